Background: an optimization exercise with open tools, aiming at small area, a short achievable clock period and few clock cycles per item. Do not read the settings as production practice. RTL that was checked went through simulation tests only; none was proved equivalent to the original. Runs are listed by start time; runs that overlapped did not see each other's results, and the first one shown may already differ from the original design. Some runs may be left out. An edit can pass the tests and still lose a function that they never use. Function not checked in runs 2 and 3: the RTL went through the layout flow alone.

**flow/config.mk**
```make
export PLATFORM = sky130hd
export DESIGN_NAME = ft8_textcodec
export DESIGN_NICKNAME = ft8_textcodec
export VERILOG_FILES = /design/flow/design.v
export SDC_FILE = /design/flow/constraint.sdc
export NUM_CORES = 4
export LEC_CHECK = 0
export CAP_MARGIN = 20
export CORE_MARGIN = 2
export CORE_UTILIZATION = 40
export SLEW_MARGIN = 20
```
**flow/constraint.sdc**
```tcl
create_clock -name core_clock -period 58.0 [get_ports {clk}]
set_input_delay 11.6000 -clock core_clock [delete_from_list [all_inputs] [get_ports {clk}]]
set_output_delay 11.6000 -clock core_clock [all_outputs]
set_load 0.01 [all_outputs]
```
**flow/design.v**
```verilog
module ft8_textcodec (
    input  wire        clk,
    input  wire        rst,
    input  wire        start,
    input  wire [1:0]  op,
    input  wire [90:0] din,
    output wire        ready,
    output reg         done,
    output reg         ok,
    output reg         crc_ok,
    output reg  [90:0] dout
);
    localparam OP_PACK   = 2'd0;
    localparam OP_UNPACK = 2'd1;
    localparam OP_HASH   = 2'd2;
    localparam [2:0] S_IDLE   = 3'd0;
    localparam [2:0] S_HORNER = 3'd1;   
    localparam [2:0] S_CRC    = 3'd2;   
    localparam [2:0] S_CHECK  = 3'd3;   
    localparam [2:0] S_DIGITS = 3'd4;   
    localparam [2:0] S_MULT   = 3'd5;   
    localparam [2:0] S_FINISH = 3'd6;   
    localparam [13:0] CRC_POLY  = 14'h2757;
    localparam [70:0] F71_LIMIT = 71'd1283997101947010102272;   
    localparam [35:0] HASH_MULT = 36'd47055833459;
    function [6:0] upcase(input [6:0] c);
        upcase = (c >= 7'h61 && c <= 7'h7a) ? c - 7'd32 : c;
    endfunction
    function [5:0] idx42(input [6:0] c_in);
        reg [6:0] c;
        begin
            c = upcase(c_in);
            if (c >= "0" && c <= "9")      idx42 = c - "0" + 6'd1;
            else if (c >= "A" && c <= "Z") idx42 = c - "A" + 6'd11;
            else if (c == "+")             idx42 = 6'd37;
            else if (c == "-")             idx42 = 6'd38;
            else if (c == ".")             idx42 = 6'd39;
            else if (c == "/")             idx42 = 6'd40;
            else if (c == "?")             idx42 = 6'd41;
            else                           idx42 = 6'd0;
        end
    endfunction
    function [6:0] idx38(input [6:0] c_in);
        reg [6:0] c;
        begin
            c = upcase(c_in);
            if (c == " ")                  idx38 = 7'd0;
            else if (c >= "0" && c <= "9") idx38 = c - "0" + 7'd1;
            else if (c >= "A" && c <= "Z") idx38 = c - "A" + 7'd11;
            else if (c == "/")             idx38 = 7'd37;
            else                           idx38 = 7'h40;
        end
    endfunction
    function [6:0] chr42(input [5:0] i);
        begin
            if (i == 6'd0)       chr42 = " ";
            else if (i <= 6'd10) chr42 = "0" + i - 6'd1;
            else if (i <= 6'd36) chr42 = "A" + i - 6'd11;
            else if (i == 6'd37) chr42 = "+";
            else if (i == 6'd38) chr42 = "-";
            else if (i == 6'd39) chr42 = ".";
            else if (i == 6'd40) chr42 = "/";
            else                 chr42 = "?";
        end
    endfunction
    function [76:0] divmod42(input [70:0] n);
        reg [70:0] q;
        reg [6:0]  r;
        integer    i;
        begin
            r = 7'd0;
            for (i = 70; i >= 0; i = i - 1) begin
                r = {r[5:0], n[i]};
                if (r >= 7'd42) begin
                    r = r - 7'd42;
                    q[i] = 1'b1;
                end else begin
                    q[i] = 1'b0;
                end
            end
            divmod42 = {q, r[5:0]};
        end
    endfunction
    reg [2:0]  state;
    reg [1:0]  cur_op;
    reg [6:0]  cnt;
    reg [90:0] src;       
    reg [70:0] acc;       
    reg        valid;     
    reg [76:0] crc_bits;  
    reg [13:0] crc;
    reg [90:0] text;      
    wire [5:0]  c42  = idx42(src[90:84]);
    wire [6:0]  c38  = idx38(src[90:84]);
    wire [76:0] dm   = divmod42(acc);
    wire        crc_in = (cnt < 7'd77) ? crc_bits[76] : 1'b0;
    wire [13:0] crc_next = {crc[12:0], crc_in} ^ (crc[13] ? CRC_POLY : 14'd0);
    wire [63:0] hash_prod = acc[57:0] * HASH_MULT;
    assign ready = (state == S_IDLE);
    always @(posedge clk) begin
        if (rst) begin
            state <= S_IDLE;
            done  <= 1'b0;
        end else begin
            done <= 1'b0;
            case (state)
                S_IDLE: begin
                    if (start) begin
                        cur_op   <= op;
                        src      <= din;
                        acc      <= 71'd0;
                        valid    <= 1'b1;
                        cnt      <= 7'd0;
                        crc      <= 14'd0;
                        crc_bits <= din[90:14];
                        case (op)
                            OP_PACK:   state <= S_HORNER;
                            OP_UNPACK: state <= S_CRC;
                            OP_HASH:   state <= S_HORNER;
                            default:   state <= S_FINISH;
                        endcase
                    end
                end
                S_HORNER: begin
                    if (cur_op == OP_PACK)
                        acc <= acc * 71'd42 + {65'd0, c42};
                    else begin
                        acc   <= acc * 71'd38 + {65'd0, c38[5:0]};
                        valid <= valid & ~c38[6];
                    end
                    src <= {src[83:0], 7'd0};
                    cnt <= cnt + 7'd1;
                    if ((cur_op == OP_PACK && cnt == 7'd12) ||
                        (cur_op == OP_HASH && cnt == 7'd10)) begin
                        cnt <= 7'd0;
                        if (cur_op == OP_PACK) begin
                            crc_bits <= {acc * 71'd42 + {65'd0, c42}, 6'd0};
                            state    <= S_CRC;
                        end else begin
                            state <= S_MULT;
                        end
                    end
                end
                S_CRC: begin
                    crc      <= crc_next;
                    crc_bits <= {crc_bits[75:0], 1'b0};
                    cnt      <= cnt + 7'd1;
                    if (cnt == 7'd95) begin
                        cnt <= 7'd0;
                        if (cur_op == OP_PACK) begin
                            dout   <= {acc, 6'd0, crc_next};
                            ok     <= 1'b1;
                            crc_ok <= 1'b1;
                            done   <= 1'b1;
                            state  <= S_IDLE;
                        end else begin
                            crc_ok <= (crc_next == src[13:0]);
                            state  <= S_CHECK;
                        end
                    end
                end
                S_CHECK: begin
                    acc <= src[90:20];
                    if (src[19:14] != 6'd0 || src[90:20] >= F71_LIMIT) begin
                        dout  <= 91'd0;
                        ok    <= 1'b0;
                        done  <= 1'b1;
                        state <= S_IDLE;
                    end else begin
                        state <= S_DIGITS;
                    end
                end
                S_DIGITS: begin
                    acc  <= dm[76:6];
                    text <= {chr42(dm[5:0]), text[90:7]};
                    cnt  <= cnt + 7'd1;
                    if (cnt == 7'd12) begin
                        cnt   <= 7'd0;
                        dout  <= {chr42(dm[5:0]), text[90:7]};
                        ok    <= 1'b1;
                        done  <= 1'b1;
                        state <= S_IDLE;
                    end
                end
                S_MULT: begin
                    dout   <= valid ? {hash_prod[63:42], hash_prod[63:52],
                                       hash_prod[63:54], 47'd0} : 91'd0;
                    ok     <= valid;
                    crc_ok <= 1'b0;
                    done   <= 1'b1;
                    state  <= S_IDLE;
                end
                default: begin   
                    dout   <= 91'd0;
                    ok     <= 1'b0;
                    crc_ok <= 1'b0;
                    done   <= 1'b1;
                    state  <= S_IDLE;
                end
            endcase
        end
    end
endmodule
```
**flow/run.sh**
```bash
#!/bin/bash
# synth_recipe.tcl (not shown) runs the flow's synth.tcl, then flattens the netlist and writes it again
# the make line also repeats each setting of config.mk as NAME=value (left out here)
make -C /OpenROAD-flow-scripts/flow DESIGN_CONFIG=/design/flow/config.mk WORK_HOME=/design/flow/orfs CLKGATE_MAP_FILE= SYNTH_SCRIPT=/design/flow/synth_recipe.tcl finish
```
==> summary.md, run 1 <==
| Metric | Value |
|---|---|
| WL per Instance | `24.9 um` |
| Area Growth Syn to Fin | `9.80%` |
| Fmax | `0.0180 GHz` |
| Hold Path Sink | `text[65]` |
| Asr flop ratio synth | `0` |
| Initial core utilization | `0.403` |
| Routed vias | `67700` |
| Syn_area_per_cell | `9.23 um2` |
| Hold Startpoint | `text[72]` |
| Final wirelength | `294 mm` |
| Netlist Area Pre-Place | `0.0817 mm2` |
| Number of instances in the placed design | `11600` |
| Initial antenna violation count | `19` |
| Fin area | `0.0897 mm2` |
| Hpwl dp | `237 mm` |
| Clock root cell | `clkbuf_16` |
| Rows | `165` |
| FF-to-FF Start | `acc[66]` |
| Synth warnings | `1` |
| CP Capture Type | `flop` |
| Largest net degree at the start of global routing | `108` |
| Total CTS buffers | `57` |
| Slowest stage delay, CP | `0.58 ns` |
| GR Overflow Total | `0` |
| Critical Setup Path Class | `flop to flop` |
| PortBufs | `190` |
| Worst path most repeated cell | `ha_1` |
| Post-synth EDFFs | `440` |
| Clk_skew | `0.0905 ns` |
| Count of cell types in the netlist | `203` |
| Antenna-violating nets left | `0` |
| Io pins | `191` |
| Clock Latency Late Sink | `0.74 ns` |
| CP Max Fanout | `20` |
| WP data arrival | `56.16 ns` |
| Core Area | `0.203 mm2` |
| FF-to-FF path depth | `219` |
| Share of layout cells above drive strength 1 | `0.106` |
| Max cap viols | `0` |
| Startpoint Class | `flop` |
| DRT Pass-1 Iters | `6` |
| Iteration-0 DRC Markers | `5654` |
| Synth area leader | `fa_1` |
| Crit path required time | `58.46 ns` |
| Fillers | `19700` |
| Placed Instance Area | `0.0863 mm2` |
| GRT Util Overall | `0.276` |
| Top cell type's share of synthesized area | `0.225` |
| Vias in the first global route | `66900` |
| Top post-synthesis cells by area | `fa_1, edfxtp_1, ha_1` |
| # DRC | `0` |
| Slew @ Worst Pin | `1.14 ns` |
| Final worst-path cycle share | `0.960` |
| CTS max path bufs | `3` |
| HP Class | `flop to flop` |
| Ys flop type | `edfxtp_1` |
| H-tree Lvls | `2` |
| Final setup violation count | `0` |
| Die width | `456 um` |
| R2R Setup Slk | `2.30 ns` |
| FF+latch count, synth | `444` |
| WHS | `0.428 ns` |
| WHS Path Cells | `0` |
| CP max stage cell | `o311ai_1` |
| First-pass GRT wire length | `435 mm` |
| Hold Fails Final Rpt | `0` |
| Nets | `10800` |
| Reg-to-reg endpoint | `text[87]` |
| Outcome | `no timing/DRC/antenna violations` |
| Clk slew on worst S/H paths | `0.06 ns` |
| Fin. max-slew vios | `0` |
| Vias per inst | `5.74` |
| Final min period | `55.70 ns` |
| DIE HEIGHT | `456 um` |
| CTS Sinks | `444` |
| Final instance count without filler cells | `11800` |
| Mapped Cells | `8850` |
| Die area | `0.208 mm2` |
| TritonCTS clock tree | `built` |
| Max_slew headroom | `0.235` |
| Routability cong. | `1.03` |
| Seq/Total Area, Yosys | `0.163` |
[metal layers]
| metal | track usage | wire length, um |
|---|---|---|
| met1 | 0.362 | 122000 |
| met5 | 0 | 108 |
| met4 | 0.149 | 18600 |
| met3 | 0.0374 | 18900 |
| met2 | 0.441 | 135000 |
[cells in the mapped netlist, types with 49 or more instances]
cell type,instances
a31oi_1,52
fa_1,917
o22ai_1,68
clkbuf_1,127
a211oi_1,59
ha_1,759
and3_1,67
a21oi_1,414
or3_1,55
a221o_1,86
nand2_1,761
xor2_1,176
buf_6,61
a21o_1,66
nand3_1,155
o211ai_1,77
o21ai_0,274
nor2_1,376
mux2i_1,73
o21ai_1,67
inv_1,1684
a22oi_1,70
nor3_1,114
o21bai_1,134
and2_1,74
xnor2_1,291
clkbuf_8,49
edfxtp_1,440
[worst max-delay path by stage]
stage / start / endpoint / slack (ns) / depth (start not counted)
after floorplan: acc[67] / dout[84] / 5.63 / 229
after global placement: acc[66] / dout[85] / 1.18 / 216
after detailed placement: acc[66] / dout[84] / -0.64 / 216
after CTS: acc[66] / dout[84] / 0.02 / 218
after global routing: acc[66] / dout[84] / -0.41 / 223
final: acc[66] / text[87] / 2.30 / 219
[flip-flops by register name, summed over array words and instances (netlist names)]
| signal | count |
|---|---|
| valid | 1 |
| cnt | 7 |
| crc_ok | 1 |
| text | 84 |
| state | 3 |
| acc | 71 |
| ok | 1 |
| src | 91 |
| crc_bits | 77 |
| crc | 14 |
| done | 1 |
| cur_op | 2 |
| dout | 91 |
[final cells by class]
| class | instances | area [um2] | area share |
|---|---|---|---|
| multi-input combinational | 6407 | 60900 | 0.678 |
| tap | 2672 | 3340 | 0.0373 |
| timing repair buffer | 439 | 3870 | 0.0432 |
| clock buffer | 64 | 1450 | 0.0162 |
| inverter | 1709 | 6430 | 0.0717 |
| clock inverter | 36 | 442 | 0.00492 |
| sequential | 444 | 13300 | 0.148 |
| antenna | 9 | 22.5 | 0.000251 |
[cells in the final DEF (no fill, tap or decap), types with 28 or more instances in the layout]
master           Yosys  routed
a21oi_1            414     410
o21ai_1             67      67
o21ai_0            274     268
clkbuf_16            0      57
o21a_1              34      33
edfxtp_1           440     440
ha_1               759     758
mux2_2              34      34
nor2_1             376     368
o21bai_1           134     134
and2_1              74      71
a22oi_1             70      68
o22ai_1             68      67
inv_1             1684    1682
nor4_1              43      38
nand2b_1            47      46
fa_1               917     917
a211oi_1            59      54
a21o_1              66      64
buf_4               13     240
nor2b_1             30      29
o211ai_1            77      77
xnor2_1            291     277
clkdlybuf4s50_1      2     190
a221o_1             86      86
xor2_1             176     175
nand2_1            761     754
o31ai_1             38      36
and3_1              67      65
nand3_1            155     154
or3_1               55      54
nor3_1             114     110
mux2i_1             73      67
nand4_1             45      45
a31oi_1             52      48
o2111ai_1           28      28
[worst max-delay path, delay by kind of cell (launching register included)]
family,cells,cell delay [ns]
AOI/OAI and AO/OA,112,29.50
xor gates and xnor gates,10,1.84
adders and majority gates,15,3.76
buffers and inverters,21,3.29
DFF,1,0.49
muxes,16,4.77
and+or+nand+nor,45,11.66
[logic make-up after synthesis]
kind of cell / count (synthesis) / share of synthesized area
buffers and inverters: 2003 / 0.106
flip-flops: 444 / 0.163
adder cells (fa/ha/maj): 1697 / 0.344
AND/OR/NAND/NOR: 2004 / 0.121
multiplexers: 152 / 0.0216
XOR/XNOR: 492 / 0.0557
AO/OA/AOI/OAI: 2058 / 0.190
[stage by stage]
step                setup WS, ns  utilization  setup TNS (ns)
floorplan                   5.63            -               0
global placement            1.18        0.426               0
detailed placement        -0.640        0.426           -5.69
CTS                       0.0150        0.436               0
global route              -0.410        0.443           -2.72
finish                      2.30        0.443               0
[repair_timing]
| item | 4_1_cts | 5_1_grt |
|---|---|---|
| gates resized for setup | 8 | 153 |
| setup buffers | 4 | 51 |
| endpoints found under the setup margin | 14 | 16 |
| pin swaps | 1 | 30 |
| endpoints found under the hold margin | 0 | 0 |
| hold buffers | 0 | 0 |
| cloned | 0 | 4 |
Testbench counts, summed over its fixed seeds: cycles 245,360, items 3,200.
Power of run 1 is left out: the tool's default activity adds up to more than one toggle a clock period on the data nets, which glitch-free logic cannot reach.
==> inputs of run 2 (changes only) <==
==> flow/design.v (replaced) <==
module ft8_textcodec (
    input  wire        clk,
    input  wire        rst,
    input  wire        start,
    input  wire [1:0]  op,
    input  wire [90:0] din,
    output wire        ready,
    output reg         done,
    output reg         ok,
    output reg         crc_ok,
    output reg  [90:0] dout
);
    localparam integer KS = 9;                
    localparam integer NC = (71 + KS - 1) / KS;  
    localparam integer NH = (64 + KS - 1) / KS;  
    localparam integer W  = NC * KS;             
    localparam integer PB = W - NH * KS;         
    localparam [13:0] CRC_POLY  = 14'h2757;
    localparam [70:0] F71_LIMIT = 71'd1283997101947010102272;
    function [13:0] mulx(input [13:0] v);
        mulx = {v[12:0], 1'b0} ^ (v[13] ? CRC_POLY : 14'd0);
    endfunction
    function [13:0] divx(input [13:0] v);
        divx = v[0] ? ({1'b1, 13'd0} | ((v ^ CRC_POLY) >> 1)) : (v >> 1);
    endfunction
    function [13:0] xpow(input integer n);
        integer i;
        begin
            xpow = 14'd1;
            for (i = 0; i < n; i = i + 1) xpow = mulx(xpow);
        end
    endfunction
    localparam [13:0] C_FWD = xpow(25);        
    localparam [13:0] C_REV = xpow(24 + W);    
    reg         busy;
    reg  [1:0]  cur_op;
    reg  [3:0]  cnt;
    reg  [77:0] dg;        
    reg  [W-1:0] b;        
    reg  [13:0] crc;       
    reg  [13:0] rxc;       
    reg         tbad;      
    reg         ovf;       
    reg         valid;     
    reg  [36:0] ms, mc;    
    wire is_pack = (cur_op == 2'd0);
    wire is_unp  = (cur_op == 2'd1);
    wire is_hash = (cur_op == 2'd2);
    wire last = (cur_op == 2'd3) | (is_hash ? (cnt == NH - 1) : (cnt == NC - 1));
    assign ready = ~busy | last;
    wire [77:0] fst [0:KS];
    assign fst[0] = dg;
    genvar s, j;
    generate
        for (s = 0; s < KS; s = s + 1) begin : fstep
            for (j = 0; j < 13; j = j + 1) begin : fdig
                wire ci = (j == 12) ? b[s] : fst[s][6*(11-j)+5];
                ft8_fcell u_cell (
                    .x ({ci, fst[s][6*(12-j) +: 5]}),
                    .q (fst[s+1][6*(12-j) +: 6])
                );
            end
        end
    endgenerate
    wire [77:0] rst_d [0:KS];
    wire [13:0] par   [0:KS-1];
    wire [36:0] mss   [0:KS];
    wire [36:0] mcs   [0:KS];
    wire [KS-1:0] obits, pbits;
    assign rst_d[0] = dg;
    assign mss[0]   = ms;
    assign mcs[0]   = mc;
    generate
        for (s = 0; s < KS; s = s + 1) begin : rstep
            assign par[s][0] = 1'b0;
            for (j = 0; j < 13; j = j + 1) begin : rdig
                ft8_rcell u_cell (
                    .r    (rst_d[s][6*(12-j) +: 5]),
                    .a    (rst_d[s][6*(12-j)+5]),
                    .h    (is_hash),
                    .q    (rst_d[s+1][6*(12-j) +: 5]),
                    .pout (par[s][j+1])
                );
                assign rst_d[s+1][6*(12-j)+5] = par[s][j];
            end
            assign obits[s] = par[s][13];
            ft8_mstep u_mul (
                .s (mss[s]), .c (mcs[s]), .bit_in (obits[s]),
                .s_n (mss[s+1]), .c_n (mcs[s+1]), .p (pbits[s])
            );
        end
    endgenerate
    reg [13:0]  crc_f, crc_r;
    reg [70:0]  f71;
    integer     i;
    always @* begin
        crc_f = crc;
        crc_r = crc;
        for (i = 0; i < KS; i = i + 1) begin
            crc_f = mulx(crc_f) ^ (b[i] ? C_FWD : 14'd0);
            crc_r = divx(crc_r) ^ (obits[i] ? C_REV : 14'd0);
        end
        for (i = 0; i < 71; i = i + 1) f71[70-i] = b[W-71+i];
    end
    wire        ovf_n = (cnt == 4'd0) ? (f71 >= F71_LIMIT) : ovf;
    wire [77:0] dn    = is_unp ? fst[KS] : rst_d[KS];
    wire [13:0] crc_n = is_unp ? crc_f : crc_r;
    wire [W-1:0] bn   = {is_hash ? pbits : obits, b[W-1:KS]};
    wire [90:0] text;
    generate
        for (j = 0; j < 13; j = j + 1) begin : tchr
            ft8_chr42 u_chr (.x (dn[6*(12-j) +: 6]), .q (text[90-7*j -: 7]));
        end
    endgenerate
    wire ok_u = ~tbad & ~ovf_n;
    wire sel_p = is_pack;
    wire sel_u = is_unp & ok_u;
    wire sel_h = is_hash & valid;
    wire [90:0] res_dout =
          ({91{sel_p}} & {bn[70:0], 6'd0, crc_n})
        | ({91{sel_u}} & text)
        | ({91{sel_h}} & {bn[PB+63 -: 22], bn[PB+63 -: 12], bn[PB+63 -: 10], 47'd0});
    wire res_ok  = sel_p | sel_u | sel_h;
    wire res_crc = sel_p | (is_unp & (crc_n == rxc));
    wire [77:0] q42;
    wire [76:0] q38;
    generate
        for (j = 0; j < 13; j = j + 1) begin : lc42
            ft8_code42 u_c (.c (din[90-7*j -: 7]), .q (q42[6*(12-j) +: 6]));
        end
        for (j = 0; j < 11; j = j + 1) begin : lc38
            ft8_code38 u_c (.c (din[90-7*j -: 7]), .q (q38[7*(10-j) +: 7]));
        end
    endgenerate
    reg [77:0]  dl;
    reg [W-1:0] bl;
    reg [13:0]  rxl;
    reg         vl;
    always @* begin
        dl = 78'd0;
        vl = 1'b1;
        for (i = 0; i < 11; i = i + 1) vl = vl & ~q38[7*i+6];
        if (op == 2'd0) dl = q42;
        if (op == 2'd2)
            for (i = 0; i < 11; i = i + 1) dl[6*i +: 6] = q38[7*i +: 6];
        bl = {W{1'b0}};
        for (i = 0; i < 71; i = i + 1) bl[W-71+i] = din[90-i];
        rxl = din[13:0];
        for (i = 0; i < 6; i = i + 1)
            if (din[19-i]) rxl = rxl ^ xpow(24-i);
    end
    wire accept = start & ready;
    always @(posedge clk) begin
        if (rst) begin
            busy <= 1'b0;
            done <= 1'b0;
        end else begin
            done <= busy & last;
            if (accept)    busy <= 1'b1;
            else if (last) busy <= 1'b0;
        end
    end
    always @(posedge clk) begin
        dout   <= res_dout;
        ok     <= res_ok;
        crc_ok <= res_crc;
        if (accept) begin
            cur_op <= op;
            cnt    <= 4'd0;
            dg     <= dl;
            b      <= bl;
            crc    <= 14'd0;
            rxc    <= rxl;
            tbad   <= (din[19:14] != 6'd0);
            ovf    <= 1'b0;
            valid  <= vl;
            ms     <= 37'd0;
            mc     <= 37'd0;
        end else begin
            cnt    <= cnt + 4'd1;
            dg     <= dn;
            b      <= bn;
            crc    <= crc_n;
            ovf    <= ovf_n;
            ms     <= mss[KS];
            mc     <= mcs[KS];
        end
    end
endmodule
module ft8_code42 (input wire [6:0] c, output wire [5:0] q);
    assign q[0] = (~c[0] & ~c[3] & c[4] & c[6]) | (c[0] & ~c[3] & ~c[4] & c[6]) | (~c[0] & ~c[2] & c[4] & c[6]) | (~c[0] & ~c[3] & c[4] & c[5]) | (~c[0] & c[2] & c[3] & ~c[4] & c[6]) | (c[0] & ~c[1] & ~c[2] & ~c[4] & c[6]) | (c[0] & c[2] & c[3] & ~c[4] & c[5] & ~c[6]) | (~c[0] & ~c[1] & ~c[2] & c[4] & c[5]);
    assign q[1] = (c[0] & ~c[1] & ~c[2] & c[6]) | (c[0] & ~c[1] & ~c[3] & c[6]) | (~c[0] & c[1] & ~c[3] & c[4] & c[6]) | (c[0] & ~c[1] & ~c[4] & c[6]) | (c[0] & ~c[1] & ~c[3] & c[4] & c[5]) | (~c[0] & c[1] & ~c[3] & c[4] & c[5]) | (~c[1] & c[2] & ~c[3] & ~c[4] & c[6]) | (~c[1] & ~c[2] & c[3] & ~c[4] & c[6]) | (~c[0] & c[1] & ~c[2] & c[4] & c[6]) | (c[1] & c[2] & c[3] & ~c[4] & c[5] & ~c[6]) | (~c[0] & c[1] & c[2] & c[3] & ~c[4] & c[6]) | (c[0] & ~c[1] & ~c[2] & c[4] & c[5]);
    assign q[2] = (~c[0] & ~c[2] & c[4] & c[6]) | (~c[1] & ~c[2] & c[4] & c[6]) | (~c[0] & c[1] & ~c[2] & c[6]) | (~c[1] & c[2] & ~c[3] & ~c[4] & c[6]) | (c[1] & ~c[2] & ~c[3] & ~c[4] & c[6]) | (~c[1] & c[2] & ~c[3] & c[4] & c[5] & ~c[6]) | (c[0] & c[1] & c[2] & ~c[3] & c[4] & c[6]) | (c[0] & c[1] & c[2] & c[3] & ~c[4] & c[6]) | (~c[0] & c[2] & ~c[3] & c[4] & c[5] & ~c[6]) | (c[0] & c[1] & c[2] & c[3] & c[4] & c[5] & ~c[6]) | (c[0] & c[1] & ~c[2] & ~c[3] & c[4] & c[5] & ~c[6]);
    assign q[3] = (~c[1] & c[2] & ~c[3] & c[6]) | (c[2] & ~c[3] & c[4] & c[6]) | (~c[1] & ~c[2] & c[3] & c[4] & c[5]) | (c[1] & ~c[2] & ~c[3] & ~c[4] & c[6]) | (~c[0] & ~c[2] & c[3] & c[4] & c[6]) | (c[0] & c[1] & ~c[3] & c[4] & c[6]) | (c[0] & ~c[1] & ~c[3] & ~c[4] & c[6]) | (~c[1] & ~c[2] & c[3] & c[4] & c[6]) | (c[0] & c[1] & c[2] & ~c[3] & c[4] & c[5]);
    assign q[4] = (~c[1] & ~c[2] & c[3] & ~c[4] & c[6]) | (c[1] & c[2] & ~c[3] & ~c[4] & c[6]) | (~c[0] & ~c[2] & c[3] & ~c[4] & c[6]) | (c[0] & c[2] & c[3] & ~c[4] & c[5] & ~c[6]) | (c[1] & c[2] & c[3] & ~c[4] & c[5] & ~c[6]) | (c[0] & c[1] & c[3] & ~c[4] & c[5] & ~c[6]) | (c[0] & c[1] & c[2] & c[3] & c[5] & ~c[6]);
    assign q[5] = (~c[3] & c[4] & c[6]) | (c[2] & c[3] & ~c[4] & c[6]) | (~c[0] & ~c[2] & c[4] & c[6]) | (c[0] & c[1] & c[3] & ~c[4] & c[5]) | (~c[1] & ~c[2] & c[4] & c[6]) | (c[1] & c[2] & c[3] & ~c[4] & c[5]) | (c[0] & c[2] & c[3] & ~c[4] & c[5]) | (c[0] & c[1] & c[3] & ~c[4] & c[6]) | (c[0] & c[1] & c[2] & c[3] & c[5] & ~c[6]);
endmodule
module ft8_code38 (input wire [6:0] c, output wire [6:0] q);
    assign q[0] = (~c[0] & ~c[3] & c[4] & c[6]) | (c[0] & ~c[3] & ~c[4] & c[6]) | (~c[0] & ~c[2] & c[4] & c[6]) | (~c[0] & ~c[3] & c[4] & c[5]) | (~c[0] & c[1] & c[3] & ~c[4] & c[6]) | (~c[0] & c[2] & c[3] & ~c[4] & c[6]) | (~c[0] & ~c[1] & ~c[2] & c[4] & c[5]);
    assign q[1] = (~c[0] & ~c[1] & ~c[2] & c[4] & c[6]) | (~c[1] & c[2] & ~c[3] & ~c[4] & c[6]) | (c[0] & c[1] & ~c[3] & c[4] & c[6]) | (~c[0] & ~c[1] & c[3] & ~c[4] & c[6]) | (c[0] & c[1] & c[3] & ~c[4] & c[6]) | (~c[0] & ~c[1] & ~c[3] & c[4] & c[6]) | (c[0] & ~c[1] & ~c[3] & ~c[4] & c[6]) | (~c[0] & c[1] & ~c[3] & c[4] & c[5] & ~c[6]) | (c[0] & ~c[1] & ~c[2] & c[4] & c[5] & ~c[6]) | (c[0] & c[1] & c[2] & c[3] & ~c[4] & c[5]) | (c[0] & ~c[1] & ~c[3] & c[4] & c[5] & ~c[6]);
    assign q[2] = (c[1] & ~c[2] & ~c[3] & ~c[4] & c[6]) | (c[0] & c[2] & c[3] & ~c[4] & c[6]) | (~c[0] & ~c[1] & ~c[2] & c[4] & c[6]) | (~c[1] & c[2] & ~c[3] & ~c[4] & c[6]) | (c[1] & c[2] & ~c[3] & c[4] & c[6]) | (c[1] & c[2] & c[3] & ~c[4] & c[6]) | (c[0] & ~c[1] & c[2] & ~c[3] & c[6]) | (~c[1] & c[2] & ~c[3] & c[4] & c[5] & ~c[6]) | (~c[0] & c[1] & c[2] & ~c[3] & c[4] & c[5]) | (c[0] & c[1] & ~c[2] & ~c[3] & c[4] & c[5] & ~c[6]);
    assign q[3] = (~c[1] & c[2] & ~c[3] & c[6]) | (c[0] & ~c[2] & ~c[3] & c[6]) | (c[1] & ~c[3] & c[4] & c[6]) | (c[1] & ~c[2] & ~c[3] & c[6]) | (~c[1] & ~c[2] & c[3] & c[4] & c[5] & ~c[6]) | (~c[0] & ~c[1] & ~c[2] & c[3] & c[4] & c[6]) | (c[0] & c[1] & c[2] & ~c[3] & c[4] & c[5]);
    assign q[4] = (c[1] & c[2] & ~c[3] & ~c[4] & c[6]) | (~c[0] & ~c[1] & ~c[2] & c[3] & ~c[4] & c[6]) | (c[0] & ~c[1] & ~c[2] & c[3] & c[4] & c[6]) | (~c[0] & c[1] & ~c[2] & c[3] & c[4] & c[6]) | (c[0] & c[1] & c[2] & c[3] & ~c[4] & c[5] & ~c[6]);
    assign q[5] = (~c[3] & c[4] & c[6]) | (c[0] & c[3] & ~c[4] & c[6]) | (~c[0] & ~c[2] & c[4] & c[6]) | (c[2] & c[3] & ~c[4] & c[6]) | (~c[1] & ~c[2] & c[4] & c[6]) | (c[1] & c[3] & ~c[4] & c[6]) | (c[0] & c[1] & c[2] & c[3] & ~c[4] & c[5]);
    assign q[6] = (~c[5] & ~c[6]) | (c[2] & c[3] & c[4]) | (c[2] & ~c[3] & ~c[4] & ~c[6]) | (c[1] & ~c[2] & c[3] & ~c[6]) | (~c[1] & c[3] & ~c[4] & ~c[6]) | (c[0] & c[1] & c[3] & c[4]) | (c[1] & ~c[3] & ~c[4] & ~c[6]) | (~c[0] & ~c[1] & ~c[2] & ~c[3] & ~c[4] & c[6]) | (~c[0] & c[1] & c[3] & ~c[6]) | (c[0] & ~c[3] & ~c[4] & ~c[6]);
endmodule
module ft8_chr42 (input wire [5:0] x, output wire [6:0] q);
    assign q[0] = (x[1] & ~x[2] & x[4]) | (~x[1] & x[2] & x[3]) | (x[0] & x[1] & x[3]) | (~x[2] & x[4] & x[5]) | (x[1] & x[2] & ~x[3] & ~x[4]) | (x[0] & ~x[1] & ~x[2] & ~x[3] & ~x[5]) | (x[2] & x[3] & ~x[5]) | (x[1] & x[4] & x[5]) | (x[1] & ~x[2] & x[3] & x[5]) | (x[0] & x[2] & ~x[4] & x[5]) | (~x[0] & ~x[1] & x[2] & x[4] & ~x[5]) | (~x[0] & ~x[1] & ~x[2] & ~x[3] & x[5]);
    assign q[1] = (~x[0] & ~x[1] & x[3]) | (~x[1] & ~x[3] & ~x[4] & x[5]) | (~x[0] & ~x[2] & x[3]) | (x[1] & x[2] & x[4]) | (x[0] & x[1] & ~x[3] & ~x[4]) | (x[0] & ~x[2] & x[4] & ~x[5]) | (~x[0] & x[3] & ~x[5]) | (~x[0] & ~x[1] & x[2] & x[5]) | (~x[1] & x[2] & x[3] & x[5]) | (x[0] & x[2] & ~x[3] & ~x[4]) | (x[0] & ~x[1] & ~x[2] & x[4]);
    assign q[2] = (x[1] & ~x[2] & ~x[3] & x[5]) | (~x[1] & x[2] & ~x[4] & x[5]) | (x[0] & x[4] & ~x[5]) | (x[0] & x[3] & x[5]) | (~x[0] & x[2] & x[4] & x[5]) | (~x[0] & ~x[2] & x[3] & ~x[5]) | (~x[1] & ~x[2] & x[4] & ~x[5]) | (x[1] & x[2] & ~x[3] & ~x[4] & ~x[5]) | (x[0] & ~x[1] & ~x[2] & ~x[3] & ~x[5]);
    assign q[3] = (x[2] & x[3] & x[5]) | (x[1] & x[4] & x[5]) | (~x[0] & ~x[1] & x[2] & ~x[3] & ~x[4]) | (x[0] & ~x[2] & ~x[3] & ~x[4] & x[5]) | (~x[0] & ~x[1] & ~x[2] & ~x[3] & x[5]) | (x[1] & x[2] & x[4]) | (x[0] & x[2] & x[3]) | (x[0] & ~x[1] & x[3] & x[5]) | (~x[0] & x[1] & x[3] & x[5]) | (x[0] & x[1] & x[3] & ~x[5]) | (~x[0] & x[1] & ~x[2] & ~x[3] & ~x[4] & ~x[5]);
    assign q[4] = (~x[1] & x[4] & x[5]) | (~x[0] & x[1] & ~x[3] & ~x[4]) | (x[0] & ~x[1] & x[4]) | (x[0] & x[1] & x[3]) | (x[1] & x[2] & x[5]) | (~x[1] & ~x[2] & x[3] & ~x[5]) | (x[0] & ~x[1] & ~x[3] & x[5]) | (~x[0] & ~x[1] & x[3] & ~x[5]) | (x[1] & ~x[3] & ~x[4] & ~x[5]) | (~x[0] & ~x[1] & ~x[2] & x[3]) | (~x[0] & x[1] & ~x[2] & ~x[3] & ~x[5]);
    assign q[5] = (x[1] & ~x[3] & ~x[4] & ~x[5]) | (~x[1] & ~x[2] & x[3] & ~x[5]) | (x[0] & ~x[1] & x[4] & ~x[5]) | (x[0] & x[1] & x[4] & x[5]) | (~x[0] & ~x[1] & x[3] & ~x[5]) | (x[0] & x[1] & x[3] & ~x[5]) | (x[1] & x[2] & x[4] & x[5]) | (x[0] & x[2] & x[3] & x[5]) | (~x[0] & x[1] & ~x[2] & x[3] & x[5]) | (~x[0] & x[1] & ~x[2] & ~x[3] & ~x[5]) | (~x[0] & ~x[2] & ~x[3] & ~x[4] & ~x[5]) | (~x[0] & ~x[1] & x[2] & ~x[3] & ~x[4] & x[5]);
    assign q[6] = (~x[1] & ~x[2] & x[5]) | (~x[0] & ~x[1] & x[4]) | (x[1] & ~x[3] & ~x[4] & x[5]) | (x[0] & ~x[1] & ~x[3] & ~x[4]) | (x[1] & x[2] & x[3]) | (~x[1] & x[4] & x[5]) | (x[0] & ~x[2] & ~x[4] & x[5]) | (~x[0] & ~x[1] & x[3] & x[5]) | (~x[0] & x[1] & x[3] & ~x[5]) | (~x[0] & ~x[2] & x[4] & x[5]) | (x[0] & x[2] & ~x[4] & ~x[5]) | (x[0] & x[1] & x[4] & ~x[5]) | (x[1] & x[2] & x[4] & ~x[5]) | (~x[1] & x[2] & ~x[3] & ~x[4] & ~x[5]);
endmodule
module ft8_fcell (input wire [5:0] x, output wire [5:0] q);
    assign q[0] = (x[2] & ~x[5]) | (~x[0] & ~x[2] & x[5]) | (~x[1] & ~x[2] & x[5]);
    assign q[1] = (x[0] & ~x[5]) | (~x[0] & x[2] & x[5]) | (x[0] & ~x[1] & ~x[2]);
    assign q[2] = (~x[0] & x[1]) | (x[1] & ~x[5]) | (x[0] & x[2] & x[5]);
    assign q[3] = (x[4] & ~x[5]) | (~x[3] & ~x[4] & x[5]);
    assign q[4] = (x[4] & x[5]) | (x[3] & ~x[5]);
    assign q[5] = (~x[0] & x[1] & x[3]) | (~x[0] & x[2] & x[4]) | (x[0] & x[2] & ~x[4]) | (~x[0] & ~x[1] & x[4]) | (x[0] & x[1] & x[4]) | (~x[0] & ~x[1] & x[2] & ~x[3]) | (x[0] & ~x[1] & ~x[3] & ~x[4]) | (x[1] & x[3] & x[5]);
endmodule
module ft8_rcell (input wire [4:0] r, input wire a, input wire h,
                  output wire [4:0] q, output wire pout);
    assign q[0] = (r[1] & ~a) | (~r[0] & r[1] & ~h) | (r[0] & ~r[1] & a & ~h) | (~r[0] & ~r[1] & a & h) | (r[0] & r[1] & h);
    assign q[1] = (r[2] & ~a) | (~r[0] & r[1] & ~r[2] & a) | (~r[1] & ~r[2] & a & ~h) | (r[0] & ~r[2] & a & h) | (r[0] & r[1] & r[2] & ~h) | (~r[0] & ~r[1] & r[2] & h);
    assign q[2] = (r[3] & ~a) | (r[2] & ~r[3] & a & ~h) | (~r[0] & ~r[2] & r[3]) | (~r[1] & ~r[2] & r[3]) | (r[1] & r[2] & ~r[3] & a) | (r[0] & r[1] & ~r[3] & a & ~h) | (~r[2] & r[3] & h) | (~r[0] & ~r[1] & r[3] & h) | (r[0] & r[2] & ~r[3] & a);
    assign q[3] = (~r[3] & ~r[4] & a) | (r[4] & ~a) | (~r[2] & ~r[4] & a & h) | (~r[1] & ~r[2] & r[3] & a) | (~r[0] & ~r[2] & r[3] & a) | (~r[0] & ~r[1] & ~r[4] & a & h);
    assign q[4] = (r[4] & a) | (r[1] & r[2] & r[3] & a) | (r[2] & r[3] & a & ~h) | (r[0] & r[2] & r[3] & a) | (r[0] & r[1] & r[3] & a & ~h);
    assign pout = a ^ r[0];
endmodule
module ft8_mstep (input wire [36:0] s, input wire [36:0] c, input wire bit_in,
                  output wire [36:0] s_n, output wire [36:0] c_n, output wire p);
    localparam [36:0] K = 37'd47055833459;
    wire [36:0] k = bit_in ? K : 37'd0;
    wire [36:0] t = s ^ c ^ k;
    assign c_n = (s & c) | ((s | c) & k);
    assign s_n = {1'b0, t[36:1]};
    assign p   = t[0];
endmodule
--- a/flow/config.mk
+++ b/flow/config.mk
@@ -5,7 +5,9 @@
 export SDC_FILE = /design/flow/constraint.sdc
 export NUM_CORES = 4
 export LEC_CHECK = 0
+export ABC_CLOCK_PERIOD_IN_PS = 13000
 export CAP_MARGIN = 20
 export CORE_MARGIN = 2
 export CORE_UTILIZATION = 40
 export SLEW_MARGIN = 20
+export SYNTH_HIERARCHICAL = 1
==> run 2 against run 1 <==
Net effect:
- still clean on timing, DRC and antenna
- worst hold slack better by 0.031 ns
- die area hardly changed
- non-clock buffer count is 138 lower
- via count is 19% higher
- global-route usage is 4.4 points lower
- synthesized cell count is 25% higher
- core utilization is 3.0 points lower
- sequential share of layout area is 6.1 points lower
- critical path type is now flop to output pin
==> summary.md, run 2 <==
| Metric | Value |
|---|---|
| Outcome | `no timing/DRC/antenna violations` |
| DIE HEIGHT | `456 um` |
| Reg-to-reg endpoint | `crc_ok` |
| Fmax | `0.0699 GHz` |
| CTS max path bufs | `3` |
| WL per Instance | `19.3 um` |
| H-tree Lvls | `2` |
| Largest net degree at the start of global routing | `204` |
| Fin Setup TNS | `0 ns` |
| Synth warnings | `7` |
| Final min period | `14.31 ns` |
| First-pass GRT wire length | `400 mm` |
| Vias per inst | `6.09` |
| TritonCTS clock tree | `built` |
| Final wirelength | `255 mm` |
| Most frequent cells in the layout | `nand2_1, o21ai_0, o211ai_1` |
| Critical Setup Path Class | `flop to output pin` |
| Routed vias | `80300` |
| Largest register by flop count | `dout` |
| # hold bufs at CTS | `0` |
| PostCTS Resize Cnt | `0` |
| RSZ-0062 raised after global routing | `no` |
| Share of layout cells above drive strength 1 | `0.105` |
| Initial antenna violation count | `16` |
| GR Overflow Total | `0` |
| WP data arrival | `2.71 ns` |
| Max cap viols | `0` |
| CP Max Fanout | `4` |
| Final setup violation count | `0` |
| Total CTS buffers | `47` |
| Clock Latency Late Sink | `0.67 ns` |
| Setup Buffers After CTS | `0` |
| Iteration-0 DRC Markers | `7022` |
| Max_slew headroom | `0.232` |
| Syn_area_per_cell | `7.36 um2` |
| FF-to-FF Start | `cur_op[1]` |
| Fin. max-slew vios | `0` |
| Netlist Area Pre-Place | `0.0817 mm2` |
| FF-to-FF path depth | `36` |
| Die width | `456 um` |
| Mapped Cells | `11100` |
| Hpwl dp | `190 mm` |
| Hold Startpoint | `cnt[0]` |
| Vias in the first global route | `73200` |
| CP Capture Type | `output pin` |
| Slew @ Worst Pin | `1.15 ns` |
| HP Class | `flop to flop` |
| Final worst-path cycle share | `0.247` |
| Area Growth Syn to Fin | `2.38%` |
| Die area | `0.208 mm2` |
| DRT Pass-1 Iters | `8` |
| Hold Path Sink | `cnt[0]` |
| GRT Util Overall | `0.232` |
| CTS Sinks | `356` |
| Startpoint Class | `flop` |
| Io pins | `191` |
| Routability cong. | `0.917` |
| Initial core utilization | `0.403` |
| Nets | `10900` |
| WHS Path Cells | `1` |
| Most common cell after layout, fill and taps aside | `nand2_1` |
| Clk_skew | `0.0651 ns` |
| R2R Setup Slk | `44.62 ns` |
| Antenna-violating nets left | `0` |
| # DRC | `0` |
| Core Area | `0.203 mm2` |
| PortBufs | `190` |
| Clk slew on worst S/H paths | `0.06 ns` |
| Hold Fails Final Rpt | `0` |
| Largest register FFs | `91` |
| Crit path required time | `46.40 ns` |
| Largest registers | `dout (91), dg (78), b (72)` |
| Rows | `165` |
| Clock root cell | `clkbuf_16` |
## run 2: routing by layer
layer / part of all wire / up-vias / global-route usage
met1: 0.42 / 38400 / 0.288
li1: - / 39200 / -
met5: 0.000051 / - / 0
met2: 0.47 / 2115 / 0.388
met4: 0.063 / 2 / 0.137
met3: 0.047 / 458 / 0.0221
## run 2: how the worst max path moves through the flow
stage              start      to  slack (ns)  cells after the start
2_1_floorplan  cur_op[0]  crc_ok       27.72                     35
3_3_place_gp     din[21]   valid       43.51                      9
3_5_place_dp     din[16]   valid       43.46                      9
4_1_cts           cnt[0]   ready       43.67                      6
5_1_grt           cnt[0]   ready       43.59                      6
6_report          cnt[0]   ready       43.69                      6
## run 2: critical path: stages, from the launching register on
cell and delay [ns]:
dfxtp_1 0.33, ha_1 0.23, nand2_1 0.08, nor2_1 0.08, a21oi_1 0.64, nand2_1 0.17
clkdlybuf4s50_1 0.52
## run 2: layout make-up
class                      count  area, um2
fill                       20400     119000
multi-input combinational   9301      66900
sequential                   356       7310
tap                         2672       3340
timing repair buffer         301       2740
inverter                     458       1720
clock buffer                  60       1340
clock inverter                26        280
antenna                       13       32.5
## run 2: metrics by stage
stage | worst slack [ns] | util | hold WS, ns | cell area, um2 | cells
2_1_floorplan | 27.72 | - | 0.430 | 81700 | 11100
3_3_place_gp | 43.51 | 0.405 | 0.443 | 82000 | 13100
3_5_place_dp | 43.46 | 0.405 | 0.449 | 82000 | 13100
4_1_cts | 43.67 | 0.413 | 0.462 | 83600 | 13200
5_1_grt | 43.59 | 0.413 | 0.500 | 83600 | 13200
6_report | 43.69 | 0.413 | 0.459 | 83600 | 13200
Power of run 2 is left out for the same reason.
==> inputs of run 3 (changes only) <==
--- a/flow/design.v
+++ b/flow/design.v
@@ -10,7 +10,7 @@
     output reg         crc_ok,
     output reg  [90:0] dout
 );
-    localparam integer KS = 9;                
+    localparam integer KS = 12;                
     localparam integer NC = (71 + KS - 1) / KS;  
     localparam integer NH = (64 + KS - 1) / KS;  
     localparam integer W  = NC * KS;             
==> run 3 against run 2 <==
Net effect:
- wire length up 13%
- core utilization shrank 0.42 points
- synthesized area rose by 19%
- critical path type is now flop to flop
- worst setup slack got worse by 2.6 ns
- cell area up 19%
- final cell count up 19%
- flip-flop and latch count did not move
==> summary.md, run 3 <==
| Metric | Value |
|---|---|
| Outcome | `no timing/DRC/antenna violations` |
| Final min period | `16.90 ns` |
| Fmax | `0.0592 GHz` |
| Total CTS buffers | `49` |
| WP data arrival | `17.45 ns` |
| Largest register by flop count | `dout` |
| Die area | `0.248 mm2` |
| Largest net degree at the start of global routing | `173` |
| CTS Sinks | `356` |
| Hold Fails Final Rpt | `0` |
| Core Area | `0.243 mm2` |
| Area Growth Syn to Fin | `1.81%` |
| Fillers | `25200` |
| Nets | `13000` |
| Clk_skew | `0.0300 ns` |
| Fin Setup TNS | `0 ns` |
| Routability cong. | `0.922` |
| Mapped Cells | `13200` |
| Rows | `181` |
| CTS max path bufs | `3` |
| Hold Startpoint | `cnt[0]` |
| R2R Setup Slk | `41.10 ns` |
| Final setup violation count | `0` |
| Largest register FFs | `91` |
| Die width | `498 um` |
| CP max stage cell | `buf_4` |
| # DRC | `0` |
| DRT Pass-1 Iters | `6` |
| Clock Latency Late Sink | `0.65 ns` |
| Netlist Area Pre-Place | `0.0976 mm2` |
| Crit path required time | `58.55 ns` |
| Reg-to-reg endpoint | `dout[76]` |
| Vias per inst | `5.91` |
| M2 GR Usage | `0.359` |
| Layer with the highest usage | `met2` |
| TritonCTS clock tree | `built` |
| Share of layout cells above drive strength 1 | `0.106` |
| FF-to-FF Start | `cur_op[1]` |
| Max_slew headroom | `0.258` |
| HP Class | `flop to flop` |
| Critical Setup Path Class | `flop to flop` |
| H-tree Lvls | `2` |
| Global routing met3 resource utilization | `0.0146` |
| Most frequent cells in the layout | `nand2_1, o21ai_0, o211ai_1` |
| FF-to-FF path depth | `47` |
| CP Max Fanout | `74` |
| GRT Util Overall | `0.219` |
| GR Overflow Total | `0` |
| Hpwl dp | `215 mm` |
| Setup Buffers After CTS | `0` |
| Antenna-violating nets left | `0` |
| Fin. max-slew vios | `0` |
| Initial antenna violation count | `31` |
| Vias in the first global route | `80400` |
| Slew @ Worst Pin | `1.11 ns` |
| Synth warnings | `7` |
| RSZ-0062 raised after global routing | `no` |
| Iteration-0 DRC Markers | `7910` |
| Io pins | `191` |
| Final worst-path cycle share | `0.291` |
| PostCTS Resize Cnt | `0` |
| PortBufs | `190` |
| Hold Path Sink | `cnt[0]` |
| Clock root cell | `clkbuf_16` |
| Final wirelength | `288 mm` |
| Startpoint Class | `flop` |
| Largest registers | `dout (91), dg (78), b (72)` |
| Grt met1 use | `0.294` |
| DIE HEIGHT | `498 um` |
| First-pass GRT wire length | `454 mm` |
| Initial core utilization | `0.402` |
| WHS Path Cells | `1` |
| Routed vias | `92900` |
| # hold bufs at CTS | `0` |
| CP Capture Type | `flop` |
| Slowest stage delay, CP | `0.87 ns` |
| WL per Instance | `18.3 um` |
| Most common cell after layout, fill and taps aside | `nand2_1` |
| Syn_area_per_cell | `7.38 um2` |
| Clk slew on worst S/H paths | `0.07 ns` |
| Max cap viols | `0` |
-- run 3: worst max path at each step --
stage,start,endpoint,slack (ns),cells past startpoint
6_report,cur_op[1],dout[76],41.10,47
5_1_grt,cur_op[1],dout[76],39.41,45
4_1_cts,cur_op[1],dout[76],41.23,47
3_5_place_dp,cur_op[1],dout[76],41.29,45
3_3_place_gp,cur_op[1],dout[76],41.50,47
2_1_floorplan,cur_op[0],crc_ok,16.47,45
-- run 3: worst max-delay path, delay by kind of cell (launching register included) --
family	cells	cell delay (ns)
xor+xnor	12	5.96
flops	1	0.53
buf+inv	6	4.10
compound gates	15	2.21
simple gates	14	3.89
-- run 3: routing by layer --
layer / wire length [um] / up-vias
met1: 131000 / 43900
li1: - / 46800
met4: 12900 / 0
met5: 0 / -
met2: 134000 / 1946
met3: 10600 / 339
-- run 3: final cells by class --
cell class | count | area, um2 | area share
Antenna cell | 24 | 60.1 | 0.000605
Clock buffer | 61 | 1350 | 0.0136
Clock inverter | 27 | 344 | 0.00346
Inverter | 576 | 2160 | 0.0218
Multi-Input combinational cell | 11200 | 81300 | 0.819
Sequential cell | 356 | 7310 | 0.0736
Tap cell | 3202 | 4010 | 0.0403
Timing Repair Buffer | 304 | 2760 | 0.0278
-- run 3: through the flow --
stage	cell area (um2)	hold WS, ns	setup WS (ns)	cells	util
5_1_grt	99300	0.553	39.41	15700	0.409
6_report	99300	0.490	41.10	15700	0.409
4_1_cts	99300	0.489	41.23	15700	0.409
3_5_place_dp	97600	0.475	41.29	15600	0.402
2_1_floorplan	97600	0.445	16.47	13200	-
3_3_place_gp	97600	0.464	41.50	15600	0.402
Power of run 3 is left out for the same reason.
==> inputs of run 4 (changes only) <==
==> flow/design.v (replaced) <==
module ft8_textcodec (
    input  wire        clk,
    input  wire        rst,
    input  wire        start,
    input  wire [1:0]  op,
    input  wire [90:0] din,
    output wire        ready,
    output reg         done,
    output reg         ok,
    output reg         crc_ok,
    output reg  [90:0] dout
);
    localparam integer KS = 9;                
    localparam integer NC = (71 + KS - 1) / KS;  
    localparam integer NH = (64 + KS - 1) / KS;  
    localparam integer W  = NC * KS;             
    localparam integer PB = W - NH * KS;         
    localparam [13:0] CRC_POLY  = 14'h2757;
    localparam [70:0] F71_LIMIT = 71'd1283997101947010102272;
    function [13:0] mulx(input [13:0] v);
        mulx = {v[12:0], 1'b0} ^ (v[13] ? CRC_POLY : 14'd0);
    endfunction
    function [13:0] divx(input [13:0] v);
        divx = v[0] ? ({1'b1, 13'd0} | ((v ^ CRC_POLY) >> 1)) : (v >> 1);
    endfunction
    function [13:0] xpow(input integer n);
        integer i;
        begin
            xpow = 14'd1;
            for (i = 0; i < n; i = i + 1) xpow = mulx(xpow);
        end
    endfunction
    localparam [13:0] C_FWD = xpow(25);        
    localparam [13:0] C_REV = xpow(24 + W);    
    reg         busy;
    reg  [1:0]  cur_op;
    reg  [3:0]  cnt;
    reg  [77:0] dg;        
    reg  [W-1:0] b;        
    reg  [13:0] crc;       
    reg  [13:0] rxc;       
    reg         tbad;      
    reg         ovf;       
    reg         valid;     
    reg  [36:0] ms, mc;    
    reg  [KS-1:0] hr;      
    reg         rdy;       
    reg         lastr;     
    wire is_pack = (cur_op == 2'd0);
    wire is_unp  = (cur_op == 2'd1);
    wire is_hash = (cur_op == 2'd2);
    wire last = lastr;
    wire last_n = is_hash ? (cnt == NH - 2) : (cnt == NC - 2);
    assign ready = rdy;
    wire [77:0] fst [0:KS];
    assign fst[0] = dg;
    genvar s, j;
    generate
        for (s = 0; s < KS; s = s + 1) begin : fstep
            for (j = 0; j < 13; j = j + 1) begin : fdig
                wire ci = (j == 12) ? b[s] : fst[s][6*(11-j)+5];
                ft8_fcell u_cell (
                    .x ({ci, fst[s][6*(12-j) +: 5]}),
                    .q (fst[s+1][6*(12-j) +: 6])
                );
            end
        end
    endgenerate
    wire [77:0] rst_d [0:KS];
    wire [13:0] par   [0:KS-1];
    wire [36:0] mss   [0:KS];
    wire [36:0] mcs   [0:KS];
    wire [KS-1:0] obits, pbits;
    assign rst_d[0] = dg;
    assign mss[0]   = ms;
    assign mcs[0]   = mc;
    generate
        for (s = 0; s < KS; s = s + 1) begin : rstep
            assign par[s][0] = 1'b0;
            for (j = 0; j < 13; j = j + 1) begin : rdig
                ft8_rcell u_cell (
                    .x ({hr[s], rst_d[s][6*(12-j) +: 6]}),
                    .q (rst_d[s+1][6*(12-j) +: 5])
                );
                assign par[s][j+1] = rst_d[s][6*(12-j)+5] ^ rst_d[s][6*(12-j)];
                assign rst_d[s+1][6*(12-j)+5] = par[s][j];
            end
            assign obits[s] = par[s][13];
            ft8_mstep u_mul (
                .s (mss[s]), .c (mcs[s]), .bit_in (obits[s]),
                .s_n (mss[s+1]), .c_n (mcs[s+1]), .p (pbits[s])
            );
        end
    endgenerate
    reg [13:0]  crc_f, crc_r;
    reg [70:0]  f71;
    integer     i;
    always @* begin
        crc_f = crc;
        crc_r = crc;
        for (i = 0; i < KS; i = i + 1) begin
            crc_f = mulx(crc_f) ^ (b[i] ? C_FWD : 14'd0);
            crc_r = divx(crc_r) ^ (obits[i] ? C_REV : 14'd0);
        end
        for (i = 0; i < 71; i = i + 1) f71[70-i] = b[W-71+i];
    end
    wire        ovf_n = (cnt == 4'd0) ? (f71 >= F71_LIMIT) : ovf;
    wire [77:0] dn    = is_unp ? fst[KS] : rst_d[KS];
    wire [13:0] crc_n = is_unp ? crc_f : crc_r;
    wire [W-1:0] bn   = {is_hash ? pbits : obits, b[W-1:KS]};
    wire [90:0] text;
    generate
        for (j = 0; j < 13; j = j + 1) begin : tchr
            ft8_chr42 u_chr (.x (dn[6*(12-j) +: 6]), .q (text[90-7*j -: 7]));
        end
    endgenerate
    wire ok_u = ~tbad & ~ovf_n;
    wire sel_p = is_pack;
    wire sel_u = is_unp & ok_u;
    wire sel_h = is_hash & valid;
    wire [90:0] res_dout =
          ({91{sel_p}} & {bn[70:0], 6'd0, crc_n})
        | ({91{sel_u}} & text)
        | ({91{sel_h}} & {bn[PB+63 -: 22], bn[PB+63 -: 12], bn[PB+63 -: 10], 47'd0});
    wire res_ok  = sel_p | sel_u | sel_h;
    wire res_crc = sel_p | (is_unp & (crc_n == rxc));
    wire [77:0] q42;     
    wire [76:0] q38;     
    generate
        for (j = 0; j < 11; j = j + 1) begin : lcc
            ft8_ccode u_c (.c (din[90-7*j -: 7]),
                           .q ({q42[6*(12-j) +: 6], q38[7*(10-j) +: 7]}));
        end
        for (j = 11; j < 13; j = j + 1) begin : lc42
            ft8_code42 u_c (.c (din[90-7*j -: 7]), .q (q42[6*(12-j) +: 6]));
        end
    endgenerate
    reg [77:0]  dl;
    reg [W-1:0] bl;
    reg [13:0]  rxl;
    reg         vl;
    always @* begin
        dl = 78'd0;
        vl = 1'b1;
        for (i = 0; i < 11; i = i + 1) vl = vl & ~q38[7*i+6];
        if (op == 2'd0) dl = q42;
        if (op == 2'd2)
            for (i = 0; i < 11; i = i + 1) dl[6*i +: 6] = q38[7*i +: 6];
        bl = {W{1'b0}};
        for (i = 0; i < 71; i = i + 1) bl[W-71+i] = din[90-i];
        rxl = din[13:0];
        for (i = 0; i < 6; i = i + 1)
            if (din[19-i]) rxl = rxl ^ xpow(24-i);
    end
    wire accept = start & ready;
    always @(posedge clk) begin
        if (rst) begin
            busy  <= 1'b0;
            done  <= 1'b0;
            rdy   <= 1'b1;
            lastr <= 1'b0;
        end else begin
            done <= busy & last;
            if (accept) begin
                busy  <= 1'b1;
                lastr <= (op == 2'd3);
                rdy   <= (op == 2'd3);
            end else if (~busy | last) begin
                busy  <= 1'b0;
                lastr <= 1'b0;
                rdy   <= 1'b1;
            end else begin
                lastr <= last_n;
                rdy   <= last_n;
            end
        end
    end
    always @(posedge clk) begin
        dout   <= res_dout;
        ok     <= res_ok;
        crc_ok <= res_crc;
        if (accept) begin
            cur_op <= op;
            cnt    <= 4'd0;
            dg     <= dl;
            b      <= bl;
            crc    <= 14'd0;
            rxc    <= rxl;
            tbad   <= (din[19:14] != 6'd0);
            ovf    <= 1'b0;
            valid  <= vl;
            ms     <= 37'd0;
            mc     <= 37'd0;
            hr     <= {KS{op == 2'd2}};
        end else begin
            cnt    <= cnt + 4'd1;
            dg     <= dn;
            b      <= bn;
            crc    <= crc_n;
            ovf    <= ovf_n;
            ms     <= mss[KS];
            mc     <= mcs[KS];
            hr     <= {hr[0], hr[KS-1:1]};
        end
    end
endmodule
module ft8_ccode (input wire [6:0] c, output wire [12:0] q);
    wire new_n21, new_n22, new_n23, new_n24, new_n25, new_n26, new_n27, new_n28, new_n29, new_n30, new_n31, new_n32, new_n33, new_n34, new_n35, new_n36, new_n37, new_n38, new_n39, new_n41, new_n42, new_n43, new_n44, new_n45, new_n47, new_n48, new_n49, new_n51, new_n52, new_n53, new_n54, new_n55, new_n56, new_n57, new_n58, new_n59, new_n60, new_n61, new_n62, new_n63, new_n64, new_n65, new_n66, new_n67, new_n69, new_n70, new_n71, new_n72, new_n73, new_n74, new_n75, new_n76, new_n77, new_n78, new_n79, new_n80, new_n81, new_n82, new_n83, new_n84, new_n85, new_n87, new_n88, new_n90, new_n91, new_n93, new_n95, new_n96, new_n97, new_n99, new_n100, new_n101, new_n102, new_n104, new_n105, new_n107, new_n108, new_n109, new_n111;
    assign new_n21 = c[1] & c[0];
    assign new_n22 = ~c[2] & ~new_n21;
    assign new_n23 = c[3] & ~new_n22;
    assign new_n24 = ~c[4] & ~new_n23;
    assign new_n25 = c[6] & new_n24;
    assign new_n26 = c[4] & new_n23;
    assign new_n27 = ~c[1] & ~c[0];
    assign new_n28 = c[6] & ~new_n27;
    assign new_n29 = ~c[6] & c[5];
    assign new_n30 = ~c[6] & ~c[2];
    assign new_n31 = c[6] & c[2];
    assign new_n32 = ~new_n30 & ~new_n31;
    assign new_n33 = ~new_n21 & new_n32;
    assign new_n34 = ~new_n30 & ~new_n33;
    assign new_n35 = new_n29 & new_n34;
    assign new_n36 = ~new_n28 & ~new_n35;
    assign new_n37 = c[3] & ~new_n36;
    assign new_n38 = c[6] & ~new_n24;
    assign new_n39 = ~new_n37 & ~new_n38;
    assign q[5] = ~new_n26 & ~new_n39;
    assign new_n41 = c[4] & new_n36;
    assign new_n42 = ~new_n27 & new_n29;
    assign new_n43 = new_n23 & new_n42;
    assign new_n44 = ~new_n41 & new_n43;
    assign new_n45 = ~q[5] & ~new_n44;
    assign q[12] = ~new_n25 & ~new_n45;
    assign new_n47 = c[2] & c[1];
    assign new_n48 = ~c[3] & ~new_n47;
    assign new_n49 = new_n25 & ~new_n48;
    assign q[11] = new_n44 | new_n49;
    assign new_n51 = ~c[3] & ~c[2];
    assign new_n52 = new_n27 & new_n51;
    assign new_n53 = c[6] & ~new_n52;
    assign new_n54 = c[3] & c[1];
    assign new_n55 = c[5] & ~new_n54;
    assign new_n56 = ~c[6] & ~new_n55;
    assign new_n57 = c[3] & c[2];
    assign new_n58 = c[4] & ~new_n57;
    assign new_n59 = ~new_n56 & new_n58;
    assign new_n60 = ~q[5] & ~new_n59;
    assign new_n61 = ~new_n53 & new_n60;
    assign new_n62 = ~new_n26 & ~new_n61;
    assign new_n63 = ~c[3] & ~new_n34;
    assign new_n64 = c[4] & ~new_n63;
    assign new_n65 = new_n62 & new_n64;
    assign new_n66 = ~c[4] & new_n48;
    assign new_n67 = new_n53 & new_n66;
    assign q[10] = new_n65 | new_n67;
    assign new_n69 = new_n21 & ~new_n32;
    assign new_n70 = ~new_n33 & ~new_n69;
    assign new_n71 = new_n59 & ~new_n70;
    assign new_n72 = ~c[2] & ~c[1];
    assign new_n73 = ~new_n47 & ~new_n72;
    assign new_n74 = new_n25 & new_n73;
    assign new_n75 = ~new_n71 & ~new_n74;
    assign new_n76 = ~c[0] & ~new_n60;
    assign new_n77 = ~c[4] & new_n29;
    assign new_n78 = new_n57 & new_n77;
    assign new_n79 = c[1] & ~new_n78;
    assign new_n80 = new_n62 & ~new_n78;
    assign new_n81 = ~c[1] & ~new_n80;
    assign new_n82 = ~new_n79 & ~new_n81;
    assign new_n83 = ~new_n76 & new_n82;
    assign new_n84 = ~new_n25 & new_n76;
    assign new_n85 = ~new_n82 & new_n84;
    assign q[8] = new_n83 | new_n85;
    assign new_n87 = q[12] & new_n47;
    assign new_n88 = ~q[8] & new_n87;
    assign q[9] = ~new_n75 | new_n88;
    assign new_n90 = ~new_n25 & ~new_n78;
    assign new_n91 = c[0] & ~new_n90;
    assign q[7] = new_n84 | new_n91;
    assign new_n93 = new_n29 & new_n52;
    assign q[6] = ~new_n62 & ~new_n93;
    assign new_n95 = ~new_n37 & ~new_n49;
    assign new_n96 = new_n37 & ~new_n78;
    assign new_n97 = ~new_n65 & new_n96;
    assign q[4] = ~new_n95 & ~new_n97;
    assign new_n99 = ~c[3] & new_n25;
    assign new_n100 = ~new_n26 & new_n28;
    assign new_n101 = ~new_n99 & new_n100;
    assign new_n102 = ~q[10] & ~new_n101;
    assign q[3] = ~new_n37 & ~new_n102;
    assign new_n104 = new_n75 & ~new_n101;
    assign new_n105 = ~c[2] & new_n101;
    assign q[2] = ~new_n104 & ~new_n105;
    assign new_n107 = ~new_n54 & q[8];
    assign new_n108 = ~q[5] & ~new_n107;
    assign new_n109 = ~new_n21 & new_n101;
    assign q[1] = ~new_n108 & ~new_n109;
    assign new_n111 = c[0] & new_n99;
    assign q[0] = new_n76 | new_n111;
endmodule
module ft8_code42 (input wire [6:0] c, output wire [5:0] q);
    assign q[0] = (~c[0] & ~c[3] & c[4] & c[6]) | (c[0] & ~c[3] & ~c[4] & c[6]) | (~c[0] & ~c[2] & c[4] & c[6]) | (~c[0] & ~c[3] & c[4] & c[5]) | (~c[0] & c[2] & c[3] & ~c[4] & c[6]) | (c[0] & ~c[1] & ~c[2] & ~c[4] & c[6]) | (c[0] & c[2] & c[3] & ~c[4] & c[5] & ~c[6]) | (~c[0] & ~c[1] & ~c[2] & c[4] & c[5]);
    assign q[1] = (c[0] & ~c[1] & ~c[2] & c[6]) | (c[0] & ~c[1] & ~c[3] & c[6]) | (~c[0] & c[1] & ~c[3] & c[4] & c[6]) | (c[0] & ~c[1] & ~c[4] & c[6]) | (c[0] & ~c[1] & ~c[3] & c[4] & c[5]) | (~c[0] & c[1] & ~c[3] & c[4] & c[5]) | (~c[1] & c[2] & ~c[3] & ~c[4] & c[6]) | (~c[1] & ~c[2] & c[3] & ~c[4] & c[6]) | (~c[0] & c[1] & ~c[2] & c[4] & c[6]) | (c[1] & c[2] & c[3] & ~c[4] & c[5] & ~c[6]) | (~c[0] & c[1] & c[2] & c[3] & ~c[4] & c[6]) | (c[0] & ~c[1] & ~c[2] & c[4] & c[5]);
    assign q[2] = (~c[0] & ~c[2] & c[4] & c[6]) | (~c[1] & ~c[2] & c[4] & c[6]) | (~c[0] & c[1] & ~c[2] & c[6]) | (~c[1] & c[2] & ~c[3] & ~c[4] & c[6]) | (c[1] & ~c[2] & ~c[3] & ~c[4] & c[6]) | (~c[1] & c[2] & ~c[3] & c[4] & c[5] & ~c[6]) | (c[0] & c[1] & c[2] & ~c[3] & c[4] & c[6]) | (c[0] & c[1] & c[2] & c[3] & ~c[4] & c[6]) | (~c[0] & c[2] & ~c[3] & c[4] & c[5] & ~c[6]) | (c[0] & c[1] & c[2] & c[3] & c[4] & c[5] & ~c[6]) | (c[0] & c[1] & ~c[2] & ~c[3] & c[4] & c[5] & ~c[6]);
    assign q[3] = (~c[1] & c[2] & ~c[3] & c[6]) | (c[2] & ~c[3] & c[4] & c[6]) | (~c[1] & ~c[2] & c[3] & c[4] & c[5]) | (c[1] & ~c[2] & ~c[3] & ~c[4] & c[6]) | (~c[0] & ~c[2] & c[3] & c[4] & c[6]) | (c[0] & c[1] & ~c[3] & c[4] & c[6]) | (c[0] & ~c[1] & ~c[3] & ~c[4] & c[6]) | (~c[1] & ~c[2] & c[3] & c[4] & c[6]) | (c[0] & c[1] & c[2] & ~c[3] & c[4] & c[5]);
    assign q[4] = (~c[1] & ~c[2] & c[3] & ~c[4] & c[6]) | (c[1] & c[2] & ~c[3] & ~c[4] & c[6]) | (~c[0] & ~c[2] & c[3] & ~c[4] & c[6]) | (c[0] & c[2] & c[3] & ~c[4] & c[5] & ~c[6]) | (c[1] & c[2] & c[3] & ~c[4] & c[5] & ~c[6]) | (c[0] & c[1] & c[3] & ~c[4] & c[5] & ~c[6]) | (c[0] & c[1] & c[2] & c[3] & c[5] & ~c[6]);
    assign q[5] = (~c[3] & c[4] & c[6]) | (c[2] & c[3] & ~c[4] & c[6]) | (~c[0] & ~c[2] & c[4] & c[6]) | (c[0] & c[1] & c[3] & ~c[4] & c[5]) | (~c[1] & ~c[2] & c[4] & c[6]) | (c[1] & c[2] & c[3] & ~c[4] & c[5]) | (c[0] & c[2] & c[3] & ~c[4] & c[5]) | (c[0] & c[1] & c[3] & ~c[4] & c[6]) | (c[0] & c[1] & c[2] & c[3] & c[5] & ~c[6]);
endmodule
module ft8_chr42 (input wire [5:0] x, output wire [6:0] q);
    assign q[0] = (~x[0] & ~x[4] & x[5]) | (x[0] & x[4]) | (~x[0] & ~x[2] & x[3]) | (~x[1] & x[4] & x[5]) | (x[0] & x[1] & x[3] & ~x[5]) | (~x[0] & x[1] & ~x[3] & ~x[4]) | (~x[0] & x[2] & ~x[3] & ~x[4]) | (x[0] & x[2] & x[3] & ~x[5]);
    assign q[1] = (~x[0] & ~x[1] & x[2]) | (x[0] & x[1] & x[5]) | (~x[0] & ~x[1] & x[5]) | (~x[1] & x[4] & ~x[5]) | (x[0] & x[1] & ~x[3] & ~x[4]) | (~x[0] & x[4] & x[5]) | (~x[0] & ~x[1] & x[3]) | (~x[1] & x[2] & x[3] & ~x[5]);
    assign q[2] = (x[0] & ~x[2] & x[5]) | (x[1] & x[2] & ~x[5]) | (x[1] & ~x[2] & x[5]) | (~x[0] & ~x[1] & x[2] & x[5]) | (~x[1] & ~x[2] & x[4] & ~x[5]) | (x[0] & x[2] & ~x[3] & ~x[5]) | (~x[0] & ~x[1] & ~x[2] & x[3] & ~x[5]);
    assign q[3] = (~x[2] & ~x[3] & x[5]) | (x[2] & x[4]) | (x[1] & x[4]) | (x[1] & x[2] & x[3] & x[5]) | (~x[0] & ~x[1] & ~x[3] & x[5]) | (x[0] & x[2] & x[3] & x[5]) | (x[0] & ~x[1] & ~x[2] & x[3] & ~x[5]) | (~x[0] & x[1] & ~x[2] & x[3] & ~x[5]);
    assign q[4] = (x[3] & x[5]) | (x[0] & x[2] & ~x[3]) | (x[1] & ~x[3] & ~x[4] & ~x[5]) | (~x[1] & ~x[2] & x[3]) | (x[2] & x[4] & x[5]) | (x[1] & x[2] & ~x[3]) | (~x[0] & ~x[2] & x[3]) | (x[2] & ~x[3] & ~x[4] & ~x[5]) | (x[0] & ~x[3] & ~x[4] & ~x[5]);
    assign q[5] = (~x[3] & ~x[4] & ~x[5]) | (x[4] & x[5]) | (~x[0] & ~x[2] & ~x[4] & ~x[5]) | (~x[1] & ~x[2] & x[3] & ~x[5]);
    assign q[6] = (~x[4] & x[5]) | (x[4] & ~x[5]) | (x[2] & x[3]) | (x[0] & x[1] & x[3]);
endmodule
module ft8_fcell (input wire [5:0] x, output wire [5:0] q);
    assign q[0] = (~x[3] & ~x[4] & x[5]) | (x[4] & ~x[5]) | (x[2] & x[3] & ~x[5]) | (~x[1] & ~x[2] & x[3] & x[5]) | (x[0] & x[1] & x[3] & ~x[5]);
    assign q[1] = (x[0] & x[5]) | (x[0] & ~x[3] & ~x[4]) | (~x[0] & x[4] & ~x[5]) | (~x[0] & x[2] & x[3] & ~x[5]) | (x[0] & ~x[1] & ~x[2] & x[3]);
    assign q[2] = (x[1] & ~x[3] & ~x[4]) | (~x[1] & x[4] & x[5]) | (~x[0] & x[1] & ~x[5]) | (~x[1] & x[2] & x[3] & x[5]) | (x[0] & ~x[1] & x[4]) | (x[0] & ~x[1] & x[2] & x[3]);
    assign q[3] = (x[2] & ~x[3] & ~x[4]) | (~x[1] & ~x[2] & x[4]) | (x[1] & x[2] & x[5]) | (x[0] & x[1] & x[2]) | (~x[0] & ~x[2] & x[4] & ~x[5]);
    assign q[4] = (~x[1] & ~x[2] & x[3]) | (x[2] & x[4]) | (x[0] & x[1] & x[4]) | (x[1] & x[4] & x[5]) | (~x[0] & ~x[2] & x[3] & ~x[5]);
    assign q[5] = (x[4]) | (x[2] & x[3]) | (x[0] & x[1] & x[3]) | (x[1] & x[3] & x[5]);
endmodule
module ft8_rcell (input wire [6:0] x, output wire [4:0] q);
    assign q[0] = (x[1] & ~x[5]) | (~x[0] & x[1] & ~x[6]) | (x[0] & ~x[1] & x[5] & ~x[6]) | (~x[0] & ~x[1] & x[5] & x[6]) | (x[0] & x[1] & x[6]);
    assign q[1] = (x[2] & ~x[5]) | (~x[0] & x[1] & ~x[2] & x[5]) | (~x[1] & ~x[2] & x[5] & ~x[6]) | (x[0] & ~x[2] & x[5] & x[6]) | (x[0] & x[1] & x[2] & ~x[6]) | (~x[0] & ~x[1] & x[2] & x[6]);
    assign q[2] = (x[3] & ~x[5]) | (x[2] & ~x[3] & x[5] & ~x[6]) | (~x[0] & ~x[2] & x[3]) | (~x[1] & ~x[2] & x[3]) | (x[1] & x[2] & ~x[3] & x[5]) | (x[0] & x[1] & ~x[3] & x[5] & ~x[6]) | (~x[2] & x[3] & x[6]) | (~x[0] & ~x[1] & x[3] & x[6]) | (x[0] & x[2] & ~x[3] & x[5]);
    assign q[3] = (~x[3] & ~x[4] & x[5]) | (x[4] & ~x[5]) | (~x[2] & ~x[4] & x[5] & x[6]) | (~x[1] & ~x[2] & x[3] & x[5]) | (~x[0] & ~x[2] & x[3] & x[5]) | (~x[0] & ~x[1] & ~x[4] & x[5] & x[6]);
    assign q[4] = (x[4] & x[5]) | (x[1] & x[2] & x[3] & x[5]) | (x[2] & x[3] & x[5] & ~x[6]) | (x[0] & x[2] & x[3] & x[5]) | (x[0] & x[1] & x[3] & x[5] & ~x[6]);
endmodule
module ft8_mstep (input wire [36:0] s, input wire [36:0] c, input wire bit_in,
                  output wire [36:0] s_n, output wire [36:0] c_n, output wire p);
    localparam [36:0] K = 37'd47055833459;
    wire [36:0] k = bit_in ? K : 37'd0;
    wire [36:0] t = s ^ c ^ k;
    assign c_n = (s & c) | ((s | c) & k);
    assign s_n = {1'b0, t[36:1]};
    assign p   = t[0];
endmodule
--- a/flow/config.mk
+++ b/flow/config.mk
@@ -8,6 +8,6 @@
 export ABC_CLOCK_PERIOD_IN_PS = 13000
 export CAP_MARGIN = 20
 export CORE_MARGIN = 2
-export CORE_UTILIZATION = 40
+export CORE_UTILIZATION = 50
 export SLEW_MARGIN = 20
 export SYNTH_HIERARCHICAL = 1
==> run 4 against run 3 <==
Net effect:
- first-iteration DRC count down 13%
- still clean
- critical endpoint is now valid
- via count down 21%
- synthesized area shrank 25%
- clock skew rose by 0.028 ns
- count of clock-buffer cells in the layout down 5
==> summary.md, run 4 <==
| Metric | Value |
|---|---|
| Final worst-path cycle share | `0.250` |
| Syn_area_per_cell | `7.51 um2` |
| Mapped Cells | `9679` |
| TritonCTS clock tree | `built` |
| GR Overflow Total | `0` |
| Synth warnings | `7` |
| Clock root cell | `clkbuf_16` |
| Share of layout cells above drive strength 1 | `0.120` |
| GRT Util Overall | `0.313` |
| Nets | `9786` |
| Routability cong. | `0.959` |
| Area Growth Syn to Fin | `4.84%` |
| WP data arrival | `14.94 ns` |
| Fillers | `13900` |
| PortBufs | `190` |
| CTS max path bufs | `3` |
| Critical Path Start | `din[15]` |
| Vias per inst | `6.46` |
| CP Capture Type | `flop` |
| DRT Pass-1 Iters | `8` |
| Most frequent cells in the layout | `nand2_1, inv_1, nor2_1` |
| Crit path required time | `58.44 ns` |
| Netlist Area Pre-Place | `0.0727 mm2` |
| CTS Sinks | `367` |
| Total CTS buffers | `46` |
| Largest registers | `dout (91), dg (78), b (72)` |
| Largest register by flop count | `dout` |
| Initial core utilization | `0.505` |
| CP Max Fanout | `13` |
| Final wirelength | `245 mm` |
| Slew @ Worst Pin | `1.12 ns` |
| PostCTS Resize Cnt | `0` |
| Core Area | `0.144 mm2` |
| Clk_skew | `0.0577 ns` |
| Outcome | `no timing/DRC/antenna violations` |
| Critical Setup Path Class | `primary input to flop` |
| Sequential cell area | `0.00754 mm2` |
| Antenna-violating nets left | `0` |
| Rows | `139` |
| DIE HEIGHT | `385 um` |
| FF-to-FF Start | `dg[35]` |
| Fin. max-slew vios | `0` |
| Most common cell after layout, fill and taps aside | `nand2_1` |
| Startpoint Class | `primary input` |
| Hold Startpoint | `lastr` |
| Routed vias | `72900` |
| Hold Fails Final Rpt | `0` |
| HP Class | `flop to flop` |
| # DRC | `0` |
| Io pins | `191` |
| Hpwl dp | `190 mm` |
| # hold bufs at CTS | `0` |
| Fmax | `0.0690 GHz` |
| Final min period | `14.50 ns` |
| Fin Setup TNS | `0 ns` |
| Largest register FFs | `91` |
| Vias in the first global route | `65200` |
| Clock Latency Late Sink | `0.67 ns` |
| H-tree Lvls | `2` |
| Initial antenna violation count | `29` |
| Iteration-0 DRC Markers | `6887` |
| Setup Buffers After CTS | `0` |
| Die area | `0.149 mm2` |
| Multi-input logic area | `0.0599 mm2` |
| Max cap viols | `0` |
| Clk slew on worst S/H paths | `0.06 ns` |
| First-pass GRT wire length | `374 mm` |
| RSZ-0062 raised after global routing | `no` |
| Largest net degree at the start of global routing | `100` |
| Die width | `385 um` |
| WL per Instance | `21.7 um` |
| Final setup violation count | `0` |
| Max_slew headroom | `0.244` |
[run 4: cell count changes in the layout (fill, tap and decap cells not counted), sizes merged, moves of 149 or more]
cell | previous run | this run
nand2 | 1395 | 741
and2b | 158 | 2
mux2 | 549 | 139
a21o | 26 | 190
nand3 | 222 | 39
o211ai | 953 | 600
nand2b | 394 | 238
o21ai | 1334 | 821
a31oi | 509 | 264
a22o | 57 | 206
a211oi | 21 | 254
nor2b | 621 | 381
[run 4: final cells by class]
cell class | instances | area share
Timing Repair Buffer | 261 | 0.0319
Inverter | 605 | 0.0298
Tap cell | 1903 | 0.0312
Multi-Input combinational cell | 8051 | 0.785
Antenna cell | 12 | 0.000394
Sequential cell | 367 | 0.0989
Clock buffer | 56 | 0.0168
Clock inverter | 30 | 0.00561
[run 4: worst max-delay path, cell delays in order]
cell	delay, ns
clkdlybuf4s50_1	0.83
nand2_1	0.19
fa_1	0.48
nor2b_1	0.13
o21ai_0	0.11
o211ai_1	0.23
o21ai_1	0.15
o31a_1	0.18
nor4_1	0.66
nand2_1	0.13
nor4_1	0.25
[run 4: metal layers]
metal,track usage,up-vias,routed length (um)
met1,0.426,35200,110000
met4,0.112,36,9090
met2,0.508,2024,110000
met5,0,-,218
met3,0.0402,339,15000
li1,-,35300,-
[run 4: metrics by stage]
| step | hold WS (ns) | util | setup WS [ns] | cells | cell area [um2] |
|---|---|---|---|---|---|
| 2_1_floorplan | 0.410 | - | 44.18 | 9742 | 73000 |
| 4_1_cts | 0.437 | 0.529 | 43.72 | 11300 | 76100 |
| 3_5_place_dp | 0.428 | 0.517 | 43.13 | 11200 | 74400 |
| 6_report | 0.436 | 0.529 | 43.50 | 11300 | 76200 |
| 3_3_place_gp | 0.421 | 0.517 | 43.14 | 11200 | 74400 |
| 5_1_grt | 0.471 | 0.529 | 43.51 | 11300 | 76200 |
[run 4: final timing paths]
path / end / slack, ns / depth (start not counted)
max: valid / 43.50 / 11
min reg2reg: done / 0.44 / 2
min: done / 0.44 / 2
max reg2reg: dout[65] / 46.07 / 28
Testbench counts for the RTL of run 4, summed over its fixed seeds: cycles 25,616, items 3,200.
Power of run 4 is left out for the same reason.
==> inputs of run 5 (changes only) <==
--- a/flow/design.v
+++ b/flow/design.v
@@ -12,9 +12,8 @@
 );
     localparam integer KS = 9;                
     localparam integer NC = (71 + KS - 1) / KS;  
-    localparam integer NH = (64 + KS - 1) / KS;  
     localparam integer W  = NC * KS;             
-    localparam integer PB = W - NH * KS;         
+    localparam integer PB = W - NC * KS;         
     localparam [13:0] CRC_POLY  = 14'h2757;
     localparam [70:0] F71_LIMIT = 71'd1283997101947010102272;
     function [13:0] mulx(input [13:0] v);
@@ -32,33 +31,35 @@
     endfunction
     localparam [13:0] C_FWD = xpow(25);        
     localparam [13:0] C_REV = xpow(24 + W);    
-    reg         busy;
-    reg  [1:0]  cur_op;
-    reg  [3:0]  cnt;
-    reg  [77:0] dg;        
-    reg  [W-1:0] b;        
-    reg  [13:0] crc;       
-    reg  [13:0] rxc;       
-    reg         tbad;      
-    reg         ovf;       
-    reg         valid;     
-    reg  [36:0] ms, mc;    
-    reg  [KS-1:0] hr;      
-    reg         rdy;       
-    reg         lastr;     
-    wire is_pack = (cur_op == 2'd0);
-    wire is_unp  = (cur_op == 2'd1);
-    wire is_hash = (cur_op == 2'd2);
-    wire last = lastr;
-    wire last_n = is_hash ? (cnt == NH - 2) : (cnt == NC - 2);
+    integer i;
+    genvar  s, j;
+    reg         bv;        
+    reg  [1:0]  bop;
+    reg  [90:0] bdin;
+    reg         rdy;
+    reg         ubusy, ulast;    
+    reg         rbusy, rlast;    
+    wire ufree = ~ubusy | ulast;       
+    wire rfree = ~rbusy | rlast;
+    wire to_u  = (bop == 2'd1);
+    wire go_u  = bv & to_u & ufree;    
+    wire go_r  = bv & ~to_u & rfree;
+    wire disp  = go_u | go_r;
     assign ready = rdy;
+    wire accept = start & rdy;
+    reg  [3:0]   ucnt;
+    reg  [77:0]  udg;      
+    reg  [W-1:0] ub;       
+    reg  [13:0]  ucrc;
+    reg  [13:0]  rxc;      
+    reg          tbad;     
+    reg          ovf;      
     wire [77:0] fst [0:KS];
-    assign fst[0] = dg;
-    genvar s, j;
+    assign fst[0] = udg;
     generate
         for (s = 0; s < KS; s = s + 1) begin : fstep
             for (j = 0; j < 13; j = j + 1) begin : fdig
-                wire ci = (j == 12) ? b[s] : fst[s][6*(11-j)+5];
+                wire ci = (j == 12) ? ub[s] : fst[s][6*(11-j)+5];
                 ft8_fcell u_cell (
                     .x ({ci, fst[s][6*(12-j) +: 5]}),
                     .q (fst[s+1][6*(12-j) +: 6])
@@ -66,12 +67,66 @@
             end
         end
     endgenerate
+    reg [13:0] ucrc_n;
+    reg [70:0] f71;
+    always @* begin
+        ucrc_n = ucrc;
+        for (i = 0; i < KS; i = i + 1)
+            ucrc_n = mulx(ucrc_n) ^ (ub[i] ? C_FWD : 14'd0);
+        for (i = 0; i < 71; i = i + 1) f71[70-i] = ub[W-71+i];
+    end
+    wire ovf_n = (ucnt == 4'd0) ? (f71 >= F71_LIMIT) : ovf;
+    wire [90:0] text;
+    generate
+        for (j = 0; j < 13; j = j + 1) begin : tchr
+            ft8_chr42 u_chr (.x (fst[KS][6*(12-j) +: 6]), .q (text[90-7*j -: 7]));
+        end
+    endgenerate
+    wire        u_ok   = ~tbad & ~ovf_n;
+    wire [90:0] u_dout = {91{u_ok}} & text;
+    wire        u_crc  = (ucrc_n == rxc);
+    reg [W-1:0] ubl;
+    reg [13:0]  rxl;
+    always @* begin
+        ubl = {W{1'b0}};
+        for (i = 0; i < 71; i = i + 1) ubl[W-71+i] = bdin[90-i];
+        rxl = bdin[13:0];
+        for (i = 0; i < 6; i = i + 1)
+            if (bdin[19-i]) rxl = rxl ^ xpow(24-i);
+    end
+    always @(posedge clk) begin
+        if (go_u) begin
+            ucnt <= 4'd0;
+            udg  <= 78'd0;
+            ub   <= ubl;
+            ucrc <= 14'd0;
+            rxc  <= rxl;
+            tbad <= (bdin[19:14] != 6'd0);
+            ovf  <= 1'b0;
+        end else begin
+            ucnt <= ucnt + 4'd1;
+            udg  <= fst[KS];
+            ub   <= {{KS{1'b0}}, ub[W-1:KS]};
+            ucrc <= ucrc_n;
+            ovf  <= ovf_n;
+        end
+    end
+    reg  [1:0]   rop;
+    reg  [3:0]   rcnt;
+    reg  [77:0]  rdg;      
+    reg  [W-1:0] rb;       
+    reg  [13:0]  rcrc;
+    reg          valid;    
+    reg  [36:0]  ms, mc;   
+    reg  [KS-1:0] hr;      
+    wire r_pack = (rop == 2'd0);
+    wire r_hash = (rop == 2'd2);
     wire [77:0] rst_d [0:KS];
     wire [13:0] par   [0:KS-1];
     wire [36:0] mss   [0:KS];
     wire [36:0] mcs   [0:KS];
     wire [KS-1:0] obits, pbits;
-    assign rst_d[0] = dg;
+    assign rst_d[0] = rdg;
     assign mss[0]   = ms;
     assign mcs[0]   = mc;
     generate
@@ -92,116 +147,92 @@
             );
         end
     endgenerate
-    reg [13:0]  crc_f, crc_r;
-    reg [70:0]  f71;
-    integer     i;
+    reg [13:0] rcrc_n;
     always @* begin
-        crc_f = crc;
-        crc_r = crc;
-        for (i = 0; i < KS; i = i + 1) begin
-            crc_f = mulx(crc_f) ^ (b[i] ? C_FWD : 14'd0);
-            crc_r = divx(crc_r) ^ (obits[i] ? C_REV : 14'd0);
-        end
-        for (i = 0; i < 71; i = i + 1) f71[70-i] = b[W-71+i];
-    end
-    wire        ovf_n = (cnt == 4'd0) ? (f71 >= F71_LIMIT) : ovf;
-    wire [77:0] dn    = is_unp ? fst[KS] : rst_d[KS];
-    wire [13:0] crc_n = is_unp ? crc_f : crc_r;
-    wire [W-1:0] bn   = {is_hash ? pbits : obits, b[W-1:KS]};
-    wire [90:0] text;
-    generate
-        for (j = 0; j < 13; j = j + 1) begin : tchr
-            ft8_chr42 u_chr (.x (dn[6*(12-j) +: 6]), .q (text[90-7*j -: 7]));
-        end
-    endgenerate
-    wire ok_u = ~tbad & ~ovf_n;
-    wire sel_p = is_pack;
-    wire sel_u = is_unp & ok_u;
-    wire sel_h = is_hash & valid;
-    wire [90:0] res_dout =
-          ({91{sel_p}} & {bn[70:0], 6'd0, crc_n})
-        | ({91{sel_u}} & text)
-        | ({91{sel_h}} & {bn[PB+63 -: 22], bn[PB+63 -: 12], bn[PB+63 -: 10], 47'd0});
-    wire res_ok  = sel_p | sel_u | sel_h;
-    wire res_crc = sel_p | (is_unp & (crc_n == rxc));
+        rcrc_n = rcrc;
+        for (i = 0; i < KS; i = i + 1)
+            rcrc_n = divx(rcrc_n) ^ (obits[i] ? C_REV : 14'd0);
+    end
+    wire [W-1:0] rbn = {r_hash ? pbits : obits, rb[W-1:KS]};
+    wire         selh = r_hash & valid;
+    wire [90:0]  r_dout = ({91{r_pack}} & {rbn[70:0], 6'd0, rcrc_n})
+                        | ({91{selh}} & {rbn[PB+63 -: 22], rbn[PB+63 -: 12], rbn[PB+63 -: 10], 47'd0});
+    wire         r_ok   = r_pack | selh;
+    wire         r_crc  = r_pack;
     wire [77:0] q42;     
     wire [76:0] q38;     
     generate
         for (j = 0; j < 11; j = j + 1) begin : lcc
-            ft8_ccode u_c (.c (din[90-7*j -: 7]),
+            ft8_ccode u_c (.c (bdin[90-7*j -: 7]),
                            .q ({q42[6*(12-j) +: 6], q38[7*(10-j) +: 7]}));
         end
         for (j = 11; j < 13; j = j + 1) begin : lc42
-            ft8_code42 u_c (.c (din[90-7*j -: 7]), .q (q42[6*(12-j) +: 6]));
+            ft8_code42 u_c (.c (bdin[90-7*j -: 7]), .q (q42[6*(12-j) +: 6]));
         end
     endgenerate
-    reg [77:0]  dl;
-    reg [W-1:0] bl;
-    reg [13:0]  rxl;
-    reg         vl;
+    reg [77:0] rdl;
+    reg        vl;
     always @* begin
-        dl = 78'd0;
-        vl = 1'b1;
+        rdl = 78'd0;
+        vl  = 1'b1;
         for (i = 0; i < 11; i = i + 1) vl = vl & ~q38[7*i+6];
-        if (op == 2'd0) dl = q42;
-        if (op == 2'd2)
-            for (i = 0; i < 11; i = i + 1) dl[6*i +: 6] = q38[7*i +: 6];
-        bl = {W{1'b0}};
-        for (i = 0; i < 71; i = i + 1) bl[W-71+i] = din[90-i];
-        rxl = din[13:0];
-        for (i = 0; i < 6; i = i + 1)
-            if (din[19-i]) rxl = rxl ^ xpow(24-i);
+        if (bop == 2'd0) rdl = q42;
+        if (bop == 2'd2)
+            for (i = 0; i < 11; i = i + 1) rdl[6*i +: 6] = q38[7*i +: 6];
     end
-    wire accept = start & ready;
     always @(posedge clk) begin
-        if (rst) begin
-            busy  <= 1'b0;
-            done  <= 1'b0;
-            rdy   <= 1'b1;
-            lastr <= 1'b0;
+        if (go_r) begin
+            rop   <= bop;
+            rcnt  <= 4'd0;
+            rdg   <= rdl;
+            rcrc  <= 14'd0;
+            valid <= vl;
+            ms    <= 37'd0;
+            mc    <= 37'd0;
+            hr    <= {KS{bop == 2'd2}};
         end else begin
-            done <= busy & last;
-            if (accept) begin
-                busy  <= 1'b1;
-                lastr <= (op == 2'd3);
-                rdy   <= (op == 2'd3);
-            end else if (~busy | last) begin
-                busy  <= 1'b0;
-                lastr <= 1'b0;
-                rdy   <= 1'b1;
-            end else begin
-                lastr <= last_n;
-                rdy   <= last_n;
-            end
+            rcnt  <= rcnt + 4'd1;
+            rdg   <= rst_d[KS];
+            rcrc  <= rcrc_n;
+            ms    <= mss[KS];
+            mc    <= mcs[KS];
+            hr    <= {hr[0], hr[KS-1:1]};
         end
+        rb <= rbn;
     end
+    wire bv_n   = accept | (bv & ~disp);
+    wire [1:0] bop_n = accept ? op : bop;
+    wire ubusy_n = go_u | (ubusy & ~ulast);
+    wire rbusy_n = go_r | (rbusy & ~rlast);
+    wire ulast_n = ~go_u & ubusy & ~ulast & (ucnt == NC - 2);
+    wire rlast_n = ~go_r & rbusy & ~rlast & (rcnt == NC - 2);
+    wire rdy_n   = ~bv_n | ((bop_n == 2'd1) ? (~ubusy_n | ulast_n)
+                                            : (~rbusy_n | rlast_n));
     always @(posedge clk) begin
-        dout   <= res_dout;
-        ok     <= res_ok;
-        crc_ok <= res_crc;
-        if (accept) begin
-            cur_op <= op;
-            cnt    <= 4'd0;
-            dg     <= dl;
-            b      <= bl;
-            crc    <= 14'd0;
-            rxc    <= rxl;
-            tbad   <= (din[19:14] != 6'd0);
-            ovf    <= 1'b0;
-            valid  <= vl;
-            ms     <= 37'd0;
-            mc     <= 37'd0;
-            hr     <= {KS{op == 2'd2}};
+        if (rst) begin
+            bv    <= 1'b0;
+            rdy   <= 1'b1;
+            ubusy <= 1'b0;
+            ulast <= 1'b0;
+            rbusy <= 1'b0;
+            rlast <= 1'b0;
+            done  <= 1'b0;
         end else begin
-            cnt    <= cnt + 4'd1;
-            dg     <= dn;
-            b      <= bn;
-            crc    <= crc_n;
-            ovf    <= ovf_n;
-            ms     <= mss[KS];
-            mc     <= mcs[KS];
-            hr     <= {hr[0], hr[KS-1:1]};
+            bv    <= bv_n;
+            rdy   <= rdy_n;
+            ubusy <= ubusy_n;
+            ulast <= ulast_n;
+            rbusy <= rbusy_n;
+            rlast <= rlast_n;
+            done  <= (ubusy & ulast) | (rbusy & rlast);
+        end
+        if (accept) begin
+            bop  <= op;
+            bdin <= din;
         end
+        dout   <= (ubusy & ulast) ? u_dout : r_dout;
+        ok     <= (ubusy & ulast) ? u_ok   : r_ok;
+        crc_ok <= (ubusy & ulast) ? u_crc  : r_crc;
     end
 endmodule
 module ft8_ccode (input wire [6:0] c, output wire [12:0] q);
==> run 5 against run 4 <==
Net effect:
- worst hold slack got worse by 0.085 ns
- critical path depth fell by 10
- fmax up 9.9%
- core utilization up 0.43 points
- still clean
- count of clock-buffer cells in the layout is 41 higher
==> summary.md, run 5 <==
| Metric | Value |
|---|---|
| Outcome | `no timing/DRC/antenna violations` |
| Final wirelength | `221 mm` |
| Max_slew headroom | `0.219` |
| PostCTS Resize Cnt | `0` |
| Final worst-path cycle share | `0.227` |
| TritonCTS clock tree | `built` |
| WP data arrival | `1.59 ns` |
| Fmax | `0.0758 GHz` |
| Initial core utilization | `0.503` |
| Slowest stage delay, CP | `0.54 ns` |
| PortBufs | `190` |
| RSZ-0062 raised after global routing | `no` |
| WL per Instance | `19.0 um` |
| HP Class | `flop to flop` |
| Final setup violation count | `0` |
| Most common cell after layout, fill and taps aside | `inv_1` |
| Vias per inst | `6.34` |
| Initial antenna violation count | `14` |
| Critical path buffer and inverter count | `1` |
| Max cap viols | `0` |
| CTS Sinks | `621` |
| Layer with the highest usage | `met2` |
| Startpoint Class | `flop` |
| CTS max path bufs | `3` |
| Grt met1 use | `0.384` |
| Slew @ Worst Pin | `1.16 ns` |
| Largest net degree at the start of global routing | `92` |
| Rows | `146` |
| Final core occ | `0.534` |
| CP Max Fanout | `1` |
| # DRC | `0` |
| Clk_skew | `0.0411 ns` |
| Clk slew on worst S/H paths | `0.06 ns` |
| Clock Latency Late Sink | `0.73 ns` |
| GRT Util Overall | `0.261` |
| Synth warnings | `7` |
| GR Overflow Total | `0` |
| Netlist Area Pre-Place | `0.0795 mm2` |
| Critical Setup Path Class | `flop to output pin` |
| Clock root cell | `clkbuf_16` |
| Global routing met3 resource utilization | `0.0308` |
| DRT Pass-1 Iters | `8` |
| Hold Fails Final Rpt | `0` |
| Largest registers | `bdin (91), dout (91), rdg (78)` |
| Syn_area_per_cell | `8.13 um2` |
| Iteration-0 DRC Markers | `6603` |
| M2 GR Usage | `0.404` |
| Final min period | `13.19 ns` |
| Most frequent cells in the layout | `inv_1, nor2_1, dfxtp_1` |
| Mapped Cells | `9768` |
| H-tree Lvls | `3` |
| Nets | `9915` |
| DIE HEIGHT | `403 um` |
| Routed vias | `73600` |
| Core Area | `0.158 mm2` |
| Crit path required time | `46.40 ns` |
| Routability cong. | `0.919` |
| First-pass GRT wire length | `353 mm` |
| Vias in the first global route | `66300` |
| CP Capture Type | `output pin` |
| Io pins | `191` |
| Share of layout cells above drive strength 1 | `0.142` |
| Setup Buffers After CTS | `0` |
| CP max stage cell | `clkdlybuf4s50_1` |
| Crit path max-delay family | `buffers and inverters` |
| Die area | `0.162 mm2` |
| # hold bufs at CTS | `0` |
| Total CTS buffers | `80` |
| Cells along the critical path | `clkdlybuf4s50_1` |
| Area Growth Syn to Fin | `6.15%` |
| Antenna-violating nets left | `0` |
| Fin. max-slew vios | `0` |
| Fin Setup TNS | `0 ns` |
| Hpwl dp | `165 mm` |
| Die width | `403 um` |
## run 5: changes by cell type in the layout (fill, tap and decap cells not counted), moves of 41 or more
| cell | delta |
|---|---|
| o21ai_0 | -46 |
| edfxtp_1 | +91 |
| nand2_1 | -381 |
| dfxtp_1 | +161 |
| mux2_2 | +41 |
| o31ai_1 | +64 |
| nor2b_1 | +105 |
## run 5: worst reg2reg max path, cell delays in order, from the launching register on
cell       delay, ns
dfxtp_1         0.48
a21oi_1         0.12
o31ai_1         0.93
a211oi_1        0.18
a2111oi_1       0.90
o21ai_1         0.21
nor2b_4         0.20
o21bai_1        0.51
nor2_1          0.14
o31ai_1         0.86
a21oi_1         0.17
o31ai_1         0.85
a21oi_1         0.15
o31ai_1         0.81
a21oi_1         0.16
o31ai_1         0.84
a211oi_1        0.18
a2111oi_1       0.87
a21o_2          0.23
a211oi_1        0.07
a21oi_1         0.86
nor4b_1         0.14
a2111o_1        0.42
a22o_1          0.21
a221o_1         0.40
## run 5: cell type report
| type | count | area (um2) |
|---|---|---|
| clock inverters | 53 | 688 |
| multi-input cells | 7871 | 60500 |
| flip-flops and latches | 621 | 13500 |
| diodes | 4 | 10.0 |
| inverters | 612 | 2300 |
| well taps | 2072 | 2590 |
| clock buffers | 97 | 2180 |
| repair buffers | 273 | 2540 |
| fillers | 14600 | 73700 |
## run 5: through the flow
stage	setup WS, ns	hold WS (ns)	cell area, um2	std cells
CTS	44.74	0.352	84200	11600
global route	44.73	0.364	84300	11600
detailed placement	44.11	0.341	81300	11400
finish	44.81	0.351	84300	11600
global placement	44.14	0.341	81300	11400
floorplan	44.08	0.332	79700	9831
## run 5: path summary, 6_finish.rpt
path / from / end / slack, ns / depth (start not counted)
max: dout[86] / dout[86] / 44.81 / 1
min: rb[20] / rb[11] / 0.35 / 0
max reg2reg: fst[0][62] / dout[79] / 46.92 / 24
min reg2reg: rb[20] / rb[11] / 0.35 / 0
## run 5: layer usage
metal	up-vias	wire, um
met5	-	22
met3	270	12600
met2	2023	97000
met4	4	4930
met1	35300	106000
li1	36000	-
Testbench counts for the RTL of run 5, summed over its fixed seeds: cycles 18,074, items 3,200.
Power of run 5 is left out for the same reason.
==> inputs of run 6 (changes only) <==
--- a/flow/design.v
+++ b/flow/design.v
@@ -10,7 +10,7 @@
     output reg         crc_ok,
     output reg  [90:0] dout
 );
-    localparam integer KS = 9;                
+    localparam integer KS = 12;                
     localparam integer NC = (71 + KS - 1) / KS;  
     localparam integer W  = NC * KS;             
     localparam integer PB = W - NC * KS;         
--- a/flow/config.mk
+++ b/flow/config.mk
@@ -8,6 +8,6 @@
 export ABC_CLOCK_PERIOD_IN_PS = 13000
 export CAP_MARGIN = 20
 export CORE_MARGIN = 2
-export CORE_UTILIZATION = 50
+export CORE_UTILIZATION = 55
 export SLEW_MARGIN = 20
 export SYNTH_HIERARCHICAL = 1
==> run 6 against run 5 <==
Net effect:
- synthesized area increased by 22%
- count of clock-buffer cells in the layout increased by 4
- cell area increased by 20%
- wire length is 25% higher
- register-to-register slack got worse by 2.9 ns
- synthesized cell count increased by 24%
- global-route usage grew 3.5 points
- critical path depth up 29
- worst hold slack about the same
- critical path type is now flop to flop
- largest cell class unchanged
- die area rose by 11%
- sequential share of layout area down 2.7 points
- still clean on timing, DRC and antenna
- non-clock buffer count up 2
==> summary.md, run 6 <==
| Metric | Value |
|---|---|
| Largest net degree at the start of global routing | `78` |
| Core Area | `0.174 mm2` |
| DIE HEIGHT | `423 um` |
| Crit path required time | `58.57 ns` |
| RSZ-0062 raised after global routing | `no` |
| Most common cell after layout, fill and taps aside | `inv_1` |
| Fmax | `0.0717 GHz` |
| Final worst-path cycle share | `0.241` |
| WHS | `0.351 ns` |
| Fin Setup TNS | `0 ns` |
| Hold Fails Final Rpt | `0` |
| Routability cong. | `0.918` |
| Slew @ Worst Pin | `1.19 ns` |
| Largest registers | `bdin (91), dout (91), rdg (78)` |
| Rows | `153` |
| Final min period | `13.95 ns` |
| Worst path most repeated cell | `o31ai_1` |
| Clock Latency Late Sink | `0.71 ns` |
| PortBufs | `190` |
| CTS Sinks | `621` |
| Clk_skew | `0.0317 ns` |
| Syn_area_per_cell | `8.01 um2` |
| H-tree Lvls | `3` |
| WHS Path Cells | `0` |
| Startpoint Class | `flop` |
| Initial antenna violation count | `8` |
| Hpwl dp | `211 mm` |
| Synth warnings | `7` |
| TritonCTS clock tree | `built` |
| Final setup violation count | `0` |
| CP Max Fanout | `19` |
| PostCTS Resize Cnt | `0` |
| Clock root cell | `clkbuf_16` |
| # hold bufs at CTS | `0` |
| GRT Util Overall | `0.296` |
| Slowest stage delay, CP | `0.92 ns` |
| Antenna-violating nets left | `0` |
| CP max stage cell | `o21bai_1` |
| CP Capture Type | `flop` |
| Max cap viols | `0` |
| WP data arrival | `14.53 ns` |
| Iteration-0 DRC Markers | `7383` |
| Fin. max-slew vios | `0` |
| Max_slew headroom | `0.203` |
| HP Class | `flop to flop` |
| Io pins | `191` |
| Most frequent cells in the layout | `inv_1, nor2_1, o211ai_1` |
| GR Overflow Total | `0` |
| Mapped Cells | `12100` |
| Critical Setup Path Class | `flop to flop` |
| First-pass GRT wire length | `444 mm` |
| Final wirelength | `276 mm` |
| Setup Buffers After CTS | `0` |
| Clk slew on worst S/H paths | `0.06 ns` |
| CTS max path bufs | `3` |
| Die area | `0.179 mm2` |
| Initial core utilization | `0.555` |
| Netlist Area Pre-Place | `0.0967 mm2` |
| FF-to-FF path depth | `30` |
| Nets | `12200` |
| Total CTS buffers | `80` |
| Vias in the first global route | `83400` |
| Outcome | `no timing/DRC/antenna violations` |
| Final core occ | `0.581` |
| Die width | `423 um` |
| Area Growth Syn to Fin | `4.66%` |
| DRT Pass-1 Iters | `6` |
| Share of layout cells above drive strength 1 | `0.145` |
| Vias per inst | `6.52` |
| Routed vias | `91300` |
| WL per Instance | `19.7 um` |
| # DRC | `0` |
==> run 6: cell types whose count changed in the layout (fill, tap and decap cells not counted), moves of 76 or more <==
cell,previous run,this run
a211oi_1,235,313
a21oi_1,464,589
a31oi_1,287,363
inv_1,600,763
nor2_1,530,668
o211ai_1,471,628
o21ai_0,486,614
o21ai_1,259,338
xnor2_1,407,520
==> run 6: metal layers <==
metal  track usage  part of all wire  wire length, um  vias up
met3        0.0324             0.050            13700      393
met5             0          0.000043               12        -
met4        0.0929             0.032             8940        2
met1         0.396              0.45           124000    44000
met2         0.497              0.47           130000     2358
li1              -                 -                -    44500
==> run 6: worst max-delay path, delay by kind of cell (launching register included) <==
kind	cells	cell delay [ns]
simple gates	4	0.70
compound gates	26	12.64
flops	1	0.47
==> run 6: area by class of cell <==
class                   count  area (um2)
diodes                      3        7.51
clock buffers             101        2180
clock inverters            47         587
fillers                 15700       73000
inverters                 779        2930
multi-input cells        9844       76500
flip-flops and latches    621       13500
well taps                2325        2910
repair buffers            275        2540
==> run 6: worst paths after layout <==
kind / from / endpoint / slack [ns]
min: rb[52] / rb[40] / 0.35
max: fst[0][62] / dout[79] / 44.05
min reg2reg: rb[52] / rb[40] / 0.35
max reg2reg: fst[0][62] / dout[79] / 44.05
==> run 6: stage by stage <==
| step | std cells | instance area, um2 | setup WS, ns |
|---|---|---|---|
| detailed placement | 13800 | 98200 | 44.04 |
| finish | 14000 | 101000 | 44.05 |
| floorplan | 12200 | 97000 | 44.08 |
| global route | 14000 | 101000 | 42.84 |
| global placement | 13800 | 98200 | 44.25 |
| CTS | 14000 | 101000 | 44.02 |
Testbench counts for the RTL of run 6, summed over its fixed seeds: cycles 13,688, items 3,200.
Power of run 6 is left out for the same reason.
==> inputs of run 7 (changes only) <==
==> flow/design.v (replaced) <==
module ft8_textcodec (
    input  wire        clk,
    input  wire        rst,
    input  wire        start,
    input  wire [1:0]  op,
    input  wire [90:0] din,
    output wire        ready,
    output reg         done,
    output reg         ok,
    output reg         crc_ok,
    output reg  [90:0] dout
);
    localparam integer KS = 9;                
    localparam integer NC = (71 + KS - 1) / KS;  
    localparam integer W  = NC * KS;             
    localparam integer PB = W - NC * KS;         
    localparam [13:0] CRC_POLY  = 14'h2757;
    localparam [70:0] F71_LIMIT = 71'd1283997101947010102272;
    function [13:0] mulx(input [13:0] v);
        mulx = {v[12:0], 1'b0} ^ (v[13] ? CRC_POLY : 14'd0);
    endfunction
    function [13:0] divx(input [13:0] v);
        divx = v[0] ? ({1'b1, 13'd0} | ((v ^ CRC_POLY) >> 1)) : (v >> 1);
    endfunction
    function [13:0] xpow(input integer n);
        integer i;
        begin
            xpow = 14'd1;
            for (i = 0; i < n; i = i + 1) xpow = mulx(xpow);
        end
    endfunction
    localparam [13:0] C_FWD = xpow(25);        
    localparam [13:0] C_REV = xpow(24 + W);    
    integer i;
    genvar  s, j;
    reg         bv;        
    reg  [1:0]  bop;
    reg  [90:0] bdin;
    reg         rdy;
    reg         ubusy, ulast;    
    reg         rbusy, rlast;    
    wire ufree = ~ubusy | ulast;       
    wire rfree = ~rbusy | rlast;
    wire to_u  = (bop == 2'd1);
    wire go_u  = bv & to_u & ufree;    
    wire go_r  = bv & ~to_u & rfree;
    wire disp  = go_u | go_r;
    assign ready = rdy;
    wire accept = start & rdy;
    reg  [3:0]   ucnt;
    reg  [77:0]  udg;      
    reg  [W-1:0] ub;       
    reg  [13:0]  ucrc;
    reg  [13:0]  rxc;      
    reg          tbad;     
    reg          ovf;      
    wire [77:0] fst [0:KS];
    assign fst[0] = udg;
    generate
        for (s = 0; s < KS; s = s + 1) begin : fstep
            for (j = 0; j < 13; j = j + 1) begin : fdig
                wire ci = (j == 12) ? ub[s] : fst[s][6*(11-j)+5];
                ft8_fcell u_cell (
                    .x ({ci, fst[s][6*(12-j) +: 5]}),
                    .q (fst[s+1][6*(12-j) +: 6])
                );
            end
        end
    endgenerate
    reg [13:0] ucrc_n;
    reg [70:0] f71;
    always @* begin
        ucrc_n = ucrc;
        for (i = 0; i < KS; i = i + 1)
            ucrc_n = mulx(ucrc_n) ^ (ub[i] ? C_FWD : 14'd0);
        for (i = 0; i < 71; i = i + 1) f71[70-i] = ub[W-71+i];
    end
    wire ovf_n = (ucnt == 4'd0) ? (f71 >= F71_LIMIT) : ovf;
    wire [90:0] text;
    generate
        for (j = 0; j < 13; j = j + 1) begin : tchr
            ft8_chr42 u_chr (.x (fst[KS][6*(12-j) +: 6]), .q (text[90-7*j -: 7]));
        end
    endgenerate
    wire        u_ok   = ~tbad & ~ovf_n;
    wire [90:0] u_dout = {91{u_ok}} & text;
    wire        u_crc  = (ucrc_n == rxc);
    reg [W-1:0] ubl;
    reg [13:0]  rxl;
    always @* begin
        ubl = {W{1'b0}};
        for (i = 0; i < 71; i = i + 1) ubl[W-71+i] = bdin[90-i];
        rxl = bdin[13:0];
        for (i = 0; i < 6; i = i + 1)
            if (bdin[19-i]) rxl = rxl ^ xpow(24-i);
    end
    always @(posedge clk) begin
        if (go_u) begin
            ucnt <= 4'd0;
            udg  <= {13{6'd14}};        
            ub   <= ubl;
            ucrc <= 14'd0;
            rxc  <= rxl;
            tbad <= (bdin[19:14] != 6'd0);
            ovf  <= 1'b0;
        end else begin
            ucnt <= ucnt + 4'd1;
            udg  <= fst[KS];
            ub   <= {{KS{1'b0}}, ub[W-1:KS]};
            ucrc <= ucrc_n;
            ovf  <= ovf_n;
        end
    end
    reg  [1:0]   rop;
    reg  [3:0]   rcnt;
    reg  [77:0]  rdg;      
    reg  [W-1:0] rb;       
    reg  [13:0]  rcrc;
    reg          valid;    
    reg  [36:0]  ms, mc;   
    reg  [KS-1:0] hr;      
    wire r_pack = (rop == 2'd0);
    wire r_hash = (rop == 2'd2);
    wire [77:0] rst_d [0:KS];
    wire [13:0] par   [0:KS-1];
    wire [36:0] mss   [0:KS];
    wire [36:0] mcs   [0:KS];
    wire [KS-1:0] obits, pbits;
    assign rst_d[0] = rdg;
    assign mss[0]   = ms;
    assign mcs[0]   = mc;
    generate
        for (s = 0; s < KS; s = s + 1) begin : rstep
            assign par[s][0] = 1'b0;
            for (j = 0; j < 13; j = j + 1) begin : rdig
                ft8_rcell u_cell (
                    .x ({hr[s], rst_d[s][6*(12-j) +: 6]}),
                    .q (rst_d[s+1][6*(12-j) +: 5])
                );
                assign par[s][j+1] = rst_d[s][6*(12-j)+5] ^ rst_d[s][6*(12-j)];
                assign rst_d[s+1][6*(12-j)+5] = par[s][j];
            end
            assign obits[s] = par[s][13];
            ft8_mstep u_mul (
                .s (mss[s]), .c (mcs[s]), .bit_in (obits[s]),
                .s_n (mss[s+1]), .c_n (mcs[s+1]), .p (pbits[s])
            );
        end
    endgenerate
    reg [13:0] rcrc_n;
    always @* begin
        rcrc_n = rcrc;
        for (i = 0; i < KS; i = i + 1)
            rcrc_n = divx(rcrc_n) ^ (obits[i] ? C_REV : 14'd0);
    end
    wire [W-1:0] rbn = {r_hash ? pbits : obits, rb[W-1:KS]};
    wire         selh = r_hash & valid;
    wire [90:0]  r_dout = ({91{r_pack}} & {rbn[70:0], 6'd0, rcrc_n})
                        | ({91{selh}} & {rbn[PB+63 -: 22], rbn[PB+63 -: 12], rbn[PB+63 -: 10], 47'd0});
    wire         r_ok   = r_pack | selh;
    wire         r_crc  = r_pack;
    wire [77:0] q42;     
    wire [76:0] q38;     
    generate
        for (j = 0; j < 11; j = j + 1) begin : lcc
            ft8_ccode u_c (.c (bdin[90-7*j -: 7]),
                           .q ({q42[6*(12-j) +: 6], q38[7*(10-j) +: 7]}));
        end
        for (j = 11; j < 13; j = j + 1) begin : lc42
            ft8_code42 u_c (.c (bdin[90-7*j -: 7]), .q (q42[6*(12-j) +: 6]));
        end
    endgenerate
    reg [77:0] rdl;
    reg        vl;
    always @* begin
        rdl = {13{6'd14}};              
        vl  = 1'b1;
        for (i = 0; i < 11; i = i + 1) vl = vl & ~q38[7*i+6];
        if (bop == 2'd0) rdl = q42;
        if (bop == 2'd2)
            for (i = 0; i < 11; i = i + 1) rdl[6*i +: 6] = q38[7*i +: 6];
    end
    always @(posedge clk) begin
        if (go_r) begin
            rop   <= bop;
            rcnt  <= 4'd0;
            rdg   <= rdl;
            rcrc  <= 14'd0;
            valid <= vl;
            ms    <= 37'd0;
            mc    <= 37'd0;
            hr    <= {KS{bop == 2'd2}};
        end else begin
            rcnt  <= rcnt + 4'd1;
            rdg   <= rst_d[KS];
            rcrc  <= rcrc_n;
            ms    <= mss[KS];
            mc    <= mcs[KS];
            hr    <= {hr[0], hr[KS-1:1]};
        end
        rb <= rbn;
    end
    wire bv_n   = accept | (bv & ~disp);
    wire [1:0] bop_n = accept ? op : bop;
    wire ubusy_n = go_u | (ubusy & ~ulast);
    wire rbusy_n = go_r | (rbusy & ~rlast);
    wire ulast_n = ~go_u & ubusy & ~ulast & (ucnt == NC - 2);
    wire rlast_n = ~go_r & rbusy & ~rlast & (rcnt == NC - 2);
    wire rdy_n   = ~bv_n | ((bop_n == 2'd1) ? (~ubusy_n | ulast_n)
                                            : (~rbusy_n | rlast_n));
    always @(posedge clk) begin
        if (rst) begin
            bv    <= 1'b0;
            rdy   <= 1'b1;
            ubusy <= 1'b0;
            ulast <= 1'b0;
            rbusy <= 1'b0;
            rlast <= 1'b0;
            done  <= 1'b0;
        end else begin
            bv    <= bv_n;
            rdy   <= rdy_n;
            ubusy <= ubusy_n;
            ulast <= ulast_n;
            rbusy <= rbusy_n;
            rlast <= rlast_n;
            done  <= (ubusy & ulast) | (rbusy & rlast);
        end
        if (accept) begin
            bop  <= op;
            bdin <= din;
        end
        dout   <= (ubusy & ulast) ? u_dout : r_dout;
        ok     <= (ubusy & ulast) ? u_ok   : r_ok;
        crc_ok <= (ubusy & ulast) ? u_crc  : r_crc;
    end
endmodule
module ft8_ccode (input wire [6:0] c, output wire [12:0] q);
    wire new_n21, new_n22, new_n23, new_n24, new_n25, new_n26, new_n27, new_n28, new_n29, new_n30, new_n31, new_n32, new_n33, new_n34, new_n35, new_n36, new_n37, new_n38, new_n39, new_n40, new_n41, new_n42, new_n43, new_n44, new_n45, new_n46, new_n47, new_n48, new_n49, new_n51, new_n52, new_n53, new_n54, new_n55, new_n56, new_n57, new_n58, new_n59, new_n60, new_n61, new_n64, new_n65, new_n66, new_n67, new_n68, new_n69, new_n72, new_n73, new_n74, new_n75, new_n76, new_n77, new_n78, new_n79, new_n80, new_n82, new_n83, new_n85, new_n86, new_n87, new_n88, new_n89, new_n90, new_n91, new_n92, new_n93, new_n94, new_n95, new_n96, new_n98, new_n99, new_n100, new_n102, new_n103, new_n104, new_n106, new_n108, new_n109, new_n110, new_n111, new_n112, new_n114, new_n115, new_n116, new_n117, new_n118;
    assign new_n21 = ~c[4] & ~c[3];
    assign new_n22 = c[2] & c[1];
    assign new_n23 = c[0] & new_n22;
    assign new_n24 = c[3] & new_n23;
    assign new_n25 = c[5] & new_n24;
    assign new_n26 = ~c[2] & ~c[1];
    assign new_n27 = ~c[2] & ~c[0];
    assign new_n28 = ~new_n26 & ~new_n27;
    assign new_n29 = ~c[1] & ~c[0];
    assign new_n30 = ~new_n28 & ~new_n29;
    assign new_n31 = ~c[3] & new_n30;
    assign new_n32 = c[6] & ~new_n31;
    assign new_n33 = ~new_n25 & ~new_n32;
    assign new_n34 = c[6] & ~c[4];
    assign new_n35 = ~c[3] & ~new_n22;
    assign new_n36 = new_n34 & new_n35;
    assign new_n37 = c[6] & new_n28;
    assign new_n38 = ~c[3] & ~new_n23;
    assign new_n39 = ~new_n37 & new_n38;
    assign new_n40 = c[4] & ~new_n39;
    assign new_n41 = ~new_n36 & ~new_n40;
    assign new_n42 = ~new_n30 & ~new_n41;
    assign new_n43 = ~new_n33 & ~new_n42;
    assign new_n44 = c[3] & ~new_n26;
    assign new_n45 = c[6] & ~new_n44;
    assign new_n46 = ~new_n43 & ~new_n45;
    assign new_n47 = ~c[4] & ~c[2];
    assign new_n48 = new_n29 & new_n47;
    assign new_n49 = ~new_n46 & ~new_n48;
    assign q[5] = ~new_n21 & new_n49;
    assign new_n51 = c[0] & ~new_n21;
    assign new_n52 = ~c[1] & ~new_n51;
    assign new_n53 = ~c[4] & ~new_n27;
    assign new_n54 = new_n44 & new_n53;
    assign new_n55 = ~new_n52 & new_n54;
    assign new_n56 = ~new_n24 & ~new_n55;
    assign new_n57 = ~c[6] & c[5];
    assign new_n58 = ~new_n56 & new_n57;
    assign new_n59 = ~q[5] & ~new_n58;
    assign new_n60 = new_n34 & ~new_n35;
    assign new_n61 = ~new_n54 & new_n60;
    assign q[12] = ~new_n59 & ~new_n61;
    assign q[11] = new_n58 | new_n61;
    assign new_n64 = c[4] & ~new_n44;
    assign new_n65 = ~c[3] & ~c[1];
    assign new_n66 = new_n27 & new_n65;
    assign new_n67 = ~new_n64 & ~new_n66;
    assign new_n68 = new_n57 & ~new_n67;
    assign new_n69 = ~new_n49 & ~new_n68;
    assign q[6] = ~new_n61 & new_n69;
    assign q[10] = new_n41 | q[6];
    assign new_n72 = ~new_n23 & new_n28;
    assign new_n73 = ~c[3] & new_n72;
    assign new_n74 = ~new_n24 & ~new_n73;
    assign new_n75 = ~new_n49 & new_n74;
    assign new_n76 = ~new_n57 & ~new_n74;
    assign new_n77 = ~new_n53 & ~new_n76;
    assign new_n78 = new_n34 & ~new_n61;
    assign new_n79 = ~new_n74 & new_n78;
    assign new_n80 = ~new_n77 & ~new_n79;
    assign q[9] = new_n75 | new_n80;
    assign new_n82 = ~c[0] & new_n21;
    assign new_n83 = ~new_n51 & ~new_n82;
    assign q[0] = ~new_n69 & new_n83;
    assign new_n85 = ~q[11] & ~q[0];
    assign new_n86 = c[3] & c[2];
    assign new_n87 = ~c[4] & ~new_n86;
    assign new_n88 = c[4] & new_n86;
    assign new_n89 = c[1] & ~new_n88;
    assign new_n90 = ~new_n87 & ~new_n89;
    assign new_n91 = new_n87 & new_n89;
    assign new_n92 = ~new_n90 & ~new_n91;
    assign new_n93 = ~new_n85 & new_n92;
    assign new_n94 = ~c[1] & ~new_n47;
    assign new_n95 = ~new_n69 & new_n94;
    assign new_n96 = new_n85 & new_n95;
    assign q[8] = ~new_n93 & ~new_n96;
    assign new_n98 = c[1] & q[6];
    assign new_n99 = ~c[0] & q[11];
    assign new_n100 = ~new_n85 & ~new_n99;
    assign q[7] = ~new_n98 & new_n100;
    assign new_n102 = ~new_n30 & q[11];
    assign new_n103 = new_n30 & ~q[11];
    assign new_n104 = ~new_n102 & ~new_n103;
    assign q[4] = new_n43 & ~new_n104;
    assign new_n106 = new_n41 & new_n68;
    assign q[3] = new_n43 | new_n106;
    assign new_n108 = ~new_n68 & q[8];
    assign new_n109 = ~new_n72 & ~new_n108;
    assign new_n110 = ~new_n61 & ~new_n80;
    assign new_n111 = new_n49 & ~new_n110;
    assign new_n112 = q[8] & new_n111;
    assign q[2] = new_n109 | new_n112;
    assign new_n114 = c[1] & new_n51;
    assign new_n115 = ~new_n52 & ~new_n88;
    assign new_n116 = ~new_n114 & new_n115;
    assign new_n117 = ~new_n68 & ~new_n116;
    assign new_n118 = ~c[6] & new_n116;
    assign q[1] = ~new_n117 & ~new_n118;
endmodule
module ft8_code42 (input wire [6:0] c, output wire [5:0] q);
    assign q[0] = (~c[0] & ~c[3] & c[4] & c[6]) | (c[0] & ~c[3] & ~c[4] & c[6]) | (~c[0] & ~c[2] & c[4] & c[6]) | (~c[0] & ~c[3] & c[4] & c[5]) | (~c[0] & c[2] & c[3] & ~c[4] & c[6]) | (c[0] & ~c[1] & ~c[2] & ~c[4] & c[6]) | (c[0] & c[2] & c[3] & ~c[4] & c[5] & ~c[6]) | (~c[0] & ~c[1] & ~c[2] & c[4] & c[5]);
    assign q[1] = (~c[5] & ~c[6]) | (c[0] & c[1] & c[6]) | (~c[0] & ~c[1] & c[4]) | (~c[3] & ~c[4] & ~c[6]) | (c[2] & c[3] & c[4]) | (c[1] & ~c[2] & ~c[4]) | (~c[1] & ~c[4] & ~c[6]) | (c[0] & c[1] & c[4]) | (c[1] & ~c[3] & ~c[4]) | (~c[0] & ~c[1] & ~c[2] & ~c[3]) | (~c[0] & ~c[1] & c[2] & c[3]) | (c[1] & ~c[2] & c[3] & ~c[6]);
    assign q[2] = (~c[5] & ~c[6]) | (~c[4] & ~c[6]) | (~c[1] & c[2] & c[3]) | (~c[1] & ~c[2] & ~c[4]) | (~c[0] & c[1] & c[2] & c[6]) | (c[0] & c[1] & ~c[2] & c[3]) | (~c[1] & ~c[2] & ~c[6]) | (~c[1] & c[2] & c[4] & c[6]) | (~c[0] & ~c[2] & ~c[6]) | (c[2] & c[3] & c[4] & c[6]) | (c[1] & c[2] & ~c[3] & ~c[4]) | (c[0] & c[1] & ~c[2] & c[4] & c[6]) | (~c[0] & c[2] & c[3]) | (c[0] & c[1] & c[2] & ~c[3] & ~c[6]);
    assign q[3] = (c[3] & ~c[4]) | (~c[5] & ~c[6]) | (c[2] & c[3]) | (~c[4] & ~c[6]) | (~c[1] & ~c[2] & ~c[3] & c[4]) | (c[1] & c[2] & ~c[4]) | (c[1] & ~c[2] & ~c[6]) | (~c[0] & c[2] & ~c[6]) | (c[0] & c[1] & c[3]) | (~c[0] & ~c[1] & ~c[2] & ~c[3]) | (~c[0] & ~c[2] & ~c[3] & c[4]) | (~c[1] & c[2] & ~c[6]);
    assign q[4] = (~c[1] & ~c[2] & c[3] & ~c[4] & c[6]) | (c[1] & c[2] & ~c[3] & ~c[4] & c[6]) | (~c[0] & ~c[2] & c[3] & ~c[4] & c[6]) | (c[0] & c[2] & c[3] & ~c[4] & c[5] & ~c[6]) | (c[1] & c[2] & c[3] & ~c[4] & c[5] & ~c[6]) | (c[0] & c[1] & c[3] & ~c[4] & c[5] & ~c[6]) | (c[0] & c[1] & c[2] & c[3] & c[5] & ~c[6]);
    assign q[5] = (~c[3] & c[4] & c[6]) | (c[2] & c[3] & ~c[4] & c[6]) | (~c[0] & ~c[2] & c[4] & c[6]) | (c[0] & c[1] & c[3] & ~c[4] & c[5]) | (~c[1] & ~c[2] & c[4] & c[6]) | (c[1] & c[2] & c[3] & ~c[4] & c[5]) | (c[0] & c[2] & c[3] & ~c[4] & c[5]) | (c[0] & c[1] & c[3] & ~c[4] & c[6]) | (c[0] & c[1] & c[2] & c[3] & c[5] & ~c[6]);
endmodule
module ft8_chr42 (input wire [5:0] x, output wire [6:0] q);
    assign q[0] = (~x[0] & ~x[4] & x[5]) | (x[0] & x[4]) | (x[1] & x[4] & x[5]) | (~x[0] & x[2] & ~x[3]) | (x[0] & ~x[2] & ~x[3] & ~x[5]) | (~x[0] & ~x[1] & x[3] & ~x[4]) | (x[0] & ~x[1] & ~x[3] & ~x[5]) | (~x[0] & ~x[2] & x[3] & ~x[4]);
    assign q[1] = (~x[0] & x[1] & x[5]) | (x[0] & ~x[1] & x[5]) | (x[1] & x[4] & ~x[5]) | (~x[0] & x[1] & ~x[3]) | (x[0] & ~x[1] & x[3] & ~x[4]) | (~x[0] & x[4] & x[5]) | (~x[0] & x[1] & ~x[2]) | (x[1] & ~x[2] & ~x[3] & ~x[5]);
    assign q[2] = (x[0] & x[2] & x[5]) | (~x[1] & ~x[2] & ~x[5]) | (~x[1] & x[2] & x[5]) | (~x[0] & x[1] & ~x[2] & x[5]) | (x[1] & x[2] & x[4] & ~x[5]) | (x[0] & ~x[2] & x[3] & ~x[5]) | (~x[0] & x[1] & x[2] & ~x[3] & ~x[5]);
    assign q[3] = (x[2] & x[3] & x[5]) | (~x[1] & x[4]) | (~x[2] & x[4]) | (~x[1] & ~x[2] & ~x[3] & x[5]) | (x[0] & ~x[2] & ~x[3] & x[5]) | (~x[0] & x[1] & x[3] & x[5]) | (~x[0] & ~x[1] & x[2] & ~x[3] & ~x[5]) | (x[0] & x[1] & x[2] & ~x[3] & ~x[5]);
    assign q[4] = (~x[3] & x[5]) | (~x[1] & ~x[2] & x[3]) | (x[0] & x[3] & ~x[4] & ~x[5]) | (x[1] & x[2] & ~x[3]) | (~x[0] & ~x[1] & x[2] & ~x[4] & ~x[5]) | (~x[2] & x[4] & x[5]) | (x[0] & ~x[2] & x[5]) | (~x[2] & x[3] & ~x[4] & ~x[5]);
    assign q[5] = (x[3] & ~x[4] & ~x[5]) | (x[4] & x[5]) | (~x[0] & x[2] & ~x[4] & ~x[5]) | (x[1] & x[2] & ~x[3] & ~x[5]);
    assign q[6] = (~x[4] & x[5]) | (x[4] & ~x[5]) | (~x[2] & ~x[3]) | (x[0] & ~x[1] & ~x[3]);
endmodule
module ft8_fcell (input wire [5:0] x, output wire [5:0] q);
    assign q[0] = (x[3] & ~x[4] & x[5]) | (x[4] & ~x[5]) | (~x[2] & ~x[3] & ~x[5]) | (x[1] & x[2] & ~x[4] & x[5]) | (x[0] & ~x[1] & ~x[3] & ~x[5]);
    assign q[1] = (~x[0] & x[5]) | (~x[0] & x[2] & ~x[4]) | (~x[0] & x[3] & ~x[4]) | (x[0] & x[4] & ~x[5]) | (x[0] & ~x[2] & ~x[3] & ~x[5]) | (x[0] & ~x[1] & ~x[3] & ~x[5]);
    assign q[2] = (x[1] & x[3] & ~x[4]) | (x[1] & x[2] & ~x[4]) | (~x[1] & ~x[3] & x[5]) | (~x[0] & x[1] & ~x[5]) | (~x[1] & x[4] & x[5]) | (x[0] & ~x[1] & ~x[3]) | (x[0] & ~x[1] & x[4]);
    assign q[3] = (x[2] & ~x[4]) | (x[1] & ~x[3]) | (~x[2] & x[4]) | (x[0] & ~x[1] & x[2]) | (~x[1] & x[4] & x[5]) | (~x[0] & ~x[3] & ~x[5]);
    assign q[4] = (x[1] & x[2] & ~x[3]) | (~x[2] & x[4]) | (x[0] & ~x[1] & x[4]) | (~x[1] & x[4] & x[5]) | (~x[0] & x[2] & ~x[3] & ~x[5]);
    assign q[5] = (x[4]) | (~x[2] & ~x[3]) | (x[0] & ~x[1] & ~x[3]) | (~x[1] & ~x[3] & x[5]);
endmodule
module ft8_rcell (input wire [6:0] x, output wire [4:0] q);
    assign q[0] = (~x[1] & ~x[5]) | (~x[0] & ~x[1] & ~x[6]) | (x[0] & x[1] & x[5] & ~x[6]) | (~x[0] & x[1] & x[5] & x[6]) | (x[0] & ~x[1] & x[6]);
    assign q[1] = (x[2] & ~x[5]) | (x[1] & ~x[2] & x[5] & ~x[6]) | (x[0] & ~x[2] & x[5] & x[6]) | (~x[0] & ~x[1] & ~x[2] & x[5]) | (x[0] & ~x[1] & x[2] & ~x[6]) | (~x[0] & x[1] & x[2] & x[6]);
    assign q[2] = (x[3] & ~x[5]) | (x[1] & x[2] & x[3]) | (~x[0] & x[2] & x[3]) | (~x[1] & ~x[2] & ~x[3] & x[5]) | (x[0] & ~x[2] & ~x[3] & x[5]) | (x[2] & x[3] & x[6]) | (~x[0] & x[1] & x[3] & x[6]) | (~x[2] & ~x[3] & x[5] & ~x[6]) | (x[0] & ~x[1] & ~x[3] & x[5] & ~x[6]);
    assign q[3] = (~x[4] & ~x[5]) | (x[4] & x[5]) | (~x[1] & ~x[2] & ~x[3]) | (x[0] & ~x[2] & ~x[3]) | (~x[2] & ~x[3] & ~x[6]) | (x[0] & ~x[1] & ~x[3] & ~x[6]);
    assign q[4] = (x[4] & x[5]) | (~x[1] & ~x[2] & ~x[3] & x[5]) | (x[0] & ~x[2] & ~x[3] & x[5]) | (~x[2] & ~x[3] & x[5] & ~x[6]) | (x[0] & ~x[1] & ~x[3] & x[5] & ~x[6]);
endmodule
module ft8_mstep (input wire [36:0] s, input wire [36:0] c, input wire bit_in,
                  output wire [36:0] s_n, output wire [36:0] c_n, output wire p);
    localparam [36:0] K = 37'd47055833459;
    wire [36:0] k = bit_in ? K : 37'd0;
    wire [36:0] t = s ^ c ^ k;
    assign c_n = (s & c) | ((s | c) & k);
    assign s_n = {1'b0, t[36:1]};
    assign p   = t[0];
endmodule
==> run 7 against run 6 <==
Net effect:
- synthesized cell count down 31%
- first-iteration DRC count is 36% lower
- non-clock buffer count is 4 lower
- via count decreased by 32%
- die area down 28%
- core utilization is 1.6 points higher
- count of clock-buffer cells in the layout down 4
- flip-flop and latch count is the same
- synthesized area is 28% lower
- register-to-register slack better by 4.1 ns
- worst setup slack better by 0.69 ns
- fmax grew 5.2%
- critical path type is now primary input to flop
==> summary.md, run 7 <==
| Metric | Value |
|---|---|
| Outcome | `no timing/DRC/antenna violations` |
| GR Overflow Total | `0` |
| Fillers | `11300` |
| Netlist Area Pre-Place | `0.0692 mm2` |
| DRT Pass-1 Iters | `6` |
| Setup Buffers After CTS | `0` |
| Slowest stage delay, CP | `0.73 ns` |
| FF-to-FF path depth | `30` |
| Cells along the critical path | `clkdlybuf4s50_1, nand2_1, inv_4, buf_4` |
| Routed vias | `62300` |
| Clock Latency Late Sink | `0.68 ns` |
| CP Capture Type | `flop` |
| CTS max path bufs | `3` |
| Crit path required time | `58.29 ns` |
| Vias per inst | `6.13` |
| Mapped Cells | `8365` |
| PostCTS Resize Cnt | `0` |
| HP Class | `flop to flop` |
| Rows | `130` |
| First-pass GRT wire length | `299 mm` |
| WHS Path Cells | `0` |
| Most frequent cells in the layout | `a21oi_1, o21ai_0, nor2_1` |
| Die width | `359 um` |
| Fin Setup TNS | `0 ns` |
| Most common cell after layout, fill and taps aside | `a21oi_1` |
| # hold bufs at CTS | `0` |
| Largest net degree at the start of global routing | `141` |
| TritonCTS clock tree | `built` |
| Initial core utilization | `0.552` |
| Nets | `9013` |
| Hold Path Sink | `rb[12]` |
| RSZ-0062 raised after global routing | `no` |
| Fmax | `0.0754 GHz` |
| CTS Sinks | `621` |
| Antenna-violating nets left | `0` |
| Clock root cell | `clkbuf_16` |
| Final worst-path cycle share | `0.229` |
| Sequential cell area | `0.0135 mm2` |
| Clk_skew | `0.0270 ns` |
| H-tree Lvls | `3` |
| Fin. max-slew vios | `0` |
| Area Growth Syn to Fin | `7.99%` |
| FF-to-FF Start | `fst[0][35]` |
| DIE HEIGHT | `359 um` |
| Final wirelength | `190 mm` |
| Share of layout cells above drive strength 1 | `0.114` |
| Max_slew headroom | `0.257` |
| GRT Util Overall | `0.284` |
| Iteration-0 DRC Markers | `4731` |
| Hpwl dp | `142 mm` |
| Core Area | `0.125 mm2` |
| Slew @ Worst Pin | `1.11 ns` |
| R2R Setup Slk | `48.13 ns` |
| Final min period | `13.26 ns` |
| Syn_area_per_cell | `8.27 um2` |
| Routability cong. | `0.912` |
| Critical Setup Path Class | `primary input to flop` |
| Hold Fails Final Rpt | `0` |
| Final core occ | `0.597` |
| Max cap viols | `0` |
| Total CTS buffers | `76` |
| WL per Instance | `18.7 um` |
| Multi-input logic area | `0.0523 mm2` |
| WP data arrival | `13.55 ns` |
| Io pins | `191` |
| PortBufs | `190` |
| Synth warnings | `7` |
| Reg-to-reg endpoint | `dout[88]` |
| # DRC | `0` |
| Final setup violation count | `0` |
| Initial antenna violation count | `3` |
| Hold Startpoint | `rb[21]` |
| Die area | `0.129 mm2` |
| Vias in the first global route | `56300` |
| Startpoint Class | `primary input` |
| Largest registers | `bdin (91), dout (91), rdg (78)` |
| CP max stage cell | `buf_4` |
| Clk slew on worst S/H paths | `0.06 ns` |
| CP Max Fanout | `57` |
==> run 7: final cells by class <==
class,instances,share of cell area
Clock buffer,97,0.0287
Sequential cell,621,0.181
Multi-Input combinational cell,7053,0.700
Inverter,428,0.0215
Timing Repair Buffer,271,0.0337
Tap cell,1650,0.0276
Antenna cell,1,0.0000335
Clock inverter,43,0.00698
==> run 7: stage by stage <==
stage / setup WS, ns / cell area [um2] / hold slack [ns] / std cells
after floorplan: 44.08 / 69300 / 0.331 / 8396
after global placement: 44.11 / 72000 / 0.333 / 10000
after detailed placement: 44.05 / 72000 / 0.336 / 10000
after CTS: 44.78 / 74700 / 0.349 / 10200
after global routing: 44.67 / 74700 / 0.350 / 10200
final: 44.74 / 74700 / 0.351 / 10200
==> run 7: routing by layer <==
layer | part of all wire | GRT usage
met5 | 0.000047 | 0
met4 | 0.027 | 0.0850
met3 | 0.044 | 0.0296
met2 | 0.47 | 0.476
met1 | 0.46 | 0.386
==> run 7: worst max-delay path: cells and delay by family <==
family,cells,cell delay (ns)
buf+inv,3,1.64
simple gates,1,0.15
==> run 7: how the worst max path moves through the flow <==
stage / slack, ns / depth (start not counted) / endpoint / from
after global routing: 44.67 / 4 / bdin[0] / start
after CTS: 44.78 / 4 / bdin[3] / start
after global placement: 44.11 / 4 / bdin[6] / start
final: 44.74 / 4 / bdin[4] / start
after detailed placement: 44.05 / 4 / bdin[0] / start
after floorplan: 44.08 / 2 / bdin[0] / start
Testbench counts for the RTL of run 7, summed over its fixed seeds: cycles 18,074, items 3,200.
Power of run 7 is left out for the same reason.
==> inputs of run 8 (changes only) <==
--- a/flow/design.v
+++ b/flow/design.v
@@ -10,7 +10,7 @@
     output reg         crc_ok,
     output reg  [90:0] dout
 );
-    localparam integer KS = 9;                
+    localparam integer KS = 12;                
     localparam integer NC = (71 + KS - 1) / KS;  
     localparam integer W  = NC * KS;             
     localparam integer PB = W - NC * KS;         
==> run 8 against run 7 <==
Net effect:
- count of clock-buffer cells in the layout is 3 lower
- final cell count is 18% higher
- worst hold slack about the same
- critical path type is now flop to output pin
- still clean on timing, DRC and antenna
==> summary.md, run 8 <==
| Metric | Value |
|---|---|
| Max_slew headroom | `0.252` |
| # DRC | `0` |
| Die width | `389 um` |
| Initial core utilization | `0.554` |
| Slowest stage delay, CP | `0.54 ns` |
| PostCTS Resize Cnt | `0` |
| Total CTS buffers | `76` |
| GR Overflow Total | `0` |
| Mapped Cells | `9896` |
| TritonCTS clock tree | `built` |
| Netlist Area Pre-Place | `0.0817 mm2` |
| Critical path buffer and inverter count | `1` |
| RSZ-0062 raised after global routing | `no` |
| First-pass GRT wire length | `354 mm` |
| HP Class | `flop to flop` |
| Antenna-violating nets left | `0` |
| Initial antenna violation count | `5` |
| Iteration-0 DRC Markers | `5321` |
| Final setup violation count | `0` |
| Io pins | `191` |
| Hold Path Sink | `rb[40]` |
| CTS max path bufs | `3` |
| Clock root cell | `clkbuf_16` |
| FF-to-FF Start | `ub[0]` |
| DIE HEIGHT | `389 um` |
| Most common cell after layout, fill and taps aside | `o21ai_0` |
| Share of layout cells above drive strength 1 | `0.114` |
| Rows | `141` |
| Pre-CTS WS | `44.27 ns` |
| Hpwl dp | `170 mm` |
| Final worst-path cycle share | `0.227` |
| Clk slew on worst S/H paths | `0.06 ns` |
| WHS Path Cells | `0` |
| H-tree Lvls | `3` |
| Crit path max-delay family | `buffers and inverters` |
| Routed vias | `73500` |
| Final wirelength | `221 mm` |
| PortBufs | `190` |
| CP Capture Type | `output pin` |
| Max cap viols | `0` |
| Clock Latency Late Sink | `0.70 ns` |
| Setup Buffers After CTS | `0` |
| Fin. max-slew vios | `0` |
| Fin Setup TNS | `0 ns` |
| Largest net degree at the start of global routing | `112` |
| Nets | `10700` |
| FF-to-FF path depth | `39` |
| Synth warnings | `7` |
| Crit path required time | `46.40 ns` |
| Core Area | `0.147 mm2` |
| Die area | `0.152 mm2` |
| Hold Startpoint | `rb[52]` |
| Number of instances in the placed design | `11800` |
| Hold Fails Final Rpt | `0` |
| WL per Instance | `18.4 um` |
| R2R Setup Slk | `45.93 ns` |
| DRT Pass-1 Iters | `6` |
| Vias in the first global route | `67900` |
| WHS | `0.351 ns` |
| Slew @ Worst Pin | `1.12 ns` |
| Vias per inst | `6.13` |
| Routability cong. | `0.924` |
| Final WS setup | `44.84 ns` |
| Final min period | `13.16 ns` |
| Clk_skew | `0.0514 ns` |
| Fmax | `0.0760 GHz` |
| Reg-to-reg endpoint | `dout[76]` |
| # hold bufs at CTS | `0` |
| CTS Sinks | `621` |
| WP data arrival | `1.56 ns` |
| CP Max Fanout | `1` |
| Area Growth Syn to Fin | `7.24%` |
| GRT Util Overall | `0.280` |
| Outcome | `no timing/DRC/antenna violations` |
| Final instance count without filler cells | `12000` |
| Syn_area_per_cell | `8.25 um2` |
| Cells along the critical path | `clkdlybuf4s50_1` |
| CP max stage cell | `clkdlybuf4s50_1` |
| Startpoint Class | `flop` |
| Critical Setup Path Class | `flop to output pin` |
| Most frequent cells in the layout | `o21ai_0, a21oi_1, nand2_1` |
| Largest registers | `bdin (91), dout (91), rdg (78)` |
==> run 8: worst max path at each step <==
stage	end	depth (start not counted)	startpoint	slack (ns)
floorplan	bdin[0]	2	start	44.08
global placement	bdin[75]	4	start	44.34
detailed placement	bdin[78]	4	start	44.27
CTS	dout[62]	1	dout[62]	44.79
global route	dout[62]	1	dout[62]	44.77
finish	dout[62]	1	dout[62]	44.84
==> run 8: final cells by class <==
cell class / count / area, um2
diodes: 4 / 10.0
clock buffers: 94 / 2020
clock inverters: 45 / 603
fillers: 13400 / 59900
inverters: 425 / 1600
multi-input cells: 8594 / 64800
flip-flops and latches: 621 / 13500
well taps: 1930 / 2410
repair buffers: 278 / 2560
==> run 8: layer usage <==
metal | global-route usage | share of wire | vias to the layer above
li1 | - | - | 36600
met1 | 0.376 | 0.46 | 35200
met2 | 0.467 | 0.46 | 1512
met3 | 0.0267 | 0.041 | 293
met4 | 0.100 | 0.036 | 0
met5 | 0 | 0 | -
==> run 8: metrics by stage <==
| step | util | area, um2 |
|---|---|---|
| 6_report | 0.594 | 87600 |
| 5_1_grt | 0.594 | 87600 |
| 4_1_cts | 0.593 | 87500 |
| 3_5_place_dp | 0.575 | 84900 |
| 3_3_place_gp | 0.575 | 84900 |
| 2_1_floorplan | - | 81800 |
Testbench counts for the RTL of run 8, summed over its fixed seeds: cycles 13,688, items 3,200.
Power of run 8 is left out for the same reason.
==> inputs of run 9 (changes only) <==
--- a/flow/design.v
+++ b/flow/design.v
@@ -11,9 +11,10 @@
     output reg  [90:0] dout
 );
     localparam integer KS = 12;                
+    localparam integer NU = 2;                
+    localparam integer NR = 2;                
     localparam integer NC = (71 + KS - 1) / KS;  
     localparam integer W  = NC * KS;             
-    localparam integer PB = W - NC * KS;         
     localparam [13:0] CRC_POLY  = 14'h2757;
     localparam [70:0] F71_LIMIT = 71'd1283997101947010102272;
     function [13:0] mulx(input [13:0] v);
@@ -32,59 +33,29 @@
     localparam [13:0] C_FWD = xpow(25);        
     localparam [13:0] C_REV = xpow(24 + W);    
     integer i;
-    genvar  s, j;
+    genvar  e, s, j;
     reg         bv;        
     reg  [1:0]  bop;
     reg  [90:0] bdin;
     reg         rdy;
-    reg         ubusy, ulast;    
-    reg         rbusy, rlast;    
-    wire ufree = ~ubusy | ulast;       
-    wire rfree = ~rbusy | rlast;
-    wire to_u  = (bop == 2'd1);
-    wire go_u  = bv & to_u & ufree;    
-    wire go_r  = bv & ~to_u & rfree;
-    wire disp  = go_u | go_r;
-    assign ready = rdy;
-    wire accept = start & rdy;
-    reg  [3:0]   ucnt;
-    reg  [77:0]  udg;      
-    reg  [W-1:0] ub;       
-    reg  [13:0]  ucrc;
-    reg  [13:0]  rxc;      
-    reg          tbad;     
-    reg          ovf;      
-    wire [77:0] fst [0:KS];
-    assign fst[0] = udg;
+    wire [NU-1:0] ubusy, ulast, ufin, ubusy_n, ulast_n, go_u;
+    wire [NR-1:0] rbusy, rlast, rfin, rbusy_n, rlast_n, go_r;
+    wire [NU-1:0] ufree = ~ubusy | ulast;      
+    wire [NR-1:0] rfree = ~rbusy | rlast;
+    wire to_u = (bop == 2'd1);
     generate
-        for (s = 0; s < KS; s = s + 1) begin : fstep
-            for (j = 0; j < 13; j = j + 1) begin : fdig
-                wire ci = (j == 12) ? ub[s] : fst[s][6*(11-j)+5];
-                ft8_fcell u_cell (
-                    .x ({ci, fst[s][6*(12-j) +: 5]}),
-                    .q (fst[s+1][6*(12-j) +: 6])
-                );
-            end
+        for (e = 0; e < NU; e = e + 1) begin : gu
+            if (e == 0) assign go_u[e] = bv & to_u & ufree[e];
+            else        assign go_u[e] = bv & to_u & ufree[e] & ~|ufree[e-1:0];
         end
-    endgenerate
-    reg [13:0] ucrc_n;
-    reg [70:0] f71;
-    always @* begin
-        ucrc_n = ucrc;
-        for (i = 0; i < KS; i = i + 1)
-            ucrc_n = mulx(ucrc_n) ^ (ub[i] ? C_FWD : 14'd0);
-        for (i = 0; i < 71; i = i + 1) f71[70-i] = ub[W-71+i];
-    end
-    wire ovf_n = (ucnt == 4'd0) ? (f71 >= F71_LIMIT) : ovf;
-    wire [90:0] text;
-    generate
-        for (j = 0; j < 13; j = j + 1) begin : tchr
-            ft8_chr42 u_chr (.x (fst[KS][6*(12-j) +: 6]), .q (text[90-7*j -: 7]));
+        for (e = 0; e < NR; e = e + 1) begin : gr
+            if (e == 0) assign go_r[e] = bv & ~to_u & rfree[e];
+            else        assign go_r[e] = bv & ~to_u & rfree[e] & ~|rfree[e-1:0];
         end
     endgenerate
-    wire        u_ok   = ~tbad & ~ovf_n;
-    wire [90:0] u_dout = {91{u_ok}} & text;
-    wire        u_crc  = (ucrc_n == rxc);
+    wire disp = |go_u | |go_r;
+    assign ready = rdy;
+    wire accept = start & rdy;
     reg [W-1:0] ubl;
     reg [13:0]  rxl;
     always @* begin
@@ -94,71 +65,93 @@
         for (i = 0; i < 6; i = i + 1)
             if (bdin[19-i]) rxl = rxl ^ xpow(24-i);
     end
-    always @(posedge clk) begin
-        if (go_u) begin
-            ucnt <= 4'd0;
-            udg  <= {13{6'd14}};        
-            ub   <= ubl;
-            ucrc <= 14'd0;
-            rxc  <= rxl;
-            tbad <= (bdin[19:14] != 6'd0);
-            ovf  <= 1'b0;
-        end else begin
-            ucnt <= ucnt + 4'd1;
-            udg  <= fst[KS];
-            ub   <= {{KS{1'b0}}, ub[W-1:KS]};
-            ucrc <= ucrc_n;
-            ovf  <= ovf_n;
-        end
-    end
-    reg  [1:0]   rop;
-    reg  [3:0]   rcnt;
-    reg  [77:0]  rdg;      
-    reg  [W-1:0] rb;       
-    reg  [13:0]  rcrc;
-    reg          valid;    
-    reg  [36:0]  ms, mc;   
-    reg  [KS-1:0] hr;      
-    wire r_pack = (rop == 2'd0);
-    wire r_hash = (rop == 2'd2);
-    wire [77:0] rst_d [0:KS];
-    wire [13:0] par   [0:KS-1];
-    wire [36:0] mss   [0:KS];
-    wire [36:0] mcs   [0:KS];
-    wire [KS-1:0] obits, pbits;
-    assign rst_d[0] = rdg;
-    assign mss[0]   = ms;
-    assign mcs[0]   = mc;
+    wire tbl = (bdin[19:14] != 6'd0);
+    wire [77:0] ufinal [0:NU-1];    
+    wire [NU-1:0] u_ok, u_crc;
     generate
-        for (s = 0; s < KS; s = s + 1) begin : rstep
-            assign par[s][0] = 1'b0;
-            for (j = 0; j < 13; j = j + 1) begin : rdig
-                ft8_rcell u_cell (
-                    .x ({hr[s], rst_d[s][6*(12-j) +: 6]}),
-                    .q (rst_d[s+1][6*(12-j) +: 5])
-                );
-                assign par[s][j+1] = rst_d[s][6*(12-j)+5] ^ rst_d[s][6*(12-j)];
-                assign rst_d[s+1][6*(12-j)+5] = par[s][j];
+        for (e = 0; e < NU; e = e + 1) begin : ue
+            reg          busy, last;
+            reg  [3:0]   cnt;
+            reg  [77:0]  dg;       
+            reg  [W-1:0] b;        
+            reg  [13:0]  crc;
+            reg  [13:0]  rxc;      
+            reg          tbad;     
+            reg          ovf;      
+            integer      k;
+            assign ubusy[e] = busy;
+            assign ulast[e] = last;
+            assign ufin[e]  = busy & last;
+            assign ubusy_n[e] = go_u[e] | (busy & ~last);
+            assign ulast_n[e] = ~go_u[e] & busy & ~last & (cnt == NC - 2);
+            wire [77:0] fst [0:KS];
+            assign fst[0] = dg;
+            for (s = 0; s < KS; s = s + 1) begin : fstep
+                for (j = 0; j < 13; j = j + 1) begin : fdig
+                    wire ci = (j == 12) ? b[s] : fst[s][6*(11-j)+5];
+                    ft8_fcell u_cell (
+                        .x ({ci, fst[s][6*(12-j) +: 5]}),
+                        .q (fst[s+1][6*(12-j) +: 6])
+                    );
+                end
+            end
+            assign ufinal[e] = fst[KS];
+            reg [13:0] crc_n;
+            reg [70:0] f71;
+            always @* begin
+                crc_n = crc;
+                for (k = 0; k < KS; k = k + 1)
+                    crc_n = mulx(crc_n) ^ (b[k] ? C_FWD : 14'd0);
+                for (k = 0; k < 71; k = k + 1) f71[70-k] = b[W-71+k];
+            end
+            wire ovf_n = (cnt == 4'd0) ? (f71 >= F71_LIMIT) : ovf;
+            assign u_ok[e]  = ~tbad & ~ovf_n;
+            assign u_crc[e] = (crc_n == rxc);
+            always @(posedge clk) begin
+                if (rst) begin
+                    busy <= 1'b0;
+                    last <= 1'b0;
+                end else begin
+                    busy <= ubusy_n[e];
+                    last <= ulast_n[e];
+                end
+                if (go_u[e]) begin
+                    cnt  <= 4'd0;
+                    dg   <= {13{6'd14}};        
+                    b    <= ubl;
+                    crc  <= 14'd0;
+                    rxc  <= rxl;
+                    tbad <= tbl;
+                    ovf  <= 1'b0;
+                end else begin
+                    cnt  <= cnt + 4'd1;
+                    dg   <= fst[KS];
+                    b    <= {{KS{1'b0}}, b[W-1:KS]};
+                    crc  <= crc_n;
+                    ovf  <= ovf_n;
+                end
             end
-            assign obits[s] = par[s][13];
-            ft8_mstep u_mul (
-                .s (mss[s]), .c (mcs[s]), .bit_in (obits[s]),
-                .s_n (mss[s+1]), .c_n (mcs[s+1]), .p (pbits[s])
-            );
         end
     endgenerate
-    reg [13:0] rcrc_n;
+    reg [77:0] udig;
+    reg        uok, ucrc;
     always @* begin
-        rcrc_n = rcrc;
-        for (i = 0; i < KS; i = i + 1)
-            rcrc_n = divx(rcrc_n) ^ (obits[i] ? C_REV : 14'd0);
+        udig = 78'd0;
+        uok  = 1'b0;
+        ucrc = 1'b0;
+        for (i = 0; i < NU; i = i + 1)
+            if (ufin[i]) begin
+                udig = udig | ufinal[i];
+                uok  = uok  | u_ok[i];
+                ucrc = ucrc | u_crc[i];
+            end
     end
-    wire [W-1:0] rbn = {r_hash ? pbits : obits, rb[W-1:KS]};
-    wire         selh = r_hash & valid;
-    wire [90:0]  r_dout = ({91{r_pack}} & {rbn[70:0], 6'd0, rcrc_n})
-                        | ({91{selh}} & {rbn[PB+63 -: 22], rbn[PB+63 -: 12], rbn[PB+63 -: 10], 47'd0});
-    wire         r_ok   = r_pack | selh;
-    wire         r_crc  = r_pack;
+    wire [90:0] text;
+    generate
+        for (j = 0; j < 13; j = j + 1) begin : tchr
+            ft8_chr42 u_chr (.x (udig[6*(12-j) +: 6]), .q (text[90-7*j -: 7]));
+        end
+    endgenerate
     wire [77:0] q42;     
     wire [76:0] q38;     
     generate
@@ -180,59 +173,126 @@
         if (bop == 2'd2)
             for (i = 0; i < 11; i = i + 1) rdl[6*i +: 6] = q38[7*i +: 6];
     end
-    always @(posedge clk) begin
-        if (go_r) begin
-            rop   <= bop;
-            rcnt  <= 4'd0;
-            rdg   <= rdl;
-            rcrc  <= 14'd0;
-            valid <= vl;
-            ms    <= 37'd0;
-            mc    <= 37'd0;
-            hr    <= {KS{bop == 2'd2}};
-        end else begin
-            rcnt  <= rcnt + 4'd1;
-            rdg   <= rst_d[KS];
-            rcrc  <= rcrc_n;
-            ms    <= mss[KS];
-            mc    <= mcs[KS];
-            hr    <= {hr[0], hr[KS-1:1]};
+    wire [90:0] r_dout [0:NR-1];
+    wire [NR-1:0] r_ok, r_crc;
+    generate
+        for (e = 0; e < NR; e = e + 1) begin : re
+            reg          busy, last;
+            reg  [1:0]   op_r;
+            reg  [3:0]   cnt;
+            reg  [77:0]  dg;       
+            reg  [W-1:0] b;        
+            reg  [13:0]  crc;
+            reg          valid;    
+            reg  [36:0]  ms, mc;   
+            reg  [KS-1:0] hr;      
+            integer      k;
+            assign rbusy[e] = busy;
+            assign rlast[e] = last;
+            assign rfin[e]  = busy & last;
+            assign rbusy_n[e] = go_r[e] | (busy & ~last);
+            assign rlast_n[e] = ~go_r[e] & busy & ~last & (cnt == NC - 2);
+            wire is_pack = (op_r == 2'd0);
+            wire is_hash = (op_r == 2'd2);
+            wire [77:0] rst_d [0:KS];
+            wire [13:0] par   [0:KS-1];
+            wire [36:0] mss   [0:KS];
+            wire [36:0] mcs   [0:KS];
+            wire [KS-1:0] obits, pbits;
+            assign rst_d[0] = dg;
+            assign mss[0]   = ms;
+            assign mcs[0]   = mc;
+            for (s = 0; s < KS; s = s + 1) begin : rstep
+                assign par[s][0] = 1'b0;
+                for (j = 0; j < 13; j = j + 1) begin : rdig
+                    ft8_rcell u_cell (
+                        .x ({hr[s], rst_d[s][6*(12-j) +: 6]}),
+                        .q (rst_d[s+1][6*(12-j) +: 5])
+                    );
+                    assign par[s][j+1] = rst_d[s][6*(12-j)+5] ^ rst_d[s][6*(12-j)];
+                    assign rst_d[s+1][6*(12-j)+5] = par[s][j];
+                end
+                assign obits[s] = par[s][13];
+                ft8_mstep u_mul (
+                    .s (mss[s]), .c (mcs[s]), .bit_in (obits[s]),
+                    .s_n (mss[s+1]), .c_n (mcs[s+1]), .p (pbits[s])
+                );
+            end
+            reg [13:0] crc_n;
+            always @* begin
+                crc_n = crc;
+                for (k = 0; k < KS; k = k + 1)
+                    crc_n = divx(crc_n) ^ (obits[k] ? C_REV : 14'd0);
+            end
+            wire [W-1:0] bn = {is_hash ? pbits : obits, b[W-1:KS]};
+            wire selh = is_hash & valid;
+            assign r_dout[e] = ({91{is_pack}} & {bn[70:0], 6'd0, crc_n})
+                             | ({91{selh}} & {bn[63 -: 22], bn[63 -: 12], bn[63 -: 10], 47'd0});
+            assign r_ok[e]  = is_pack | selh;
+            assign r_crc[e] = is_pack;
+            always @(posedge clk) begin
+                if (rst) begin
+                    busy <= 1'b0;
+                    last <= 1'b0;
+                end else begin
+                    busy <= rbusy_n[e];
+                    last <= rlast_n[e];
+                end
+                if (go_r[e]) begin
+                    op_r  <= bop;
+                    cnt   <= 4'd0;
+                    dg    <= rdl;
+                    crc   <= 14'd0;
+                    valid <= vl;
+                    ms    <= 37'd0;
+                    mc    <= 37'd0;
+                    hr    <= {KS{bop == 2'd2}};
+                end else begin
+                    cnt   <= cnt + 4'd1;
+                    dg    <= rst_d[KS];
+                    crc   <= crc_n;
+                    ms    <= mss[KS];
+                    mc    <= mcs[KS];
+                    hr    <= {hr[0], hr[KS-1:1]};
+                end
+                b <= bn;
+            end
         end
-        rb <= rbn;
+    endgenerate
+    reg [90:0] rres;
+    reg        rok, rcrc;
+    always @* begin
+        rres = 91'd0;
+        rok  = 1'b0;
+        rcrc = 1'b0;
+        for (i = 0; i < NR; i = i + 1)
+            if (rfin[i]) begin
+                rres = rres | r_dout[i];
+                rok  = rok  | r_ok[i];
+                rcrc = rcrc | r_crc[i];
+            end
     end
-    wire bv_n   = accept | (bv & ~disp);
+    wire       bv_n  = accept | (bv & ~disp);
     wire [1:0] bop_n = accept ? op : bop;
-    wire ubusy_n = go_u | (ubusy & ~ulast);
-    wire rbusy_n = go_r | (rbusy & ~rlast);
-    wire ulast_n = ~go_u & ubusy & ~ulast & (ucnt == NC - 2);
-    wire rlast_n = ~go_r & rbusy & ~rlast & (rcnt == NC - 2);
-    wire rdy_n   = ~bv_n | ((bop_n == 2'd1) ? (~ubusy_n | ulast_n)
-                                            : (~rbusy_n | rlast_n));
+    wire       rdy_n = ~bv_n | ((bop_n == 2'd1) ? |(~ubusy_n | ulast_n)
+                                                : |(~rbusy_n | rlast_n));
     always @(posedge clk) begin
         if (rst) begin
-            bv    <= 1'b0;
-            rdy   <= 1'b1;
-            ubusy <= 1'b0;
-            ulast <= 1'b0;
-            rbusy <= 1'b0;
-            rlast <= 1'b0;
-            done  <= 1'b0;
+            bv   <= 1'b0;
+            rdy  <= 1'b1;
+            done <= 1'b0;
         end else begin
-            bv    <= bv_n;
-            rdy   <= rdy_n;
-            ubusy <= ubusy_n;
-            ulast <= ulast_n;
-            rbusy <= rbusy_n;
-            rlast <= rlast_n;
-            done  <= (ubusy & ulast) | (rbusy & rlast);
+            bv   <= bv_n;
+            rdy  <= rdy_n;
+            done <= |ufin | |rfin;
         end
         if (accept) begin
             bop  <= op;
             bdin <= din;
         end
-        dout   <= (ubusy & ulast) ? u_dout : r_dout;
-        ok     <= (ubusy & ulast) ? u_ok   : r_ok;
-        crc_ok <= (ubusy & ulast) ? u_crc  : r_crc;
+        dout   <= ({91{uok}} & text) | rres;
+        ok     <= uok | rok;
+        crc_ok <= ucrc | rcrc;
     end
 endmodule
 module ft8_ccode (input wire [6:0] c, output wire [12:0] q);
==> run 9 against run 8 <==
Net effect:
- still clean
- core utilization decreased by 0.36 points
- synthesized area increased by 77%
- synthesized cell count increased by 80%
- fmax decreased by 3.5%
==> summary.md, run 9 <==
| Metric | Value |
|---|---|
| Outcome | `no timing/DRC/antenna violations` |
| Largest registers | `re.dg (156), ue.dg (154), ue.b (144)` |
| Clock root cell | `clkbuf_16` |
| Netlist Area Pre-Place | `0.145 mm2` |
| Most frequent cells in the layout | `o21ai_0, a21oi_1, nand2_1` |
| CP max stage cell | `clkdlybuf4s50_1` |
| Largest register by flop count | `re.dg` |
| Max_slew headroom | `0.0931` |
| Die width | `517 um` |
| Crit path max-delay family | `buffers and inverters` |
| Core Area | `0.262 mm2` |
| Crit path required time | `46.40 ns` |
| Largest net degree at the start of global routing | `178` |
| RSZ-0062 raised after global routing | `no` |
| Final wirelength | `404 mm` |
| Vias per inst | `5.94` |
| HP Class | `flop to flop` |
| CP Capture Type | `output pin` |
| DIE HEIGHT | `517 um` |
| Slew @ Worst Pin | `1.36 ns` |
| DRT Pass-1 Iters | `9` |
| PortBufs | `190` |
| WP data arrival | `2.04 ns` |
| Pre-CTS WS | `44.25 ns` |
| Nets | `19200` |
| WHS | `0.351 ns` |
| Area Growth Syn to Fin | `6.92%` |
| Fin Setup TNS | `0 ns` |
| Synth warnings | `7` |
| Clock Latency Late Sink | `0.87 ns` |
| Fin. max-slew vios | `0` |
| Clk slew on worst S/H paths | `0.06 ns` |
| Mapped Cells | `17800` |
| Die area | `0.267 mm2` |
| Syn_area_per_cell | `8.14 um2` |
| Vias in the first global route | `116000` |
| Clk_skew | `0.102 ns` |
| Critical path buffer and inverter count | `1` |
| Antenna-violating nets left | `0` |
| PostCTS Resize Cnt | `0` |
| GRT Util Overall | `0.292` |
| Initial antenna violation count | `21` |
| Final min period | `13.64 ns` |
| Largest register FFs | `156` |
| Routability cong. | `0.931` |
| Hold Fails Final Rpt | `0` |
| Total CTS buffers | `140` |
| Cells along the critical path | `clkdlybuf4s50_1` |
| Max cap viols | `0` |
| Io pins | `191` |
| Startpoint Class | `flop` |
| Most common cell after layout, fill and taps aside | `o21ai_0` |
| Final WS setup | `44.36 ns` |
| # DRC | `0` |
| CP Max Fanout | `1` |
| Final instance count without filler cells | `21500` |
| TritonCTS clock tree | `built` |
| Final setup violation count | `0` |
| CTS Sinks | `1053` |
| WL per Instance | `18.8 um` |
| Final worst-path cycle share | `0.235` |
| Routed vias | `128000` |
| Initial core utilization | `0.552` |
| Rows | `188` |
| Critical Setup Path Class | `flop to output pin` |
| Hpwl dp | `320 mm` |
| Number of instances in the placed design | `21300` |
| # hold bufs at CTS | `0` |
| Setup Buffers After CTS | `0` |
| H-tree Lvls | `4` |
| GR Overflow Total | `0` |
| Iteration-0 DRC Markers | `8993` |
| CTS max path bufs | `4` |
| Fillers | `24500` |
| Slowest stage delay, CP | `0.62 ns` |
| First-pass GRT wire length | `636 mm` |
| Fmax | `0.0733 GHz` |
| Share of layout cells above drive strength 1 | `0.0990` |
[run 9: worst reg2reg max path, delay by kind of cell (launching register included)]
family / cells / cell delay, ns
buffers and inverters: 1 / 0.19
AOI/OAI and AO/OA: 28 / 10.34
and+or+nand+nor: 12 / 1.86
DFF: 1 / 0.49
[run 9: final timing paths]
kind | start | to | cells after the start | slack, ns
min reg2reg | re[0].b[37] | re[0].b[25] | 0 | 0.35
max | done | done | 1 | 44.36
max reg2reg | ue[0].b[0] | dout[82] | 41 | 44.95
min | re[0].b[37] | re[0].b[25] | 0 | 0.35
[run 9: layer usage]
layer | routed length [um] | track usage | vias to the layer above
li1 | - | - | 65000
met1 | 183000 | 0.382 | 60100
met2 | 188000 | 0.495 | 2356
met5 | 13 | 0 | -
met3 | 16600 | 0.0288 | 532
met4 | 16700 | 0.111 | 2
[run 9: metrics by stage]
step                      utilization  instance area [um2]
after floorplan                     -               145000
after global placement          0.572               150000
after detailed placement        0.572               150000
after CTS                       0.590               155000
after global routing            0.590               155000
final                           0.590               155000
[run 9: cell type report]
class | count | area [um2] | area share
diodes | 12 | 30.0 | 0.000194
clock buffers | 178 | 3810 | 0.0246
clock inverters | 64 | 835 | 0.00540
inverters | 879 | 3300 | 0.0213
multi-input cells | 15500 | 117000 | 0.757
flip-flops and latches | 1053 | 22400 | 0.145
well taps | 3515 | 4400 | 0.0284
repair buffers | 298 | 2750 | 0.0178
Testbench counts for the RTL of run 9, summed over its fixed seeds: cycles 6,845, items 3,200.
Power of run 9 is left out for the same reason.
==> inputs of run 10 (changes only) <==
--- a/flow/design.v
+++ b/flow/design.v
@@ -12,7 +12,7 @@
 );
     localparam integer KS = 12;                
     localparam integer NU = 2;                
-    localparam integer NR = 2;                
+    localparam integer NR = 3;                
     localparam integer NC = (71 + KS - 1) / KS;  
     localparam integer W  = NC * KS;             
     localparam [13:0] CRC_POLY  = 14'h2757;
==> run 10 against run 9 <==
Net effect:
- global-route usage about the same
- still clean on timing, DRC and antenna
- clock skew about the same
- synthesized cell count increased by 23%
==> summary.md, run 10 <==
| Metric | Value |
|---|---|
| CP max stage cell | `clkdlybuf4s50_1` |
| Largest register FFs | `234` |
| # hold bufs at CTS | `0` |
| Final min period | `13.77 ns` |
| Setup Buffers After CTS | `0` |
| Clk slew on worst S/H paths | `0.06 ns` |
| Slew @ Worst Pin | `1.35 ns` |
| GR Overflow Total | `0` |
| Initial core utilization | `0.551` |
| PostCTS Resize Cnt | `0` |
| Most common cell after layout, fill and taps aside | `o21ai_0` |
| Nets | `24000` |
| Final setup violation count | `0` |
| Final worst-path cycle share | `0.237` |
| TritonCTS clock tree | `built` |
| Die width | `576 um` |
| Syn_area_per_cell | `8.26 um2` |
| WP data arrival | `2.17 ns` |
| Critical path buffer and inverter count | `1` |
| Max_slew headroom | `0.0952` |
| CP Max Fanout | `1` |
| Outcome | `no timing/DRC/antenna violations` |
| Iteration-0 DRC Markers | `11700` |
| Hpwl dp | `399 mm` |
| Max cap viols | `0` |
| FF-to-FF Start | `ue[0].dg[5]` |
| Multi-input logic area | `0.147 mm2` |
| CTS Sinks | `1300` |
| WHS Path Cells | `0` |
| Share of layout cells above drive strength 1 | `0.0940` |
| Fillers | `30000` |
| Reg-to-reg endpoint | `dout[86]` |
| Initial antenna violation count | `43` |
| Clk_skew | `0.102 ns` |
| Vias per inst | `5.91` |
| Vias in the first global route | `143000` |
| Clock root cell | `clkbuf_16` |
| Antenna-violating nets left | `0` |
| Largest net degree at the start of global routing | `119` |
| Fin. max-slew vios | `0` |
| First-pass GRT wire length | `790 mm` |
| Hold Fails Final Rpt | `0` |
| Routability cong. | `0.958` |
| Critical Setup Path Class | `flop to output pin` |
| Hold Path Sink | `re[0].b[35]` |
| # DRC | `0` |
| Crit path max-delay family | `buffers and inverters` |
| Fin Setup TNS | `0 ns` |
| RSZ-0062 raised after global routing | `no` |
| H-tree Lvls | `4` |
| CP Capture Type | `output pin` |
| Cells along the critical path | `clkdlybuf4s50_1` |
| Pre-CTS WS | `44.44 ns` |
| Largest register by flop count | `re.dg` |
| DRT Pass-1 Iters | `10` |
| Die area | `0.332 mm2` |
| Area Growth Syn to Fin | `7.13%` |
| Clock Latency Late Sink | `0.93 ns` |
| HP Class | `flop to flop` |
| GRT Util Overall | `0.293` |
| Most frequent cells in the layout | `o21ai_0, a21oi_1, nand2_1` |
| WL per Instance | `19.0 um` |
| Fmax | `0.0726 GHz` |
| CTS max path bufs | `4` |
| Synth warnings | `7` |
| PortBufs | `190` |
| Sequential cell area | `0.0274 mm2` |
| Total CTS buffers | `170` |
| Final wirelength | `503 mm` |
| Io pins | `191` |
| Core Area | `0.327 mm2` |
| DIE HEIGHT | `576 um` |
| Hold Startpoint | `re[0].b[47]` |
| Crit path required time | `46.40 ns` |
| R2R Setup Slk | `44.97 ns` |
| FF-to-FF path depth | `41` |
| Startpoint Class | `flop` |
| Netlist Area Pre-Place | `0.180 mm2` |
| Final WS setup | `44.23 ns` |
| Rows | `210` |
| Slowest stage delay, CP | `0.64 ns` |
| Largest registers | `re.dg (234), re.b (180), ue.dg (154)` |
| Final core occ | `0.591` |
| Mapped Cells | `21800` |
| Routed vias | `157000` |
[run 10: worst reg2reg max path: cells and delay by family, from the launching register on]
kind	cells	cell delay, ns
AO/OA/AOI/OAI	27	10.32
flip-flops	1	0.36
AND/OR/NAND/NOR	14	2.22
[run 10: how the worst max path moves through the flow]
stage	startpoint	end	slack, ns	depth (start not counted)
2_1_floorplan	start	bdin[0]	44.08	2
3_3_place_gp	start	bdin[21]	44.45	4
3_5_place_dp	start	bdin[53]	44.44	4
4_1_cts	done	done	44.15	1
5_1_grt	done	done	44.18	1
6_report	done	done	44.23	1
[run 10: cell type report]
| class | instances | share of cell area |
|---|---|---|
| sequential | 1300 | 0.142 |
| antenna | 15 | 0.000195 |
| multi-input combinational | 19200 | 0.763 |
| inverter | 1026 | 0.0200 |
| tap | 4346 | 0.0282 |
| clock inverter | 89 | 0.00605 |
| timing repair buffer | 362 | 0.0166 |
| clock buffer | 218 | 0.0243 |
[run 10: through the flow]
| step | std cells | hold slack, ns | instance area [um2] |
|---|---|---|---|
| after floorplan | 21900 | 0.330 | 181000 |
| after global placement | 26200 | 0.332 | 187000 |
| after detailed placement | 26200 | 0.335 | 187000 |
| after CTS | 26500 | 0.331 | 193000 |
| after global routing | 26500 | 0.341 | 193000 |
| final | 26500 | 0.346 | 193000 |
[run 10: layer usage]
layer,wire (um),up-vias,GRT usage
met4,20200,12,0.108
met1,230000,73800,0.394
li1,-,79100,-
met3,25500,620,0.0334
met2,227000,3276,0.482
met5,77,-,0
Testbench counts for the RTL of run 10, summed over its fixed seeds: cycles 5,372, items 3,200.
Power of run 10 is left out for the same reason.
==> inputs of run 11 (changes only) <==
--- a/flow/design.v
+++ b/flow/design.v
@@ -11,8 +11,8 @@
     output reg  [90:0] dout
 );
     localparam integer KS = 12;                
-    localparam integer NU = 2;                
-    localparam integer NR = 3;                
+    localparam integer NU = 3;                
+    localparam integer NR = 4;                
     localparam integer NC = (71 + KS - 1) / KS;  
     localparam integer W  = NC * KS;             
     localparam [13:0] CRC_POLY  = 14'h2757;
==> run 11 against run 10 <==
Net effect:
- still clean
- worst setup slack improved by 0.083 ns
- critical path depth stayed put
- worst hold slack lost 0.071 ns
- final cell count rose by 37%
- non-clock buffer count rose by 31
- synthesized cell count up 37%
- highest routed layer unchanged
==> summary.md, run 11 <==
| Metric | Value |
|---|---|
| WHS Path Cells | `0` |
| Die width | `669 um` |
| Vias in the first global route | `198000` |
| Clock root cell | `clkbuf_16` |
| Critical Path Start | `rdy` |
| Fin Setup TNS | `0 ns` |
| Critical path buffer and inverter count | `1` |
| Final instance count without filler cells | `36200` |
| Fillers | `40400` |
| CP Capture Type | `output pin` |
| Area Growth Syn to Fin | `7.00%` |
| Clk slew on worst S/H paths | `0.06 ns` |
| GRT Util Overall | `0.296` |
| PostCTS Resize Cnt | `0` |
| Routability cong. | `0.924` |
| Number of instances in the placed design | `35800` |
| Slew @ Worst Pin | `1.29 ns` |
| Iteration-0 DRC Markers | `15200` |
| Max_slew headroom | `0.139` |
| Antenna-violating nets left | `0` |
| Initial antenna violation count | `67` |
| Core Area | `0.441 mm2` |
| RSZ-0062 raised after global routing | `no` |
| First-pass GRT wire length | `1080 mm` |
| Pre-CTS WS | `43.81 ns` |
| Initial core utilization | `0.552` |
| Die area | `0.448 mm2` |
| Sequential cell area | `0.0362 mm2` |
| Fin. max-slew vios | `0` |
| Outcome | `no timing/DRC/antenna violations` |
| Rows | `244` |
| Largest registers | `re.dg (312), re.b (240), ue.dg (231)` |
| Share of layout cells above drive strength 1 | `0.0915` |
| TritonCTS clock tree | `built` |
| Slowest stage delay, CP | `0.63 ns` |
| Final setup violation count | `0` |
| Io pins | `191` |
| Crit path max-delay family | `buffers and inverters` |
| PortBufs | `190` |
| Critical Setup Path Class | `flop to output pin` |
| Total CTS buffers | `217` |
| FF-to-FF path depth | `40` |
| Final worst-path cycle share | `0.236` |
| Fmax | `0.0731 GHz` |
| Startpoint Class | `flop` |
| Final wirelength | `687 mm` |
| Multi-input logic area | `0.200 mm2` |
| Largest net degree at the start of global routing | `140` |
| Crit path required time | `46.40 ns` |
| Most frequent cells in the layout | `o21ai_0, a21oi_1, nand2_1` |
| HP Class | `flop to flop` |
| Clock Latency Late Sink | `1.00 ns` |
| Netlist Area Pre-Place | `0.243 mm2` |
| Max cap viols | `0` |
| Hold Fails Final Rpt | `0` |
| Hpwl dp | `536 mm` |
| # hold bufs at CTS | `0` |
| WP data arrival | `2.09 ns` |
| CTS Sinks | `1732` |
| Setup Buffers After CTS | `0` |
| Routed vias | `215000` |
| GR Overflow Total | `0` |
| Nets | `32600` |
| DRT Pass-1 Iters | `7` |
| FF-to-FF Start | `ue[0].b[0]` |
| Most common cell after layout, fill and taps aside | `o21ai_0` |
| Synth warnings | `7` |
| R2R Setup Slk | `45.14 ns` |
| Final WS setup | `44.31 ns` |
| CP Max Fanout | `2` |
| H-tree Lvls | `4` |
| Largest register FFs | `312` |
| CP max stage cell | `clkdlybuf4s50_1` |
| # DRC | `0` |
| Final min period | `13.69 ns` |
| Vias per inst | `5.93` |
| Cells along the critical path | `clkdlybuf4s50_1` |
| Final core occ | `0.590` |
| Reg-to-reg endpoint | `dout[52]` |
| CTS max path bufs | `4` |
| Largest register by flop count | `re.dg` |
| Clk_skew | `0.143 ns` |
| Crit path to | `ready` |
| Syn_area_per_cell | `8.15 um2` |
| DIE HEIGHT | `669 um` |
| WL per Instance | `19.0 um` |
| Mapped Cells | `29900` |
| CP Depth | `1` |
==> run 11: final cells by class <==
| class | count | share of cell area |
|---|---|---|
| multi-input cells | 26400 | 0.770 |
| flip-flops and latches | 1732 | 0.139 |
| well taps | 5904 | 0.0284 |
| clock buffers | 284 | 0.0234 |
| inverters | 1383 | 0.0200 |
| repair buffers | 393 | 0.0133 |
| clock inverters | 114 | 0.00551 |
| diodes | 50 | 0.000481 |
==> run 11: worst min path at each step <==
stage	from	to	slack (ns)
floorplan	re[0].b[24]	re[0].b[12]	0.33
global placement	re[2].b[37]	re[2].b[25]	0.34
detailed placement	re[1].b[32]	re[1].b[20]	0.34
CTS	re[1].b[43]	re[1].b[31]	0.28
global route	re[0].b[36]	re[0].b[24]	0.28
finish	re[0].b[36]	re[0].b[24]	0.28
==> run 11: per-layer routing <==
metal  global-route usage  up-vias  part of all wire  wire (um)
li1                     -   108000                 -          -
met1                0.393   102000              0.46     313000
met2                0.497     4336              0.46     315000
met3               0.0326      856             0.048      33000
met4                0.102        8             0.037      25500
met5                    0        -          0.000073         50
==> run 11: metrics by stage <==
step	hold WS (ns)	area [um2]
floorplan	0.331	244000
global placement	0.335	252000
detailed placement	0.336	253000
CTS	0.281	260000
global route	0.279	260000
finish	0.275	260000
Testbench counts for the RTL of run 11, summed over its fixed seeds: cycles 3,939, items 3,200.
Power of run 11 is left out for the same reason.
==> inputs of run 12 (changes only) <==
--- a/flow/design.v
+++ b/flow/design.v
@@ -11,8 +11,8 @@
     output reg  [90:0] dout
 );
     localparam integer KS = 12;                
-    localparam integer NU = 3;                
-    localparam integer NR = 4;                
+    localparam integer NU = 2;                
+    localparam integer NR = 2;                
     localparam integer NC = (71 + KS - 1) / KS;  
     localparam integer W  = NC * KS;             
     localparam [13:0] CRC_POLY  = 14'h2757;
@@ -38,6 +38,7 @@
     reg  [1:0]  bop;
     reg  [90:0] bdin;
     reg         rdy;
+    reg  [NC-1:0] dpipe;   
     wire [NU-1:0] ubusy, ulast, ufin, ubusy_n, ulast_n, go_u;
     wire [NR-1:0] rbusy, rlast, rfin, rbusy_n, rlast_n, go_r;
     wire [NU-1:0] ufree = ~ubusy | ulast;      
@@ -278,13 +279,15 @@
                                                 : |(~rbusy_n | rlast_n));
     always @(posedge clk) begin
         if (rst) begin
-            bv   <= 1'b0;
-            rdy  <= 1'b1;
-            done <= 1'b0;
+            bv    <= 1'b0;
+            rdy   <= 1'b1;
+            dpipe <= {NC{1'b0}};
+            done  <= 1'b0;
         end else begin
-            bv   <= bv_n;
-            rdy  <= rdy_n;
-            done <= |ufin | |rfin;
+            bv    <= bv_n;
+            rdy   <= rdy_n;
+            dpipe <= {dpipe[NC-2:0], disp};
+            done  <= dpipe[NC-1];         
         end
         if (accept) begin
             bop  <= op;
==> run 12 against run 11 <==
Net effect:
- clock skew shrank 0.065 ns
- core utilization grew 0.17 points
- global-route usage grew 0.19 points
- final cell count shrank 40%
- worst hold slack gained 0.060 ns
- synthesized cell count shrank 40%
- wire length shrank 40%
- via count shrank 40%
- critical endpoint is now ok
- highest routed layer unchanged
==> summary.md, run 12 <==
| Metric | Value |
|---|---|
| HP Class | `flop to flop` |
| Outcome | `no timing/DRC/antenna violations` |
| Fmax | `0.0750 GHz` |
| Fillers | `24500` |
| Clk_skew | `0.0780 ns` |
| Initial core utilization | `0.552` |
| Critical Setup Path Class | `flop to output pin` |
| Rows | `188` |
| CTS max path bufs | `4` |
| Total CTS buffers | `139` |
| # hold bufs at CTS | `0` |
| Global routing met3 resource utilization | `0.0256` |
| Most common cell after layout, fill and taps aside | `o21ai_0` |
| Layer with the highest usage | `met2` |
| TritonCTS clock tree | `built` |
| Most frequent cells in the layout | `o21ai_0, a21oi_1, xnor2_1` |
| Critical Path Start | `ok` |
| Antenna-violating nets left | `0` |
| Clock Latency Late Sink | `0.86 ns` |
| Critical path buffer and inverter count | `1` |
| Final wirelength | `413 mm` |
| Share of layout cells above drive strength 1 | `0.102` |
| Vias in the first global route | `116000` |
| Netlist Area Pre-Place | `0.145 mm2` |
| Clk slew on worst S/H paths | `0.06 ns` |
| Mapped Cells | `17800` |
| GR Overflow Total | `0` |
| Hold Startpoint | `re[0].b[36]` |
| Fin Setup TNS | `0 ns` |
| Startpoint Class | `flop` |
| Slowest stage delay, CP | `0.56 ns` |
| RSZ-0062 raised after global routing | `no` |
| GRT Util Overall | `0.298` |
| FF-to-FF Start | `ue[0].dg[17]` |
| Slew @ Worst Pin | `1.25 ns` |
| WHS | `0.335 ns` |
| CTS Sinks | `1059` |
| Iteration-0 DRC Markers | `8771` |
| DIE HEIGHT | `517 um` |
| PostCTS Resize Cnt | `0` |
| Routability cong. | `0.937` |
| CP Max Fanout | `1` |
| Setup Buffers After CTS | `0` |
| Final worst-path cycle share | `0.230` |
| Die area | `0.267 mm2` |
| Fin. max-slew vios | `0` |
| Syn_area_per_cell | `8.11 um2` |
| Io pins | `191` |
| WL per Instance | `19.1 um` |
| Vias per inst | `5.95` |
| Max_slew headroom | `0.163` |
| Largest net degree at the start of global routing | `106` |
| Largest register by flop count | `re.dg` |
| Hpwl dp | `324 mm` |
| Largest register FFs | `156` |
| CP Capture Type | `output pin` |
| First-pass GRT wire length | `644 mm` |
| CP max stage cell | `clkdlybuf4s50_1` |
| Nets | `19300` |
| PortBufs | `190` |
| Area Growth Syn to Fin | `7.20%` |
| M2 GR Usage | `0.497` |
| Final min period | `13.33 ns` |
| Grt met1 use | `0.388` |
| Core Area | `0.262 mm2` |
| Clock root cell | `clkbuf_16` |
| Die width | `517 um` |
| Cells along the critical path | `clkdlybuf4s50_1` |
| Max cap viols | `0` |
| Routed vias | `129000` |
| H-tree Lvls | `4` |
| DRT Pass-1 Iters | `6` |
| Crit path max-delay family | `buffers and inverters` |
| Final setup violation count | `0` |
| Synth warnings | `7` |
| WP data arrival | `1.73 ns` |
| Crit path required time | `46.40 ns` |
| Largest registers | `re.dg (156), ue.dg (154), ue.b (144)` |
| Hold Fails Final Rpt | `0` |
| # DRC | `0` |
| Initial antenna violation count | `17` |
==> run 12: through the flow <==
step,setup slack [ns],utilization,instances,area [um2]
3_3_place_gp,44.30,0.573,21400,150000
2_1_floorplan,44.08,-,17900,145000
4_1_cts,44.61,0.592,21600,155000
3_5_place_dp,44.28,0.573,21400,150000
5_1_grt,43.84,0.592,21600,155000
6_report,44.67,0.592,21600,155000
==> run 12: final timing paths <==
| check | end | slack [ns] | depth (start not counted) |
|---|---|---|---|
| worst min-delay path | re[0].b[24] | 0.33 | 0 |
| worst max register to register | dout[87] | 44.86 | 41 |
| worst max-delay path | ok | 44.67 | 1 |
| worst min register to register | re[0].b[24] | 0.33 | 0 |
==> run 12: metal layers <==
layer,wire [um],share of wire
met1,185000,0.45
met5,13,0.000031
met3,16900,0.041
met2,190000,0.46
met4,21200,0.051
==> run 12: final cells by class <==
cell class / count / area (um2) / share of cell area
antenna: 32 / 80.1 / 0.000516
clock buffer: 181 / 3900 / 0.0251
clock inverter: 71 / 987 / 0.00636
inverter: 885 / 3330 / 0.0214
multi-input combinational: 15600 / 117000 / 0.755
sequential: 1059 / 22500 / 0.145
tap: 3515 / 4400 / 0.0283
timing repair buffer: 306 / 2770 / 0.0179
Testbench counts for the RTL of run 12, summed over its fixed seeds: cycles 6,845, items 3,200.
Power of run 12 is left out for the same reason.
==> inputs of run 13 (changes only) <==
--- a/flow/design.v
+++ b/flow/design.v
@@ -12,7 +12,7 @@
 );
     localparam integer KS = 12;                
     localparam integer NU = 2;                
-    localparam integer NR = 2;                
+    localparam integer NR = 3;                
     localparam integer NC = (71 + KS - 1) / KS;  
     localparam integer W  = NC * KS;             
     localparam [13:0] CRC_POLY  = 14'h2757;
==> run 13 against run 12 <==
Net effect:
- fmax fell by 1.3%
- global-route usage fell by 1.3 points
- flip-flop and latch count rose by 247
- cell area rose by 24%
- first-iteration DRC count rose by 22%
- die area rose by 24%
- worst setup slack got worse by 0.17 ns
- largest cell class unchanged
==> summary.md, run 13 <==
| Metric | Value |
|---|---|
| Mapped Cells | `21800` |
| WP data arrival | `1.90 ns` |
| Fin. max-slew vios | `0` |
| Sequential cell area | `0.0275 mm2` |
| Largest net degree at the start of global routing | `94` |
| Fmax | `0.0741 GHz` |
| Final setup violation count | `0` |
| CP max stage cell | `clkdlybuf4s50_1` |
| Hpwl dp | `383 mm` |
| CTS max path bufs | `4` |
| Crit path max-delay family | `buffers and inverters` |
| Fin Setup TNS | `0 ns` |
| Netlist Area Pre-Place | `0.179 mm2` |
| Critical Setup Path Class | `flop to output pin` |
| Fillers | `29700` |
| # DRC | `0` |
| Die width | `575 um` |
| Initial antenna violation count | `34` |
| Critical path buffer and inverter count | `1` |
| Antenna-violating nets left | `0` |
| Io pins | `191` |
| Final wirelength | `488 mm` |
| Initial core utilization | `0.553` |
| Slowest stage delay, CP | `0.57 ns` |
| M2 GR Usage | `0.467` |
| HP Class | `flop to flop` |
| CTS Sinks | `1306` |
| Cells along the critical path | `clkdlybuf4s50_1` |
| Slew @ Worst Pin | `1.30 ns` |
| Core Area | `0.325 mm2` |
| Synth warnings | `7` |
| CP Max Fanout | `2` |
| Vias in the first global route | `144000` |
| TritonCTS clock tree | `built` |
| Final worst-path cycle share | `0.233` |
| Grt met1 use | `0.389` |
| Max_slew headroom | `0.122` |
| Most common cell after layout, fill and taps aside | `o21ai_0` |
| CP Capture Type | `output pin` |
| Crit path required time | `46.40 ns` |
| Iteration-0 DRC Markers | `10700` |
| Clk slew on worst S/H paths | `0.06 ns` |
| PortBufs | `190` |
| # hold bufs at CTS | `0` |
| Final min period | `13.50 ns` |
| Largest register by flop count | `re.dg` |
| DIE HEIGHT | `575 um` |
| First-pass GRT wire length | `776 mm` |
| RSZ-0062 raised after global routing | `no` |
| Clock root cell | `clkbuf_16` |
| Share of layout cells above drive strength 1 | `0.0934` |
| Startpoint Class | `flop` |
| Clk_skew | `0.113 ns` |
| WL per Instance | `18.4 um` |
| Routed vias | `156000` |
| DRT Pass-1 Iters | `15` |
| Multi-input logic area | `0.146 mm2` |
| R2R Setup Slk | `45.59 ns` |
| Syn_area_per_cell | `8.21 um2` |
| Rows | `209` |
| Largest registers | `re.dg (234), re.b (180), ue.dg (154)` |
| Layer with the highest usage | `met2` |
| GR Overflow Total | `0` |
| Total CTS buffers | `162` |
| H-tree Lvls | `4` |
| GRT Util Overall | `0.285` |
| Vias per inst | `5.88` |
| PostCTS Resize Cnt | `0` |
| Global routing met3 resource utilization | `0.0329` |
| Outcome | `no timing/DRC/antenna violations` |
| Setup Buffers After CTS | `0` |
| Most frequent cells in the layout | `o21ai_0, a21oi_1, xnor2_1` |
| Largest register FFs | `234` |
| Hold Fails Final Rpt | `0` |
| Area Growth Syn to Fin | `6.90%` |
| Max cap viols | `0` |
| Die area | `0.331 mm2` |
| Clock Latency Late Sink | `0.91 ns` |
| Routability cong. | `0.937` |
| Nets | `23900` |
[run 13: cell types whose count changed in the layout (fill, tap and decap cells not counted), moves of 152 or more]
cell,previous run,this run
o211ai_1,363,544
xor2_1,877,1292
dfxtp_1,906,1138
nor2_1,966,1194
or3_1,328,487
ha_1,715,1065
fa_1,504,756
xnor2_1,1081,1504
a21oi_1,1746,2106
nand2_1,1078,1475
inv_2,330,484
o21bai_1,948,1105
nand2b_1,652,804
o21ai_0,1843,2139
[run 13: metal layers]
| layer | routed length, um | part of all wire |
|---|---|---|
| met4 | 16800 | 0.035 |
| met1 | 229000 | 0.47 |
| met5 | 55 | 0.00011 |
| met2 | 218000 | 0.45 |
| met3 | 23000 | 0.047 |
[run 13: stage by stage]
stage | setup WS [ns] | instances | utilization | instance area (um2) | hold slack, ns
2_1_floorplan | 44.08 | 22000 | - | 180000 | 0.330
5_1_grt | 44.43 | 26500 | 0.591 | 192000 | 0.333
3_3_place_gp | 44.11 | 26200 | 0.574 | 186000 | 0.337
3_5_place_dp | 44.14 | 26200 | 0.574 | 186000 | 0.335
4_1_cts | 44.40 | 26500 | 0.591 | 192000 | 0.326
6_report | 44.50 | 26500 | 0.591 | 192000 | 0.329
[run 13: layout make-up]
class,instances,area share
multi-input cells,19200,0.763
flip-flops and latches,1306,0.143
clock buffers,204,0.0233
well taps,4325,0.0282
inverters,1073,0.0210
clock inverters,89,0.00602
repair buffers,325,0.0152
diodes,14,0.000183
[run 13: final timing paths]
kind	cells after the start	endpoint	startpoint
worst max-delay path	1	ready	rdy
worst min-delay path	0	re[2].b[12]	re[2].b[24]
worst max register to register	42	dout[80]	ue[0].b[0]
worst min register to register	0	re[2].b[12]	re[2].b[24]
Testbench counts for the RTL of run 13, summed over its fixed seeds: cycles 5,372, items 3,200.
Power of run 13 is left out for the same reason.
==> inputs of run 14 (changes only) <==
--- a/flow/design.v
+++ b/flow/design.v
@@ -11,8 +11,8 @@
     output reg  [90:0] dout
 );
     localparam integer KS = 12;                
-    localparam integer NU = 2;                
-    localparam integer NR = 3;                
+    localparam integer NU = 3;                
+    localparam integer NR = 4;                
     localparam integer NC = (71 + KS - 1) / KS;  
     localparam integer W  = NC * KS;             
     localparam [13:0] CRC_POLY  = 14'h2757;
==> run 14 against run 13 <==
Net effect:
- fmax grew 0.26%
- global-route usage grew 1.1 points
- via count is 37% higher
- critical path depth unchanged
- die area grew 35%
- worst hold slack gained 0.010 ns
- non-clock buffer count rose by 91
==> summary.md, run 14 <==
| Metric | Value |
|---|---|
| Critical path buffer and inverter count | `1` |
| Most frequent cells in the layout | `o21ai_0, a21oi_1, nand2_1` |
| CTS Sinks | `1738` |
| Outcome | `no timing/DRC/antenna violations` |
| Largest register by flop count | `re.dg` |
| H-tree Lvls | `4` |
| Final instance count without filler cells | `36000` |
| Final core occ | `0.591` |
| Die area | `0.446 mm2` |
| Final worst-path cycle share | `0.232` |
| RSZ-0062 raised after global routing | `no` |
| Share of layout cells above drive strength 1 | `0.0960` |
| Clk_skew | `0.127 ns` |
| CP max stage cell | `clkdlybuf4s50_1` |
| FF-to-FF Start | `ue[2].b[0]` |
| WL per Instance | `19.1 um` |
| Total CTS buffers | `214` |
| Iteration-0 DRC Markers | `14100` |
| GRT Util Overall | `0.296` |
| Slowest stage delay, CP | `0.56 ns` |
| Routability cong. | `0.928` |
| Largest register FFs | `312` |
| Netlist Area Pre-Place | `0.242 mm2` |
| Rows | `243` |
| WHS | `0.339 ns` |
| Largest net degree at the start of global routing | `98` |
| Final min period | `13.46 ns` |
| Core Area | `0.438 mm2` |
| HP Class | `flop to flop` |
| Number of instances in the placed design | `35600` |
| Syn_area_per_cell | `8.16 um2` |
| Max cap viols | `0` |
| CP Max Fanout | `2` |
| Most common cell after layout, fill and taps aside | `o21ai_0` |
| Fin. max-slew vios | `0` |
| Largest registers | `re.dg (312), re.b (240), ue.dg (231)` |
| Mapped Cells | `29700` |
| TritonCTS clock tree | `built` |
| # DRC | `0` |
| Routed vias | `214000` |
| Clk slew on worst S/H paths | `0.06 ns` |
| Clock Latency Late Sink | `1.00 ns` |
| Slew @ Worst Pin | `1.19 ns` |
| CTS max path bufs | `4` |
| Critical Setup Path Class | `flop to output pin` |
| Final wirelength | `687 mm` |
| Initial antenna violation count | `46` |
| CP Capture Type | `output pin` |
| Clock root cell | `clkbuf_16` |
| Nets | `32500` |
| Io pins | `191` |
| Fmax | `0.0743 GHz` |
| Die width | `668 um` |
| PostCTS Resize Cnt | `0` |
| DRT Pass-1 Iters | `7` |
| # hold bufs at CTS | `0` |
| PortBufs | `190` |
| Synth warnings | `7` |
| Crit path max-delay family | `buffers and inverters` |
| FF-to-FF path depth | `41` |
| Hold Path Sink | `re[0].b[35]` |
| Hpwl dp | `537 mm` |
| Hold Startpoint | `re[0].b[47]` |
| GR Overflow Total | `0` |
| Startpoint Class | `flop` |
| Reg-to-reg endpoint | `dout[59]` |
| Max_slew headroom | `0.198` |
| DIE HEIGHT | `668 um` |
| WHS Path Cells | `0` |
| Vias per inst | `5.94` |
| Area Growth Syn to Fin | `6.95%` |
| Fin Setup TNS | `0 ns` |
| Final setup violation count | `0` |
| Crit path required time | `46.40 ns` |
| Vias in the first global route | `198000` |
| Initial core utilization | `0.553` |
| Hold Fails Final Rpt | `0` |
| WP data arrival | `1.86 ns` |
| Cells along the critical path | `clkdlybuf4s50_1` |
| R2R Setup Slk | `45.81 ns` |
| Setup Buffers After CTS | `0` |
| First-pass GRT wire length | `1080 mm` |
| Antenna-violating nets left | `0` |
-- run 14: layout make-up --
| cell class | instances | area, um2 |
|---|---|---|
| sequential | 1738 | 36300 |
| clock inverter | 99 | 1320 |
| multi-input combinational | 26200 | 199000 |
| inverter | 1361 | 5110 |
| timing repair buffer | 416 | 3630 |
| antenna | 23 | 57.6 |
| tap | 5880 | 7360 |
| fill | 40000 | 179000 |
| clock buffer | 283 | 6050 |
-- run 14: metal layers --
metal,global-route usage,share of wire
met3,0.0307,0.045
met4,0.0922,0.034
met1,0.392,0.46
met5,0,0.00013
met2,0.504,0.46
-- run 14: stage by stage --
step / worst slack [ns] / cell area, um2
4_1_cts: 44.45 / 259000
6_report: 44.54 / 259000
5_1_grt: 44.47 / 259000
3_5_place_dp: 44.30 / 252000
3_3_place_gp: 44.32 / 252000
2_1_floorplan: 44.08 / 243000
-- run 14: worst max-delay path by stage --
stage,to,cells past startpoint,start
after detailed placement,bdin[15],4,start
after CTS,dout[77],1,dout[77]
final,ready,1,rdy
after global routing,dout[77],1,dout[77]
after floorplan,bdin[0],2,start
after global placement,bdin[15],4,start
Testbench counts for the RTL of run 14, summed over its fixed seeds: cycles 3,939, items 3,200.
Power of run 14 is left out for the same reason.

-- separate check: timing with driven ports --
No port has a modelled driver above. Below, the same layouts with a new extraction and two added sets of constraints.
Step 1 sets driving cells, clkbuf_16 on the clock port and buf_2 on the other inputs (assumed; they add their load-dependent delay and slew).
Step 2 adds t to the input delays and takes it off the output delays; t is the mean of the earliest and latest rising clock arrival at the registers after step 1. Input paths then give back, and output paths get back, about the clock's delay inside the block.
Slacks: no drivers / after step 1 / after step 2; pairs: no drivers / after step 1.
run	t, ns	slack for setup (ns)	worst register clock-pin slew, ns	worst slew at a driven data input, ns
run 1	0.780	2.299 / 2.299 / 2.299	0.07 / 0.07	0.29
run 2	0.734	43.692 / 43.599 / 43.246	0.07 / 0.07	0.22
run 3	0.724	41.098 / 41.098 / 41.098	0.07 / 0.07	0.25
run 4	0.716	43.499 / 43.552 / 42.836	0.07 / 0.07	0.19
run 5	0.794	44.808 / 44.726 / 44.087	0.07 / 0.07	0.05
run 6	0.783	44.047 / 44.047 / 44.047	0.07 / 0.07	0.10
run 7	0.739	44.739 / 44.786 / 44.049	0.07 / 0.07	0.05
run 8	0.766	44.838 / 44.748 / 44.306	0.07 / 0.07	0.04
run 9	0.923	44.364 / 44.259 / 44.230	0.07 / 0.07	0.07
run 10	0.990	44.230 / 44.126 / 44.634	0.07 / 0.07	0.05
run 11	1.050	44.314 / 44.195 / 43.795	0.07 / 0.07	0.06
run 12	0.919	44.673 / 44.574 / 44.303	0.07 / 0.07	0.08
run 13	0.965	44.501 / 44.395 / 44.121	0.08 / 0.08	0.05
run 14	1.055	44.537 / 44.416 / 44.209	0.07 / 0.07	0.07
After both steps setup and hold are still met in every run listed. For run 5, which loses most, drivers alone change the setup slack by -0.082 ns; drivers and shift together by -0.721 ns.
